What follows belongs to an exercise in optimizing a design on an open flow for small area, a short achievable clock period and few clock cycles; a production flow would make more cautious choices.
RTL that was checked went through simulation tests only; none was proved equivalent to the original.
Order is by start time. A run may have started before the one above it ended, and the first run may already hold edits.
Some runs may be left out. An edit can pass the tests and still lose a function that they never use.
Function not checked in runs 2, 17 and 18: the RTL went through the layout flow alone.
Power figures rest on the tool's default switching activity, not on a simulated workload.

===== design/flow/config.mk =====
export PLATFORM = sky130hd
export DESIGN_NAME = thermy_ck8
export DESIGN_NICKNAME = thermy_ck8
export VERILOG_FILES = /design/flow/design.v
export SDC_FILE = /design/flow/constraint.sdc
export NUM_CORES = 4
export LEC_CHECK = 0
export CAP_MARGIN = 20
export CORE_MARGIN = 2
export CORE_UTILIZATION = 20
export PLACE_DENSITY = 0.3
export SLEW_MARGIN = 20

===== design/flow/constraint.sdc =====
create_clock -name core_clock -period 20.0 [get_ports {clk}]
set_input_delay 4.0000 -clock core_clock [delete_from_list [all_inputs] [get_ports {clk}]]
set_output_delay 4.0000 -clock core_clock [all_outputs]
set_load 0.01 [all_outputs]

===== design/flow/design.v =====
module ck_table (
    input  wire [7:0] idx,
    output reg  [7:0] val
);
    integer j;
    always @(*) begin
        val = idx;
        for (j = 0; j < 8; j = j + 1)
            val = val[7] ? ((val << 1) ^ 8'h07) : (val << 1);
    end
endmodule
module out_fifo #(
    parameter DEPTH = 4,
    parameter AW    = 2
) (
    input  wire       clk,
    input  wire       rst,
    input  wire       push,
    input  wire [7:0] push_data,
    output wire       full,
    output wire       out_valid,
    input  wire       out_ready,
    output wire [7:0] out_data
);
    reg [7:0]  mem [0:DEPTH-1];
    reg [AW-1:0] wr_ptr, rd_ptr;
    reg [AW:0]   count;
    wire pop = out_valid && out_ready;
    wire do_push = push && !full;
    assign full      = (count == DEPTH);
    assign out_valid = (count != 0);
    assign out_data  = mem[rd_ptr];
    always @(posedge clk) begin
        if (rst) begin
            wr_ptr <= 0;
            rd_ptr <= 0;
            count  <= 0;
        end else begin
            if (do_push) begin
                mem[wr_ptr] <= push_data;
                wr_ptr <= wr_ptr + 1'b1;
            end
            if (pop)
                rd_ptr <= rd_ptr + 1'b1;
            case ({do_push, pop})
                2'b10: count <= count + 1'b1;
                2'b01: count <= count - 1'b1;
                default: ;
            endcase
        end
    end
endmodule
module ed_rowbuf #(
    parameter WMAX = 32,
    parameter AW   = 5,
    parameter EW   = 16
) (
    input  wire                 clk,
    input  wire                 clear,
    input  wire                 adv,
    input  wire                 diffuse,
    input  wire [AW-1:0]        x,
    input  wire                 last,        
    input  wire signed [EW-1:0] d7,
    input  wire signed [EW-1:0] d3,
    input  wire signed [EW-1:0] d5,
    input  wire signed [EW-1:0] d1,
    output wire signed [EW-1:0] ecur_x
);
    reg [EW*WMAX-1:0] ecur_v;
    reg [EW*WMAX-1:0] enxt_v;
    wire [AW-1:0] xl = x - 1'b1;
    wire [AW-1:0] xr = x + 1'b1;
    assign ecur_x = ecur_v[EW*x +: EW];
    wire signed [EW-1:0] ecur_r = ecur_v[EW*xr +: EW];
    wire signed [EW-1:0] enxt_l = enxt_v[EW*xl +: EW];
    wire signed [EW-1:0] enxt_c = enxt_v[EW*x  +: EW];
    wire signed [EW-1:0] enxt_r = enxt_v[EW*xr +: EW];
    wire signed [EW-1:0] sum_r7 = ecur_r + d7;
    wire signed [EW-1:0] sum_l3 = enxt_l + d3;
    wire signed [EW-1:0] sum_c5 = enxt_c + d5;
    wire signed [EW-1:0] sum_r1 = enxt_r + d1;
    genvar i;
    generate
        for (i = 0; i < WMAX; i = i + 1) begin : g_ent
            wire hit_l = diffuse && (x != 0) && (xl == i);
            wire hit_c = diffuse && (x == i);
            wire hit_r = diffuse && !last && (xr == i);
            wire [EW-1:0] nxt_i = hit_l ? sum_l3 :
                                  hit_c ? sum_c5 :
                                  hit_r ? sum_r1 : enxt_v[EW*i +: EW];
            always @(posedge clk) begin
                if (clear) begin
                    ecur_v[EW*i +: EW] <= {EW{1'b0}};
                    enxt_v[EW*i +: EW] <= {EW{1'b0}};
                end else if (adv) begin
                    ecur_v[EW*i +: EW] <= nxt_i;
                    enxt_v[EW*i +: EW] <= {EW{1'b0}};
                end else begin
                    if (hit_r)
                        ecur_v[EW*i +: EW] <= sum_r7;
                    enxt_v[EW*i +: EW] <= nxt_i;
                end
            end
        end
    endgenerate
endmodule
module thermy_ck8 #(
    parameter WMAX = 32,             
    parameter AW   = 5,              
    parameter [7:0] PRE0 = 8'h51,
    parameter [7:0] PRE1 = 8'h78
) (
    input  wire        clk,
    input  wire        rst,
    input  wire        cmd_valid,
    output wire        cmd_ready,
    input  wire [31:0] cmd_data,
    output reg  [31:0] res,
    output reg         res_valid,
    output wire        out_valid,
    input  wire        out_ready,
    output wire [7:0]  out_data
);
    localparam [7:0] E_ILL = 8'd1, E_ENC = 8'd2, E_CFG = 8'd3, E_SEQ = 8'd4;
    localparam [7:0] OP_NOP = 8'h00, OP_SETCTRL = 8'h01, OP_SETW = 8'h02,
                     OP_SETA = 8'h03, OP_RDREG = 8'h04, OP_CLRERR = 8'h05,
                     OP_RSTRAS = 8'h06, OP_CKCLR = 8'h10, OP_CKUPD = 8'h11,
                     OP_CKRD = 8'h12, OP_FRBT = 8'h20, OP_FRBR = 8'h21,
                     OP_FRPUT = 8'h22, OP_FRI2B = 8'h23, OP_REVB = 8'h24,
                     OP_FCCLR = 8'h30, OP_FCPUT = 8'h31, OP_DQPIX = 8'h40,
                     OP_BPPIX = 8'h50;
    localparam [3:0] S_IDLE   = 4'd0,
                     S_DEC    = 4'd1,
                     S_HDR    = 4'd2,    
                     S_PAY    = 4'd3,    
                     S_PCK    = 4'd4,    
                     S_PTERM  = 4'd5,    
                     S_BYTE   = 4'd6,    
                     S_I2B    = 4'd7,    
                     S_ED_MUL = 4'd8,    
                     S_ED_DIV = 4'd9,    
                     S_ED_Q   = 4'd10;   
    localparam [2:0] FC_IDLE = 3'd0, FC_BUSY = 3'd1, FC_OK = 3'd2, FC_BADPRE = 3'd3,
                     FC_BADTYPE = 3'd4, FC_BADCK = 3'd5, FC_BADTERM = 3'd6;
    localparam [3:0] P_P0 = 4'd0, P_P1 = 4'd1, P_CMD = 4'd2, P_TYPE = 4'd3,
                     P_L0 = 4'd4, P_L1 = 4'd5, P_PAY = 4'd6, P_CK = 4'd7,
                     P_TERM = 4'd8;
    reg [7:0]  errcode;
    reg        mode, rev, route;
    reg [15:0] width;
    reg [7:0]  alpha;
    reg [7:0]  ckcrc;
    reg [7:0]  frcmd;
    reg        frtype;
    reg [15:0] frrem;
    reg [7:0]  frcrc;
    reg [2:0]  fcstat;
    reg [3:0]  fcphase;
    reg [7:0]  fccmd;
    reg        fctype;
    reg [15:0] fclen;
    reg [15:0] fcrem;
    reg [7:0]  fccrc;
    reg [15:0] dqx;
    reg [31:0] dqy;
    reg [31:0] dqout;
    reg [15:0] bpx;
    reg [7:0]  bpacc;
    reg [31:0] bplines;
    reg [31:0] outcnt;
    wire fropen = (frrem != 16'd0);
    reg [3:0]  state;
    reg [31:0] cw;           
    reg [2:0]  hdr_idx;
    reg [7:0]  pay_byte;     
    reg        i2b_active;
    reg [3:0]  i2b_j;
    reg [21:0] s_reg;        
    reg [29:0] rem;          
    reg [7:0]  gq;           
    reg [2:0]  dcnt;
    assign cmd_ready = (state == S_IDLE);
    reg        push;
    reg [7:0]  push_data;
    wire       fifo_full;
    out_fifo u_out (
        .clk(clk), .rst(rst),
        .push(push), .push_data(push_data), .full(fifo_full),
        .out_valid(out_valid), .out_ready(out_ready), .out_data(out_data)
    );
    wire [7:0] ck_next, fr_next, fc_next;
    ck_table u_ck_ck (.idx(ckcrc ^ cw[7:0]),   .val(ck_next));
    ck_table u_ck_fr (.idx(frcrc ^ pay_byte),  .val(fr_next));
    ck_table u_ck_fc (.idx(fccrc ^ cw[7:0]),   .val(fc_next));
    wire [7:0]  op = cw[31:24];
    wire [7:0]  b8 = cw[7:0];
    reg         known;
    reg         rsv_bad;
    reg  [7:0]  err;
    always @(*) begin
        known   = 1'b1;
        rsv_bad = 1'b0;
        case (op)
            OP_NOP, OP_CLRERR, OP_RSTRAS, OP_CKCLR, OP_CKRD, OP_FCCLR:
                rsv_bad = (cw[23:0] != 24'd0);
            OP_SETA, OP_CKUPD, OP_FRPUT, OP_REVB, OP_FCPUT, OP_BPPIX:
                rsv_bad = (cw[23:8] != 16'd0);
            OP_RDREG:
                rsv_bad = (cw[23:8] != 16'd0) || (b8 > 8'h18);
            OP_SETW:
                rsv_bad = (cw[23:16] != 8'd0);
            OP_SETCTRL:
                rsv_bad = (cw[23:3] != 21'd0);
            OP_FRI2B:
                rsv_bad = (cw[23:21] != 3'd0);
            OP_FRBT, OP_FRBR, OP_DQPIX:
                rsv_bad = 1'b0;
            default:
                known = 1'b0;
        endcase
        err = 8'd0;
        if (!known || rsv_bad)
            err = E_ILL;
        else begin
            case (op)
                OP_SETCTRL:
                    if (dqx != 16'd0 || bpx != 16'd0) err = E_CFG;
                OP_SETW:
                    if (cw[15:0] == 16'd0 || cw[2:0] != 3'd0 || cw[15:0] > WMAX ||
                        dqx != 16'd0 || bpx != 16'd0) err = E_CFG;
                OP_FRBT, OP_FRBR:
                    if (fropen) err = E_SEQ;
                OP_FRPUT:
                    if (!fropen) err = E_SEQ;
                OP_FRI2B:
                    if (!fropen) err = E_SEQ;
                    else if ({12'd0, cw[19:16]} > frrem) err = E_ENC;
                OP_FCPUT:
                    if (fcstat >= FC_OK) err = E_SEQ;
                OP_DQPIX, OP_BPPIX:
                    if (width == 16'd0) err = E_CFG;
                    else if (route && bpx[2:0] == 3'd7 && !fropen) err = E_SEQ;
                default: ;
            endcase
        end
    end
    wire ignored = (errcode != 8'd0) && (op != OP_RDREG) && (op != OP_CLRERR);
    reg [31:0] rdval;
    always @(*) begin
        case (b8)
            8'h00: rdval = {21'd0, (bpx != 16'd0), (dqx != 16'd0), fropen, errcode};
            8'h01: rdval = {29'd0, route, rev, mode};
            8'h02: rdval = {16'd0, width};
            8'h03: rdval = {24'd0, alpha};
            8'h04: rdval = {24'd0, ckcrc};
            8'h05: rdval = {24'd0, frcmd};
            8'h06: rdval = {31'd0, frtype};
            8'h07: rdval = {16'd0, frrem};
            8'h08: rdval = {24'd0, frcrc};
            8'h09: rdval = {29'd0, fcstat};
            8'h0A: rdval = {28'd0, fcphase};
            8'h0B: rdval = {24'd0, fccmd};
            8'h0C: rdval = {31'd0, fctype};
            8'h0D: rdval = {16'd0, fclen};
            8'h0E: rdval = {16'd0, fcrem};
            8'h0F: rdval = {24'd0, fccrc};
            8'h10: rdval = {16'd0, dqx};
            8'h11: rdval = dqy;
            8'h12: rdval = dqout;
            8'h13: rdval = {16'd0, bpx};
            8'h14: rdval = {24'd0, bpacc};
            8'h15: rdval = bplines;
            8'h16: rdval = outcnt;
            8'h17: rdval = {16'd0, WMAX[15:0]};    
            8'h18: rdval = {16'd0, PRE1, PRE0};
            default: rdval = 32'd0;
        endcase
    end
    wire [21:0] luma_s = 22'd2125 * cw[7:0] + 22'd7154 * cw[15:8] + 22'd721 * cw[23:16];
    wire        th_white = (luma_s > 22'd1280000);
    wire [29:0] blend_num = s_reg * alpha + 30'd2550000 * (8'd255 - alpha) + 30'd1275000;
    wire [29:0] div_step  = 30'd2550000 << dcnt;
    wire [AW-1:0] x = dqx[AW-1:0];
    wire signed [15:0] ecur_x;
    wire signed [16:0] ed_m = $signed({9'd0, gq}) + ecur_x;
    wire        ed_white = (ed_m > 17'sd128);
    wire signed [16:0] ed_o = ed_white ? (ed_m - 17'sd255) : ed_m;
    wire [16:0] ed_abs = ed_o[16] ? (-ed_o) : ed_o;
    wire [19:0] mag7 = (ed_abs * 7) >> 4;
    wire [19:0] mag3 = (ed_abs * 3) >> 4;
    wire [19:0] mag5 = (ed_abs * 5) >> 4;
    wire [19:0] mag1 = ed_abs >> 4;
    wire signed [15:0] d7 = ed_o[16] ? -mag7[15:0] : mag7[15:0];
    wire signed [15:0] d3 = ed_o[16] ? -mag3[15:0] : mag3[15:0];
    wire signed [15:0] d5 = ed_o[16] ? -mag5[15:0] : mag5[15:0];
    wire signed [15:0] d1 = ed_o[16] ? -mag1[15:0] : mag1[15:0];
    reg  [7:0] bp_c;
    always @(*) begin
        if (state == S_ED_Q)
            bp_c = ed_white ? 8'hFF : 8'h00;
        else if (op == OP_DQPIX)
            bp_c = th_white ? 8'hFF : 8'h00;
        else
            bp_c = b8;
    end
    wire [2:0]  bp_k     = bpx[2:0];
    wire [7:0]  bp_acc   = bpacc | ({7'd0, (bp_c < 8'd128)} << bp_k);
    wire        bp_done  = (bp_k == 3'd7);
    wire [7:0]  bp_rev   = {bp_acc[0], bp_acc[1], bp_acc[2], bp_acc[3],
                            bp_acc[4], bp_acc[5], bp_acc[6], bp_acc[7]};
    wire [7:0]  bp_byte  = rev ? bp_rev : bp_acc;
    wire [15:0] bpx_inc  = bpx + 16'd1;
    wire [15:0] dqx_inc  = dqx + 16'd1;
    wire [3:0] i2b_idx  = cw[20] ? (cw[19:16] - 4'd1 - i2b_j) : i2b_j;
    wire [7:0] i2b_byte = (i2b_idx == 4'd0) ? cw[7:0] :
                          (i2b_idx == 4'd1) ? cw[15:8] : 8'd0;
    reg [7:0] hdr_byte;
    always @(*) begin
        case (hdr_idx)
            3'd0: hdr_byte = PRE0;
            3'd1: hdr_byte = PRE1;
            3'd2: hdr_byte = frcmd;
            3'd3: hdr_byte = {7'd0, frtype};
            3'd4: hdr_byte = frrem[7:0];
            3'd5: hdr_byte = frrem[15:8];
            3'd6: hdr_byte = 8'h00;
            default: hdr_byte = 8'hFF;
        endcase
    end
    always @(*) begin
        push = 1'b0;
        push_data = 8'd0;
        case (state)
            S_HDR:   begin push = 1'b1; push_data = hdr_byte; end
            S_PAY:   begin push = 1'b1; push_data = pay_byte; end
            S_PCK:   begin push = 1'b1; push_data = frcrc;    end
            S_PTERM: begin push = 1'b1; push_data = 8'hFF;    end
            S_BYTE:  begin push = 1'b1; push_data = pay_byte; end
            default: ;
        endcase
    end
    wire emit_ok = push && !fifo_full;
    wire i2b_more = i2b_active && (i2b_j != cw[19:16]);
    wire dec_ok   = (state == S_DEC) && !ignored && (err == 8'd0);
    wire rb_clear = dec_ok && (op == OP_SETW || op == OP_RSTRAS ||
                               (op == OP_SETCTRL && cw[0] != mode));
    wire rb_diff  = (state == S_ED_Q);
    wire rb_adv   = (dqx_inc == width) &&
                    ((dec_ok && op == OP_DQPIX && mode == 1'b0) || rb_diff);
    ed_rowbuf #(.WMAX(WMAX), .AW(AW), .EW(16)) u_rowbuf (
        .clk(clk), .clear(rb_clear), .adv(rb_adv), .diffuse(rb_diff),
        .x(x), .last(dqx_inc == width),
        .d7(d7), .d3(d3), .d5(d5), .d1(d1),
        .ecur_x(ecur_x)
    );
    always @(posedge clk) begin
        if (rst) begin
            state      <= S_IDLE;
            cw         <= 32'd0;
            hdr_idx    <= 3'd0;
            pay_byte   <= 8'd0;
            i2b_active <= 1'b0;
            i2b_j      <= 4'd0;
            s_reg      <= 22'd0;
            rem        <= 30'd0;
            gq         <= 8'd0;
            dcnt       <= 3'd0;
            errcode    <= 8'd0;
            mode       <= 1'b0;
            rev        <= 1'b0;
            route      <= 1'b0;
            width      <= 16'd0;
            alpha      <= 8'hFF;
            ckcrc      <= 8'd0;
            frcmd      <= 8'd0;
            frtype     <= 1'b0;
            frrem      <= 16'd0;
            frcrc      <= 8'd0;
            fcstat     <= FC_IDLE;
            fcphase    <= P_P0;
            fccmd      <= 8'd0;
            fctype     <= 1'b0;
            fclen      <= 16'd0;
            fcrem      <= 16'd0;
            fccrc      <= 8'd0;
            dqx        <= 16'd0;
            dqy        <= 32'd0;
            dqout      <= 32'd0;
            bpx        <= 16'd0;
            bpacc      <= 8'd0;
            bplines    <= 32'd0;
            outcnt     <= 32'd0;
            res        <= 32'd0;
            res_valid  <= 1'b0;
        end else begin
            res_valid <= 1'b0;
            if (emit_ok)
                outcnt <= outcnt + 32'd1;
            case (state)
            S_IDLE: begin
                if (cmd_valid) begin
                    cw    <= cmd_data;
                    state <= S_DEC;
                end
            end
            S_DEC: begin
                state <= S_IDLE;
                if (ignored) begin
                end else if (err != 8'd0) begin
                    if (errcode == 8'd0)
                        errcode <= err;
                end else begin
                    case (op)
                    OP_SETCTRL: begin
                        if (cw[0] != mode) begin
                            dqx <= 16'd0; dqy <= 32'd0;
                            bpx <= 16'd0; bpacc <= 8'd0; bplines <= 32'd0;
                        end
                        mode  <= cw[0];
                        rev   <= cw[1];
                        route <= cw[2];
                    end
                    OP_SETW: begin
                        width <= cw[15:0];
                        dqx <= 16'd0; dqy <= 32'd0;
                        bpx <= 16'd0; bpacc <= 8'd0; bplines <= 32'd0;
                    end
                    OP_RSTRAS: begin
                        dqx <= 16'd0; dqy <= 32'd0;
                        bpx <= 16'd0; bpacc <= 8'd0; bplines <= 32'd0;
                    end
                    OP_SETA:   alpha <= b8;
                    OP_RDREG:  begin res <= rdval; res_valid <= 1'b1; end
                    OP_CLRERR: errcode <= 8'd0;
                    OP_CKCLR:  ckcrc <= 8'd0;
                    OP_CKUPD:  ckcrc <= ck_next;
                    OP_CKRD:   begin res <= {24'd0, ckcrc}; res_valid <= 1'b1; end
                    OP_REVB: begin
                        res <= {24'd0, b8[0], b8[1], b8[2], b8[3], b8[4], b8[5], b8[6], b8[7]};
                        res_valid <= 1'b1;
                    end
                    OP_FRBT, OP_FRBR: begin
                        frcmd   <= b8;
                        frtype  <= op[0];
                        frcrc   <= 8'd0;
                        frrem   <= cw[23:8];
                        hdr_idx <= 3'd0;
                        state   <= S_HDR;
                    end
                    OP_FRPUT: begin
                        pay_byte   <= b8;
                        i2b_active <= 1'b0;
                        state      <= S_PAY;
                    end
                    OP_FRI2B: begin
                        i2b_active <= 1'b1;
                        i2b_j      <= 4'd0;
                        if (cw[19:16] != 4'd0)
                            state <= S_I2B;
                    end
                    OP_FCCLR: begin
                        fcstat <= FC_IDLE; fcphase <= P_P0;
                        fccmd <= 8'd0; fctype <= 1'b0;
                        fclen <= 16'd0; fcrem <= 16'd0; fccrc <= 8'd0;
                    end
                    OP_FCPUT: begin
                        case (fcphase)
                        P_P0: if (b8 == PRE0) begin fcstat <= FC_BUSY; fcphase <= P_P1; end
                              else fcstat <= FC_BADPRE;
                        P_P1: if (b8 == PRE1) fcphase <= P_CMD;
                              else fcstat <= FC_BADPRE;
                        P_CMD: begin fccmd <= b8; fcphase <= P_TYPE; end
                        P_TYPE: if (b8 <= 8'd1) begin fctype <= b8[0]; fcphase <= P_L0; end
                                else fcstat <= FC_BADTYPE;
                        P_L0: begin fclen <= {8'd0, b8}; fcphase <= P_L1; end
                        P_L1: begin
                            fclen <= {b8, fclen[7:0]};
                            fcrem <= {b8, fclen[7:0]};
                            fccrc <= 8'd0;
                            fcphase <= ({b8, fclen[7:0]} == 16'd0) ? P_CK : P_PAY;
                        end
                        P_PAY: begin
                            fccrc <= fc_next;
                            fcrem <= fcrem - 16'd1;
                            if (fcrem == 16'd1) fcphase <= P_CK;
                        end
                        P_CK: if (b8 == fccrc) fcphase <= P_TERM;
                              else fcstat <= FC_BADCK;
                        P_TERM: if (b8 == 8'hFF) fcstat <= FC_OK;
                                else fcstat <= FC_BADTERM;
                        default: ;
                        endcase
                    end
                    OP_DQPIX: begin
                        if (mode == 1'b0) begin
                            dqout <= {alpha, {3{bp_c}}};
                            if (bp_done) begin
                                bpacc    <= 8'd0;
                                pay_byte <= bp_byte;
                                i2b_active <= 1'b0;
                                state    <= route ? S_PAY : S_BYTE;
                            end else
                                bpacc <= bp_acc;
                            if (bpx_inc == width) begin
                                bpx <= 16'd0; bplines <= bplines + 32'd1;
                            end else
                                bpx <= bpx_inc;
                            if (dqx_inc == width) begin
                                dqx <= 16'd0; dqy <= dqy + 32'd1;
                            end else
                                dqx <= dqx_inc;
                        end else begin
                            s_reg <= luma_s;
                            state <= S_ED_MUL;
                        end
                    end
                    OP_BPPIX: begin
                        if (bp_done) begin
                            bpacc    <= 8'd0;
                            pay_byte <= bp_byte;
                            i2b_active <= 1'b0;
                            state    <= route ? S_PAY : S_BYTE;
                        end else
                            bpacc <= bp_acc;
                        if (bpx_inc == width) begin
                            bpx <= 16'd0; bplines <= bplines + 32'd1;
                        end else
                            bpx <= bpx_inc;
                    end
                    default: ;  
                    endcase
                end
            end
            S_HDR: begin
                if (!fifo_full) begin
                    hdr_idx <= hdr_idx + 3'd1;
                    if (hdr_idx == 3'd7 || (hdr_idx == 3'd5 && frrem != 16'd0))
                        state <= S_IDLE;
                end
            end
            S_I2B: begin
                pay_byte <= i2b_byte;
                i2b_j    <= i2b_j + 4'd1;
                state    <= S_PAY;
            end
            S_PAY: begin
                if (!fifo_full) begin
                    frcrc <= fr_next;
                    frrem <= frrem - 16'd1;
                    if (frrem == 16'd1)
                        state <= S_PCK;
                    else
                        state <= i2b_more ? S_I2B : S_IDLE;
                end
            end
            S_PCK: begin
                if (!fifo_full)
                    state <= S_PTERM;
            end
            S_PTERM: begin
                if (!fifo_full)
                    state <= i2b_more ? S_I2B : S_IDLE;
            end
            S_BYTE: begin
                if (!fifo_full)
                    state <= S_IDLE;
            end
            S_ED_MUL: begin
                rem   <= blend_num;
                gq    <= 8'd0;
                dcnt  <= 3'd7;
                state <= S_ED_DIV;
            end
            S_ED_DIV: begin
                if (rem >= div_step) begin
                    rem      <= rem - div_step;
                    gq[dcnt] <= 1'b1;
                end
                if (dcnt == 3'd0)
                    state <= S_ED_Q;
                else
                    dcnt <= dcnt - 3'd1;
            end
            S_ED_Q: begin
                state <= S_IDLE;
                dqout <= {8'hFF, {3{bp_c}}};
                if (dqx_inc == width) begin
                    dqx <= 16'd0; dqy <= dqy + 32'd1;
                end else
                    dqx <= dqx_inc;
                if (bp_done) begin
                    bpacc    <= 8'd0;
                    pay_byte <= bp_byte;
                    i2b_active <= 1'b0;
                    state    <= route ? S_PAY : S_BYTE;
                end else
                    bpacc <= bp_acc;
                if (bpx_inc == width) begin
                    bpx <= 16'd0; bplines <= bplines + 32'd1;
                end else
                    bpx <= bpx_inc;
            end
            default: state <= S_IDLE;
            endcase
        end
    end
endmodule

===== design/flow/run.sh =====
#!/bin/bash
# synth_recipe.tcl (not shown) runs the flow's synth.tcl, then flattens the netlist and writes it again
# the make line also repeats each setting of config.mk as NAME=value (left out here)
make -C /OpenROAD-flow-scripts/flow DESIGN_CONFIG=/design/flow/config.mk WORK_HOME=/design/flow/orfs CLKGATE_MAP_FILE= SYNTH_SCRIPT=/design/flow/synth_recipe.tcl finish

==> impl_metrics.csv, run 1 <==
group,metric,value,unit
finish,area_delta_synth_final,16.1,%
sta,finalSetupTns,0,ns
synth,synth_comb_area_leader,"compound AO/OA/AOI/OAI gates",
clocking,cts_setup_buffers,0,
pwr,finalPower,0.00920,W
setup_path,cp.required,20.85,ns
finish,reg.largest.list,"u_rowbuf.ecur_v x512, u_rowbuf.enxt_v x512",
setup_path,cp_slowest_cell,"nor2_2",
setup_path,crit_top_cell,"a21oi_1",
finish,fin_nets,15000,
setup_path,slowest_delay,0.78,ns
placed_design,post-place-ws,3.97,ns
finish,utilization,0.233,
floorplan,core,597000,sq um
synth,syn_avg_cell_area,8.16,sq um
placed_design,numPortBuffers,78,
global_routing,antenna_found_initial,85,
setup_path,r2r_slack,3.81,ns
sta,finalClockSkew,0.0975,ns
synth,synth_compound_gate_area_share,0.219,
setup_path,critPathLaunchType,"register",
run,cap_violations,0,
synth,synth_top_area_cell,"dfxtp_1",
floorplan,rows,284,
synth,yosysWarnings,4,
drt,ant_nets,0,
drt,vias_per_cell,5.45,
pwr,p_per_area,66.2,nW/um^2
finish,final_cell_mix,"nor2_1, dfxtp_1, nand2_1",
sta,max_slew_margin,0.101,
drt,totalWireLength,818000,microns
synth,synthMuxAreaShare,0.139,
synth,ys_seq_area_frac,0.252,
synth,synth_area,120000,sq um
setup_path,endpoint_kind,"register",
global_routing,grt_max_degree,148,
floorplan,fp.dieArea,605000,sq um
finish,final_common_cell,"nor2_1",
global_routing,grt_usage,0.261,
clocking,clk_latency,1.04,ns
synth,yosys.area_share.adder,0.103,
sta,rsz0062_at_grt,"false",
placed_design,place.detailed.hpwl,573000,microns
placed_design,gp_congestion,0.932,
clocking,h-tree-depth,4,
drt,route.vias.total,122000,
sta,finalCritPeriodShare,0.809,
clocking,root_buffer,"clkbuf_16",
synth,synth-edff-count,32,
setup_path,crit_type,"register to register",
pwr,power.leakage,49.5,nW
clocking,path_clk_slew,0.06,ns
drt,drt-initial-drc-count,13500,
global_routing,grt_overflow_total,0,
clocking,post_cts_resized,0,
global_routing,grt_pass1_wl,1090000,microns
synth,syn_inst,14700,
floorplan,io_pins,79,
sta,clock.fmax,0.0618,GHz
sta,setup_viol,0,
pwr,ir_drop,0.0000788,V
synth,synthXorXnorAreaFrac,0.0364,
finish,n_fill_cell,65400,
setup_path,worst_ep_arrival_time,17.04,ns
floorplan,initial_core_util,0.200,
sta,final-hold-violation-count,0,
synth,async_reset_ff_frac,0,
run_status,status,"finished clean",
floorplan,die_h,778,microns
setup_path,crit_fanout,54,
clocking,ctsHoldBuffers,0,
synth,netlist-cell-type-count,116,
drt,dr.pass1.iters,6,
drt,wire_per_inst,36.5,microns
drt,drc,0,
global_routing,grt_pass1_vias,117000,
sta,post-route-min-period,16.19,ns
synth,synth_seq_cells,1492,
sta,slew_viol_final,0,
sta,worst_pin_slew,1.35,ns
synth,synth_top_flop_cell,"dfxtp_1",
synth,synthDominantCellAreaShare,0.244,
synth,synth.top_cells.by_area,"dfxtp_1, mux4_2, nor2_1",
clocking,cts_tree,"built",
finish,drive_gt1_frac,0.135,
clocking,cts_buffer_depth,4,
synth,yosys.area_share.simple,0.188,
min_path,hold_class,"register to register",
clocking,cts_buffers,208,
floorplan,die_w,778,microns
clocking,clock_sink_count,1492,
sta,fin_ws,3.81,ns
[where the power goes]
group	total (W)	leakage (nW)	switching, W	internal [W]
clock	0.00418	3.57	0.00176	0.00243
combinational	0.00183	33.8	0.00125	0.000580
sequential	0.00319	12.1	0.000116	0.00307
[layout make-up]
cell class | instances | area (sq um) | area share
Tap cell | 8008 | 10000 | 0.0721
Multi-Input combinational cell | 11200 | 84100 | 0.605
Clock inverter | 84 | 1170 | 0.00845
Inverter | 654 | 2460 | 0.0177
Clock buffer | 288 | 6050 | 0.0435
Timing Repair Buffer | 581 | 4850 | 0.0349
Antenna cell | 74 | 185 | 0.00133
Sequential cell | 1492 | 30200 | 0.217
[cell families after synthesis]
group | after synthesis
multiplexers | 861
XOR/XNOR | 490
flip-flops | 1492
AND/OR/NAND/NOR | 5137
other | 2
adder cells (fa/ha/maj) | 809
buffers and inverters | 1966
AO/OA/AOI/OAI | 3915
[routing by layer]
metal / wire length, microns / global-route usage / up-vias / share of wire
li1: - / - / 52100 / -
met1: 334000 / 0.326 / 62300 / 0.41
met2: 365000 / 0.410 / 6070 / 0.45
met3: 61800 / 0.0569 / 1600 / 0.076
met4: 57500 / 0.159 / 26 / 0.070
met5: 165 / 0 / - / 0.00020
[cells in the mapped netlist, drive strengths merged (44+ instances only)]
library cell	count
a21o	51
o31ai	44
nor4	50
a31oi	71
mux2i	189
ha	521
a211oi	793
nor2	2246
o21bai	70
fa	287
dfxtp	1460
a221oi	331
nor2b	84
clkbuf	1124
nand4	54
nand3	416
o211ai	83
buf	188
nand2	1370
and3	114
xnor2	324
and2	298
o21a	59
mux4	636
or3	74
nor3	272
xor2	166
o21ai	521
a22oi	286
a21oi	1220
a22o	52
inv	652
[worst max-delay path: cells and delay by family (launching register included)]
kind	cells	cell delay, ns
compound gates	23	6.26
xor+xnor	6	1.85
fa+ha+maj	3	1.08
buf+inv	5	2.29
flops	1	0.77
mux	3	1.72
simple gates	8	1.94
[through the flow]
step                      hold WS [ns]  std cells  cell area, sq um
final                            0.452      22400            139000
after floorplan                  0.432      14700            120000
after global routing             0.482      22400            139000
after CTS                        0.452      22300            139000
after global placement           0.442      21900            132000
after detailed placement         0.445      22000            132000
[worst paths after layout]
path,endpoint,from,cells after the start
setup reg to reg,u_rowbuf.ecur_v[159]$_SDFFE_PP0P_,dqx[0]$_SDFFE_PP0P_,48
setup / recovery,u_rowbuf.ecur_v[159]$_SDFFE_PP0P_,dqx[0]$_SDFFE_PP0P_,48
hold reg to reg,fccmd[2]$_SDFFE_PP0P_,fccmd[2]$_SDFFE_PP0P_,2
hold / removal,fccmd[2]$_SDFFE_PP0P_,fccmd[2]$_SDFFE_PP0P_,2
Testbench counts, summed over its fixed seeds: cycles 85,976.
==> run 2: changes to the inputs <==
==> design/flow/design.v (replaced) <==
module ck_table (
    input  wire [7:0] idx,
    output reg  [7:0] val
);
    integer j;
    always @(*) begin
        val = idx;
        for (j = 0; j < 8; j = j + 1)
            val = val[7] ? ((val << 1) ^ 8'h07) : (val << 1);
    end
endmodule
module out_fifo (
    input  wire       clk,
    input  wire       rst,
    input  wire       prod,         
    input  wire [7:0] prod_data,
    output wire       prod_ok,
    output reg        out_valid,
    input  wire       out_ready,
    output reg  [7:0] out_data
);
    reg       o1_v;
    reg [7:0] o1_d;
    assign prod_ok = !o1_v;
    wire take = !out_valid || out_ready;
    always @(posedge clk) begin
        if (take)
            out_data <= o1_v ? o1_d : prod_data;
        if (!take && prod)
            o1_d <= prod_data;
        if (rst) begin
            out_valid <= 1'b0;
            o1_v      <= 1'b0;
        end else if (take) begin
            out_valid <= o1_v || prod;
            o1_v      <= 1'b0;
        end else if (prod)
            o1_v <= 1'b1;
    end
endmodule
module ed_rowbuf (
    input  wire       clk,
    input  wire       shift,
    input  wire [2:0] bw,
    input  wire [7:0] vin,
    output wire [7:0] tap1,
    output wire [7:0] tap2,
    output wire [7:0] tap3
);
    reg [7:0] r [1:31];
    integer i;
    always @(posedge clk) begin
        if (shift) begin
            for (i = 1; i < 31; i = i + 1)
                r[i] <= r[i+1];
            r[31] <= vin;
            if (bw == 3'd1) r[7]  <= vin;
            if (bw == 3'd2) r[15] <= vin;
            if (bw == 3'd3) r[23] <= vin;
        end
    end
    assign tap1 = r[1];
    assign tap2 = r[2];
    assign tap3 = r[3];
endmodule
module thermy_ck8 #(
    parameter WMAX = 32,
    parameter AW   = 5,
    parameter [7:0] PRE0 = 8'h51,
    parameter [7:0] PRE1 = 8'h78
) (
    input  wire        clk,
    input  wire        rst,
    input  wire        cmd_valid,
    output wire        cmd_ready,
    input  wire [31:0] cmd_data,
    output reg  [31:0] res,
    output reg         res_valid,
    output wire        out_valid,
    input  wire        out_ready,
    output wire [7:0]  out_data
);
    localparam [2:0] E_ILL = 3'd1, E_ENC = 3'd2, E_CFG = 3'd3, E_SEQ = 3'd4;
    localparam [7:0] OP_NOP = 8'h00, OP_SETCTRL = 8'h01, OP_SETW = 8'h02,
                     OP_SETA = 8'h03, OP_RDREG = 8'h04, OP_CLRERR = 8'h05,
                     OP_RSTRAS = 8'h06, OP_CKCLR = 8'h10, OP_CKUPD = 8'h11,
                     OP_CKRD = 8'h12, OP_FRBT = 8'h20, OP_FRBR = 8'h21,
                     OP_FRPUT = 8'h22, OP_FRI2B = 8'h23, OP_REVB = 8'h24,
                     OP_FCCLR = 8'h30, OP_FCPUT = 8'h31, OP_DQPIX = 8'h40,
                     OP_BPPIX = 8'h50;
    localparam [2:0] FC_IDLE = 3'd0, FC_BUSY = 3'd1, FC_OK = 3'd2, FC_BADPRE = 3'd3,
                     FC_BADTYPE = 3'd4, FC_BADCK = 3'd5, FC_BADTERM = 3'd6;
    localparam [3:0] P_P0 = 4'd0, P_P1 = 4'd1, P_CMD = 4'd2, P_TYPE = 4'd3,
                     P_L0 = 4'd4, P_L1 = 4'd5, P_PAY = 4'd6, P_CK = 4'd7,
                     P_TERM = 4'd8;
    localparam [21:0] DIV = 22'd2550000;
    localparam [1:0]  K_BP = 2'd0, K_TH = 2'd1, K_ED = 2'd2;
    reg [2:0]  errcode;
    reg        mode, rev, route;
    reg [2:0]  wc;               
    reg [7:0]  alpha;
    reg [7:0]  ckcrc;
    reg [7:0]  frcmd;
    reg        frtype;
    reg [15:0] frrem;
    reg [2:0]  fcstat;
    reg [3:0]  fcphase;
    reg [7:0]  fccmd;
    reg        fctype;
    reg [15:0] fclen;
    reg [15:0] fcrem;
    reg [7:0]  fccrc;
    reg [4:0]  dqx;
    reg [31:0] dqy;
    reg [4:0]  bpx;
    reg [31:0] bplines;
    reg [31:0] outcnt;
    reg        zrow;             
    reg [7:0]  frcrc;            
    reg [7:0]  bpacc;            
    reg [2:0]  kb;               
    reg [7:0]  dq_hi;            
    reg        dq_w;             
    reg [2:0]  bw;               
    wire fropen = (frrem != 16'd0);
    reg [31:0] cin, sk;
    reg        cin_v, sk_v;
    reg        rdy;
    assign cmd_ready = rdy;
    wire [31:0] c     = sk_v ? sk : cin;
    wire        c_v   = sk_v | cin_v;
    wire [7:0]  op    = c[31:24];
    wire [7:0]  b8    = c[7:0];
    reg known, rsv_bad;
    reg [2:0] err;
    wire [4:0] wm1      = {wc[1:0] - 2'd1, 3'b111};    
    wire       dqx_last = (dqx == wm1);
    wire       bpx_last = (bpx == wm1);
    wire [2:0] k        = bpx[2:0];
    always @(*) begin
        known   = 1'b1;
        rsv_bad = 1'b0;
        case (op)
            OP_NOP, OP_CLRERR, OP_RSTRAS, OP_CKCLR, OP_CKRD, OP_FCCLR:
                rsv_bad = (c[23:0] != 24'd0);
            OP_SETA, OP_CKUPD, OP_FRPUT, OP_REVB, OP_FCPUT, OP_BPPIX:
                rsv_bad = (c[23:8] != 16'd0);
            OP_RDREG:
                rsv_bad = (c[23:8] != 16'd0) || (b8 > 8'h18);
            OP_SETW:
                rsv_bad = (c[23:16] != 8'd0);
            OP_SETCTRL:
                rsv_bad = (c[23:3] != 21'd0);
            OP_FRI2B:
                rsv_bad = (c[23:21] != 3'd0);
            OP_FRBT, OP_FRBR, OP_DQPIX:
                rsv_bad = 1'b0;
            default:
                known = 1'b0;
        endcase
        err = 3'd0;
        if (!known || rsv_bad)
            err = E_ILL;
        else begin
            case (op)
                OP_SETCTRL:
                    if (dqx != 5'd0 || bpx != 5'd0) err = E_CFG;
                OP_SETW:
                    if (c[15:0] == 16'd0 || c[2:0] != 3'd0 || c[15:0] > WMAX ||
                        dqx != 5'd0 || bpx != 5'd0) err = E_CFG;
                OP_FRBT, OP_FRBR:
                    if (fropen) err = E_SEQ;
                OP_FRPUT:
                    if (!fropen) err = E_SEQ;
                OP_FRI2B:
                    if (!fropen) err = E_SEQ;
                    else if ({12'd0, c[19:16]} > frrem) err = E_ENC;
                OP_FCPUT:
                    if (fcstat >= FC_OK) err = E_SEQ;
                OP_DQPIX, OP_BPPIX:
                    if (wc == 3'd0) err = E_CFG;
                    else if (route && k == 3'd7 && !fropen) err = E_SEQ;
                default: ;
            endcase
        end
    end
    reg  [3:0] i2b_j;            
    wire       i2b_cont = (i2b_j != 4'd0);
    wire ignored = (errcode != 3'd0) && (op != OP_RDREG) && (op != OP_CLRERR) && !i2b_cont;
    wire ok      = i2b_cont || (!ignored && err == 3'd0);
    reg v1, v2, v3, v4, v5, v6;
    wire pp_empty = !(v1 | v2 | v3 | v4 | v5 | v6);
    localparam TQD = 4;
    reg [TQD-1:0] q_v;
    wire q_full  = q_v[TQD-1];
    wire q_empty = !q_v[0];
    reg  hdr_busy;
    wire is_fr   = (op == OP_FRBT) || (op == OP_FRBR);
    wire pushy   = is_fr || (op == OP_FRPUT) || (op == OP_FRI2B) ||
                   (op == OP_DQPIX) || (op == OP_BPPIX);
    wire drainy  = (op == OP_SETW) || (op == OP_RSTRAS) ||
                   ((op == OP_RDREG) && (b8 == 8'h08 || b8 == 8'h12 || b8 == 8'h14));
    wire i2b_n0  = (c[19:16] == 4'd0);
    wire i2b_more = (op == OP_FRI2B) && ok && !i2b_n0 && (i2b_j != c[19:16] - 4'd1);
    wire blk   = (pushy && q_full) || (is_fr && hdr_busy) ||
                 (drainy && !(pp_empty && q_empty));
    wire adv   = c_v && !blk;             
    wire done  = adv && !i2b_more;        
    wire x_ok  = adv && ok;               
    reg [31:0] rdval;
    always @(*) begin
        case (b8[4:0])
            5'h00: rdval = {21'd0, (bpx != 5'd0), (dqx != 5'd0), fropen, 5'd0, errcode};
            5'h01: rdval = {29'd0, route, rev, mode};
            5'h02: rdval = {26'd0, wc, 3'd0};
            5'h03: rdval = {24'd0, alpha};
            5'h04: rdval = {24'd0, ckcrc};
            5'h05: rdval = {24'd0, frcmd};
            5'h06: rdval = {31'd0, frtype};
            5'h07: rdval = {16'd0, frrem};
            5'h08: rdval = {24'd0, frcrc};
            5'h09: rdval = {29'd0, fcstat};
            5'h0A: rdval = {28'd0, fcphase};
            5'h0B: rdval = {24'd0, fccmd};
            5'h0C: rdval = {31'd0, fctype};
            5'h0D: rdval = {16'd0, fclen};
            5'h0E: rdval = {16'd0, fcrem};
            5'h0F: rdval = {24'd0, fccrc};
            5'h10: rdval = {27'd0, dqx};
            5'h11: rdval = dqy;
            5'h12: rdval = {dq_hi, {24{dq_w}}};
            5'h13: rdval = {27'd0, bpx};
            5'h14: rdval = {24'd0, bpacc};
            5'h15: rdval = bplines;
            5'h16: rdval = outcnt;
            5'h17: rdval = {16'd0, WMAX[15:0]};
            5'h18: rdval = {16'd0, PRE1, PRE0};
            default: rdval = 32'd0;
        endcase
    end
    wire [7:0] ck_next, fc_next, fr_next;
    ck_table u_ck_ck (.idx(ckcrc ^ b8), .val(ck_next));
    ck_table u_ck_fc (.idx(fccrc ^ b8), .val(fc_next));
    wire is_pix   = (op == OP_DQPIX) || (op == OP_BPPIX);
    wire pix_byte = is_pix && (k == 3'd7);
    wire frem1    = (frrem == 16'd1);
    wire [3:0] i2b_idx  = c[20] ? (c[19:16] - 4'd1 - i2b_j) : i2b_j;
    wire [7:0] i2b_byte = (i2b_idx == 4'd0) ? c[7:0] :
                          (i2b_idx == 4'd1) ? c[15:8] : 8'd0;
    reg        t_push;
    reg        t_hdr, t_close, t_route, t_rev, t_fill;
    reg [7:0]  t_byte;
    reg [3:0]  oc_inc;
    reg        fr_dec;
    always @(*) begin
        t_push = 1'b0; t_hdr = 1'b0; t_close = 1'b0; t_route = 1'b1;
        t_rev = 1'b0; t_fill = 1'b1; t_byte = b8; oc_inc = 4'd0; fr_dec = 1'b0;
        if (x_ok) begin
            if (is_fr) begin
                t_push = 1'b1; t_hdr = 1'b1;
                t_close = (c[23:8] == 16'd0);
                oc_inc = t_close ? 4'd8 : 4'd6;
            end else if (op == OP_FRPUT) begin
                t_push = 1'b1; t_close = frem1; fr_dec = 1'b1;
                oc_inc = frem1 ? 4'd3 : 4'd1;
            end else if (op == OP_FRI2B) begin
                if (!i2b_n0) begin
                    t_push = 1'b1; t_close = frem1; fr_dec = 1'b1; t_byte = i2b_byte;
                    oc_inc = frem1 ? 4'd3 : 4'd1;
                end
            end else if (pix_byte) begin
                t_push = 1'b1; t_route = route; t_rev = rev; t_fill = 1'b0;
                t_close = route && frem1; fr_dec = route;
                oc_inc = (route && frem1) ? 4'd3 : 4'd1;
            end
        end
    end
    wire [7:0] ri = ~c[7:0], gi = ~c[15:8], bi = ~c[23:16];
    wire [21:0] u_luma = 22'd2125 * ri + 22'd7154 * gi + 22'd721 * bi;
    reg [1:0]  k1, k2, k3, k4, k5;
    reg        bit1, bit2, bit3, bit4, bit5, bit6;
    reg        z1, z2, z3, z4;
    reg        f1, f2, f3, f4, f5, f6;
    reg        ed6;
    reg [21:0] u1;
    reg [29:0] n2;
    reg [21:0] rm3, rm4;
    reg [4:0]  lo3;
    reg [1:0]  lo4;
    reg [2:0]  q3;
    reg [5:0]  q4;
    reg signed [9:0] base5;
    reg signed [8:0] o6;
    reg signed [6:0] cc;        
    reg signed [4:0] ea;        
    reg signed [6:0] eb;        
    wire pix_go = x_ok && is_pix;
    wire ed_go  = pix_go && (op == OP_DQPIX) && mode;
    wire [29:0] blend = 30'd651525000 - u1 * alpha;
    wire        th_white = (u1 < 22'd1270000);
    function [22:0] dstep(input [22:0] win);
        reg [23:0] t;
        begin
            t = {1'b0, win} - {2'b00, DIV};
            dstep = t[23] ? {1'b0, win[21:0]} : {1'b1, t[21:0]};
        end
    endfunction
    wire [22:0] s7 = dstep(n2[29:7]);
    wire [22:0] s6 = dstep({s7[21:0], n2[6]});
    wire [22:0] s5 = dstep({s6[21:0], n2[5]});
    wire [22:0] s4 = dstep({rm3, lo3[4]});
    wire [22:0] s3 = dstep({s4[21:0], lo3[3]});
    wire [22:0] s2 = dstep({s3[21:0], lo3[2]});
    wire [22:0] s1 = dstep({rm4, lo4[1]});
    wire [22:0] s0 = dstep({s1[21:0], lo4[0]});
    wire [7:0]  gq = {q4, s1[22], s0[22]};
    wire [7:0] tap1, tap2, tap3;
    wire [1:0] pend = {1'b0, (v5 && k5 == K_ED)} + {1'b0, (v6 && ed6)};
    wire [7:0] tap  = (pend == 2'd0) ? tap1 : (pend == 2'd1) ? tap2 : tap3;
    wire signed [9:0] e_row  = z4 ? 10'sd0 : {{2{tap[7]}}, tap};
    wire signed [9:0] base_n = $signed({2'b00, gq}) + e_row;
    wire signed [9:0] m    = base5 + (f5 ? 10'sd0 : {{3{cc[6]}}, cc});
    wire              ed_w = (m > 10'sd128);
    wire signed [9:0] o_f  = ed_w ? (m - 10'sd255) : m;
    wire signed [8:0] o_n  = o_f[8:0];
    function signed [7:0] share(input signed [8:0] o, input [2:0] kk);
        reg [8:0]  mag;
        reg [11:0] pr;
        begin
            mag = o[8] ? -o : o;
            pr  = mag * kk;
            share = o[8] ? -{1'b0, pr[10:4]} : {1'b0, pr[10:4]};
        end
    endfunction
    wire signed [7:0] d7n = share(o_n, 3'd7);
    wire signed [7:0] d3 = share(o6, 3'd3);
    wire signed [7:0] d5 = share(o6, 3'd5);
    wire signed [7:0] d1 = share(o6, 3'd1);
    wire signed [7:0] ring_in = f6 ? {eb[6], eb} : ({eb[6], eb} + d3);
    wire signed [7:0] eb_n    = (f6 ? 8'sd0 : {{3{ea[4]}}, ea}) + d5;
    ed_rowbuf u_ring (
        .clk(clk), .shift(v6 && ed6), .bw(bw), .vin(ring_in),
        .tap1(tap1), .tap2(tap2), .tap3(tap3)
    );
    wire [7:0] pk_acc  = bpacc | ({7'd0, bit6} << kb);
    wire       pk_fill = v6 && (kb == 3'd7);
    always @(posedge clk) begin
        u1    <= u_luma;
        n2    <= blend;
        rm3   <= s5[21:0];
        lo3   <= n2[4:0];
        q3    <= {s7[22], s6[22], s5[22]};
        rm4   <= s2[21:0];
        lo4   <= lo3[1:0];
        q4    <= {q3, s4[22], s3[22], s2[22]};
        base5 <= base_n;
        o6    <= o_n;
        k1 <= (op == OP_BPPIX) ? K_BP : mode ? K_ED : K_TH;
        bit1 <= !b8[7];
        z1 <= zrow;
        f1 <= (dqx == 5'd0);
        k2 <= k1; bit2 <= (k1 == K_TH) ? !th_white : bit1; z2 <= z1; f2 <= f1;
        k3 <= k2; bit3 <= bit2; z3 <= z2; f3 <= f2;
        k4 <= k3; bit4 <= bit3; f4 <= f3; z4 <= z3;
        k5 <= k4; bit5 <= bit4; f5 <= f4;
        ed6 <= (k5 == K_ED); bit6 <= (k5 == K_ED) ? !ed_w : bit5; f6 <= f5;
        if (v5 && k5 == K_ED)
            cc <= d7n[6:0];
        if (v6 && ed6) begin
            eb <= eb_n[6:0];
            ea <= d1[4:0];
        end
        if (rst) begin
            v1 <= 1'b0; v2 <= 1'b0; v3 <= 1'b0; v4 <= 1'b0; v5 <= 1'b0; v6 <= 1'b0;
        end else begin
            v1 <= pix_go; v2 <= v1; v3 <= v2; v4 <= v3; v5 <= v4; v6 <= v5;
        end
    end
    reg [TQD-1:0] q_hdr, q_cl, q_rt, q_rv, q_fl;
    reg [7:0]     q_b [0:TQD-1];
    reg [15:0]    hdr_len;
    reg  [2:0] hj;
    reg  [1:0] ph;                
    wire       prod_ok;
    wire       h_v   = q_v[0];
    wire       h_hdr = q_hdr[0];
    wire       e_go  = h_v && prod_ok && (h_hdr || ph != 2'd0 || q_fl[0]);
    reg  [7:0] hdr_byte;
    always @(*) begin
        case (hj)
            3'd0: hdr_byte = PRE0;
            3'd1: hdr_byte = PRE1;
            3'd2: hdr_byte = frcmd;
            3'd3: hdr_byte = {7'd0, frtype};
            3'd4: hdr_byte = hdr_len[7:0];
            default: hdr_byte = hdr_len[15:8];
        endcase
    end
    wire [7:0] hb    = q_b[0];
    wire [7:0] hb_rv = {hb[0], hb[1], hb[2], hb[3], hb[4], hb[5], hb[6], hb[7]};
    wire [7:0] e_data = h_hdr ? hdr_byte : (q_rv[0] ? hb_rv : hb);
    wire [7:0] e_byte = (ph == 2'd1) ? frcrc : (ph == 2'd2) ? 8'hFF : e_data;
    ck_table u_ck_fr (.idx(frcrc ^ e_data), .val(fr_next));
    wire e_pop = e_go && ((ph == 2'd2) ||
                          (ph == 2'd0 && !q_cl[0] && (!h_hdr || hj == 3'd5)));
    out_fifo u_out (
        .clk(clk), .rst(rst), .prod(e_go), .prod_data(e_byte), .prod_ok(prod_ok),
        .out_valid(out_valid), .out_ready(out_ready), .out_data(out_data)
    );
    reg [TQD-1:0] fsel;
    reg           found;
    integer qi;
    always @(*) begin
        found = 1'b0;
        fsel  = {TQD{1'b0}};
        for (qi = 0; qi < TQD; qi = qi + 1)
            if (!found && q_v[qi] && !q_hdr[qi] && !q_fl[qi]) begin
                fsel[qi] = 1'b1;
                found = 1'b1;
            end
    end
    reg [TQD-1:0] nv, nh, ncl, nrt, nrv, nfl;
    reg [7:0]     nb [0:TQD-1];
    reg [TQD-1:0] fv, fh, fcl, frt, frv, ffl;
    reg [7:0]     fb [0:TQD-1];
    integer qj;
    reg placed;
    always @(*) begin
        for (qj = 0; qj < TQD; qj = qj + 1) begin
            fv[qj] = q_v[qj]; fh[qj] = q_hdr[qj]; fcl[qj] = q_cl[qj];
            frt[qj] = q_rt[qj]; frv[qj] = q_rv[qj];
            ffl[qj] = q_fl[qj] || (pk_fill && fsel[qj]);
            fb[qj]  = (pk_fill && fsel[qj]) ? pk_acc : q_b[qj];
        end
        for (qj = 0; qj < TQD; qj = qj + 1) begin
            if (e_pop) begin
                if (qj < TQD - 1) begin
                    nv[qj] = fv[qj+1]; nh[qj] = fh[qj+1]; ncl[qj] = fcl[qj+1];
                    nrt[qj] = frt[qj+1]; nrv[qj] = frv[qj+1]; nfl[qj] = ffl[qj+1];
                    nb[qj] = fb[qj+1];
                end else begin
                    nv[qj] = 1'b0; nh[qj] = 1'b0; ncl[qj] = 1'b0;
                    nrt[qj] = 1'b0; nrv[qj] = 1'b0; nfl[qj] = 1'b0;
                    nb[qj] = 8'd0;
                end
            end else begin
                nv[qj] = fv[qj]; nh[qj] = fh[qj]; ncl[qj] = fcl[qj];
                nrt[qj] = frt[qj]; nrv[qj] = frv[qj]; nfl[qj] = ffl[qj];
                nb[qj] = fb[qj];
            end
        end
        placed = 1'b0;
        for (qj = 0; qj < TQD; qj = qj + 1)
            if (t_push && !placed && !nv[qj]) begin
                placed = 1'b1;
                nv[qj] = 1'b1; nh[qj] = t_hdr; ncl[qj] = t_close;
                nrt[qj] = t_route; nrv[qj] = t_rev; nfl[qj] = t_fill;
                nb[qj] = t_byte;
            end
    end
    integer qk;
    always @(posedge clk) begin
        for (qk = 0; qk < TQD; qk = qk + 1) begin
            q_hdr[qk] <= nh[qk]; q_cl[qk] <= ncl[qk]; q_rt[qk] <= nrt[qk];
            q_rv[qk] <= nrv[qk]; q_fl[qk] <= nfl[qk]; q_b[qk] <= nb[qk];
        end
        if (rst) begin
            q_v <= {TQD{1'b0}};
            hj  <= 3'd0;
            ph  <= 2'd0;
            frcrc <= 8'd0;
            hdr_busy <= 1'b0;
        end else begin
            q_v <= nv;
            if (e_go) begin
                if (ph == 2'd0) begin
                    if (h_hdr) begin
                        frcrc <= 8'd0;
                        if (hj == 3'd5) begin
                            hj <= 3'd0;
                            if (q_cl[0]) ph <= 2'd1;
                        end else
                            hj <= hj + 3'd1;
                    end else begin
                        if (q_rt[0]) frcrc <= fr_next;
                        if (q_cl[0]) ph <= 2'd1;
                    end
                end else if (ph == 2'd1)
                    ph <= 2'd2;
                else
                    ph <= 2'd0;
            end
            if (x_ok && is_fr)
                hdr_busy <= 1'b1;
            else if (e_pop && h_hdr)
                hdr_busy <= 1'b0;
        end
        if (x_ok && is_fr)
            hdr_len <= c[23:8];
    end
    wire clr_ras = x_ok && ((op == OP_SETW) || (op == OP_RSTRAS) ||
                            (op == OP_SETCTRL && c[0] != mode));
    always @(posedge clk) begin
        if (rdy) cin <= cmd_data;
        if (!sk_v) sk <= cin;
        if (rst) begin
            cin_v <= 1'b0;
            sk_v  <= 1'b0;
            rdy   <= 1'b1;
        end else begin
            cin_v <= rdy ? cmd_valid : cin_v;
            if (sk_v) begin
                if (done) begin
                    sk_v <= 1'b0;
                    rdy  <= 1'b1;
                end
            end else if (cin_v && !done) begin
                sk_v <= 1'b1;
                rdy  <= 1'b0;
            end
        end
    end
    always @(posedge clk) begin
        if (rst) begin
            errcode    <= 3'd0;
            mode       <= 1'b0;
            rev        <= 1'b0;
            route      <= 1'b0;
            wc         <= 3'd0;
            alpha      <= 8'hFF;
            ckcrc      <= 8'd0;
            frcmd      <= 8'd0;
            frtype     <= 1'b0;
            frrem      <= 16'd0;
            fcstat     <= FC_IDLE;
            fcphase    <= P_P0;
            fccmd      <= 8'd0;
            fctype     <= 1'b0;
            fclen      <= 16'd0;
            fcrem      <= 16'd0;
            fccrc      <= 8'd0;
            dqx        <= 5'd0;
            dqy        <= 32'd0;
            bpx        <= 5'd0;
            bplines    <= 32'd0;
            outcnt     <= 32'd0;
            zrow       <= 1'b1;
            res        <= 32'd0;
            res_valid  <= 1'b0;
            i2b_j      <= 4'd0;
            bpacc      <= 8'd0;
            kb         <= 3'd0;
            dq_hi      <= 8'd0;
            dq_w       <= 1'b0;
            bw         <= 3'd0;
        end else begin
            res_valid <= 1'b0;
            outcnt <= outcnt + {28'd0, oc_inc};
            if (fr_dec)
                frrem <= frrem - 16'd1;
            if (v6) begin
                kb <= kb + 3'd1;
                bpacc <= (kb == 3'd7) ? 8'd0 : pk_acc;
            end
            if (v1 && k1 == K_ED) dq_hi <= 8'hFF;
            if (v1 && k1 == K_TH) dq_hi <= alpha;
            if (v5 && k5 == K_ED) dq_w <= ed_w;
            if (v5 && k5 == K_TH) dq_w <= !bit5;
            if (adv && op == OP_FRI2B && ok && !i2b_n0)
                i2b_j <= i2b_more ? i2b_j + 4'd1 : 4'd0;
            if (done && !ok && !ignored && errcode == 3'd0)
                errcode <= err;
            if (clr_ras) begin
                dqx <= 5'd0; dqy <= 32'd0;
                bpx <= 5'd0; bplines <= 32'd0;
                zrow <= 1'b1;
            end
            if (done && ok) begin
                case (op)
                OP_SETCTRL: begin
                    mode  <= c[0];
                    rev   <= c[1];
                    route <= c[2];
                end
                OP_SETW: begin
                    wc <= c[5:3];
                    bw <= c[5:3];
                end
                OP_RSTRAS: begin
                    kb <= 3'd0;
                    bpacc <= 8'd0;
                end
                OP_SETA:   alpha <= b8;
                OP_RDREG:  begin res <= rdval; res_valid <= 1'b1; end
                OP_CLRERR: errcode <= 3'd0;
                OP_CKCLR:  ckcrc <= 8'd0;
                OP_CKUPD:  ckcrc <= ck_next;
                OP_CKRD:   begin res <= {24'd0, ckcrc}; res_valid <= 1'b1; end
                OP_REVB: begin
                    res <= {24'd0, b8[0], b8[1], b8[2], b8[3], b8[4], b8[5], b8[6], b8[7]};
                    res_valid <= 1'b1;
                end
                OP_FRBT, OP_FRBR: begin
                    frcmd  <= b8;
                    frtype <= op[0];
                    frrem  <= c[23:8];
                end
                OP_FCCLR: begin
                    fcstat <= FC_IDLE; fcphase <= P_P0;
                    fccmd <= 8'd0; fctype <= 1'b0;
                    fclen <= 16'd0; fcrem <= 16'd0; fccrc <= 8'd0;
                end
                OP_FCPUT: begin
                    case (fcphase)
                    P_P0: if (b8 == PRE0) begin fcstat <= FC_BUSY; fcphase <= P_P1; end
                          else fcstat <= FC_BADPRE;
                    P_P1: if (b8 == PRE1) fcphase <= P_CMD;
                          else fcstat <= FC_BADPRE;
                    P_CMD: begin fccmd <= b8; fcphase <= P_TYPE; end
                    P_TYPE: if (b8 <= 8'd1) begin fctype <= b8[0]; fcphase <= P_L0; end
                            else fcstat <= FC_BADTYPE;
                    P_L0: begin fclen <= {8'd0, b8}; fcphase <= P_L1; end
                    P_L1: begin
                        fclen <= {b8, fclen[7:0]};
                        fcrem <= {b8, fclen[7:0]};
                        fccrc <= 8'd0;
                        fcphase <= ({b8, fclen[7:0]} == 16'd0) ? P_CK : P_PAY;
                    end
                    P_PAY: begin
                        fccrc <= fc_next;
                        fcrem <= fcrem - 16'd1;
                        if (fcrem == 16'd1) fcphase <= P_CK;
                    end
                    P_CK: if (b8 == fccrc) fcphase <= P_TERM;
                          else fcstat <= FC_BADCK;
                    P_TERM: if (b8 == 8'hFF) fcstat <= FC_OK;
                            else fcstat <= FC_BADTERM;
                    default: ;
                    endcase
                end
                OP_DQPIX, OP_BPPIX: begin
                    if (bpx_last) begin
                        bpx <= 5'd0; bplines <= bplines + 32'd1;
                    end else
                        bpx <= bpx + 5'd1;
                    if (op == OP_DQPIX) begin
                        if (dqx_last) begin
                            dqx <= 5'd0; dqy <= dqy + 32'd1;
                            if (mode) zrow <= 1'b0;
                        end else
                            dqx <= dqx + 5'd1;
                    end
                end
                default: ;
                endcase
            end
        end
    end
endmodule
==> run 2 against run 1 <==
Largest cell class unchanged. Synthesized cell count shrank 61%. Final area decreased by 55%. First-iteration DRC count fell by 79%. Register-to-register slack better by 7.9 ns.
==> impl_metrics.csv, run 2 <==
group,metric,value,unit
clocking,clock_sink_count,860,
synth,synth.top_cells.by_area,"edfxtp_1, dfxtp_1, fa_1",
synth,synth_area,53600,sq um
sta,worst_pin_slew,1.06,ns
floorplan,core,267000,sq um
finish,n_fill_cell,29000,
synth,syn_inst,5680,
global_routing,grt_pass1_vias,42100,
setup_path,crit_type,"register to register",
synth,async_reset_ff_frac,0,
drt,drc,0,
placed_design,gp_congestion,0.845,
sta,post-route-min-period,8.29,ns
global_routing,grt_usage,0.138,
setup_path,critPathLaunchType,"register",
floorplan,fp.dieArea,272000,sq um
drt,ant_nets,0,
run,cap_violations,0,
sta,rsz0062_at_grt,"false",
finish,final_common_cell,"nor2_1",
synth,synth.most_common_cell,"nor2_1",
synth,synth-edff-count,355,
placed_design,numPortBuffers,78,
setup_path,worst_ep_arrival_time,8.90,ns
global_routing,grt_max_degree,178,
finish,fin_nets,6318,
synth,netlist-cell-type-count,112,
clocking,cts_setup_buffers,0,
floorplan,die_w,522,microns
finish,stdcell_area,62500,sq um
synth,yosysWarnings,8,
clocking,ctsHoldBuffers,0,
sta,finalClockSkew,0.0972,ns
synth,synth_top_flop_cell,"dfxtp_1",
finish,drive_gt1_frac,0.0683,
floorplan,initial_core_util,0.201,
sta,setup_viol,0,
finish,utilization,0.234,
drt,totalWireLength,189000,microns
synth,ys_seq_area_frac,0.388,
drt,vias_per_cell,4.38,
finish,regArea,20800,sq um
placed_design,place.detailed.hpwl,142000,microns
setup_path,endpoint_kind,"register",
finish,largest_reg_flops,248,
finish,final_cell_mix,"nor2_1, dfxtp_1, inv_1",
global_routing,grt_pass1_wl,283000,microns
clocking,cts_tree,"built",
floorplan,die_h,522,microns
run_status,status,"finished clean",
drt,wire_per_inst,20.2,microns
clocking,clk_latency,0.80,ns
finish,multi_input_area,30100,sq um
global_routing,antenna_found_initial,14,
synth,synth_top_area_cell,"edfxtp_1",
placed_design,place_area,58600,sq um
floorplan,io_pins,79,
sta,finalSetupTns,0,ns
setup_path,cp.required,20.62,ns
finish,largest-register,"u_ring.r",
global_routing,grt_overflow_total,0,
finish,area_delta_synth_final,16.6,%
synth,synth_seq_cells,860,
min_path,hold_class,"register to register",
clocking,h-tree-depth,3,
sta,finalCritPeriodShare,0.414,
synth,syn_avg_cell_area,9.43,sq um
sta,clock.fmax,0.121,GHz
synth,yosys-top-cells-count,"nor2_1, dfxtp_1, inv_1",
clocking,cts_buffer_depth,3,
clocking,root_buffer,"clkbuf_16",
floorplan,rows,190,
clocking,post_cts_resized,0,
drt,dr.pass1.iters,6,
clocking,path_clk_slew,0.06,ns
sta,slew_viol_final,0,
synth,synthDominantCellAreaShare,0.199,
sta,max_slew_margin,0.272,
drt,drt-initial-drc-count,2813,
sta,fin_ws,11.71,ns
sta,final-hold-violation-count,0,
placed_design,post-place-ws,11.73,ns
clocking,cts_buffers,114,
setup_path,crit_fanout,14,
drt,route.vias.total,41100,
==> run 2: path summary, 6_finish.rpt <==
kind	slack, ns	start	endpoint	cells past startpoint
setup / recovery	11.71	sk_v$_SDFF_PP0_	u1[21]$_DFF_P_	26
hold / removal	0.32	bit4$_DFF_P_	bit5$_DFF_P_	0
setup reg to reg	11.71	sk_v$_SDFF_PP0_	u1[21]$_DFF_P_	26
hold reg to reg	0.32	bit4$_DFF_P_	bit5$_DFF_P_	0
==> run 2: metal layers <==
metal | GRT usage | vias to the layer above | wire [microns]
li1 | - | 20100 | -
met1 | 0.184 | 20000 | 88000
met2 | 0.229 | 752 | 88100
met3 | 0.0204 | 233 | 7410
met4 | 0.0405 | 2 | 5660
met5 | 0 | - | 12
==> run 2: per-stage QoR <==
| stage | cells | hold WS (ns) |
|---|---|---|
| 2_1_floorplan | 5680 | 0.310 |
| 3_3_place_gp | 9164 | 0.312 |
| 3_5_place_dp | 9164 | 0.312 |
| 4_1_cts | 9381 | 0.323 |
| 5_1_grt | 9382 | 0.323 |
| 6_report | 9385 | 0.320 |
==> run 2: final cells by class <==
class | instances | share of cell area
diodes | 4 | 0.000160
clock buffers | 153 | 0.0503
clock inverters | 64 | 0.0112
inverters | 499 | 0.0301
multi-input cells | 4091 | 0.482
flip-flops and latches | 860 | 0.333
well taps | 3552 | 0.0711
repair buffers | 162 | 0.0229
==> run 2: kinds of logic after synthesis <==
group	synth area share
AOI/OAI and AO/OA	0.150
xor gates and xnor gates	0.0584
adders and majority gates	0.160
buffers and inverters	0.0529
DFF	0.388
muxes	0.0225
and+or+nand+nor	0.169
==> run 2: critical path: stages, from the launching register on <==
cell and delay [ns]:
dfxtp_4 0.48, mux2i_1 0.78, inv_1 0.29, fa_1 0.62, inv_1 0.10, ha_1 0.30
fa_1 0.54, inv_1 0.06, fa_1 0.54, inv_1 0.04, ha_1 0.32, a21o_1 0.19
a21oi_1 0.23, o21bai_1 0.10, a21oi_1 0.22, xnor2_1 0.20, fa_1 0.47, fa_1 0.47
fa_1 0.54, inv_1 0.04, ha_1 0.34, or2_2 0.31, a21oi_1 0.21, o31ai_1 0.13
nor4_1 0.19, nor3_1 0.13, a31o_2 0.25
Power of run 2 is not shown: default switching activity piles up to over one toggle a cycle in this logic, so the estimate is an artifact.
==> run 3: changes to the inputs <==
--- a/design/flow/design.v
+++ b/design/flow/design.v
@@ -64,4 +64,485 @@
     assign tap3 = r[3];
 endmodule
+module ed_luma (
+    input  wire [23:0] p,
+    output wire [21:0] y
+);
+    wire n1 = (~p[1]) ^ (~p[4]);
+    wire n2 = (~p[1]) & (~p[4]);
+    wire n3 = (~p[1]) ^ (~p[2]) ^ (~p[4]);
+    wire n4 = ((~p[1]) & (~p[2])) | ((~p[1]) & (~p[4])) | ((~p[2]) & (~p[4]));
+    wire n5 = (~p[2]) ^ (~p[3]) ^ (~p[5]);
+    wire n6 = ((~p[2]) & (~p[3])) | ((~p[2]) & (~p[5])) | ((~p[3]) & (~p[5]));
+    wire n7 = (~p[0]) ^ (~p[3]) ^ (~p[4]);
+    wire n8 = ((~p[0]) & (~p[3])) | ((~p[0]) & (~p[4])) | ((~p[3]) & (~p[4]));
+    wire n9 = (~p[6]) ^ p[10] ^ (~p[13]);
+    wire n10 = ((~p[6]) & p[10]) | ((~p[6]) & (~p[13])) | (p[10] & (~p[13]));
+    wire n11 = (~p[5]) ^ (~p[7]) ^ p[11];
+    wire n12 = ((~p[5]) & (~p[7])) | ((~p[5]) & p[11]) | ((~p[7]) & p[11]);
+    wire n13 = (~p[14]) ^ (~p[16]) ^ (~p[17]);
+    wire n14 = ((~p[14]) & (~p[16])) | ((~p[14]) & (~p[17])) | ((~p[16]) & (~p[17]));
+    wire n15 = (~p[19]) ^ (~p[23]);
+    wire n16 = (~p[19]) & (~p[23]);
+    wire n17 = (~p[2]) ^ (~p[5]) ^ (~p[6]);
+    wire n18 = ((~p[2]) & (~p[5])) | ((~p[2]) & (~p[6])) | ((~p[5]) & (~p[6]));
+    wire n19 = p[12] ^ (~p[15]) ^ (~p[17]);
+    wire n20 = (p[12] & (~p[15])) | (p[12] & (~p[17])) | ((~p[15]) & (~p[17]));
+    wire n21 = (~p[18]) ^ (~p[20]) ^ n2;
+    wire n22 = ((~p[18]) & (~p[20])) | ((~p[18]) & n2) | ((~p[20]) & n2);
+    wire n23 = (~p[3]) ^ (~p[6]) ^ (~p[7]);
+    wire n24 = ((~p[3]) & (~p[6])) | ((~p[3]) & (~p[7])) | ((~p[6]) & (~p[7]));
+    wire n25 = p[13] ^ (~p[16]) ^ (~p[18]);
+    wire n26 = (p[13] & (~p[16])) | (p[13] & (~p[18])) | ((~p[16]) & (~p[18]));
+    wire n27 = (~p[19]) ^ (~p[21]);
+    wire n28 = (~p[19]) & (~p[21]);
+    wire n29 = (~p[4]) ^ (~p[7]) ^ p[8];
+    wire n30 = ((~p[4]) & (~p[7])) | ((~p[4]) & p[8]) | ((~p[7]) & p[8]);
+    wire n31 = p[14] ^ (~p[17]) ^ (~p[19]);
+    wire n32 = (p[14] & (~p[17])) | (p[14] & (~p[19])) | ((~p[17]) & (~p[19]));
+    wire n33 = (~p[20]) ^ (~p[22]) ^ 1'b1;
+    wire n34 = ((~p[20]) & (~p[22])) | ((~p[20]) & 1'b1) | ((~p[22]) & 1'b1);
+    wire n35 = (~p[0]) ^ (~p[5]) ^ p[9];
+    wire n36 = ((~p[0]) & (~p[5])) | ((~p[0]) & p[9]) | ((~p[5]) & p[9]);
+    wire n37 = p[15] ^ (~p[18]) ^ (~p[20]);
+    wire n38 = (p[15] & (~p[18])) | (p[15] & (~p[20])) | ((~p[18]) & (~p[20]));
+    wire n39 = (~p[21]) ^ (~p[23]);
+    wire n40 = (~p[21]) & (~p[23]);
+    wire n41 = (~p[1]) ^ (~p[6]) ^ p[10];
+    wire n42 = ((~p[1]) & (~p[6])) | ((~p[1]) & p[10]) | ((~p[6]) & p[10]);
+    wire n43 = (~p[19]) ^ (~p[21]) ^ (~p[22]);
+    wire n44 = ((~p[19]) & (~p[21])) | ((~p[19]) & (~p[22])) | ((~p[21]) & (~p[22]));
+    wire n45 = (~p[2]) ^ (~p[7]) ^ (~p[8]);
+    wire n46 = ((~p[2]) & (~p[7])) | ((~p[2]) & (~p[8])) | ((~p[7]) & (~p[8]));
+    wire n47 = p[11] ^ (~p[20]) ^ (~p[22]);
+    wire n48 = (p[11] & (~p[20])) | (p[11] & (~p[22])) | ((~p[20]) & (~p[22]));
+    wire n49 = (~p[3]) ^ (~p[9]) ^ p[12];
+    wire n50 = ((~p[3]) & (~p[9])) | ((~p[3]) & p[12]) | ((~p[9]) & p[12]);
+    wire n51 = (~p[0]) ^ (~p[1]);
+    wire n52 = (~p[0]) & (~p[1]);
+    wire n53 = p[8] ^ (~p[11]) ^ (~p[16]);
+    wire n54 = (p[8] & (~p[11])) | (p[8] & (~p[16])) | ((~p[11]) & (~p[16]));
+    wire n55 = (~p[20]) ^ 1'b1;
+    wire n56 = (~p[20]) & 1'b1;
+    wire n57 = p[9] ^ (~p[12]) ^ (~p[17]);
+    wire n58 = (p[9] & (~p[12])) | (p[9] & (~p[17])) | ((~p[12]) & (~p[17]));
+    wire n59 = (~p[21]) ^ n5 ^ n4;
+    wire n60 = ((~p[21]) & n5) | ((~p[21]) & n4) | (n5 & n4);
+    wire n61 = (~p[16]) ^ (~p[18]) ^ (~p[22]);
+    wire n62 = ((~p[16]) & (~p[18])) | ((~p[16]) & (~p[22])) | ((~p[18]) & (~p[22]));
+    wire n63 = n7 ^ n9 ^ n6;
+    wire n64 = (n7 & n9) | (n7 & n6) | (n9 & n6);
+    wire n65 = n1 ^ n11 ^ n13;
+    wire n66 = (n1 & n11) | (n1 & n13) | (n11 & n13);
+    wire n67 = n15 ^ n8 ^ n10;
+    wire n68 = (n15 & n8) | (n15 & n10) | (n8 & n10);
+    wire n69 = n17 ^ n19 ^ n21;
+    wire n70 = (n17 & n19) | (n17 & n21) | (n19 & n21);
+    wire n71 = n12 ^ n14 ^ n16;
+    wire n72 = (n12 & n14) | (n12 & n16) | (n14 & n16);
+    wire n73 = n23 ^ n25 ^ n27;
+    wire n74 = (n23 & n25) | (n23 & n27) | (n25 & n27);
+    wire n75 = n18 ^ n20 ^ n22;
+    wire n76 = (n18 & n20) | (n18 & n22) | (n20 & n22);
+    wire n77 = n29 ^ n31 ^ n33;
+    wire n78 = (n29 & n31) | (n29 & n33) | (n31 & n33);
+    wire n79 = n24 ^ n26 ^ n28;
+    wire n80 = (n24 & n26) | (n24 & n28) | (n26 & n28);
+    wire n81 = n35 ^ n37 ^ n39;
+    wire n82 = (n35 & n37) | (n35 & n39) | (n37 & n39);
+    wire n83 = n30 ^ n32 ^ n34;
+    wire n84 = (n30 & n32) | (n30 & n34) | (n32 & n34);
+    wire n85 = 1'b1 ^ n41 ^ n43;
+    wire n86 = (1'b1 & n41) | (1'b1 & n43) | (n41 & n43);
+    wire n87 = n36 ^ n38 ^ n40;
+    wire n88 = (n36 & n38) | (n36 & n40) | (n38 & n40);
+    wire n89 = (~p[23]) ^ 1'b1 ^ n45;
+    wire n90 = ((~p[23]) & 1'b1) | ((~p[23]) & n45) | (1'b1 & n45);
+    wire n91 = n47 ^ n42 ^ n44;
+    wire n92 = (n47 & n42) | (n47 & n44) | (n42 & n44);
+    wire n93 = (~p[21]) ^ (~p[23]) ^ 1'b1;
+    wire n94 = ((~p[21]) & (~p[23])) | ((~p[21]) & 1'b1) | ((~p[23]) & 1'b1);
+    wire n95 = n49 ^ n46 ^ n48;
+    wire n96 = (n49 & n46) | (n49 & n48) | (n46 & n48);
+    wire n97 = (~p[4]) ^ (~p[10]) ^ p[13];
+    wire n98 = ((~p[4]) & (~p[10])) | ((~p[4]) & p[13]) | ((~p[10]) & p[13]);
+    wire n99 = (~p[22]) ^ 1'b1 ^ n50;
+    wire n100 = ((~p[22]) & 1'b1) | ((~p[22]) & n50) | (1'b1 & n50);
+    wire n101 = (~p[5]) ^ (~p[11]) ^ p[14];
+    wire n102 = ((~p[5]) & (~p[11])) | ((~p[5]) & p[14]) | ((~p[11]) & p[14]);
+    wire n103 = (~p[23]) ^ 1'b1;
+    wire n104 = (~p[23]) & 1'b1;
+    wire n105 = (~p[6]) ^ (~p[12]) ^ p[15];
+    wire n106 = ((~p[6]) & (~p[12])) | ((~p[6]) & p[15]) | ((~p[12]) & p[15]);
+    wire n107 = (~p[0]) ^ (~p[2]);
+    wire n108 = (~p[0]) & (~p[2]);
+    wire n109 = (~p[3]) ^ (~p[10]) ^ (~p[19]);
+    wire n110 = ((~p[3]) & (~p[10])) | ((~p[3]) & (~p[19])) | ((~p[10]) & (~p[19]));
+    wire n111 = n3 ^ n53 ^ n55;
+    wire n112 = (n3 & n53) | (n3 & n55) | (n53 & n55);
+    wire n113 = n57 ^ n59 ^ n54;
+    wire n114 = (n57 & n59) | (n57 & n54) | (n59 & n54);
+    wire n115 = n61 ^ n63 ^ n58;
+    wire n116 = (n61 & n63) | (n61 & n58) | (n63 & n58);
+    wire n117 = n65 ^ n67 ^ n62;
+    wire n118 = (n65 & n67) | (n65 & n62) | (n67 & n62);
+    wire n119 = n69 ^ n71 ^ n66;
+    wire n120 = (n69 & n71) | (n69 & n66) | (n71 & n66);
+    wire n121 = n73 ^ n75 ^ n70;
+    wire n122 = (n73 & n75) | (n73 & n70) | (n75 & n70);
+    wire n123 = n77 ^ n79 ^ n74;
+    wire n124 = (n77 & n79) | (n77 & n74) | (n79 & n74);
+    wire n125 = n81 ^ n83 ^ n78;
+    wire n126 = (n81 & n83) | (n81 & n78) | (n83 & n78);
+    wire n127 = n85 ^ n87 ^ n82;
+    wire n128 = (n85 & n87) | (n85 & n82) | (n87 & n82);
+    wire n129 = n89 ^ n91 ^ n86;
+    wire n130 = (n89 & n91) | (n89 & n86) | (n91 & n86);
+    wire n131 = n93 ^ n95 ^ n90;
+    wire n132 = (n93 & n95) | (n93 & n90) | (n95 & n90);
+    wire n133 = n97 ^ n99 ^ n94;
+    wire n134 = (n97 & n99) | (n97 & n94) | (n99 & n94);
+    wire n135 = n101 ^ n103 ^ n98;
+    wire n136 = (n101 & n103) | (n101 & n98) | (n103 & n98);
+    wire n137 = 1'b1 ^ n105 ^ n102;
+    wire n138 = (1'b1 & n105) | (1'b1 & n102) | (n105 & n102);
+    wire n139 = (~p[7]) ^ (~p[13]);
+    wire n140 = (~p[7]) & (~p[13]);
+    wire n141 = (~p[1]) ^ (~p[8]);
+    wire n142 = (~p[1]) & (~p[8]);
+    wire n143 = (~p[9]) ^ (~p[18]) ^ n107;
+    wire n144 = ((~p[9]) & (~p[18])) | ((~p[9]) & n107) | ((~p[18]) & n107);
+    wire n145 = n51 ^ n109 ^ n108;
+    wire n146 = (n51 & n109) | (n51 & n108) | (n109 & n108);
+    wire n147 = n52 ^ n111 ^ n110;
+    wire n148 = (n52 & n111) | (n52 & n110) | (n111 & n110);
+    wire n149 = n56 ^ n113 ^ n112;
+    wire n150 = (n56 & n113) | (n56 & n112) | (n113 & n112);
+    wire n151 = n60 ^ n115 ^ n114;
+    wire n152 = (n60 & n115) | (n60 & n114) | (n115 & n114);
+    wire n153 = n64 ^ n117 ^ n116;
+    wire n154 = (n64 & n117) | (n64 & n116) | (n117 & n116);
+    wire n155 = n68 ^ n119 ^ n118;
+    wire n156 = (n68 & n119) | (n68 & n118) | (n119 & n118);
+    wire n157 = n72 ^ n121 ^ n120;
+    wire n158 = (n72 & n121) | (n72 & n120) | (n121 & n120);
+    wire n159 = n76 ^ n123 ^ n122;
+    wire n160 = (n76 & n123) | (n76 & n122) | (n123 & n122);
+    wire n161 = n80 ^ n125 ^ n124;
+    wire n162 = (n80 & n125) | (n80 & n124) | (n125 & n124);
+    wire n163 = n84 ^ n127 ^ n126;
+    wire n164 = (n84 & n127) | (n84 & n126) | (n127 & n126);
+    wire n165 = n88 ^ n129 ^ n128;
+    wire n166 = (n88 & n129) | (n88 & n128) | (n129 & n128);
+    wire n167 = n92 ^ n131 ^ n130;
+    wire n168 = (n92 & n131) | (n92 & n130) | (n131 & n130);
+    wire n169 = n96 ^ n133 ^ n132;
+    wire n170 = (n96 & n133) | (n96 & n132) | (n133 & n132);
+    wire n171 = n100 ^ n135 ^ n134;
+    wire n172 = (n100 & n135) | (n100 & n134) | (n135 & n134);
+    wire n173 = n104 ^ n137 ^ n136;
+    wire n174 = (n104 & n137) | (n104 & n136) | (n137 & n136);
+    wire n175 = n106 ^ n139 ^ n138;
+    wire n176 = (n106 & n139) | (n106 & n138) | (n139 & n138);
+    wire n177 = (~p[14]) ^ 1'b1 ^ n140;
+    wire n178 = ((~p[14]) & 1'b1) | ((~p[14]) & n140) | (1'b1 & n140);
+    wire n179 = (~p[15]) ^ 1'b1;
+    wire n180 = (~p[15]) & 1'b1;
+    wire [21:0] ra = {1'b1, n179, n177, n175, n173, n171, n169, n167, n165, n163, n161, n159, n157, n155, n153, n151, n149, n147, n145, n143, (~p[17]), (~p[0])};
+    wire [21:0] rb = {n180, n178, n176, n174, n172, n170, n168, n166, n164, n162, n160, n158, n156, n154, n152, n150, n148, n146, n144, n142, n141, (~p[16])};
+    assign y = ra + rb;
+endmodule
+module ed_blend (
+    input  wire [21:0] u,
+    input  wire [7:0] a,
+    output wire [29:0] y
+);
+    wire n1 = (a[0] & u[5]) ^ (a[1] & u[4]);
+    wire n2 = (a[0] & u[5]) & (a[1] & u[4]);
+    wire n3 = (a[0] & u[6]) ^ (a[1] & u[5]) ^ (a[2] & u[4]);
+    wire n4 = ((a[0] & u[6]) & (a[1] & u[5])) | ((a[0] & u[6]) & (a[2] & u[4])) | ((a[1] & u[5]) & (a[2] & u[4]));
+    wire n5 = (a[3] & u[3]) ^ (a[4] & u[2]);
+    wire n6 = (a[3] & u[3]) & (a[4] & u[2]);
+    wire n7 = (a[0] & u[7]) ^ (a[1] & u[6]) ^ (a[2] & u[5]);
+    wire n8 = ((a[0] & u[7]) & (a[1] & u[6])) | ((a[0] & u[7]) & (a[2] & u[5])) | ((a[1] & u[6]) & (a[2] & u[5]));
+    wire n9 = (a[3] & u[4]) ^ (a[4] & u[3]) ^ (a[5] & u[2]);
+    wire n10 = ((a[3] & u[4]) & (a[4] & u[3])) | ((a[3] & u[4]) & (a[5] & u[2])) | ((a[4] & u[3]) & (a[5] & u[2]));
+    wire n11 = (a[0] & u[8]) ^ (a[1] & u[7]) ^ (a[2] & u[6]);
+    wire n12 = ((a[0] & u[8]) & (a[1] & u[7])) | ((a[0] & u[8]) & (a[2] & u[6])) | ((a[1] & u[7]) & (a[2] & u[6]));
+    wire n13 = (a[3] & u[5]) ^ (a[4] & u[4]) ^ (a[5] & u[3]);
+    wire n14 = ((a[3] & u[5]) & (a[4] & u[4])) | ((a[3] & u[5]) & (a[5] & u[3])) | ((a[4] & u[4]) & (a[5] & u[3]));
+    wire n15 = (a[0] & u[9]) ^ (a[1] & u[8]) ^ (a[2] & u[7]);
+    wire n16 = ((a[0] & u[9]) & (a[1] & u[8])) | ((a[0] & u[9]) & (a[2] & u[7])) | ((a[1] & u[8]) & (a[2] & u[7]));
+    wire n17 = (a[3] & u[6]) ^ (a[4] & u[5]) ^ (a[5] & u[4]);
+    wire n18 = ((a[3] & u[6]) & (a[4] & u[5])) | ((a[3] & u[6]) & (a[5] & u[4])) | ((a[4] & u[5]) & (a[5] & u[4]));
+    wire n19 = (a[0] & u[10]) ^ (a[1] & u[9]) ^ (a[2] & u[8]);
+    wire n20 = ((a[0] & u[10]) & (a[1] & u[9])) | ((a[0] & u[10]) & (a[2] & u[8])) | ((a[1] & u[9]) & (a[2] & u[8]));
+    wire n21 = (a[3] & u[7]) ^ (a[4] & u[6]) ^ (a[5] & u[5]);
+    wire n22 = ((a[3] & u[7]) & (a[4] & u[6])) | ((a[3] & u[7]) & (a[5] & u[5])) | ((a[4] & u[6]) & (a[5] & u[5]));
+    wire n23 = (a[6] & u[4]) ^ (a[7] & u[3]);
+    wire n24 = (a[6] & u[4]) & (a[7] & u[3]);
+    wire n25 = (a[0] & u[11]) ^ (a[1] & u[10]) ^ (a[2] & u[9]);
+    wire n26 = ((a[0] & u[11]) & (a[1] & u[10])) | ((a[0] & u[11]) & (a[2] & u[9])) | ((a[1] & u[10]) & (a[2] & u[9]));
+    wire n27 = (a[3] & u[8]) ^ (a[4] & u[7]) ^ (a[5] & u[6]);
+    wire n28 = ((a[3] & u[8]) & (a[4] & u[7])) | ((a[3] & u[8]) & (a[5] & u[6])) | ((a[4] & u[7]) & (a[5] & u[6]));
+    wire n29 = (a[6] & u[5]) ^ (a[7] & u[4]);
+    wire n30 = (a[6] & u[5]) & (a[7] & u[4]);
+    wire n31 = (a[0] & u[12]) ^ (a[1] & u[11]) ^ (a[2] & u[10]);
+    wire n32 = ((a[0] & u[12]) & (a[1] & u[11])) | ((a[0] & u[12]) & (a[2] & u[10])) | ((a[1] & u[11]) & (a[2] & u[10]));
+    wire n33 = (a[3] & u[9]) ^ (a[4] & u[8]) ^ (a[5] & u[7]);
+    wire n34 = ((a[3] & u[9]) & (a[4] & u[8])) | ((a[3] & u[9]) & (a[5] & u[7])) | ((a[4] & u[8]) & (a[5] & u[7]));
+    wire n35 = (a[6] & u[6]) ^ (a[7] & u[5]) ^ 1'b1;
+    wire n36 = ((a[6] & u[6]) & (a[7] & u[5])) | ((a[6] & u[6]) & 1'b1) | ((a[7] & u[5]) & 1'b1);
+    wire n37 = (a[0] & u[13]) ^ (a[1] & u[12]) ^ (a[2] & u[11]);
+    wire n38 = ((a[0] & u[13]) & (a[1] & u[12])) | ((a[0] & u[13]) & (a[2] & u[11])) | ((a[1] & u[12]) & (a[2] & u[11]));
+    wire n39 = (a[3] & u[10]) ^ (a[4] & u[9]) ^ (a[5] & u[8]);
+    wire n40 = ((a[3] & u[10]) & (a[4] & u[9])) | ((a[3] & u[10]) & (a[5] & u[8])) | ((a[4] & u[9]) & (a[5] & u[8]));
+    wire n41 = (a[6] & u[7]) ^ (a[7] & u[6]) ^ 1'b1;
+    wire n42 = ((a[6] & u[7]) & (a[7] & u[6])) | ((a[6] & u[7]) & 1'b1) | ((a[7] & u[6]) & 1'b1);
+    wire n43 = (a[0] & u[14]) ^ (a[1] & u[13]) ^ (a[2] & u[12]);
+    wire n44 = ((a[0] & u[14]) & (a[1] & u[13])) | ((a[0] & u[14]) & (a[2] & u[12])) | ((a[1] & u[13]) & (a[2] & u[12]));
+    wire n45 = (a[3] & u[11]) ^ (a[4] & u[10]) ^ (a[5] & u[9]);
+    wire n46 = ((a[3] & u[11]) & (a[4] & u[10])) | ((a[3] & u[11]) & (a[5] & u[9])) | ((a[4] & u[10]) & (a[5] & u[9]));
+    wire n47 = (a[6] & u[8]) ^ (a[7] & u[7]) ^ 1'b1;
+    wire n48 = ((a[6] & u[8]) & (a[7] & u[7])) | ((a[6] & u[8]) & 1'b1) | ((a[7] & u[7]) & 1'b1);
+    wire n49 = (a[0] & u[15]) ^ (a[1] & u[14]) ^ (a[2] & u[13]);
+    wire n50 = ((a[0] & u[15]) & (a[1] & u[14])) | ((a[0] & u[15]) & (a[2] & u[13])) | ((a[1] & u[14]) & (a[2] & u[13]));
+    wire n51 = (a[3] & u[12]) ^ (a[4] & u[11]) ^ (a[5] & u[10]);
+    wire n52 = ((a[3] & u[12]) & (a[4] & u[11])) | ((a[3] & u[12]) & (a[5] & u[10])) | ((a[4] & u[11]) & (a[5] & u[10]));
+    wire n53 = (a[6] & u[9]) ^ (a[7] & u[8]);
+    wire n54 = (a[6] & u[9]) & (a[7] & u[8]);
+    wire n55 = (a[0] & u[16]) ^ (a[1] & u[15]) ^ (a[2] & u[14]);
+    wire n56 = ((a[0] & u[16]) & (a[1] & u[15])) | ((a[0] & u[16]) & (a[2] & u[14])) | ((a[1] & u[15]) & (a[2] & u[14]));
+    wire n57 = (a[3] & u[13]) ^ (a[4] & u[12]) ^ (a[5] & u[11]);
+    wire n58 = ((a[3] & u[13]) & (a[4] & u[12])) | ((a[3] & u[13]) & (a[5] & u[11])) | ((a[4] & u[12]) & (a[5] & u[11]));
+    wire n59 = (a[6] & u[10]) ^ (a[7] & u[9]) ^ 1'b1;
+    wire n60 = ((a[6] & u[10]) & (a[7] & u[9])) | ((a[6] & u[10]) & 1'b1) | ((a[7] & u[9]) & 1'b1);
+    wire n61 = (a[0] & u[17]) ^ (a[1] & u[16]) ^ (a[2] & u[15]);
+    wire n62 = ((a[0] & u[17]) & (a[1] & u[16])) | ((a[0] & u[17]) & (a[2] & u[15])) | ((a[1] & u[16]) & (a[2] & u[15]));
+    wire n63 = (a[3] & u[14]) ^ (a[4] & u[13]) ^ (a[5] & u[12]);
+    wire n64 = ((a[3] & u[14]) & (a[4] & u[13])) | ((a[3] & u[14]) & (a[5] & u[12])) | ((a[4] & u[13]) & (a[5] & u[12]));
+    wire n65 = (a[6] & u[11]) ^ (a[7] & u[10]) ^ 1'b1;
+    wire n66 = ((a[6] & u[11]) & (a[7] & u[10])) | ((a[6] & u[11]) & 1'b1) | ((a[7] & u[10]) & 1'b1);
+    wire n67 = (a[0] & u[18]) ^ (a[1] & u[17]) ^ (a[2] & u[16]);
+    wire n68 = ((a[0] & u[18]) & (a[1] & u[17])) | ((a[0] & u[18]) & (a[2] & u[16])) | ((a[1] & u[17]) & (a[2] & u[16]));
+    wire n69 = (a[3] & u[15]) ^ (a[4] & u[14]) ^ (a[5] & u[13]);
+    wire n70 = ((a[3] & u[15]) & (a[4] & u[14])) | ((a[3] & u[15]) & (a[5] & u[13])) | ((a[4] & u[14]) & (a[5] & u[13]));
+    wire n71 = (a[6] & u[12]) ^ (a[7] & u[11]);
+    wire n72 = (a[6] & u[12]) & (a[7] & u[11]);
+    wire n73 = (a[0] & u[19]) ^ (a[1] & u[18]) ^ (a[2] & u[17]);
+    wire n74 = ((a[0] & u[19]) & (a[1] & u[18])) | ((a[0] & u[19]) & (a[2] & u[17])) | ((a[1] & u[18]) & (a[2] & u[17]));
+    wire n75 = (a[3] & u[16]) ^ (a[4] & u[15]) ^ (a[5] & u[14]);
+    wire n76 = ((a[3] & u[16]) & (a[4] & u[15])) | ((a[3] & u[16]) & (a[5] & u[14])) | ((a[4] & u[15]) & (a[5] & u[14]));
+    wire n77 = (a[6] & u[13]) ^ (a[7] & u[12]);
+    wire n78 = (a[6] & u[13]) & (a[7] & u[12]);
+    wire n79 = (a[0] & u[20]) ^ (a[1] & u[19]) ^ (a[2] & u[18]);
+    wire n80 = ((a[0] & u[20]) & (a[1] & u[19])) | ((a[0] & u[20]) & (a[2] & u[18])) | ((a[1] & u[19]) & (a[2] & u[18]));
+    wire n81 = (a[3] & u[17]) ^ (a[4] & u[16]) ^ (a[5] & u[15]);
+    wire n82 = ((a[3] & u[17]) & (a[4] & u[16])) | ((a[3] & u[17]) & (a[5] & u[15])) | ((a[4] & u[16]) & (a[5] & u[15]));
+    wire n83 = (a[6] & u[14]) ^ (a[7] & u[13]) ^ 1'b1;
+    wire n84 = ((a[6] & u[14]) & (a[7] & u[13])) | ((a[6] & u[14]) & 1'b1) | ((a[7] & u[13]) & 1'b1);
+    wire n85 = (a[0] & u[21]) ^ (a[1] & u[20]) ^ (a[2] & u[19]);
+    wire n86 = ((a[0] & u[21]) & (a[1] & u[20])) | ((a[0] & u[21]) & (a[2] & u[19])) | ((a[1] & u[20]) & (a[2] & u[19]));
+    wire n87 = (a[3] & u[18]) ^ (a[4] & u[17]) ^ (a[5] & u[16]);
+    wire n88 = ((a[3] & u[18]) & (a[4] & u[17])) | ((a[3] & u[18]) & (a[5] & u[16])) | ((a[4] & u[17]) & (a[5] & u[16]));
+    wire n89 = (a[6] & u[15]) ^ (a[7] & u[14]);
+    wire n90 = (a[6] & u[15]) & (a[7] & u[14]);
+    wire n91 = (a[1] & u[21]) ^ (a[2] & u[20]) ^ (a[3] & u[19]);
+    wire n92 = ((a[1] & u[21]) & (a[2] & u[20])) | ((a[1] & u[21]) & (a[3] & u[19])) | ((a[2] & u[20]) & (a[3] & u[19]));
+    wire n93 = (a[4] & u[18]) ^ (a[5] & u[17]) ^ (a[6] & u[16]);
+    wire n94 = ((a[4] & u[18]) & (a[5] & u[17])) | ((a[4] & u[18]) & (a[6] & u[16])) | ((a[5] & u[17]) & (a[6] & u[16]));
+    wire n95 = (a[2] & u[21]) ^ (a[3] & u[20]) ^ (a[4] & u[19]);
+    wire n96 = ((a[2] & u[21]) & (a[3] & u[20])) | ((a[2] & u[21]) & (a[4] & u[19])) | ((a[3] & u[20]) & (a[4] & u[19]));
+    wire n97 = (a[0] & u[4]) ^ (a[1] & u[3]) ^ (a[2] & u[2]);
+    wire n98 = ((a[0] & u[4]) & (a[1] & u[3])) | ((a[0] & u[4]) & (a[2] & u[2])) | ((a[1] & u[3]) & (a[2] & u[2]));
+    wire n99 = (a[2] & u[3]) ^ (a[3] & u[2]) ^ (a[4] & u[1]);
+    wire n100 = ((a[2] & u[3]) & (a[3] & u[2])) | ((a[2] & u[3]) & (a[4] & u[1])) | ((a[3] & u[2]) & (a[4] & u[1]));
+    wire n101 = (a[5] & u[0]) ^ 1'b1;
+    wire n102 = (a[5] & u[0]) & 1'b1;
+    wire n103 = (a[5] & u[1]) ^ (a[6] & u[0]) ^ 1'b1;
+    wire n104 = ((a[5] & u[1]) & (a[6] & u[0])) | ((a[5] & u[1]) & 1'b1) | ((a[6] & u[0]) & 1'b1);
+    wire n105 = n3 ^ n5 ^ n2;
+    wire n106 = (n3 & n5) | (n3 & n2) | (n5 & n2);
+    wire n107 = (a[6] & u[1]) ^ (a[7] & u[0]) ^ n7;
+    wire n108 = ((a[6] & u[1]) & (a[7] & u[0])) | ((a[6] & u[1]) & n7) | ((a[7] & u[0]) & n7);
+    wire n109 = n9 ^ n4 ^ n6;
+    wire n110 = (n9 & n4) | (n9 & n6) | (n4 & n6);
+    wire n111 = (a[6] & u[2]) ^ (a[7] & u[1]) ^ n11;
+    wire n112 = ((a[6] & u[2]) & (a[7] & u[1])) | ((a[6] & u[2]) & n11) | ((a[7] & u[1]) & n11);
+    wire n113 = n13 ^ n8 ^ n10;
+    wire n114 = (n13 & n8) | (n13 & n10) | (n8 & n10);
+    wire n115 = (a[6] & u[3]) ^ (a[7] & u[2]) ^ n15;
+    wire n116 = ((a[6] & u[3]) & (a[7] & u[2])) | ((a[6] & u[3]) & n15) | ((a[7] & u[2]) & n15);
+    wire n117 = n17 ^ n12 ^ n14;
+    wire n118 = (n17 & n12) | (n17 & n14) | (n12 & n14);
+    wire n119 = 1'b1 ^ n19 ^ n21;
+    wire n120 = (1'b1 & n19) | (1'b1 & n21) | (n19 & n21);
+    wire n121 = n23 ^ n16 ^ n18;
+    wire n122 = (n23 & n16) | (n23 & n18) | (n16 & n18);
+    wire n123 = n25 ^ n27 ^ n29;
+    wire n124 = (n25 & n27) | (n25 & n29) | (n27 & n29);
+    wire n125 = n20 ^ n22 ^ n24;
+    wire n126 = (n20 & n22) | (n20 & n24) | (n22 & n24);
+    wire n127 = n31 ^ n33 ^ n35;
+    wire n128 = (n31 & n33) | (n31 & n35) | (n33 & n35);
+    wire n129 = n26 ^ n28 ^ n30;
+    wire n130 = (n26 & n28) | (n26 & n30) | (n28 & n30);
+    wire n131 = n37 ^ n39 ^ n41;
+    wire n132 = (n37 & n39) | (n37 & n41) | (n39 & n41);
+    wire n133 = n32 ^ n34 ^ n36;
+    wire n134 = (n32 & n34) | (n32 & n36) | (n34 & n36);
+    wire n135 = n43 ^ n45 ^ n47;
+    wire n136 = (n43 & n45) | (n43 & n47) | (n45 & n47);
+    wire n137 = n38 ^ n40 ^ n42;
+    wire n138 = (n38 & n40) | (n38 & n42) | (n40 & n42);
+    wire n139 = n49 ^ n51 ^ n53;
+    wire n140 = (n49 & n51) | (n49 & n53) | (n51 & n53);
+    wire n141 = n44 ^ n46 ^ n48;
+    wire n142 = (n44 & n46) | (n44 & n48) | (n46 & n48);
+    wire n143 = n55 ^ n57 ^ n59;
+    wire n144 = (n55 & n57) | (n55 & n59) | (n57 & n59);
+    wire n145 = n50 ^ n52 ^ n54;
+    wire n146 = (n50 & n52) | (n50 & n54) | (n52 & n54);
+    wire n147 = n61 ^ n63 ^ n65;
+    wire n148 = (n61 & n63) | (n61 & n65) | (n63 & n65);
+    wire n149 = n56 ^ n58 ^ n60;
+    wire n150 = (n56 & n58) | (n56 & n60) | (n58 & n60);
+    wire n151 = n67 ^ n69 ^ n71;
+    wire n152 = (n67 & n69) | (n67 & n71) | (n69 & n71);
+    wire n153 = n62 ^ n64 ^ n66;
+    wire n154 = (n62 & n64) | (n62 & n66) | (n64 & n66);
+    wire n155 = n73 ^ n75 ^ n77;
+    wire n156 = (n73 & n75) | (n73 & n77) | (n75 & n77);
+    wire n157 = n68 ^ n70 ^ n72;
+    wire n158 = (n68 & n70) | (n68 & n72) | (n70 & n72);
+    wire n159 = n79 ^ n81 ^ n83;
+    wire n160 = (n79 & n81) | (n79 & n83) | (n81 & n83);
+    wire n161 = n74 ^ n76 ^ n78;
+    wire n162 = (n74 & n76) | (n74 & n78) | (n76 & n78);
+    wire n163 = n85 ^ n87 ^ n89;
+    wire n164 = (n85 & n87) | (n85 & n89) | (n87 & n89);
+    wire n165 = n80 ^ n82 ^ n84;
+    wire n166 = (n80 & n82) | (n80 & n84) | (n82 & n84);
+    wire n167 = (a[7] & u[15]) ^ n91 ^ n93;
+    wire n168 = ((a[7] & u[15]) & n91) | ((a[7] & u[15]) & n93) | (n91 & n93);
+    wire n169 = n86 ^ n88 ^ n90;
+    wire n170 = (n86 & n88) | (n86 & n90) | (n88 & n90);
+    wire n171 = (a[5] & u[18]) ^ (a[6] & u[17]) ^ (a[7] & u[16]);
+    wire n172 = ((a[5] & u[18]) & (a[6] & u[17])) | ((a[5] & u[18]) & (a[7] & u[16])) | ((a[6] & u[17]) & (a[7] & u[16]));
+    wire n173 = n95 ^ n92 ^ n94;
+    wire n174 = (n95 & n92) | (n95 & n94) | (n92 & n94);
+    wire n175 = (a[3] & u[21]) ^ (a[4] & u[20]) ^ (a[5] & u[19]);
+    wire n176 = ((a[3] & u[21]) & (a[4] & u[20])) | ((a[3] & u[21]) & (a[5] & u[19])) | ((a[4] & u[20]) & (a[5] & u[19]));
+    wire n177 = (a[6] & u[18]) ^ (a[7] & u[17]) ^ n96;
+    wire n178 = ((a[6] & u[18]) & (a[7] & u[17])) | ((a[6] & u[18]) & n96) | ((a[7] & u[17]) & n96);
+    wire n179 = (a[4] & u[21]) ^ (a[5] & u[20]) ^ (a[6] & u[19]);
+    wire n180 = ((a[4] & u[21]) & (a[5] & u[20])) | ((a[4] & u[21]) & (a[6] & u[19])) | ((a[5] & u[20]) & (a[6] & u[19]));
+    wire n181 = (a[0] & u[2]) ^ (a[1] & u[1]);
+    wire n182 = (a[0] & u[2]) & (a[1] & u[1]);
+    wire n183 = (a[0] & u[3]) ^ (a[1] & u[2]) ^ (a[2] & u[1]);
+    wire n184 = ((a[0] & u[3]) & (a[1] & u[2])) | ((a[0] & u[3]) & (a[2] & u[1])) | ((a[1] & u[2]) & (a[2] & u[1]));
+    wire n185 = (a[3] & u[1]) ^ (a[4] & u[0]) ^ 1'b1;
+    wire n186 = ((a[3] & u[1]) & (a[4] & u[0])) | ((a[3] & u[1]) & 1'b1) | ((a[4] & u[0]) & 1'b1);
+    wire n187 = n1 ^ n99 ^ n101;
+    wire n188 = (n1 & n99) | (n1 & n101) | (n99 & n101);
+    wire n189 = n103 ^ n105 ^ n100;
+    wire n190 = (n103 & n105) | (n103 & n100) | (n105 & n100);
+    wire n191 = n107 ^ n109 ^ n104;
+    wire n192 = (n107 & n109) | (n107 & n104) | (n109 & n104);
+    wire n193 = n111 ^ n113 ^ n108;
+    wire n194 = (n111 & n113) | (n111 & n108) | (n113 & n108);
+    wire n195 = n115 ^ n117 ^ n112;
+    wire n196 = (n115 & n117) | (n115 & n112) | (n117 & n112);
+    wire n197 = n119 ^ n121 ^ n116;
+    wire n198 = (n119 & n121) | (n119 & n116) | (n121 & n116);
+    wire n199 = n123 ^ n125 ^ n120;
+    wire n200 = (n123 & n125) | (n123 & n120) | (n125 & n120);
+    wire n201 = n127 ^ n129 ^ n124;
+    wire n202 = (n127 & n129) | (n127 & n124) | (n129 & n124);
+    wire n203 = n131 ^ n133 ^ n128;
+    wire n204 = (n131 & n133) | (n131 & n128) | (n133 & n128);
+    wire n205 = n135 ^ n137 ^ n132;
+    wire n206 = (n135 & n137) | (n135 & n132) | (n137 & n132);
+    wire n207 = n139 ^ n141 ^ n136;
+    wire n208 = (n139 & n141) | (n139 & n136) | (n141 & n136);
+    wire n209 = n143 ^ n145 ^ n140;
+    wire n210 = (n143 & n145) | (n143 & n140) | (n145 & n140);
+    wire n211 = n147 ^ n149 ^ n144;
+    wire n212 = (n147 & n149) | (n147 & n144) | (n149 & n144);
+    wire n213 = n151 ^ n153 ^ n148;
+    wire n214 = (n151 & n153) | (n151 & n148) | (n153 & n148);
+    wire n215 = n155 ^ n157 ^ n152;
+    wire n216 = (n155 & n157) | (n155 & n152) | (n157 & n152);
+    wire n217 = n159 ^ n161 ^ n156;
+    wire n218 = (n159 & n161) | (n159 & n156) | (n161 & n156);
+    wire n219 = n163 ^ n165 ^ n160;
+    wire n220 = (n163 & n165) | (n163 & n160) | (n165 & n160);
+    wire n221 = n167 ^ n169 ^ n164;
+    wire n222 = (n167 & n169) | (n167 & n164) | (n169 & n164);
+    wire n223 = n171 ^ n173 ^ n168;
+    wire n224 = (n171 & n173) | (n171 & n168) | (n173 & n168);
+    wire n225 = n175 ^ n177 ^ n172;
+    wire n226 = (n175 & n177) | (n175 & n172) | (n177 & n172);
+    wire n227 = (a[7] & u[18]) ^ n179 ^ n176;
+    wire n228 = ((a[7] & u[18]) & n179) | ((a[7] & u[18]) & n176) | (n179 & n176);
+    wire n229 = (a[5] & u[21]) ^ (a[6] & u[20]) ^ (a[7] & u[19]);
+    wire n230 = ((a[5] & u[21]) & (a[6] & u[20])) | ((a[5] & u[21]) & (a[7] & u[19])) | ((a[6] & u[20]) & (a[7] & u[19]));
+    wire n231 = (a[0] & u[1]) ^ (a[1] & u[0]);
+    wire n232 = (a[0] & u[1]) & (a[1] & u[0]);
+    wire n233 = (a[2] & u[0]) ^ 1'b1 ^ n181;
+    wire n234 = ((a[2] & u[0]) & 1'b1) | ((a[2] & u[0]) & n181) | (1'b1 & n181);
+    wire n235 = (a[3] & u[0]) ^ n183 ^ n182;
+    wire n236 = ((a[3] & u[0]) & n183) | ((a[3] & u[0]) & n182) | (n183 & n182);
+    wire n237 = n97 ^ n185 ^ n184;
+    wire n238 = (n97 & n185) | (n97 & n184) | (n185 & n184);
+    wire n239 = n98 ^ n187 ^ n186;
+    wire n240 = (n98 & n187) | (n98 & n186) | (n187 & n186);
+    wire n241 = n102 ^ n189 ^ n188;
+    wire n242 = (n102 & n189) | (n102 & n188) | (n189 & n188);
+    wire n243 = n106 ^ n191 ^ n190;
+    wire n244 = (n106 & n191) | (n106 & n190) | (n191 & n190);
+    wire n245 = n110 ^ n193 ^ n192;
+    wire n246 = (n110 & n193) | (n110 & n192) | (n193 & n192);
+    wire n247 = n114 ^ n195 ^ n194;
+    wire n248 = (n114 & n195) | (n114 & n194) | (n195 & n194);
+    wire n249 = n118 ^ n197 ^ n196;
+    wire n250 = (n118 & n197) | (n118 & n196) | (n197 & n196);
+    wire n251 = n122 ^ n199 ^ n198;
+    wire n252 = (n122 & n199) | (n122 & n198) | (n199 & n198);
+    wire n253 = n126 ^ n201 ^ n200;
+    wire n254 = (n126 & n201) | (n126 & n200) | (n201 & n200);
+    wire n255 = n130 ^ n203 ^ n202;
+    wire n256 = (n130 & n203) | (n130 & n202) | (n203 & n202);
+    wire n257 = n134 ^ n205 ^ n204;
+    wire n258 = (n134 & n205) | (n134 & n204) | (n205 & n204);
+    wire n259 = n138 ^ n207 ^ n206;
+    wire n260 = (n138 & n207) | (n138 & n206) | (n207 & n206);
+    wire n261 = n142 ^ n209 ^ n208;
+    wire n262 = (n142 & n209) | (n142 & n208) | (n209 & n208);
+    wire n263 = n146 ^ n211 ^ n210;
+    wire n264 = (n146 & n211) | (n146 & n210) | (n211 & n210);
+    wire n265 = n150 ^ n213 ^ n212;
+    wire n266 = (n150 & n213) | (n150 & n212) | (n213 & n212);
+    wire n267 = n154 ^ n215 ^ n214;
+    wire n268 = (n154 & n215) | (n154 & n214) | (n215 & n214);
+    wire n269 = n158 ^ n217 ^ n216;
+    wire n270 = (n158 & n217) | (n158 & n216) | (n217 & n216);
+    wire n271 = n162 ^ n219 ^ n218;
+    wire n272 = (n162 & n219) | (n162 & n218) | (n219 & n218);
+    wire n273 = n166 ^ n221 ^ n220;
+    wire n274 = (n166 & n221) | (n166 & n220) | (n221 & n220);
+    wire n275 = n170 ^ n223 ^ n222;
+    wire n276 = (n170 & n223) | (n170 & n222) | (n223 & n222);
+    wire n277 = n174 ^ n225 ^ n224;
+    wire n278 = (n174 & n225) | (n174 & n224) | (n225 & n224);
+    wire n279 = n178 ^ n227 ^ n226;
+    wire n280 = (n178 & n227) | (n178 & n226) | (n227 & n226);
+    wire n281 = n180 ^ n229 ^ n228;
+    wire n282 = (n180 & n229) | (n180 & n228) | (n229 & n228);
+    wire n283 = (a[6] & u[21]) ^ (a[7] & u[20]) ^ n230;
+    wire n284 = ((a[6] & u[21]) & (a[7] & u[20])) | ((a[6] & u[21]) & n230) | ((a[7] & u[20]) & n230);
+    wire [29:0] ra = {1'b0, (a[7] & u[21]), n283, n281, n279, n277, n275, n273, n271, n269, n267, n265, n263, n261, n259, n257, n255, n253, n251, n249, n247, n245, n243, n241, n239, n237, n235, n233, 1'b1, (a[0] & u[0])};
+    wire [29:0] rb = {1'b0, n284, n282, n280, n278, n276, n274, n272, n270, n268, n266, n264, n262, n260, n258, n256, n254, n252, n250, n248, n246, n244, n242, n240, n238, n236, n234, n232, n231, 1'b1};
+    assign y = ra + rb;
+endmodule
 module thermy_ck8 #(
     parameter WMAX = 32,
@@ -94,5 +575,5 @@
                      P_L0 = 4'd4, P_L1 = 4'd5, P_PAY = 4'd6, P_CK = 4'd7,
                      P_TERM = 4'd8;
-    localparam [21:0] DIV = 22'd2550000;
+    localparam [17:0] DV = 18'd159375;       
     localparam [1:0]  K_BP = 2'd0, K_TH = 2'd1, K_ED = 2'd2;
     reg [2:0]  errcode;
@@ -116,4 +597,5 @@
     reg [31:0] bplines;
     reg [31:0] outcnt;
+    reg [3:0]  oc_pend;          
     reg        zrow;             
     reg [7:0]  frcrc;            
@@ -128,6 +610,5 @@
     reg        rdy;
     assign cmd_ready = rdy;
-    wire [31:0] c     = sk_v ? sk : cin;
-    wire        c_v   = sk_v | cin_v;
+    wire [31:0] c     = cin;
     wire [7:0]  op    = c[31:24];
     wire [7:0]  b8    = c[7:0];
@@ -189,10 +670,10 @@
     wire ignored = (errcode != 3'd0) && (op != OP_RDREG) && (op != OP_CLRERR) && !i2b_cont;
     wire ok      = i2b_cont || (!ignored && err == 3'd0);
-    reg v1, v2, v3, v4, v5, v6;
-    wire pp_empty = !(v1 | v2 | v3 | v4 | v5 | v6);
+    reg v1, v2, v3, v4, v5, v6, v7;
+    wire pp_empty = !(v1 | v2 | v3 | v4 | v5 | v6 | v7);
     localparam TQD = 4;
     reg [TQD-1:0] q_v;
-    wire q_full  = q_v[TQD-1];
-    wire q_empty = !q_v[0];
+    wire q_full  = &q_v;
+    wire q_empty = !(|q_v);
     reg  hdr_busy;
     wire is_fr   = (op == OP_FRBT) || (op == OP_FRBR);
@@ -201,9 +682,10 @@
     wire drainy  = (op == OP_SETW) || (op == OP_RSTRAS) ||
                    ((op == OP_RDREG) && (b8 == 8'h08 || b8 == 8'h12 || b8 == 8'h14));
+    wire oc_wait = (op == OP_RDREG) && (b8 == 8'h16) && (oc_pend != 4'd0);
     wire i2b_n0  = (c[19:16] == 4'd0);
     wire i2b_more = (op == OP_FRI2B) && ok && !i2b_n0 && (i2b_j != c[19:16] - 4'd1);
-    wire blk   = (pushy && q_full) || (is_fr && hdr_busy) ||
+    wire blk   = (pushy && q_full) || (is_fr && hdr_busy) || oc_wait ||
                  (drainy && !(pp_empty && q_empty));
-    wire adv   = c_v && !blk;             
+    wire adv   = cin_v && !blk;           
     wire done  = adv && !i2b_more;        
     wire x_ok  = adv && ok;               
@@ -276,114 +758,142 @@
         end
     end
-    wire [7:0] ri = ~c[7:0], gi = ~c[15:8], bi = ~c[23:16];
-    wire [21:0] u_luma = 22'd2125 * ri + 22'd7154 * gi + 22'd721 * bi;
-    reg [1:0]  k1, k2, k3, k4, k5;
-    reg        bit1, bit2, bit3, bit4, bit5, bit6;
-    reg        z1, z2, z3, z4;
-    reg        f1, f2, f3, f4, f5, f6;
-    reg        ed6;
-    reg [21:0] u1;
-    reg [29:0] n2;
-    reg [21:0] rm3, rm4;
-    reg [4:0]  lo3;
-    reg [1:0]  lo4;
-    reg [2:0]  q3;
-    reg [5:0]  q4;
-    reg signed [9:0] base5;
-    reg signed [8:0] o6;
-    reg signed [6:0] cc;        
-    reg signed [4:0] ea;        
-    reg signed [6:0] eb;        
     wire pix_go = x_ok && is_pix;
-    wire ed_go  = pix_go && (op == OP_DQPIX) && mode;
-    wire [29:0] blend = 30'd651525000 - u1 * alpha;
-    wire        th_white = (u1 < 22'd1270000);
-    function [22:0] dstep(input [22:0] win);
-        reg [23:0] t;
+    reg [1:0]  k1, k2, k3, k4, k5, k6, k7;
+    reg        bit1, bit2, bit3, bit4, bit5, bit6, bit7;
+    reg        z1, z2, z3, z4, z5;
+    reg        f1, f2, f3, f4, f5, f6, f7;
+    reg [23:0] rgb1;
+    reg [21:0] u2;
+    reg [7:0]  a2;
+    reg [25:0] p3;
+    reg [17:0] rm4, rm5;
+    reg [4:0]  lo4;
+    reg [1:0]  lo5;
+    reg [2:0]  q4;
+    reg [5:0]  q5;
+    reg signed [9:0] base6;
+    reg signed [9:0] ml;        
+    reg signed [6:0] eb;        
+    reg signed [4:0] ea;        
+    wire [21:0] u_luma;
+    ed_luma u_luma_i (.p(rgb1), .y(u_luma));
+    wire [29:0] blend;
+    ed_blend u_blend_i (.u(u2), .a(a2), .y(blend));
+    wire        th_white = (u2 < 22'd1270000);
+    function [18:0] dstep(input [18:0] win);
+        reg [19:0] t;
         begin
-            t = {1'b0, win} - {2'b00, DIV};
-            dstep = t[23] ? {1'b0, win[21:0]} : {1'b1, t[21:0]};
+            t = {1'b0, win} - {2'b00, DV};
+            dstep = t[19] ? {1'b0, win[17:0]} : {1'b1, t[17:0]};
         end
     endfunction
-    wire [22:0] s7 = dstep(n2[29:7]);
-    wire [22:0] s6 = dstep({s7[21:0], n2[6]});
-    wire [22:0] s5 = dstep({s6[21:0], n2[5]});
-    wire [22:0] s4 = dstep({rm3, lo3[4]});
-    wire [22:0] s3 = dstep({s4[21:0], lo3[3]});
-    wire [22:0] s2 = dstep({s3[21:0], lo3[2]});
-    wire [22:0] s1 = dstep({rm4, lo4[1]});
-    wire [22:0] s0 = dstep({s1[21:0], lo4[0]});
-    wire [7:0]  gq = {q4, s1[22], s0[22]};
+    wire [18:0] s7 = dstep(p3[25:7]);
+    wire [18:0] s6 = dstep({s7[17:0], p3[6]});
+    wire [18:0] s5 = dstep({s6[17:0], p3[5]});
+    wire [18:0] s4 = dstep({rm4, lo4[4]});
+    wire [18:0] s3 = dstep({s4[17:0], lo4[3]});
+    wire [18:0] s2 = dstep({s3[17:0], lo4[2]});
+    wire [18:0] s1 = dstep({rm5, lo5[1]});
+    wire [18:0] s0 = dstep({s1[17:0], lo5[0]});
+    wire [7:0]  gq = ~{q5, s1[18], s0[18]};
     wire [7:0] tap1, tap2, tap3;
-    wire [1:0] pend = {1'b0, (v5 && k5 == K_ED)} + {1'b0, (v6 && ed6)};
+    wire [1:0] pend = {1'b0, (v6 && k6 == K_ED)} + {1'b0, (v7 && k7 == K_ED)};
     wire [7:0] tap  = (pend == 2'd0) ? tap1 : (pend == 2'd1) ? tap2 : tap3;
-    wire signed [9:0] e_row  = z4 ? 10'sd0 : {{2{tap[7]}}, tap};
+    wire signed [9:0] e_row  = z5 ? 10'sd0 : {{2{tap[7]}}, tap};
     wire signed [9:0] base_n = $signed({2'b00, gq}) + e_row;
-    wire signed [9:0] m    = base5 + (f5 ? 10'sd0 : {{3{cc[6]}}, cc});
-    wire              ed_w = (m > 10'sd128);
-    wire signed [9:0] o_f  = ed_w ? (m - 10'sd255) : m;
-    wire signed [8:0] o_n  = o_f[8:0];
-    function signed [7:0] share(input signed [8:0] o, input [2:0] kk);
-        reg [8:0]  mag;
-        reg [11:0] pr;
+    function [9:0] err_of(input [9:0] mm);    
+        reg w, n;
+        reg [7:0] a;
         begin
-            mag = o[8] ? -o : o;
-            pr  = mag * kk;
-            share = o[8] ? -{1'b0, pr[10:4]} : {1'b0, pr[10:4]};
+            w = !mm[9] && (mm[8] || (mm[7] && (mm[6:0] != 7'd0)));
+            if (!w) begin
+                n = mm[9];
+                a = mm[9] ? (~mm[7:0] + 8'd1) : mm[7:0];
+            end else if (!mm[8]) begin
+                n = (mm[7:0] != 8'hFF);
+                a = ~mm[7:0];
+            end else begin
+                n = 1'b0;
+                a = mm[7:0] + 8'd1;
+            end
+            err_of = {w, n, a};
         end
     endfunction
-    wire signed [7:0] d7n = share(o_n, 3'd7);
-    wire signed [7:0] d3 = share(o6, 3'd3);
-    wire signed [7:0] d5 = share(o6, 3'd5);
-    wire signed [7:0] d1 = share(o6, 3'd1);
-    wire signed [7:0] ring_in = f6 ? {eb[6], eb} : ({eb[6], eb} + d3);
-    wire signed [7:0] eb_n    = (f6 ? 8'sd0 : {{3{ea[4]}}, ea}) + d5;
+    wire [9:0]  el  = err_of(ml);
+    wire [10:0] a7  = {el[7:0], 3'b000} - {3'b000, el[7:0]};
+    wire [5:0]  t7  = a7[9:4];
+    wire        c_n = el[8] && !f6;
+    wire [9:0]  c_x = f6 ? 10'd0 : ({4'd0, t7} ^ {10{el[8]}});
+    wire signed [9:0] m_n = base6 + c_x + {9'd0, c_n};
+    wire [9:0] et  = err_of(ml);
+    wire       t_w = et[9];
+    wire       t_n = et[8];
+    wire [9:0] a3  = {et[7:0], 1'b0} + {2'b00, et[7:0]};
+    wire [10:0] a5 = {et[7:0], 2'b00} + {3'b000, et[7:0]};
+    wire [7:0] d3  = {3'd0, a3[8:4]} ^ {8{t_n}};           
+    wire [7:0] d5  = {2'd0, a5[9:4]} ^ {8{t_n}};
+    wire [4:0] d1  = {1'b0, et[7:4]} ^ {5{t_n}};
+    wire [7:0] ebx = {eb[6], eb};
+    wire [7:0] ring_in = f7 ? ebx : (ebx + d3 + {7'd0, t_n});
+    wire [7:0] eb_n    = (f7 ? 8'd0 : {{3{ea[4]}}, ea}) + d5 + {7'd0, t_n};
+    wire [4:0] ea_n    = d1 + {4'd0, t_n};
+    wire ed7 = v7 && (k7 == K_ED);
     ed_rowbuf u_ring (
-        .clk(clk), .shift(v6 && ed6), .bw(bw), .vin(ring_in),
+        .clk(clk), .shift(ed7), .bw(bw), .vin(ring_in),
         .tap1(tap1), .tap2(tap2), .tap3(tap3)
     );
-    wire [7:0] pk_acc  = bpacc | ({7'd0, bit6} << kb);
-    wire       pk_fill = v6 && (kb == 3'd7);
+    wire       pbit    = (k7 == K_ED) ? !t_w : bit7;
+    wire [7:0] pk_acc  = bpacc | ({7'd0, pbit} << kb);
+    wire       pk_fill = v7 && (kb == 3'd7);
     always @(posedge clk) begin
-        u1    <= u_luma;
-        n2    <= blend;
-        rm3   <= s5[21:0];
-        lo3   <= n2[4:0];
-        q3    <= {s7[22], s6[22], s5[22]};
-        rm4   <= s2[21:0];
-        lo4   <= lo3[1:0];
-        q4    <= {q3, s4[22], s3[22], s2[22]};
-        base5 <= base_n;
-        o6    <= o_n;
+        rgb1  <= c[23:0];
+        u2    <= u_luma;
+        a2    <= alpha;
+        p3    <= blend[29:4];
+        rm4   <= s5[17:0];
+        lo4   <= p3[4:0];
+        q4    <= {s7[18], s6[18], s5[18]};
+        rm5   <= s2[17:0];
+        lo5   <= lo4[1:0];
+        q5    <= {q4, s4[18], s3[18], s2[18]};
+        base6 <= base_n;
         k1 <= (op == OP_BPPIX) ? K_BP : mode ? K_ED : K_TH;
         bit1 <= !b8[7];
         z1 <= zrow;
         f1 <= (dqx == 5'd0);
-        k2 <= k1; bit2 <= (k1 == K_TH) ? !th_white : bit1; z2 <= z1; f2 <= f1;
-        k3 <= k2; bit3 <= bit2; z3 <= z2; f3 <= f2;
-        k4 <= k3; bit4 <= bit3; f4 <= f3; z4 <= z3;
-        k5 <= k4; bit5 <= bit4; f5 <= f4;
-        ed6 <= (k5 == K_ED); bit6 <= (k5 == K_ED) ? !ed_w : bit5; f6 <= f5;
-        if (v5 && k5 == K_ED)
-            cc <= d7n[6:0];
-        if (v6 && ed6) begin
+        k2 <= k1; bit2 <= bit1; z2 <= z1; f2 <= f1;
+        k3 <= k2; bit3 <= (k2 == K_TH) ? !th_white : bit2; z3 <= z2; f3 <= f2;
+        k4 <= k3; bit4 <= bit3; z4 <= z3; f4 <= f3;
+        k5 <= k4; bit5 <= bit4; z5 <= z4; f5 <= f4;
+        k6 <= k5; bit6 <= bit5; f6 <= f5;
+        k7 <= k6; bit7 <= bit6; f7 <= f6;
+        if (v6 && k6 == K_ED)
+            ml <= m_n;
+        if (ed7) begin
             eb <= eb_n[6:0];
-            ea <= d1[4:0];
+            ea <= ea_n;
         end
         if (rst) begin
-            v1 <= 1'b0; v2 <= 1'b0; v3 <= 1'b0; v4 <= 1'b0; v5 <= 1'b0; v6 <= 1'b0;
+            v1 <= 1'b0; v2 <= 1'b0; v3 <= 1'b0; v4 <= 1'b0; v5 <= 1'b0;
+            v6 <= 1'b0; v7 <= 1'b0;
         end else begin
-            v1 <= pix_go; v2 <= v1; v3 <= v2; v4 <= v3; v5 <= v4; v6 <= v5;
+            v1 <= pix_go; v2 <= v1; v3 <= v2; v4 <= v3; v5 <= v4; v6 <= v5; v7 <= v6;
         end
     end
     reg [TQD-1:0] q_hdr, q_cl, q_rt, q_rv, q_fl;
     reg [7:0]     q_b [0:TQD-1];
+    reg [1:0]     q_wr, q_rd;
     reg [15:0]    hdr_len;
     reg  [2:0] hj;
     reg  [1:0] ph;                
     wire       prod_ok;
-    wire       h_v   = q_v[0];
-    wire       h_hdr = q_hdr[0];
-    wire       e_go  = h_v && prod_ok && (h_hdr || ph != 2'd0 || q_fl[0]);
+    wire       h_v   = q_v[q_rd];
+    wire       h_hdr = q_hdr[q_rd];
+    wire       h_cl  = q_cl[q_rd];
+    wire       h_rt  = q_rt[q_rd];
+    wire       h_rv  = q_rv[q_rd];
+    wire       h_fl  = q_fl[q_rd];
+    wire [7:0] hb    = q_b[q_rd];
+    wire       e_go  = h_v && prod_ok && (h_hdr || ph != 2'd0 || h_fl);
     reg  [7:0] hdr_byte;
     always @(*) begin
@@ -397,17 +907,17 @@
         endcase
     end
-    wire [7:0] hb    = q_b[0];
-    wire [7:0] hb_rv = {hb[0], hb[1], hb[2], hb[3], hb[4], hb[5], hb[6], hb[7]};
-    wire [7:0] e_data = h_hdr ? hdr_byte : (q_rv[0] ? hb_rv : hb);
+    wire [7:0] hb_rv  = {hb[0], hb[1], hb[2], hb[3], hb[4], hb[5], hb[6], hb[7]};
+    wire [7:0] e_data = h_hdr ? hdr_byte : (h_rv ? hb_rv : hb);
     wire [7:0] e_byte = (ph == 2'd1) ? frcrc : (ph == 2'd2) ? 8'hFF : e_data;
     ck_table u_ck_fr (.idx(frcrc ^ e_data), .val(fr_next));
     wire e_pop = e_go && ((ph == 2'd2) ||
-                          (ph == 2'd0 && !q_cl[0] && (!h_hdr || hj == 3'd5)));
+                          (ph == 2'd0 && !h_cl && (!h_hdr || hj == 3'd5)));
     out_fifo u_out (
         .clk(clk), .rst(rst), .prod(e_go), .prod_data(e_byte), .prod_ok(prod_ok),
         .out_valid(out_valid), .out_ready(out_ready), .out_data(out_data)
     );
-    reg [TQD-1:0] fsel;
-    reg           found;
+    wire [TQD-1:0] unf = q_v & ~q_hdr & ~q_fl;
+    reg  [TQD-1:0] fsel;
+    reg            found;
     integer qi;
     always @(*) begin
@@ -415,56 +925,26 @@
         fsel  = {TQD{1'b0}};
         for (qi = 0; qi < TQD; qi = qi + 1)
-            if (!found && q_v[qi] && !q_hdr[qi] && !q_fl[qi]) begin
-                fsel[qi] = 1'b1;
+            if (!found && unf[(q_rd + qi) % TQD]) begin
+                fsel[(q_rd + qi) % TQD] = 1'b1;
                 found = 1'b1;
             end
     end
-    reg [TQD-1:0] nv, nh, ncl, nrt, nrv, nfl;
-    reg [7:0]     nb [0:TQD-1];
-    reg [TQD-1:0] fv, fh, fcl, frt, frv, ffl;
-    reg [7:0]     fb [0:TQD-1];
-    integer qj;
-    reg placed;
-    always @(*) begin
-        for (qj = 0; qj < TQD; qj = qj + 1) begin
-            fv[qj] = q_v[qj]; fh[qj] = q_hdr[qj]; fcl[qj] = q_cl[qj];
-            frt[qj] = q_rt[qj]; frv[qj] = q_rv[qj];
-            ffl[qj] = q_fl[qj] || (pk_fill && fsel[qj]);
-            fb[qj]  = (pk_fill && fsel[qj]) ? pk_acc : q_b[qj];
-        end
-        for (qj = 0; qj < TQD; qj = qj + 1) begin
-            if (e_pop) begin
-                if (qj < TQD - 1) begin
-                    nv[qj] = fv[qj+1]; nh[qj] = fh[qj+1]; ncl[qj] = fcl[qj+1];
-                    nrt[qj] = frt[qj+1]; nrv[qj] = frv[qj+1]; nfl[qj] = ffl[qj+1];
-                    nb[qj] = fb[qj+1];
-                end else begin
-                    nv[qj] = 1'b0; nh[qj] = 1'b0; ncl[qj] = 1'b0;
-                    nrt[qj] = 1'b0; nrv[qj] = 1'b0; nfl[qj] = 1'b0;
-                    nb[qj] = 8'd0;
-                end
-            end else begin
-                nv[qj] = fv[qj]; nh[qj] = fh[qj]; ncl[qj] = fcl[qj];
-                nrt[qj] = frt[qj]; nrv[qj] = frv[qj]; nfl[qj] = ffl[qj];
-                nb[qj] = fb[qj];
-            end
-        end
-        placed = 1'b0;
-        for (qj = 0; qj < TQD; qj = qj + 1)
-            if (t_push && !placed && !nv[qj]) begin
-                placed = 1'b1;
-                nv[qj] = 1'b1; nh[qj] = t_hdr; ncl[qj] = t_close;
-                nrt[qj] = t_route; nrv[qj] = t_rev; nfl[qj] = t_fill;
-                nb[qj] = t_byte;
-            end
-    end
     integer qk;
     always @(posedge clk) begin
         for (qk = 0; qk < TQD; qk = qk + 1) begin
-            q_hdr[qk] <= nh[qk]; q_cl[qk] <= ncl[qk]; q_rt[qk] <= nrt[qk];
-            q_rv[qk] <= nrv[qk]; q_fl[qk] <= nfl[qk]; q_b[qk] <= nb[qk];
+            if (t_push && q_wr == qk) begin
+                q_hdr[qk] <= t_hdr; q_cl[qk] <= t_close; q_rt[qk] <= t_route;
+                q_rv[qk] <= t_rev; q_b[qk] <= t_byte;
+            end else if (pk_fill && fsel[qk])
+                q_b[qk] <= pk_acc;
+            if (t_push && q_wr == qk)
+                q_fl[qk] <= t_fill;
+            else if (pk_fill && fsel[qk])
+                q_fl[qk] <= 1'b1;
         end
         if (rst) begin
-            q_v <= {TQD{1'b0}};
+            q_v  <= {TQD{1'b0}};
+            q_wr <= 2'd0;
+            q_rd <= 2'd0;
             hj  <= 3'd0;
             ph  <= 2'd0;
@@ -472,5 +952,11 @@
             hdr_busy <= 1'b0;
         end else begin
-            q_v <= nv;
+            for (qk = 0; qk < TQD; qk = qk + 1)
+                if (t_push && q_wr == qk)
+                    q_v[qk] <= 1'b1;
+                else if (e_pop && q_rd == qk)
+                    q_v[qk] <= 1'b0;
+            if (t_push) q_wr <= q_wr + 2'd1;
+            if (e_pop)  q_rd <= q_rd + 2'd1;
             if (e_go) begin
                 if (ph == 2'd0) begin
@@ -479,10 +965,10 @@
                         if (hj == 3'd5) begin
                             hj <= 3'd0;
-                            if (q_cl[0]) ph <= 2'd1;
+                            if (h_cl) ph <= 2'd1;
                         end else
                             hj <= hj + 3'd1;
                     end else begin
-                        if (q_rt[0]) frcrc <= fr_next;
-                        if (q_cl[0]) ph <= 2'd1;
+                        if (h_rt) frcrc <= fr_next;
+                        if (h_cl) ph <= 2'd1;
                     end
                 end else if (ph == 2'd1)
@@ -499,9 +985,10 @@
             hdr_len <= c[23:8];
     end
-    wire clr_ras = x_ok && ((op == OP_SETW) || (op == OP_RSTRAS) ||
-                            (op == OP_SETCTRL && c[0] != mode));
+    wire load_cin = !cin_v || done;
+    wire acc      = cmd_valid && rdy;
+    wire sk_v_n   = sk_v ? !load_cin : (acc && !load_cin);
     always @(posedge clk) begin
-        if (rdy) cin <= cmd_data;
-        if (!sk_v) sk <= cin;
+        if (load_cin) cin <= sk_v ? sk : cmd_data;
+        if (!sk_v)    sk  <= cmd_data;
         if (rst) begin
             cin_v <= 1'b0;
@@ -509,16 +996,11 @@
             rdy   <= 1'b1;
         end else begin
-            cin_v <= rdy ? cmd_valid : cin_v;
-            if (sk_v) begin
-                if (done) begin
-                    sk_v <= 1'b0;
-                    rdy  <= 1'b1;
-                end
-            end else if (cin_v && !done) begin
-                sk_v <= 1'b1;
-                rdy  <= 1'b0;
-            end
+            if (load_cin) cin_v <= sk_v || acc;
+            sk_v <= sk_v_n;
+            rdy  <= !sk_v_n;
         end
     end
+    wire clr_ras = x_ok && ((op == OP_SETW) || (op == OP_RSTRAS) ||
+                            (op == OP_SETCTRL && c[0] != mode));
     always @(posedge clk) begin
         if (rst) begin
@@ -545,4 +1027,5 @@
             bplines    <= 32'd0;
             outcnt     <= 32'd0;
+            oc_pend    <= 4'd0;
             zrow       <= 1'b1;
             res        <= 32'd0;
@@ -556,15 +1039,16 @@
         end else begin
             res_valid <= 1'b0;
-            outcnt <= outcnt + {28'd0, oc_inc};
+            oc_pend <= oc_inc;
+            outcnt  <= outcnt + {28'd0, oc_pend};
             if (fr_dec)
                 frrem <= frrem - 16'd1;
-            if (v6) begin
+            if (v7) begin
                 kb <= kb + 3'd1;
                 bpacc <= (kb == 3'd7) ? 8'd0 : pk_acc;
             end
-            if (v1 && k1 == K_ED) dq_hi <= 8'hFF;
-            if (v1 && k1 == K_TH) dq_hi <= alpha;
-            if (v5 && k5 == K_ED) dq_w <= ed_w;
-            if (v5 && k5 == K_TH) dq_w <= !bit5;
+            if (v2 && k2 == K_ED) dq_hi <= 8'hFF;
+            if (v2 && k2 == K_TH) dq_hi <= a2;
+            if (ed7) dq_w <= t_w;
+            if (v7 && k7 == K_TH) dq_w <= !bit7;
             if (adv && op == OP_FRI2B && ok && !i2b_n0)
                 i2b_j <= i2b_more ? i2b_j + 4'd1 : 4'd0;
--- a/design/flow/config.mk
+++ b/design/flow/config.mk
@@ -8,5 +8,5 @@
 export CAP_MARGIN = 20
 export CORE_MARGIN = 2
-export CORE_UTILIZATION = 20
-export PLACE_DENSITY = 0.3
+export CORE_UTILIZATION = 50
+export PLACE_DENSITY = 0.6
 export SLEW_MARGIN = 20
==> run 3 against run 2 <==
Still clean on timing, DRC and antenna. Hold slack worse by 0.012 ns. Maximum frequency rose by 34%. Global-route usage increased by 14 points. Via count down 5.3%. Synthesized area shrank 4.9%. Final area is 9.8% lower. First-iteration DRC count grew 33%. Flip-flop and latch count rose by 41. Critical path depth shrank 6. Synthesized cell count fell by 8.9%. Largest cell class unchanged. Highest routed layer unchanged.
==> impl_metrics.csv, run 3 <==
group,metric,value,unit
synth,synth_top_flop_cell,"dfxtp_1",
floorplan,core,101000,sq um
finish,final_common_cell,"dfxtp_1",
synth,synth_seq_cells,901,
sta,final-hold-violation-count,0,
synth,async_reset_ff_frac,0,
run,cap_violations,0,
clocking,cts_buffers,98,
run_status,status,"finished clean",
drt,vias_per_cell,5.86,
synth,synth-edff-count,386,
placed_design,place.detailed.hpwl,104000,microns
clocking,cts_buffer_depth,3,
sta,worst_pin_slew,1.05,ns
sta,finalClockSkew,0.0660,ns
sta,finalSetupTns,0,ns
setup_path,critPathLaunchType,"register",
finish,fin_nets,5605,
clocking,cts_tree,"built",
synth,yosysWarnings,6,
sta,post-route-min-period,6.20,ns
drt,totalWireLength,145000,microns
synth,syn_inst,5175,
clocking,cts_setup_buffers,0,
drt,drc,0,
floorplan,initial_core_util,0.502,
placed_design,gp_congestion,0.977,
global_routing,grt_max_degree,120,
synth,synthDominantCellAreaShare,0.228,
sta,slew_viol_final,0,
clocking,root_buffer,"clkbuf_16",
drt,drt-initial-drc-count,3753,
floorplan,rows,117,
finish,drive_gt1_frac,0.0691,
sta,clock.fmax,0.161,GHz
sta,setup_viol,0,
min_path,hold_class,"register to register",
finish,final_cell_mix,"dfxtp_1, nor2_1, nand2_1",
placed_design,numPortBuffers,78,
drt,ant_nets,0,
setup_path,cp.required,20.56,ns
drt,dr.pass1.iters,9,
clocking,post_cts_resized,0,
finish,area_delta_synth_final,10.6,%
synth,yosys-top-cells-count,"dfxtp_1, nor2_1, nand2_1",
synth,synth_area,50900,sq um
finish,largest-register,"u_ring.r",
floorplan,io_pins,79,
clocking,path_clk_slew,0.06,ns
finish,n_fill_cell,8945,
clocking,ctsHoldBuffers,0,
synth,synth_top_area_cell,"edfxtp_1",
drt,wire_per_inst,21.9,microns
global_routing,antenna_found_initial,11,
global_routing,grt_pass1_vias,36900,
clocking,clk_latency,0.72,ns
sta,finalCritPeriodShare,0.310,
synth,netlist-cell-type-count,118,
synth,syn_avg_cell_area,9.84,sq um
synth,ys_seq_area_frac,0.430,
floorplan,die_h,323,microns
global_routing,grt_usage,0.278,
global_routing,grt_overflow_total,0,
clocking,h-tree-depth,3,
setup_path,crit_fanout,14,
sta,rsz0062_at_grt,"false",
clocking,clock_sink_count,901,
drt,route.vias.total,38900,
setup_path,crit_type,"register to register",
floorplan,fp.dieArea,104000,sq um
global_routing,grt_pass1_wl,224000,microns
setup_path,worst_ep_arrival_time,6.75,ns
finish,largest_reg_flops,248,
floorplan,die_w,323,microns
sta,max_slew_margin,0.291,
setup_path,endpoint_kind,"register",
synth,synth.top_cells.by_area,"edfxtp_1, dfxtp_1, fa_1",
synth,synth.most_common_cell,"dfxtp_1",
-- run 3: per-stage QoR --
step	instances	setup WS, ns	util	area, sq um	hold WS (ns)
finish	6637	13.80	0.555	56300	0.308
global route	6636	13.38	0.555	56300	0.314
CTS	6633	13.80	0.555	56300	0.314
detailed placement	6448	13.58	0.522	53000	0.314
global placement	6448	13.62	0.522	52900	0.310
floorplan	5175	13.73	-	50900	0.310
-- run 3: worst max-delay path: stages, from the launching register on --
cell	delay, ns
dfxtp_1	0.58
buf_4	0.30
nand2_1	0.09
fa_1	0.48
fa_1	0.59
fa_1	0.46
fa_1	0.54
inv_1	0.04
ha_1	0.31
o21ai_0	0.08
nand2b_1	0.11
nand4_1	0.10
o31ai_1	0.45
a21oi_1	0.20
o21ai_0	0.39
a41oi_1	0.28
o211ai_1	0.34
nor2_1	0.14
o211ai_1	0.27
a31oi_1	0.16
xnor2_1	0.14
-- run 3: metal layers --
metal,GRT usage,vias to the layer above,share of wire
met1,0.424,19000,0.47
met5,0,-,0.000090
li1,-,18300,-
met4,0.0970,2,0.033
met3,0.0454,219,0.077
met2,0.398,1408,0.42
-- run 3: cells by family (layout without fill, tap and decap cells) --
family / Yosys count / after routing / synth area share
multiplexers: 147 / 147 / 0.0319
adder cells (fa/ha/maj): 389 / 389 / 0.125
XOR/XNOR: 328 / 328 / 0.0564
buffers and inverters: 633 / 723 / 0.0481
AND/OR/NAND/NOR: 1666 / 1666 / 0.161
flip-flops: 901 / 901 / 0.430
other: 0 / 4 / 0
AO/OA/AOI/OAI: 1111 / 1111 / 0.148
-- run 3: final timing paths --
check	startpoint	end	slack (ns)	depth (start not counted)
worst min register to register	z4$_DFF_P_	z5$_DFF_P_	0.31	0
worst max-delay path	a2[5]$_DFF_P_	p3[24]$_DFF_P_	13.80	20
worst min-delay path	z4$_DFF_P_	z5$_DFF_P_	0.31	0
worst max register to register	a2[5]$_DFF_P_	p3[24]$_DFF_P_	13.80	20
-- run 3: area by class of cell --
class                   count  area [sq um]  area share
diodes                      4          10.0    0.000178
clock buffers             143          2810      0.0498
clock inverters            42           549     0.00975
inverters                 408          1540      0.0273
multi-input cells        3641         26600       0.473
flip-flops and latches    901         21900       0.389
well taps                1368          1710      0.0304
repair buffers            130          1180      0.0209
Testbench counts for the RTL of run 3, summed over its fixed seeds: cycles 10,576.
Power of run 3 is left out for the same reason.
==> run 4: changes to the inputs <==
--- a/design/flow/design.v
+++ b/design/flow/design.v
@@ -597,5 +597,6 @@
     reg [31:0] bplines;
     reg [31:0] outcnt;
-    reg [3:0]  oc_pend;          
+    reg [3:0]  oc_pend;
+    reg        dqy_inc, bpl_inc;  
     reg        zrow;             
     reg [7:0]  frcrc;            
@@ -670,10 +671,12 @@
     wire ignored = (errcode != 3'd0) && (op != OP_RDREG) && (op != OP_CLRERR) && !i2b_cont;
     wire ok      = i2b_cont || (!ignored && err == 3'd0);
-    reg v1, v2, v3, v4, v5, v6, v7;
-    wire pp_empty = !(v1 | v2 | v3 | v4 | v5 | v6 | v7);
+    reg v1, v3, v4, v5, v6, v7;
+    wire pp_empty = !(v1 | v3 | v4 | v5 | v6 | v7);
     localparam TQD = 4;
     reg [TQD-1:0] q_v;
-    wire q_full  = &q_v;
-    wire q_empty = !(|q_v);
+    reg           tp_v;         
+    reg  [1:0]    q_wr;
+    wire q_full  = &(q_v | ({{(TQD-1){1'b0}}, tp_v} << q_wr));
+    wire q_empty = !(|q_v) && !tp_v;
     reg  hdr_busy;
     wire is_fr   = (op == OP_FRBT) || (op == OP_FRBR);
@@ -682,15 +685,16 @@
     wire drainy  = (op == OP_SETW) || (op == OP_RSTRAS) ||
                    ((op == OP_RDREG) && (b8 == 8'h08 || b8 == 8'h12 || b8 == 8'h14));
-    wire oc_wait = (op == OP_RDREG) && (b8 == 8'h16) && (oc_pend != 4'd0);
     wire i2b_n0  = (c[19:16] == 4'd0);
     wire i2b_more = (op == OP_FRI2B) && ok && !i2b_n0 && (i2b_j != c[19:16] - 4'd1);
-    wire blk   = (pushy && q_full) || (is_fr && hdr_busy) || oc_wait ||
+    wire blk   = (pushy && q_full) || (is_fr && hdr_busy) ||
                  (drainy && !(pp_empty && q_empty));
     wire adv   = cin_v && !blk;           
     wire done  = adv && !i2b_more;        
     wire x_ok  = adv && ok;               
+    reg        rq_v, rq_rev;    
+    reg [7:0]  rq_b;
     reg [31:0] rdval;
     always @(*) begin
-        case (b8[4:0])
+        case (rq_b[4:0])
             5'h00: rdval = {21'd0, (bpx != 5'd0), (dqx != 5'd0), fropen, 5'd0, errcode};
             5'h01: rdval = {29'd0, route, rev, mode};
@@ -759,11 +763,9 @@
     end
     wire pix_go = x_ok && is_pix;
-    reg [1:0]  k1, k2, k3, k4, k5, k6, k7;
-    reg        bit1, bit2, bit3, bit4, bit5, bit6, bit7;
-    reg        z1, z2, z3, z4, z5;
-    reg        f1, f2, f3, f4, f5, f6, f7;
-    reg [23:0] rgb1;
-    reg [21:0] u2;
-    reg [7:0]  a2;
+    reg [1:0]  k1, k3, k4, k5, k6, k7;
+    reg        bit1, bit3, bit4, bit5, bit6, bit7;
+    reg        z1, z3, z4, z5;
+    reg        f1, f3, f4, f5, f6, f7;
+    reg [21:0] u1;
     reg [25:0] p3;
     reg [17:0] rm4, rm5;
@@ -777,8 +779,8 @@
     reg signed [4:0] ea;        
     wire [21:0] u_luma;
-    ed_luma u_luma_i (.p(rgb1), .y(u_luma));
+    ed_luma u_luma_i (.p(c[23:0]), .y(u_luma));
     wire [29:0] blend;
-    ed_blend u_blend_i (.u(u2), .a(a2), .y(blend));
-    wire        th_white = (u2 < 22'd1270000);
+    ed_blend u_blend_i (.u(u1), .a(alpha), .y(blend));
+    wire        th_white = (u1 < 22'd1270000);
     function [18:0] dstep(input [18:0] win);
         reg [19:0] t;
@@ -847,7 +849,5 @@
     wire       pk_fill = v7 && (kb == 3'd7);
     always @(posedge clk) begin
-        rgb1  <= c[23:0];
-        u2    <= u_luma;
-        a2    <= alpha;
+        u1    <= u_luma;
         p3    <= blend[29:4];
         rm4   <= s5[17:0];
@@ -862,6 +862,5 @@
         z1 <= zrow;
         f1 <= (dqx == 5'd0);
-        k2 <= k1; bit2 <= bit1; z2 <= z1; f2 <= f1;
-        k3 <= k2; bit3 <= (k2 == K_TH) ? !th_white : bit2; z3 <= z2; f3 <= f2;
+        k3 <= k1; bit3 <= (k1 == K_TH) ? !th_white : bit1; z3 <= z1; f3 <= f1;
         k4 <= k3; bit4 <= bit3; z4 <= z3; f4 <= f3;
         k5 <= k4; bit5 <= bit4; z5 <= z4; f5 <= f4;
@@ -875,13 +874,15 @@
         end
         if (rst) begin
-            v1 <= 1'b0; v2 <= 1'b0; v3 <= 1'b0; v4 <= 1'b0; v5 <= 1'b0;
+            v1 <= 1'b0; v3 <= 1'b0; v4 <= 1'b0; v5 <= 1'b0;
             v6 <= 1'b0; v7 <= 1'b0;
         end else begin
-            v1 <= pix_go; v2 <= v1; v3 <= v2; v4 <= v3; v5 <= v4; v6 <= v5; v7 <= v6;
+            v1 <= pix_go; v3 <= v1; v4 <= v3; v5 <= v4; v6 <= v5; v7 <= v6;
         end
     end
     reg [TQD-1:0] q_hdr, q_cl, q_rt, q_rv, q_fl;
     reg [7:0]     q_b [0:TQD-1];
-    reg [1:0]     q_wr, q_rd;
+    reg [1:0]     q_rd;
+    reg           tp_hdr, tp_close, tp_route, tp_rev, tp_fill;
+    reg [7:0]     tp_byte;
     reg [15:0]    hdr_len;
     reg  [2:0] hj;
@@ -933,11 +934,11 @@
     always @(posedge clk) begin
         for (qk = 0; qk < TQD; qk = qk + 1) begin
-            if (t_push && q_wr == qk) begin
-                q_hdr[qk] <= t_hdr; q_cl[qk] <= t_close; q_rt[qk] <= t_route;
-                q_rv[qk] <= t_rev; q_b[qk] <= t_byte;
+            if (tp_v && q_wr == qk) begin
+                q_hdr[qk] <= tp_hdr; q_cl[qk] <= tp_close; q_rt[qk] <= tp_route;
+                q_rv[qk] <= tp_rev; q_b[qk] <= tp_byte;
             end else if (pk_fill && fsel[qk])
                 q_b[qk] <= pk_acc;
-            if (t_push && q_wr == qk)
-                q_fl[qk] <= t_fill;
+            if (tp_v && q_wr == qk)
+                q_fl[qk] <= tp_fill;
             else if (pk_fill && fsel[qk])
                 q_fl[qk] <= 1'b1;
@@ -946,4 +947,5 @@
             q_v  <= {TQD{1'b0}};
             q_wr <= 2'd0;
+            tp_v <= 1'b0;
             q_rd <= 2'd0;
             hj  <= 3'd0;
@@ -953,9 +955,10 @@
         end else begin
             for (qk = 0; qk < TQD; qk = qk + 1)
-                if (t_push && q_wr == qk)
+                if (tp_v && q_wr == qk)
                     q_v[qk] <= 1'b1;
                 else if (e_pop && q_rd == qk)
                     q_v[qk] <= 1'b0;
-            if (t_push) q_wr <= q_wr + 2'd1;
+            if (tp_v) q_wr <= q_wr + 2'd1;
+            tp_v <= t_push;
             if (e_pop)  q_rd <= q_rd + 2'd1;
             if (e_go) begin
@@ -984,4 +987,6 @@
         if (x_ok && is_fr)
             hdr_len <= c[23:8];
+        tp_hdr <= t_hdr; tp_close <= t_close; tp_route <= t_route;
+        tp_rev <= t_rev; tp_fill <= t_fill; tp_byte <= t_byte;
     end
     wire load_cin = !cin_v || done;
@@ -1031,4 +1036,7 @@
             res        <= 32'd0;
             res_valid  <= 1'b0;
+            rq_v       <= 1'b0;
+            dqy_inc    <= 1'b0;
+            bpl_inc    <= 1'b0;
             i2b_j      <= 4'd0;
             bpacc      <= 8'd0;
@@ -1038,5 +1046,9 @@
             bw         <= 3'd0;
         end else begin
-            res_valid <= 1'b0;
+            rq_v <= 1'b0;
+            res_valid <= rq_v;
+            if (rq_v)
+                res <= rq_rev ? {24'd0, rq_b[0], rq_b[1], rq_b[2], rq_b[3],
+                                 rq_b[4], rq_b[5], rq_b[6], rq_b[7]} : rdval;
             oc_pend <= oc_inc;
             outcnt  <= outcnt + {28'd0, oc_pend};
@@ -1047,6 +1059,6 @@
                 bpacc <= (kb == 3'd7) ? 8'd0 : pk_acc;
             end
-            if (v2 && k2 == K_ED) dq_hi <= 8'hFF;
-            if (v2 && k2 == K_TH) dq_hi <= a2;
+            if (v1 && k1 == K_ED) dq_hi <= 8'hFF;
+            if (v1 && k1 == K_TH) dq_hi <= alpha;
             if (ed7) dq_w <= t_w;
             if (v7 && k7 == K_TH) dq_w <= !bit7;
@@ -1055,8 +1067,13 @@
             if (done && !ok && !ignored && errcode == 3'd0)
                 errcode <= err;
+            dqy_inc <= 1'b0;
+            bpl_inc <= 1'b0;
             if (clr_ras) begin
                 dqx <= 5'd0; dqy <= 32'd0;
                 bpx <= 5'd0; bplines <= 32'd0;
                 zrow <= 1'b1;
+            end else begin
+                if (dqy_inc) dqy <= dqy + 32'd1;
+                if (bpl_inc) bplines <= bplines + 32'd1;
             end
             if (done && ok) begin
@@ -1076,13 +1093,10 @@
                 end
                 OP_SETA:   alpha <= b8;
-                OP_RDREG:  begin res <= rdval; res_valid <= 1'b1; end
+                OP_RDREG:  begin rq_v <= 1'b1; rq_rev <= 1'b0; rq_b <= b8; end
                 OP_CLRERR: errcode <= 3'd0;
                 OP_CKCLR:  ckcrc <= 8'd0;
                 OP_CKUPD:  ckcrc <= ck_next;
-                OP_CKRD:   begin res <= {24'd0, ckcrc}; res_valid <= 1'b1; end
-                OP_REVB: begin
-                    res <= {24'd0, b8[0], b8[1], b8[2], b8[3], b8[4], b8[5], b8[6], b8[7]};
-                    res_valid <= 1'b1;
-                end
+                OP_CKRD:   begin rq_v <= 1'b1; rq_rev <= 1'b0; rq_b <= 8'h04; end
+                OP_REVB:   begin rq_v <= 1'b1; rq_rev <= 1'b1; rq_b <= b8; end
                 OP_FRBT, OP_FRBR: begin
                     frcmd  <= b8;
@@ -1125,10 +1139,10 @@
                 OP_DQPIX, OP_BPPIX: begin
                     if (bpx_last) begin
-                        bpx <= 5'd0; bplines <= bplines + 32'd1;
+                        bpx <= 5'd0; bpl_inc <= 1'b1;
                     end else
                         bpx <= bpx + 5'd1;
                     if (op == OP_DQPIX) begin
                         if (dqx_last) begin
-                            dqx <= 5'd0; dqy <= dqy + 32'd1;
+                            dqx <= 5'd0; dqy_inc <= 1'b1;
                             if (mode) zrow <= 1'b0;
                         end else
--- a/design/flow/config.mk
+++ b/design/flow/config.mk
@@ -8,5 +8,5 @@
 export CAP_MARGIN = 20
 export CORE_MARGIN = 2
-export CORE_UTILIZATION = 50
-export PLACE_DENSITY = 0.6
+export CORE_UTILIZATION = 20
+export PLACE_DENSITY = 0.3
 export SLEW_MARGIN = 20
==> run 4 against run 3 <==
Still clean. Global-route usage decreased by 14 points. Clock skew increased by 0.010 ns. Critical path depth decreased by 1. Routed wire length increased by 27%. Non-clock buffer count increased by 25. First-iteration DRC count decreased by 32%. Synthesized area decreased by 1.2%. Flip-flop and latch count decreased by 12. Via count decreased by 3.1%. Final cell count increased by 29%. Die area increased by 140%. Critical path type unchanged. Highest routed layer is now met4.
==> impl_metrics.csv, run 4 <==
group,metric,value,unit
global_routing,grt_usage,0.141,
finish,area_delta_synth_final,17.0,%
global_routing,met3_usage,0.0175,
synth,synth.top_cells.by_area,"edfxtp_1, dfxtp_1, fa_1",
sta,rsz0062_at_grt,"false",
clocking,root_buffer,"clkbuf_16",
sta,worst_pin_slew,1.14,ns
floorplan,fp.dieArea,256000,sq um
finish,drive_gt1_frac,0.0790,
synth,yosysWarnings,6,
setup_path,crit_top_cell,"fa_1",
setup_path,critPathLaunchType,"register",
synth,yosys-top-cells-count,"dfxtp_1, nor2_1, edfxtp_1",
setup_path,r2r-end,"u1[21]$_DFF_P_",
clocking,ctsHoldBuffers,0,
drt,drt-initial-drc-count,2541,
synth,synth_seq_cells,889,
clocking,post_cts_resized,0,
setup_path,r2r-start,"cin[6]$_DFFE_PN_",
floorplan,core,251000,sq um
run,cap_violations,0,
global_routing,grt_use_met1,0.207,
global_routing,grt_pass1_vias,37500,
setup_path,cp_num_cells,19,
sta,slew_viol_final,0,
floorplan,io_pins,79,
global_routing,grt_max_degree,122,
finish,largest-register,"u_ring.r",
synth,synth_top_area_cell,"edfxtp_1",
floorplan,initial_core_util,0.201,
placed_design,gp_congestion,0.822,
clocking,clk_latency,0.76,ns
clocking,clock_sink_count,889,
setup_path,crit_path_end,"u1[21]$_DFF_P_",
clocking,cts_tree,"built",
finish,final_cell_mix,"dfxtp_1, nor2_1, edfxtp_1",
setup_path,r2r_slack,13.55,ns
placed_design,place.detailed.hpwl,136000,microns
sta,post-route-min-period,6.45,ns
drt,wire_per_inst,21.6,microns
global_routing,busiest_layer,"met2",
setup_path,path_buf_inv,4,
synth,synth_area,50300,sq um
setup_path,startpoint,"cin[6]$_DFFE_PN_",
setup_path,crit_fanout,14,
placed_design,numPortBuffers,78,
global_routing,antenna_found_initial,10,
global_routing,grt_pass1_wl,270000,microns
clocking,path_clk_slew,0.06,ns
clocking,cts_buffer_depth,3,
floorplan,die_w,506,microns
min_path,hold_class,"register to register",
synth,synth.most_common_cell,"dfxtp_1",
synth,syn_avg_cell_area,9.93,sq um
clocking,h-tree-depth,3,
sta,clock.fmax,0.155,GHz
setup_path,crit_type,"register to register",
global_routing,grt_use_met2,0.218,
drt,drc,0,
setup_path,cp.required,20.56,ns
clocking,cts_buffers,107,
setup_path,cp_slowest_cell,"o41ai_1",
finish,largest_reg_flops,248,
synth,async_reset_ff_frac,0,
setup_path,path_cells,"buf_4 -> clkinv_1 -> fa_1 -> inv_1 -> fa_1 -> fa_1 -> inv_1 -> fa_1 -> ha_1 -> and2_1 -> o21ai_0 -> o21ai_0 -> o41ai_1 -> nand4b_1 -> a31oi_1 -> and4_1 -> a2111oi_0 -> a21oi_1 -> xnor2_1",
clocking,cts_setup_buffers,0,
synth,netlist-cell-type-count,112,
sta,final-hold-violation-count,0,
finish,final_common_cell,"dfxtp_1",
drt,vias_per_cell,4.41,
setup_path,slowest_delay,0.69,ns
synth,synthDominantCellAreaShare,0.236,
sta,finalClockSkew,0.0761,ns
global_routing,grt_overflow_total,0,
setup_path,reg2reg_depth,19,
synth,synth-edff-count,395,
drt,dr.pass1.iters,6,
setup_path,endpoint_kind,"register",
synth,syn_inst,5069,
setup_path,crit_family,"adder cells",
sta,max_slew_margin,0.236,
synth,ys_seq_area_frac,0.432,
sta,finalCritPeriodShare,0.322,
setup_path,worst_ep_arrival_time,7.01,ns
drt,totalWireLength,185000,microns
synth,synth_top_flop_cell,"dfxtp_1",
floorplan,die_h,506,microns
floorplan,rows,184,
drt,route.vias.total,37700,
sta,setup_viol,0,
run_status,status,"finished clean",
sta,finalSetupTns,0,ns
finish,fin_nets,5544,
drt,ant_nets,0,
run 4: logic make-up (layout without fill, tap and decap cells):
logic type,count (synthesis),count (layout),synth area share
XOR/XNOR,371,371,0.0647
other,0,6,0
flip-flops,889,889,0.432
AND/OR/NAND/NOR,1581,1581,0.153
AO/OA/AOI/OAI,1087,1087,0.146
multiplexers,116,116,0.0265
buffers and inverters,625,759,0.0480
adder cells (fa/ha/maj),400,400,0.129
run 4: worst min-delay path by stage:
stage,end,startpoint,cells after the start
floorplan,bit4$_DFF_P_,bit3$_DFF_P_,0
global placement,k5[1]$_DFF_P_,k4[1]$_DFF_P_,0
detailed placement,lo5[0]$_DFF_P_,lo4[0]$_DFF_P_,0
CTS,lo5[0]$_DFF_P_,lo4[0]$_DFF_P_,0
global route,lo4[3]$_DFF_P_,p3[3]$_DFF_P_,0
finish,lo4[3]$_DFF_P_,p3[3]$_DFF_P_,0
run 4: layer usage:
metal | up-vias | part of all wire
li1 | 18000 | -
met1 | 18900 | 0.50
met2 | 709 | 0.44
met3 | 182 | 0.038
met4 | 0 | 0.022
met5 | - | 0
run 4: cell type report:
type                    instances  area [sq um]
inverters                     401          1510
clock buffers                 141          3000
diodes                          6          15.0
well taps                    3348          4190
multi-input cells            3555         26200
flip-flops and latches        889         21800
clock inverters                62           837
fillers                     27100        192000
repair buffers                155          1360
run 4: through the flow:
| step | cells | hold WS (ns) | worst slack [ns] | instance area [sq um] | util |
|---|---|---|---|---|---|
| 3_3_place_gp | 8348 | 0.311 | 13.59 | 55000 | 0.219 |
| 5_1_grt | 8553 | 0.329 | 13.10 | 58900 | 0.235 |
| 2_1_floorplan | 5069 | 0.310 | 13.48 | 50300 | - |
| 6_report | 8557 | 0.320 | 13.55 | 58900 | 0.235 |
| 4_1_cts | 8551 | 0.326 | 13.56 | 58900 | 0.235 |
| 3_5_place_dp | 8348 | 0.312 | 13.54 | 55000 | 0.220 |
Testbench counts for the RTL of run 4, summed over its fixed seeds: cycles 10,576.
Power of run 4 is left out for the same reason.
==> run 5: changes to the inputs <==
--- a/design/flow/config.mk
+++ b/design/flow/config.mk
@@ -9,4 +9,6 @@
 export CORE_MARGIN = 2
 export CORE_UTILIZATION = 20
+export CTS_BUF_LIST = sky130_fd_sc_hd__clkbuf_4 sky130_fd_sc_hd__clkbuf_8
+export CTS_CLUSTER_SIZE = 20
 export PLACE_DENSITY = 0.3
 export SLEW_MARGIN = 20
==> run 5 against run 4 <==
Still clean on timing, DRC and antenna. Via count up 0.79%. Core utilization about the same. Final cell count up 1.3%. Maximum frequency up 1.0%. Count of clock-buffer cells in the layout up 122. Global-route usage up 0.11 points. First-iteration DRC count down 1.3%. Clock skew down 0.0022 ns. Critical path depth unchanged. Register-to-register slack better by 0.06 ns. Routed wire length up 0.21%. Non-clock buffer count unchanged. Critical path type unchanged. Highest routed layer is now met5.
==> impl_metrics.csv, run 5 <==
group,metric,value,unit
placed_design,post-place-ws,13.54,ns
clocking,path_clk_slew,0.06,ns
clocking,h-tree-depth,4,
sta,worst_pin_slew,1.16,ns
synth,async_reset_ff_frac,0,
global_routing,grt_max_degree,122,
finish,final_cell_mix,"dfxtp_1, nor2_1, edfxtp_1",
finish,n_fill_cell,27100,
global_routing,grt_use_met2,0.218,
setup_path,crit_fanout,14,
clocking,clock_sink_count,889,
global_routing,grt_use_met1,0.206,
floorplan,initial_core_util,0.201,
synth,syn_inst,5069,
finish,area_delta_synth_final,16.9,%
global_routing,grt_overflow_total,0,
sta,finalClockSkew,0.0738,ns
synth,synth_area,50300,sq um
clocking,cts_buffer_depth,3,
synth,syn_avg_cell_area,9.93,sq um
clocking,cts_tree,"built",
sta,fin_ws,13.62,ns
finish,fin_nets,5603,
floorplan,rows,184,
floorplan,die_h,506,microns
synth,synth_top_area_cell,"edfxtp_1",
placed_design,place.detailed.hpwl,136000,microns
global_routing,met3_usage,0.0238,
floorplan,fp.dieArea,256000,sq um
synth,ys_seq_area_frac,0.432,
finish,drive_gt1_frac,0.103,
drt,ant_nets,0,
run,cap_violations,0,
floorplan,io_pins,79,
drt,route.vias.total,38000,
global_routing,grt_usage,0.142,
drt,totalWireLength,185000,microns
finish,stdcell_area,58800,sq um
clocking,cts_setup_buffers,0,
drt,dr.pass1.iters,6,
setup_path,endpoint_kind,"register",
synth,yosysWarnings,6,
synth,synthDominantCellAreaShare,0.236,
synth,synth.top_cells.by_area,"edfxtp_1, dfxtp_1, fa_1",
clocking,clk_latency,0.96,ns
finish,largest-register,"u_ring.r",
setup_path,cp.required,20.80,ns
global_routing,antenna_found_initial,14,
drt,vias_per_cell,4.39,
sta,hold_ws,0.319,ns
placed_design,place_area,55000,sq um
drt,drt-initial-drc-count,2508,
synth,synth-edff-count,395,
drt,wire_per_inst,21.4,microns
synth,netlist-cell-type-count,112,
setup_path,worst_ep_arrival_time,7.18,ns
setup_path,critPathLaunchType,"register",
sta,clock.fmax,0.157,GHz
run_status,status,"finished clean",
sta,final-hold-violation-count,0,
placed_design,numPortBuffers,78,
sta,finalCritPeriodShare,0.319,
finish,largest_reg_flops,248,
sta,rsz0062_at_grt,"false",
finish,final_common_cell,"dfxtp_1",
synth,synth_seq_cells,889,
clocking,root_buffer,"clkbuf_8",
global_routing,busiest_layer,"met2",
min_path,hold_class,"register to register",
floorplan,die_w,506,microns
sta,post-route-min-period,6.38,ns
synth,yosys-top-cells-count,"dfxtp_1, nor2_1, edfxtp_1",
sta,setup_viol,0,
sta,finalSetupTns,0,ns
global_routing,grt_pass1_wl,272000,microns
clocking,cts_buffers,166,
synth,synth.most_common_cell,"dfxtp_1",
drt,drc,0,
clocking,ctsHoldBuffers,0,
setup_path,crit_type,"register to register",
synth,synth_top_flop_cell,"dfxtp_1",
global_routing,grt_pass1_vias,38000,
sta,slew_viol_final,0,
placed_design,gp_congestion,0.822,
clocking,post_cts_resized,0,
sta,max_slew_margin,0.226,
floorplan,core,251000,sq um
-- run 5: cell families (layout without fill, tap and decap cells) --
group	after synthesis	count (layout)	share of synthesized area
AO/OA/AOI/OAI	1087	1087	0.146
XOR/XNOR	371	371	0.0647
adder cells (fa/ha/maj)	400	400	0.129
buffers and inverters	625	866	0.0480
flip-flops	889	889	0.432
multiplexers	116	116	0.0265
other	0	6	0
AND/OR/NAND/NOR	1581	1581	0.153
-- run 5: metrics by stage --
stage                     utilization  instances
after global placement          0.219       8348
final                           0.235       8664
after global routing            0.235       8662
after floorplan                     -       5069
after CTS                       0.235       8658
after detailed placement        0.220       8348
-- run 5: area by class of cell --
class / instances / area [sq um] / area share
antenna: 6 / 15.0 / 0.000255
clock buffer: 263 / 3240 / 0.0550
clock inverter: 47 / 548 / 0.00931
inverter: 401 / 1510 / 0.0257
multi-input combinational: 3555 / 26200 / 0.446
sequential: 889 / 21800 / 0.370
tap: 3348 / 4190 / 0.0712
timing repair buffer: 155 / 1360 / 0.0232
-- run 5: worst max-delay path, cell delays in order, from the launching register on --
cell and delay [ns]:
edfxtp_1 0.32, buf_4 0.36, clkinv_1 0.44, fa_1 0.61
inv_1 0.05, fa_1 0.49, fa_1 0.52, inv_1 0.05
fa_1 0.41, ha_1 0.36, and2_1 0.18, o21ai_0 0.15
o21ai_0 0.17, o41ai_1 0.64, nand4b_1 0.23, a31oi_1 0.12
and4_1 0.22, a2111oi_0 0.57, a21oi_1 0.19, xnor2_1 0.16
-- run 5: path summary, 6_finish.rpt --
check,start,end,cells after the start,slack [ns]
setup / recovery,cin[6]$_DFFE_PN_,u1[21]$_DFF_P_,19,13.62
hold / removal,p3[3]$_DFF_P_,lo4[3]$_DFF_P_,0,0.32
setup reg to reg,cin[6]$_DFFE_PN_,u1[21]$_DFF_P_,19,13.62
hold reg to reg,p3[3]$_DFF_P_,lo4[3]$_DFF_P_,0,0.32
-- run 5: layer usage --
metal / share of wire / routed length (microns)
met1: 0.50 / 91700
met2: 0.44 / 81900
met3: 0.041 / 7570
met4: 0.021 / 3930
met5: 0.000043 / 8
Power of run 5 is left out for the same reason.
==> run 6: changes to the inputs <==
==> design/flow/design.v: back to that of run 3 <==
--- a/design/flow/config.mk
+++ b/design/flow/config.mk
@@ -9,6 +9,4 @@
 export CORE_MARGIN = 2
 export CORE_UTILIZATION = 20
-export CTS_BUF_LIST = sky130_fd_sc_hd__clkbuf_4 sky130_fd_sc_hd__clkbuf_8
-export CTS_CLUSTER_SIZE = 20
 export PLACE_DENSITY = 0.3
 export SLEW_MARGIN = 20
==> run 6 against run 5 <==
Core utilization about the same. Synthesized area rose by 1.2%. Final area increased by 1.3%. Flip-flop and latch count is 12 higher.
==> impl_metrics.csv, run 6 <==
group,metric,value,unit
finish,final_common_cell,"dfxtp_1",
clocking,h-tree-depth,3,
finish,n_fill_cell,27500,
sta,clock.fmax,0.165,GHz
drt,totalWireLength,173000,microns
synth,synth_top_flop_cell,"dfxtp_1",
floorplan,rows,185,
synth,syn_inst,5175,
clocking,post_cts_resized,0,
finish,fin_nets,5639,
synth,synth_area,50900,sq um
floorplan,fp.dieArea,259000,sq um
floorplan,die_h,509,microns
synth,synth-edff-count,386,
synth,async_reset_ff_frac,0,
clocking,clk_latency,0.80,ns
finish,drive_gt1_frac,0.0779,
sta,finalSetupTns,0,ns
drt,wire_per_inst,20.0,microns
floorplan,initial_core_util,0.201,
clocking,path_clk_slew,0.06,ns
sta,rsz0062_at_grt,"false",
floorplan,core,254000,sq um
setup_path,worst_ep_arrival_time,6.53,ns
clocking,cts_buffer_depth,3,
placed_design,place.detailed.hpwl,127000,microns
global_routing,grt_usage,0.133,
sta,final-hold-violation-count,0,
floorplan,die_w,509,microns
synth,syn_avg_cell_area,9.84,sq um
setup_path,crit_type,"register to register",
setup_path,crit_fanout,16,
synth,synth.most_common_cell,"dfxtp_1",
finish,largest-register,"u_ring.r",
synth,synthDominantCellAreaShare,0.228,
setup_path,endpoint_kind,"register",
clocking,cts_buffers,116,
synth,synth_compound_gate_area_share,0.148,
finish,largest_reg_flops,248,
setup_path,critPathLaunchType,"register",
run,cap_violations,0,
placed_design,numPortBuffers,78,
clocking,root_buffer,"clkbuf_16",
synth,synthXorXnorAreaFrac,0.0564,
sta,worst_pin_slew,1.06,ns
finish,multi_input_area,26600,sq um
synth,synth.top_cells.by_area,"edfxtp_1, dfxtp_1, fa_1",
global_routing,grt_pass1_wl,262000,microns
synth,synth_comb_area_leader,"simple AND/OR/NAND/NOR gates",
floorplan,io_pins,79,
sta,setup_viol,0,
synth,synthMuxAreaShare,0.0319,
global_routing,grt_max_degree,116,
sta,slew_viol_final,0,
sta,finalClockSkew,0.0847,ns
clocking,cts_tree,"built",
drt,ant_nets,0,
finish,regArea,21900,sq um
finish,area_delta_synth_final,17.1,%
clocking,clock_sink_count,901,
clocking,ctsHoldBuffers,0,
drt,drt-initial-drc-count,2399,
synth,ys_seq_area_frac,0.430,
synth,synth_top_area_cell,"edfxtp_1",
sta,post-route-min-period,6.06,ns
setup_path,cp.required,20.47,ns
placed_design,gp_congestion,0.817,
drt,route.vias.total,38000,
finish,utilization,0.235,
sta,max_slew_margin,0.294,
global_routing,antenna_found_initial,5,
global_routing,grt_pass1_vias,39200,
drt,vias_per_cell,4.37,
min_path,hold_class,"register to register",
run_status,status,"finished clean",
synth,yosys.area_share.adder,0.125,
finish,final_cell_mix,"dfxtp_1, nor2_1, nand2_1",
synth,yosys.area_share.simple,0.161,
clocking,cts_setup_buffers,0,
synth,yosys-top-cells-count,"dfxtp_1, nor2_1, nand2_1",
global_routing,grt_overflow_total,0,
sta,finalCritPeriodShare,0.303,
synth,synth_seq_cells,901,
drt,drc,0,
synth,yosysWarnings,6,
synth,netlist-cell-type-count,118,
drt,dr.pass1.iters,5,
run 6: stage by stage:
step / setup WS [ns] / cells / hold WS, ns / cell area (sq um)
final: 13.94 / 8683 / 0.321 / 59600
after global routing: 13.50 / 8682 / 0.324 / 59600
after CTS: 13.72 / 8678 / 0.325 / 59600
after detailed placement: 13.25 / 8459 / 0.312 / 55600
after global placement: 13.27 / 8458 / 0.311 / 55600
after floorplan: 13.73 / 5175 / 0.310 / 50900
run 6: final cells by class:
cell class | count | area share
Sequential cell | 901 | 0.367
Timing Repair Buffer | 146 | 0.0224
Clock inverter | 63 | 0.0114
Inverter | 408 | 0.0258
Antenna cell | 2 | 0.0000839
Clock buffer | 156 | 0.0555
Multi-Input combinational cell | 3641 | 0.447
Tap cell | 3366 | 0.0706
run 6: layer usage:
metal,GRT usage,vias up,share of wire
li1,-,18400,-
met1,0.176,18800,0.47
met2,0.224,599,0.48
met3,0.0172,194,0.035
met4,0.0384,4,0.025
met5,0,-,0.00012
run 6: worst max-delay path, stage by stage (launching register included):
cell and delay, ns:
edfxtp_1 0.50, inv_1 0.14, ha_1 0.20, or3b_2 0.54, nor3_1 0.48, a31oi_1 0.15, a221o_1 0.31, or4_4 0.54
o311ai_4 0.55, nand2_2 0.41, a21oi_1 0.58, nand2_1 0.56, o21ai_1 0.54, buf_4 0.26
run 6: logic make-up (layout without fill, tap and decap cells):
| group | after synthesis | count (layout) |
|---|---|---|
| AOI/OAI and AO/OA | 1111 | 1111 |
| xor gates and xnor gates | 328 | 328 |
| adders and majority gates | 389 | 389 |
| buffers and inverters | 633 | 773 |
| DFF | 901 | 901 |
| muxes | 147 | 147 |
| other | 0 | 2 |
| and+or+nand+nor | 1666 | 1666 |
run 6: path summary, 6_finish.rpt:
kind,from,to,slack [ns],cells after the start
setup / recovery,cin[16]$_DFFE_PN_,q_b[2][2]$_DFFE_PP_,13.94,13
hold / removal,bit6$_DFF_P_,bit7$_DFF_P_,0.32,0
setup reg to reg,cin[16]$_DFFE_PN_,q_b[2][2]$_DFFE_PP_,13.94,13
hold reg to reg,bit6$_DFF_P_,bit7$_DFF_P_,0.32,0
Testbench counts for the RTL of run 6, summed over its fixed seeds: cycles 10,576.
Power of run 6 is not shown: the default activity estimate is doubtful for this run.
==> run 7: changes to the inputs <==
==> design/flow/design.v: back to that of run 4 <==
==> design/flow/flow/run.sh (new file) <==
#!/bin/bash
set -euo pipefail
bash standard.sh SETUP_SLACK_MARGIN=14.8 SKIP_GATE_CLONING=1 \
    "BUFFER_PORTS_ARGS=-buffer_cell sky130_fd_sc_hd__buf_4" finish > standard_make.log 2>&1
==> design/flow/standard.sh (new file) <==
#!/bin/bash
# synth_recipe.tcl (not shown) runs the flow's synth.tcl, then flattens the netlist and writes it again
# the make line also repeats each setting of config.mk as NAME=value (left out here)
make -C /OpenROAD-flow-scripts/flow DESIGN_CONFIG=/design/flow/config.mk WORK_HOME=/design/flow/orfs CLKGATE_MAP_FILE= SYNTH_SCRIPT=/design/flow/synth_recipe.tcl "${@:-finish}"
removed: design/flow/run.sh
==> run 7 against run 6 <==
Still clean. Routed wire length grew 9.1%. Final cell count increased by 0.30%. Clock skew increased by 0.015 ns. Flip-flop and latch count decreased by 12. Non-clock buffer count grew 160.
==> impl_metrics.csv, run 7 <==
group,metric,value,unit
finish,layout.cells.non_filler,8709,
synth,synth.top_cells.by_area,"edfxtp_1, dfxtp_1, fa_1",
clocking,ctsHoldBuffers,0,
clocking,root_buffer,"clkbuf_16",
finish,final_common_cell,"nor2_1",
floorplan,die_h,506,microns
sta,hold_ws,0.251,ns
sta,finalCritPeriodShare,0.273,
floorplan,die_w,506,microns
setup_path,path_cells,"buf_6",
finish,drive_gt1_frac,0.158,
setup_path,worst_ep_arrival_time,1.45,ns
floorplan,rows,184,
drt,vias_per_cell,4.42,
finish,largest_reg_flops,248,
sta,rsz0062_at_grt,"true",
setup_path,r2r-end,"p3[22]$_DFF_P_",
synth,async_reset_ff_frac,0,
setup_path,path_buf_inv,1,
finish,fin_nets,5697,
global_routing,antenna_found_initial,12,
clocking,cts_buffers,109,
placed_design,gp_congestion,0.815,
drt,dr.pass1.iters,7,
setup_path,reg2reg_depth,22,
placed_design,numPortBuffers,78,
drt,wire_per_inst,21.7,microns
finish,largest-register,"u_ring.r",
min_path,hold_depth,0,
floorplan,core,251000,sq um
floorplan,io_pins,79,
clocking,cts_buffer_depth,3,
setup_path,r2r_slack,14.90,ns
sta,finalSetupTns,0,ns
sta,slew_viol_final,0,
setup_path,crit_family,"flip-flops",
synth,ys_seq_area_frac,0.432,
finish,multi_input_area,27100,sq um
synth,synth_area,50300,sq um
placed_design,place.detailed.hpwl,135000,microns
global_routing,grt_max_degree,179,
floorplan,fp.dieArea,256000,sq um
synth,synth_top_flop_cell,"dfxtp_1",
global_routing,grt_overflow_total,0,
sta,clock.fmax,0.183,GHz
run_status,status,"finished clean",
global_routing,grt_pass1_vias,38100,
drt,drc,0,
synth,yosysWarnings,6,
min_path,whs_endpoint,"bit7$_DFF_P_",
drt,totalWireLength,189000,microns
clocking,clock_sink_count,889,
run,cap_violations,0,
sta,finalClockSkew,0.0998,ns
clocking,cts_tree,"built",
synth,synth_top_area_cell,"edfxtp_1",
finish,final_cell_mix,"nor2_1, dfxtp_1, edfxtp_1",
finish,n_fill_cell,26900,
setup_path,crit_fanout,1,
synth,synth-edff-count,395,
sta,setup_viol,0,
global_routing,grt_usage,0.144,
synth,netlist-cell-type-count,112,
min_path,hold_class,"register to register",
floorplan,initial_core_util,0.201,
sta,worst_pin_slew,1.17,ns
drt,ant_nets,0,
clocking,path_clk_slew,0.06,ns
setup_path,r2r-start,"alpha[1]$_SDFFE_PP1P_",
sta,post-route-min-period,5.45,ns
min_path,hold_path.startpoint,"bit6$_DFF_P_",
synth,syn_inst,5069,
synth,synth_seq_cells,889,
placed_design,placed_cells,8344,
setup_path,crit_type,"register to output pin",
synth,yosys-top-cells-count,"dfxtp_1, nor2_1, edfxtp_1",
synth,synth.most_common_cell,"dfxtp_1",
synth,synthDominantCellAreaShare,0.236,
setup_path,critPathLaunchType,"register",
finish,regArea,21900,sq um
setup_path,cp_slowest_cell,"edfxtp_1",
setup_path,endpoint_kind,"output pin",
drt,drt-initial-drc-count,2723,
synth,syn_avg_cell_area,9.93,sq um
finish,area_delta_synth_final,21.9,%
clocking,clk_latency,0.80,ns
clocking,h-tree-depth,3,
drt,route.vias.total,38500,
global_routing,grt_pass1_wl,275000,microns
setup_path,cp.required,16.00,ns
setup_path,slowest_delay,0.48,ns
sta,final-hold-violation-count,0,
sta,max_slew_margin,0.208,
-- run 7: routing by layer --
metal,GRT usage,share of wire,vias up
li1,-,-,18300
met1,0.217,0.51,19200
met2,0.216,0.43,816
met3,0.0183,0.043,187
met4,0.0343,0.019,8
met5,0,0.00030,-
-- run 7: metrics by stage --
step,cell area (sq um),utilization,worst slack (ns)
after CTS,60400,0.241,14.43
after floorplan,50400,-,14.80
final,61400,0.245,14.55
after global placement,54800,0.219,13.57
after global routing,61400,0.245,14.47
after detailed placement,54900,0.219,13.53
-- run 7: worst max path at each step --
stage | startpoint | endpoint | cells after the start
final | u_out.out_data[5]$_DFFE_PP_ | out_data[5] | 1
after global routing | u_out.out_data[5]$_DFFE_PP_ | out_data[5] | 1
after CTS | u_out.out_data[5]$_DFFE_PP_ | out_data[5] | 1
after detailed placement | alpha[3]$_SDFFE_PP1P_ | p3[25]$_DFF_P_ | 17
after global placement | ml[0]$_DFFE_PP_ | u_ring.r[15][5]$_DFFE_PP_ | 20
after floorplan | rst | rq_b[0]$_SDFFCE_PN0P_ | 3
-- run 7: final cells by class --
type	count	area share
Clock buffer	153	0.0513
Timing Repair Buffer	306	0.0466
Inverter	401	0.0255
Clock inverter	54	0.0104
Sequential cell	889	0.356
Multi-Input combinational cell	3555	0.441
Tap cell	3348	0.0683
Antenna cell	3	0.000122
-- run 7: repair_timing --
| action | 4_1_cts | 5_1_grt |
|---|---|---|
| setup buffers | 95 | 60 |
| setup endpoints to repair | 350 | 147 |
| gates cloned | 0 | 0 |
| resized for setup | 233 | 130 |
| pin swaps | 37 | 91 |
-- run 7: kinds of logic (layout without fill, tap and decap cells) --
kind of cell             after synthesis  count (layout)  share of synthesized area
AND/OR/NAND/NOR                     1581            1581                      0.153
AO/OA/AOI/OAI                       1087            1087                      0.146
flip-flops                           889             889                      0.432
buffers and inverters                625             914                     0.0480
adder cells (fa/ha/maj)              400             400                      0.129
XOR/XNOR                             371             371                     0.0647
multiplexers                         116             116                     0.0265
other                                  0               3                          0
Testbench counts for the RTL of run 7, summed over its fixed seeds: cycles 10,576.
Power of run 7 is not shown: default switching activity piles up to over one toggle a cycle in this logic, so the estimate is an artifact.
==> run 8: changes to the inputs <==
==> design/flow/flow/run.sh (replaced) <==
#!/bin/bash
set -euo pipefail
bash standard.sh SETUP_SLACK_MARGIN=${MARGIN:-14.4} SKIP_GATE_CLONING=1 finish > standard_make.log 2>&1
==> run 8 against run 7 <==
Highest routed layer is now met4. Maximum frequency is 0.87% lower. Hold slack better by 0.059 ns. Via count down 1.9%. Clock skew down 0.023 ns. Register-to-register slack lost 0.28 ns. Non-clock buffer count shrank 105. Final area down 3.0%. First-iteration DRC count is 10% lower. Final cell count shrank 1.2%. Routed wire length decreased by 2.7%.
==> impl_metrics.csv, run 8 <==
group,metric,value,unit
placed_design,place_area,55000,sq um
synth,synth_compound_gate_area_share,0.146,
setup_path,slowest_delay,0.38,ns
synth,syn_inst,5069,
global_routing,grt_pass1_vias,37800,
sta,worst_pin_slew,0.988,ns
finish,final_cell_mix,"dfxtp_1, nor2_1, edfxtp_1",
synth,synth_comb_area_leader,"simple AND/OR/NAND/NOR gates",
sta,finalCritPeriodShare,0.275,
finish,largest_reg_flops,248,
finish,stdcell_area,59500,sq um
global_routing,grt_pass1_wl,270000,microns
drt,drt-initial-drc-count,2446,
drt,dr.pass1.iters,5,
clocking,root_buffer,"clkbuf_16",
placed_design,placed_cells,8344,
setup_path,worst_ep_arrival_time,1.50,ns
floorplan,io_pins,79,
synth,synthMuxAreaShare,0.0265,
drt,drc,0,
synth,synth-edff-count,395,
sta,finalSetupTns,0,ns
floorplan,initial_core_util,0.201,
finish,fin_nets,5590,
floorplan,die_w,506,microns
setup_path,path_buf_inv,1,
synth,ys_seq_area_frac,0.432,
sta,finalClockSkew,0.0770,ns
floorplan,fp.dieArea,256000,sq um
sta,rsz0062_at_grt,"false",
synth,syn_avg_cell_area,9.93,sq um
synth,netlist-cell-type-count,112,
synth,synth_top_flop_cell,"dfxtp_1",
floorplan,rows,184,
setup_path,crit_family,"flip-flops",
drt,ant_nets,0,
finish,largest-register,"u_ring.r",
sta,post-route-min-period,5.50,ns
clocking,h-tree-depth,3,
synth,synth_area,50300,sq um
clocking,cts_buffer_depth,3,
placed_design,gp_congestion,0.812,
global_routing,grt_overflow_total,0,
setup_path,critPathLaunchType,"register",
clocking,path_clk_slew,0.06,ns
min_path,hold_class,"register to register",
drt,route.vias.total,37800,
global_routing,antenna_found_initial,11,
placed_design,numPortBuffers,78,
run,cap_violations,0,
setup_path,crit_fanout,2,
setup_path,endpoint_kind,"output pin",
placed_design,place.detailed.hpwl,135000,microns
clocking,clock_sink_count,889,
synth,yosys.area_share.adder,0.129,
finish,layout.cells.non_filler,8603,
clocking,clk_latency,0.78,ns
setup_path,path_cells,"clkdlybuf4s15_1",
global_routing,grt_usage,0.141,
setup_path,cp_slowest_cell,"dfxtp_1",
synth,synth.top_cells.by_area,"edfxtp_1, dfxtp_1, fa_1",
clocking,cts_tree,"built",
synth,synth_seq_cells,889,
run_status,status,"finished clean",
sta,clock.fmax,0.182,GHz
synth,synthDominantCellAreaShare,0.236,
setup_path,cp.required,16.00,ns
finish,final_common_cell,"dfxtp_1",
drt,wire_per_inst,21.4,microns
sta,setup_viol,0,
setup_path,crit_type,"register to output pin",
synth,synth.most_common_cell,"dfxtp_1",
floorplan,die_h,506,microns
global_routing,grt_max_degree,149,
sta,final-hold-violation-count,0,
sta,slew_viol_final,0,
synth,yosys-top-cells-count,"dfxtp_1, nor2_1, edfxtp_1",
finish,area_delta_synth_final,18.3,%
synth,yosysWarnings,6,
synth,synthXorXnorAreaFrac,0.0647,
synth,async_reset_ff_frac,0,
drt,totalWireLength,184000,microns
clocking,cts_buffers,107,
finish,drive_gt1_frac,0.0992,
synth,yosys.area_share.simple,0.153,
drt,vias_per_cell,4.39,
floorplan,core,251000,sq um
synth,synth_top_area_cell,"edfxtp_1",
sta,max_slew_margin,0.335,
-- run 8: metrics by stage --
step           worst slack (ns)  utilization  hold WS (ns)
2_1_floorplan             14.41            -         0.310
3_3_place_gp              13.58        0.219         0.311
3_5_place_dp              13.60        0.219         0.312
4_1_cts                   14.40        0.235         0.319
5_1_grt                   14.39        0.237         0.302
6_report                  14.50        0.237         0.310
-- run 8: layout make-up --
class | count | area (sq um)
fill | 27000 | 191000
sequential | 889 | 21800
timing repair buffer | 201 | 1800
tap | 3348 | 4190
clock inverter | 59 | 616
antenna | 5 | 12.5
multi-input combinational | 3555 | 26600
clock buffer | 145 | 3010
inverter | 401 | 1540
-- run 8: routing by layer --
| layer | up-vias | global-route usage | routed length, microns |
|---|---|---|---|
| li1 | 18100 | - | - |
| met2 | 689 | 0.220 | 81300 |
| met5 | - | 0 | 0 |
| met4 | 0 | 0.0348 | 3790 |
| met1 | 18900 | 0.206 | 92300 |
| met3 | 162 | 0.0163 | 6540 |
-- run 8: logic make-up after synthesis --
kind of cell               after synthesis
xor gates and xnor gates               371
muxes                                  116
buffers and inverters                  625
AOI/OAI and AO/OA                     1087
adders and majority gates              400
DFF                                    889
and+or+nand+nor                       1581
-- run 8: timing repair --
action | CTS | global route
gates resized for setup | 97 | 56
cloned | 0 | 0
setup buffers | 15 | 34
pin swaps | 7 | 17
setup endpoints to repair | 148 | 100
endpoints found under the hold margin | 0 | 0
hold buffers | 0 | 0
-- run 8: final timing paths --
| check | start | endpoint | slack [ns] | cells after the start |
|---|---|---|---|---|
| max | res[7]$_SDFFE_PP0P_ | res[7] | 14.50 | 1 |
| min | k4[1]$_DFF_P_ | k5[1]$_DFF_P_ | 0.31 | 0 |
| max reg2reg | cin[1]$_DFFE_PN_ | u1[21]$_DFF_P_ | 14.62 | 19 |
| min reg2reg | k4[1]$_DFF_P_ | k5[1]$_DFF_P_ | 0.31 | 0 |
Power of run 8 is left out for the same reason.
==> run 9: changes to the inputs <==
==> design/flow/flow/run.sh (replaced) <==
#!/bin/bash
set -euo pipefail
bash standard.sh SETUP_SLACK_MARGIN=14.4 SKIP_GATE_CLONING=1 \
    "BUFFER_PORTS_ARGS=-buffer_cell sky130_fd_sc_hd__buf_4" finish > standard_make.log 2>&1
--- a/design/flow/config.mk
+++ b/design/flow/config.mk
@@ -8,5 +8,5 @@
 export CAP_MARGIN = 20
 export CORE_MARGIN = 2
-export CORE_UTILIZATION = 20
-export PLACE_DENSITY = 0.3
+export CORE_UTILIZATION = 50
+export PLACE_DENSITY = 0.6
 export SLEW_MARGIN = 20
==> run 9 against run 8 <==
Non-clock buffer count shrank 25. Final cell count down 24%. Critical path type is now register to register. Highest routed layer is now met5. First-iteration DRC count rose by 38%. Die area down 60%. Maximum frequency is 1.2% lower. Sequential share of layout area rose by 2.2 points. Core utilization increased by 32 points. Via count up 0.31%.
==> impl_metrics.csv, run 9 <==
group,metric,value,unit
setup_path,cp_slowest_cell,"or4_1",
finish,drive_gt1_frac,0.104,
placed_design,place.detailed.hpwl,99700,microns
run,cap_violations,0,
sta,clock.fmax,0.180,GHz
synth,syn_avg_cell_area,9.93,sq um
setup_path,endpoint_kind,"register",
finish,final_cell_mix,"dfxtp_1, nor2_1, edfxtp_1",
drt,drt-initial-drc-count,3380,
drt,drc,0,
finish,utilization,0.561,
setup_path,cp.required,20.53,ns
setup_path,reg2reg_depth,12,
drt,wire_per_inst,21.2,microns
global_routing,grt_pass1_vias,35900,
synth,synth.top_cells.by_area,"edfxtp_1, dfxtp_1, fa_1",
clocking,cts_buffer_depth,3,
clocking,cts_tree,"built",
floorplan,die_h,321,microns
clocking,path_clk_slew,0.06,ns
placed_design,numPortBuffers,78,
sta,rsz0062_at_grt,"false",
sta,finalClockSkew,0.0347,ns
placed_design,placed_cells,6265,
finish,fin_nets,5554,
setup_path,crit_type,"register to register",
clocking,ctsHoldBuffers,0,
synth,synth_top_area_cell,"edfxtp_1",
sta,final-hold-violation-count,0,
sta,post-route-min-period,5.57,ns
sta,worst_pin_slew,1.22,ns
floorplan,io_pins,79,
clocking,clk_latency,0.70,ns
global_routing,grt_max_degree,185,
drt,totalWireLength,138000,microns
synth,syn_inst,5069,
run_status,status,"finished clean",
setup_path,path_cells,"or4_1 -> nor2_1 -> nand2_1 -> o31ai_1 -> o41ai_1 -> o2111ai_1 -> or2_2 -> or3_1 -> buf_4 -> inv_1 -> buf_4 -> a211oi_1",
finish,final_common_cell,"dfxtp_1",
setup_path,worst_ep_arrival_time,6.10,ns
synth,synth_top_flop_cell,"dfxtp_1",
finish,stdcell_area,56200,sq um
clocking,clock_sink_count,889,
clocking,h-tree-depth,3,
finish,area_delta_synth_final,11.6,%
finish,layout.cells.non_filler,6502,
global_routing,antenna_found_initial,6,
synth,synth-edff-count,395,
placed_design,place_area,52000,sq um
clocking,root_buffer,"clkbuf_16",
drt,dr.pass1.iters,6,
setup_path,crit_top_cell,"buf_4",
floorplan,core,100000,sq um
finish,largest_reg_flops,248,
sta,slew_viol_final,0,
setup_path,crit_fanout,38,
floorplan,rows,116,
synth,synth.most_common_cell,"dfxtp_1",
synth,yosysWarnings,6,
synth,ys_seq_area_frac,0.432,
clocking,cts_buffers,96,
synth,async_reset_ff_frac,0,
drt,route.vias.total,37900,
sta,finalSetupTns,0,ns
drt,vias_per_cell,5.83,
floorplan,fp.dieArea,103000,sq um
drt,ant_nets,0,
sta,setup_viol,0,
min_path,hold_class,"register to register",
finish,n_fill_cell,8760,
sta,finalCritPeriodShare,0.279,
global_routing,grt_overflow_total,0,
placed_design,gp_congestion,0.986,
synth,yosys-top-cells-count,"dfxtp_1, nor2_1, edfxtp_1",
finish,largest-register,"u_ring.r",
sta,max_slew_margin,0.180,
synth,netlist-cell-type-count,112,
global_routing,grt_usage,0.264,
setup_path,slowest_delay,0.83,ns
min_path,hold_depth,0,
synth,synth_seq_cells,889,
synth,synthDominantCellAreaShare,0.236,
floorplan,die_w,321,microns
synth,synth_area,50300,sq um
global_routing,grt_pass1_wl,212000,microns
setup_path,critPathLaunchType,"register",
floorplan,initial_core_util,0.503,
[run 9: worst max-delay path: cells and delay by family, from the launching register on]
family | cells | cell delay [ns]
compound gates | 4 | 1.94
flops | 1 | 0.73
simple gates | 5 | 1.93
buf+inv | 3 | 0.80
[run 9: routing by layer]
metal | routed length, microns | global-route usage
met4 | 4660 | 0.0947
met5 | 45 | 0
met1 | 62400 | 0.380
met2 | 60300 | 0.402
met3 | 10700 | 0.0454
[run 9: worst paths after layout]
check,start,to,slack (ns)
max reg2reg,cin[28]$_DFFE_PN_,frrem[15]$_SDFF_PP0_,14.43
min,f3$_DFF_P_,f4$_DFF_P_,0.32
max,cin[28]$_DFFE_PN_,frrem[15]$_SDFF_PP0_,14.43
min reg2reg,f3$_DFF_P_,f4$_DFF_P_,0.32
[run 9: logic make-up after synthesis]
group                    synth area share
flip-flops                          0.432
adder cells (fa/ha/maj)             0.129
XOR/XNOR                           0.0647
buffers and inverters              0.0480
AO/OA/AOI/OAI                       0.146
AND/OR/NAND/NOR                     0.153
multiplexers                       0.0265
[run 9: stage by stage]
| step | setup WS, ns | hold WS (ns) |
|---|---|---|
| 2_1_floorplan | 14.41 | 0.310 |
| 3_3_place_gp | 14.00 | 0.311 |
| 3_5_place_dp | 13.86 | 0.312 |
| 4_1_cts | 14.22 | 0.326 |
| 5_1_grt | 14.32 | 0.329 |
| 6_report | 14.43 | 0.323 |
[run 9: timing repair]
action | 4_1_cts | 5_1_grt
pin swaps | 1 | 10
setup buffers | 1 | 51
endpoints found under the setup margin | 51 | 99
resized for setup | 20 | 46
[run 9: area by class of cell]
cell class / count / area (sq um) / area share
antenna: 1 / 2.50 / 0.0000446
clock buffer: 139 / 2760 / 0.0491
clock inverter: 43 / 587 / 0.0105
inverter: 401 / 1540 / 0.0274
multi-input combinational: 3555 / 26500 / 0.471
sequential: 889 / 21800 / 0.388
tap: 1298 / 1620 / 0.0289
timing repair buffer: 176 / 1430 / 0.0254
Power of run 9 is left out for the same reason.
==> run 10: changes to the inputs <==
--- a/design/flow/config.mk
+++ b/design/flow/config.mk
@@ -8,5 +8,7 @@
 export CAP_MARGIN = 20
 export CORE_MARGIN = 2
-export CORE_UTILIZATION = 50
-export PLACE_DENSITY = 0.6
+export CORE_UTILIZATION = 20
+export CTS_CLUSTER_DIAMETER = 150
+export CTS_CLUSTER_SIZE = 20
+export PLACE_DENSITY = 0.3
 export SLEW_MARGIN = 20
==> run 10 against run 9 <==
Still clean. Die area up 150%. Global-route usage fell by 13 points. Critical path depth shrank 7. Non-clock buffer count is 54 higher. Flip-flop and latch count did not move. Worst setup slack better by 0.095 ns. Routed wire length grew 32%. First-iteration DRC count is 23% lower. Core utilization is 33 points lower. Final area up 2.5%. Hold slack better by 0.0054 ns. Maximum frequency is 1.7% higher.
==> impl_metrics.csv, run 10 <==
group,metric,value,unit
global_routing,antenna_found_initial,10,
floorplan,die_h,506,microns
drt,dr.pass1.iters,7,
finish,final_common_cell,"dfxtp_1",
sta,finalCritPeriodShare,0.274,
synth,ys_seq_area_frac,0.432,
synth,yosysWarnings,6,
clocking,h-tree-depth,2,
clocking,clk_latency,0.72,ns
setup_path,crit_type,"input port to register",
synth,synth_area,50300,sq um
drt,ant_nets,0,
sta,clock.fmax,0.183,GHz
floorplan,die_w,506,microns
floorplan,fp.dieArea,256000,sq um
setup_path,path_cells,"clkbuf_8 -> buf_6 -> buf_6 -> buf_8 -> nor2_1",
floorplan,rows,184,
synth,synth.top_cells.by_area,"edfxtp_1, dfxtp_1, fa_1",
setup_path,crit_fanout,76,
finish,largest_reg_flops,248,
sta,finalClockSkew,0.0717,ns
sta,setup_viol,0,
synth,synth_seq_cells,889,
clocking,cts_buffer_depth,3,
global_routing,grt_pass1_vias,37300,
sta,worst_pin_slew,1.20,ns
setup_path,r2r_slack,14.67,ns
finish,final_cell_mix,"dfxtp_1, nor2_1, edfxtp_1",
setup_path,cp_slowest_cell,"buf_6",
drt,drc,0,
clocking,ctsHoldBuffers,0,
clocking,root_buffer,"clkbuf_16",
synth,async_reset_ff_frac,0,
finish,largest-register,"u_ring.r",
setup_path,slowest_delay,0.53,ns
sta,slew_viol_final,0,
drt,wire_per_inst,21.4,microns
drt,route.vias.total,37200,
synth,synthDominantCellAreaShare,0.236,
synth,synth_top_area_cell,"edfxtp_1",
placed_design,place.detailed.hpwl,136000,microns
run_status,status,"finished clean",
min_path,hold_class,"register to register",
floorplan,core,251000,sq um
global_routing,grt_overflow_total,0,
sta,max_slew_margin,0.194,
floorplan,initial_core_util,0.201,
synth,synth.most_common_cell,"dfxtp_1",
global_routing,grt_pass1_wl,267000,microns
global_routing,grt_max_degree,81,
finish,fin_nets,5563,
clocking,clock_sink_count,889,
synth,synth-edff-count,395,
placed_design,numPortBuffers,78,
setup_path,cp.required,20.54,ns
drt,totalWireLength,182000,microns
sta,post-route-min-period,5.47,ns
setup_path,critPathLaunchType,"input port",
placed_design,gp_congestion,0.815,
finish,utilization,0.230,
synth,syn_inst,5069,
sta,rsz0062_at_grt,"false",
global_routing,grt_usage,0.139,
setup_path,endpoint_kind,"register",
finish,drive_gt1_frac,0.103,
sta,final-hold-violation-count,0,
setup_path,crit_top_cell,"buf_6",
synth,synth_top_flop_cell,"dfxtp_1",
synth,syn_avg_cell_area,9.93,sq um
drt,drt-initial-drc-count,2588,
floorplan,io_pins,79,
sta,finalSetupTns,0,ns
run,cap_violations,0,
clocking,cts_buffers,51,
synth,netlist-cell-type-count,112,
synth,yosys-top-cells-count,"dfxtp_1, nor2_1, edfxtp_1",
clocking,cts_tree,"built",
drt,vias_per_cell,4.37,
finish,area_delta_synth_final,14.4,%
setup_path,worst_ep_arrival_time,6.02,ns
clocking,path_clk_slew,0.10,ns
[run 10: cell counts after synthesis]
Identical to the previous run, type by type.
[run 10: timing repair]
action | 4_1_cts | 5_1_grt
endpoints found under the setup margin | 184 | 230
resized for setup | 66 | 81
setup buffers | 24 | 45
pin swaps | 8 | 21
[run 10: final timing paths]
path,from,end,cells after the start
setup / recovery,rst,fcstat[2]$_SDFFE_PP0P_,5
hold / removal,bit6$_DFF_P_,bit7$_DFF_P_,0
setup reg to reg,cin[0]$_DFFE_PN_,fclen[11]$_SDFFE_PP0P_,18
hold reg to reg,bit6$_DFF_P_,bit7$_DFF_P_,0
[run 10: logic make-up after synthesis]
| kind of cell | share of synthesized area |
|---|---|
| compound gates | 0.146 |
| xor+xnor | 0.0647 |
| fa+ha+maj | 0.129 |
| buf+inv | 0.0480 |
| flops | 0.432 |
| mux | 0.0265 |
| simple gates | 0.153 |
[run 10: final cells by class]
| class | instances | area, sq um |
|---|---|---|
| clock buffer | 83 | 1400 |
| clock inverter | 8 | 103 |
| inverter | 401 | 1550 |
| tap | 3348 | 4190 |
| timing repair buffer | 230 | 1900 |
| sequential | 889 | 21800 |
| multi-input combinational | 3555 | 26600 |
| antenna | 2 | 5.00 |
| fill | 27100 | 193000 |
[run 10: stage by stage]
step	worst slack (ns)	area (sq um)	hold WS, ns	std cells
CTS	14.37	56900	0.331	8469
floorplan	14.41	50300	0.310	5069
detailed placement	13.04	54900	0.312	8354
global placement	13.07	54900	0.311	8353
finish	14.53	57600	0.329	8516
global route	14.40	57600	0.336	8514
[run 10: metal layers]
metal | part of all wire | global-route usage
met5 | 0.00020 | 0
met4 | 0.017 | 0.0254
met3 | 0.034 | 0.0153
met2 | 0.44 | 0.215
met1 | 0.51 | 0.207
[run 10: critical path: cells and delay by family]
family / cells / cell delay, ns
and+or+nand+nor: 1 / 0.11
buffers and inverters: 4 / 1.73
Power of run 10 is left out for the same reason.
==> run 11: changes to the inputs <==
--- a/design/flow/design.v
+++ b/design/flow/design.v
@@ -744,5 +744,5 @@
         if (x_ok) begin
             if (is_fr) begin
-                t_push = 1'b1; t_hdr = 1'b1;
+                t_push = 1'b1; t_hdr = 1'b1; t_byte = c[15:8];
                 t_close = (c[23:8] == 16'd0);
                 oc_inc = t_close ? 4'd8 : 4'd6;
@@ -885,5 +885,5 @@
     reg           tp_hdr, tp_close, tp_route, tp_rev, tp_fill;
     reg [7:0]     tp_byte;
-    reg [15:0]    hdr_len;
+    reg [7:0]     hdr_hi;       
     reg  [2:0] hj;
     reg  [1:0] ph;                
@@ -904,6 +904,6 @@
             3'd2: hdr_byte = frcmd;
             3'd3: hdr_byte = {7'd0, frtype};
-            3'd4: hdr_byte = hdr_len[7:0];
-            default: hdr_byte = hdr_len[15:8];
+            3'd4: hdr_byte = hb;
+            default: hdr_byte = hdr_hi;
         endcase
     end
@@ -986,5 +986,5 @@
         end
         if (x_ok && is_fr)
-            hdr_len <= c[23:8];
+            hdr_hi <= c[23:16];
         tp_hdr <= t_hdr; tp_close <= t_close; tp_route <= t_route;
         tp_rev <= t_rev; tp_fill <= t_fill; tp_byte <= t_byte;
==> run 11 against run 10 <==
Still clean on timing, DRC and antenna. Final cell count is 0.61% lower. Flip-flop and latch count down 8. Largest cell class unchanged. Hold slack worse by 0.0097 ns. Via count decreased by 1.4%. Highest routed layer is now met4.
==> impl_metrics.csv, run 11 <==
group,metric,value,unit
run_status,status,"finished clean",
placed_design,place.detailed.hpwl,124000,microns
synth,netlist-cell-type-count,112,
synth,synth_top_flop_cell,"dfxtp_1",
synth,synth_area,50000,sq um
synth,synth.most_common_cell,"nor2_1",
clocking,cts_buffers,51,
clocking,root_buffer,"clkbuf_16",
clocking,h-tree-depth,2,
clocking,clk_latency,0.74,ns
synth,yosys.area_share.adder,0.130,
sta,post-route-min-period,5.46,ns
setup_path,cp.required,20.60,ns
sta,slew_viol_final,0,
setup_path,endpoint_kind,"register",
finish,final_cell_mix,"nor2_1, dfxtp_1, inv_1",
placed_design,post-place-ws,13.64,ns
run,cap_violations,0,
global_routing,grt_pass1_wl,254000,microns
setup_path,crit_type,"input port to register",
finish,n_fill_cell,27200,
setup_path,worst_ep_arrival_time,6.06,ns
clocking,path_clk_slew,0.09,ns
floorplan,initial_core_util,0.201,
floorplan,rows,183,
global_routing,grt_usage,0.131,
sta,finalSetupTns,0,ns
floorplan,io_pins,79,
synth,ys_seq_area_frac,0.430,
sta,rsz0062_at_grt,"true",
sta,finalClockSkew,0.0731,ns
min_path,hold_depth,0,
synth,synth_comb_area_leader,"simple AND/OR/NAND/NOR gates",
synth,syn_avg_cell_area,9.84,sq um
synth,synthDominantCellAreaShare,0.232,
clocking,cts_buffer_depth,3,
floorplan,core,249000,sq um
clocking,clock_sink_count,881,
sta,fin_ws,14.54,ns
synth,syn_inst,5082,
sta,final-hold-violation-count,0,
finish,area_delta_synth_final,13.3,%
setup_path,reg2reg_depth,21,
drt,drt-initial-drc-count,2523,
synth,synthMuxAreaShare,0.0267,
finish,fin_nets,5530,
min_path,hold_class,"register to register",
placed_design,gp_congestion,0.840,
placed_design,numPortBuffers,78,
finish,largest_reg_flops,248,
global_routing,grt_pass1_vias,36900,
floorplan,die_w,504,microns
drt,drc,0,
setup_path,critPathLaunchType,"input port",
synth,synth_seq_cells,881,
finish,largest-register,"u_ring.r",
synth,synth-edff-count,387,
sta,worst_pin_slew,1.13,ns
floorplan,fp.dieArea,254000,sq um
synth,yosysWarnings,6,
finish,utilization,0.228,
floorplan,die_h,504,microns
drt,wire_per_inst,20.1,microns
drt,route.vias.total,36700,
sta,max_slew_margin,0.237,
synth,synth_compound_gate_area_share,0.136,
drt,totalWireLength,170000,microns
sta,finalCritPeriodShare,0.273,
synth,synth_top_area_cell,"edfxtp_1",
global_routing,antenna_found_initial,3,
synth,synthXorXnorAreaFrac,0.0658,
setup_path,crit_fanout,97,
clocking,cts_tree,"built",
drt,dr.pass1.iters,7,
sta,setup_viol,0,
drt,ant_nets,0,
synth,synth.top_cells.by_area,"edfxtp_1, dfxtp_1, fa_1",
global_routing,grt_max_degree,165,
synth,yosys-top-cells-count,"nor2_1, dfxtp_1, inv_1",
synth,yosys.area_share.simple,0.163,
synth,async_reset_ff_frac,0,
finish,drive_gt1_frac,0.0869,
global_routing,grt_overflow_total,0,
finish,final_common_cell,"nor2_1",
sta,clock.fmax,0.183,GHz
drt,vias_per_cell,4.34,
==> run 11: cell types whose count changed after synthesis, moves of 7 or more <==
cell	before	now
o2111ai_1	16	8
nand2_1	367	392
a2111oi_0	6	15
edfxtp_1	395	387
nand4_1	50	43
o211ai_1	34	11
o221a_2	9	0
inv_1	392	408
nor3_1	91	103
a21oi_1	364	330
nor2_1	486	516
nand3_1	114	128
o21ai_1	15	4
a211oi_1	39	50
==> run 11: per-layer routing <==
metal,GRT usage,up-vias,wire length [microns]
met2,0.222,500,81000
met4,0.0338,0,4570
li1,-,17800,-
met3,0.0138,146,4380
met5,0,-,0
met1,0.176,18300,80400
==> run 11: layout make-up <==
| class | count | area, sq um | area share |
|---|---|---|---|
| Multi-Input combinational cell | 3572 | 26400 | 0.466 |
| Clock buffer | 83 | 1420 | 0.0250 |
| Inverter | 411 | 1580 | 0.0279 |
| Antenna cell | 2 | 5.00 | 0.0000883 |
| Clock inverter | 7 | 121 | 0.00214 |
| Sequential cell | 881 | 21500 | 0.380 |
| Tap cell | 3330 | 4170 | 0.0735 |
| Timing Repair Buffer | 178 | 1420 | 0.0251 |
==> run 11: timing repair <==
item                       4_1_cts  5_1_grt
gates resized for setup         39       57
setup buffers                   17       21
pin swaps                        1        8
cloned                           0        0
hold buffers                     0        0
setup endpoints to repair      135      148
==> run 11: path summary, 6_finish.rpt <==
check                  startpoint                  endpoint  slack, ns
hold / removal       bit6$_DFF_P_              bit7$_DFF_P_       0.32
setup reg to reg  ml[0]$_DFFE_PP_  u_ring.r[7][6]$_DFFE_PP_      14.63
setup / recovery              rst    fclen[11]$_SDFFE_PP0P_      14.54
hold reg to reg      bit6$_DFF_P_              bit7$_DFF_P_       0.32
==> run 11: kinds of logic (layout without fill, tap and decap cells) <==
group / count (synthesis) / after routing
and+or+nand+nor: 1666 / 1666
AOI/OAI and AO/OA: 1015 / 1015
DFF: 881 / 881
buffers and inverters: 629 / 679
adders and majority gates: 399 / 399
xor gates and xnor gates: 375 / 375
muxes: 117 / 117
other: 0 / 2
==> run 11: stage by stage <==
step / hold slack (ns) / cell area (sq um) / std cells
2_1_floorplan: 0.310 / 50000 / 5082
3_3_place_gp: 0.310 / 54400 / 8334
3_5_place_dp: 0.312 / 54400 / 8334
4_1_cts: 0.326 / 56300 / 8441
5_1_grt: 0.338 / 56600 / 8463
6_report: 0.319 / 56700 / 8464
==> run 11: critical path: stages <==
cell      delay (ns)
clkbuf_8        0.58
buf_4           0.53
buf_4           0.65
nor2_1          0.11
Testbench counts for the RTL of run 11, summed over its fixed seeds: cycles 10,576.
Power of run 11 is not shown: the default activity estimate is doubtful for this run.
==> run 12: changes to the inputs <==
==> design/flow/flow/run.sh (replaced) <==
#!/bin/bash
set -euo pipefail
bash standard.sh SETUP_SLACK_MARGIN=14.8 SKIP_GATE_CLONING=1 \
    "BUFFER_PORTS_ARGS=-buffer_cell sky130_fd_sc_hd__buf_4" finish > standard_make.log 2>&1
==> run 12 against run 11 <==
Still clean on timing, DRC and antenna. Core utilization rose by 0.47 points. Via count rose by 0.31%. Critical path depth fell by 3. Global-route usage barely moved. Clock skew fell by 0.0074 ns. Maximum frequency rose by 3.5%. Hold slack improved by 0.0073 ns. Final area rose by 2.1%. Worst setup slack improved by 0.18 ns. Count of clock-buffer cells in the layout did not move. Sequential share of layout area fell by 0.64 points. Register-to-register slack improved by 0.40 ns. Critical path type is now register to output pin. Largest cell class unchanged.
==> impl_metrics.csv, run 12 <==
group,metric,value,unit
clocking,cts_buffers,51,
finish,final_common_cell,"nor2_1",
synth,syn_avg_cell_area,9.84,sq um
sta,finalCritPeriodShare,0.264,
floorplan,initial_core_util,0.201,
setup_path,r2r-start,"ml[1]$_DFFE_PP_",
clocking,clock_sink_count,881,
synth,synth_top_flop_cell,"dfxtp_1",
finish,n_fill_cell,27100,
clocking,path_clk_slew,0.09,ns
finish,largest-register,"u_ring.r",
drt,drt-initial-drc-count,2029,
setup_path,endpoint_kind,"output pin",
sta,rsz0062_at_grt,"true",
sta,worst_pin_slew,1.16,ns
placed_design,post-place-ws,13.79,ns
clocking,cts_buffer_depth,3,
sta,fin_ws,14.72,ns
synth,synthDominantCellAreaShare,0.232,
drt,route.vias.total,36800,
finish,largest_reg_flops,248,
setup_path,crit_type,"register to output pin",
setup_path,cp_slowest_cell,"edfxtp_1",
synth,netlist-cell-type-count,112,
sta,clock.fmax,0.189,GHz
floorplan,fp.dieArea,254000,sq um
global_routing,grt_max_degree,173,
floorplan,die_h,504,microns
finish,area_delta_synth_final,15.6,%
sta,slew_viol_final,0,
placed_design,place.detailed.hpwl,125000,microns
synth,async_reset_ff_frac,0,
min_path,hold_path.startpoint,"bit4$_DFF_P_",
synth,synth-edff-count,387,
synth,yosys-top-cells-count,"nor2_1, dfxtp_1, inv_1",
setup_path,cp.required,16.00,ns
setup_path,worst_ep_arrival_time,1.28,ns
synth,ys_seq_area_frac,0.430,
drt,wire_per_inst,20.1,microns
global_routing,antenna_found_initial,3,
floorplan,io_pins,79,
global_routing,grt_usage,0.131,
run_status,status,"finished clean",
synth,yosysWarnings,6,
setup_path,slowest_delay,0.41,ns
sta,finalSetupTns,0,ns
synth,synth_area,50000,sq um
clocking,cts_tree,"built",
sta,max_slew_margin,0.228,
setup_path,startpoint,"u_out.out_data[7]$_DFFE_PP_",
synth,synth_seq_cells,881,
sta,post-route-min-period,5.28,ns
floorplan,core,249000,sq um
finish,final_cell_mix,"nor2_1, dfxtp_1, inv_1",
placed_design,numPortBuffers,78,
run,cap_violations,0,
setup_path,path_buf_inv,1,
drt,drc,0,
finish,fin_nets,5580,
drt,vias_per_cell,4.32,
clocking,clk_latency,0.75,ns
drt,dr.pass1.iters,5,
drt,ant_nets,0,
floorplan,die_w,504,microns
setup_path,path_cells,"buf_6",
synth,synth.most_common_cell,"nor2_1",
finish,drive_gt1_frac,0.117,
global_routing,grt_pass1_vias,37400,
sta,final-hold-violation-count,0,
clocking,h-tree-depth,2,
drt,totalWireLength,171000,microns
synth,synth_top_area_cell,"edfxtp_1",
setup_path,crit_family,"flip-flops",
synth,syn_inst,5082,
global_routing,grt_overflow_total,0,
floorplan,rows,183,
finish,multi_input_area,26800,sq um
sta,setup_viol,0,
min_path,hold_class,"register to register",
global_routing,grt_pass1_wl,255000,microns
setup_path,crit_fanout,1,
synth,synth.top_cells.by_area,"edfxtp_1, dfxtp_1, fa_1",
setup_path,critPathLaunchType,"register",
finish,regArea,21600,sq um
clocking,root_buffer,"clkbuf_16",
placed_design,gp_congestion,0.847,
clocking,ctsHoldBuffers,0,
sta,finalClockSkew,0.0658,ns
==> run 12: cell counts after synthesis <==
No cell type changed its count.
==> run 12: worst paths after layout <==
path                              endpoint  slack, ns  depth (start not counted)
hold reg to reg               bit5$_DFF_P_       0.33                          0
hold / removal                bit5$_DFF_P_       0.33                          0
setup reg to reg  u_ring.r[7][6]$_DFFE_PP_      15.03                         21
setup / recovery               out_data[7]      14.72                          1
==> run 12: final cells by class <==
| cell class | instances | share of cell area |
|---|---|---|
| antenna | 2 | 0.0000865 |
| inverter | 411 | 0.0275 |
| tap | 3330 | 0.0720 |
| clock buffer | 83 | 0.0252 |
| multi-input combinational | 3572 | 0.463 |
| clock inverter | 7 | 0.00158 |
| sequential | 881 | 0.373 |
| timing repair buffer | 228 | 0.0369 |
==> run 12: cell families (layout without fill, tap and decap cells) <==
family	Yosys count	after routing	synth area share
other cells	0	2	0
buf+inv	629	729	0.0488
fa+ha+maj	399	399	0.130
mux	117	117	0.0267
xor+xnor	375	375	0.0658
compound gates	1015	1015	0.136
flops	881	881	0.430
simple gates	1666	1666	0.163
==> run 12: what timing repair did <==
item                       4_1_cts  5_1_grt
gates resized for setup        194      108
setup endpoints to repair      290      167
setup buffers                   57       30
pin swaps                       19       47
==> run 12: per-stage QoR <==
stage	hold WS [ns]	utilization	area [sq um]	std cells
4_1_cts	0.334	0.230	57100	8481
2_1_floorplan	0.310	-	50000	5082
3_5_place_dp	0.312	0.219	54400	8334
5_1_grt	0.339	0.233	57800	8513
3_3_place_gp	0.313	0.219	54400	8334
6_report	0.326	0.233	57800	8514
==> run 12: metal layers <==
metal,share of wire,vias to the layer above,track usage
li1,-,17900,-
met1,0.47,18200,0.177
met2,0.47,535,0.219
met3,0.027,167,0.0132
met4,0.034,2,0.0404
met5,0.000053,-,0
Power of run 12 is not shown: the default activity estimate is doubtful for this run.
==> run 13: changes to the inputs <==
==> design/flow/flow/run.sh (replaced) <==
#!/bin/bash
set -euo pipefail
bash standard.sh SETUP_SLACK_MARGIN=14.6 SKIP_GATE_CLONING=1 \
    "BUFFER_PORTS_ARGS=-buffer_cell sky130_fd_sc_hd__buf_4" finish > standard_make.log 2>&1
--- a/design/flow/config.mk
+++ b/design/flow/config.mk
@@ -6,4 +6,5 @@
 export NUM_CORES = 4
 export LEC_CHECK = 0
+export ABC_AREA = 1
 export CAP_MARGIN = 20
 export CORE_MARGIN = 2
==> run 13 against run 12 <==
Still clean. Maximum frequency shrank 3.8%. Synthesized area grew 4.3%. Routed wire length grew 12%. Flip-flop and latch count is the same. Worst setup slack lost 0.21 ns. Count of clock-buffer cells in the layout shrank 1. Via count grew 15%. Synthesized cell count grew 26%. Final cell count grew 16%. Final area grew 2.3%. Core utilization shrank 0.45 points. Global-route usage grew 1.1 points.
==> impl_metrics.csv, run 13 <==
group,metric,value,unit
run_status,status,"finished clean",
clocking,cts_buffer_depth,3,
finish,final_cell_mix,"nand2_1, inv_1, nor2_1",
sta,clock.fmax,0.182,GHz
floorplan,rows,187,
synth,synthDominantCellAreaShare,0.223,
floorplan,die_h,515,microns
setup_path,r2r-start,"alpha[0]$_SDFFE_PP1P_",
sta,rsz0062_at_grt,"true",
synth,ys_seq_area_frac,0.412,
clocking,path_clk_slew,0.09,ns
finish,stdcell_area,59200,sq um
synth,synth_top_area_cell,"edfxtp_1",
sta,slew_viol_final,0,
synth,synth_area,52200,sq um
global_routing,grt_pass1_wl,282000,microns
finish,final_common_cell,"nand2_1",
synth,syn_inst,6405,
synth,yosysWarnings,6,
floorplan,die_w,515,microns
finish,multi_input_area,26400,sq um
placed_design,place_area,56700,sq um
drt,vias_per_cell,4.26,
finish,n_fill_cell,28600,
drt,dr.pass1.iters,6,
sta,worst_pin_slew,1.14,ns
clocking,root_buffer,"clkbuf_16",
clocking,cts_tree,"built",
clocking,clock_sink_count,881,
min_path,hold_class,"register to register",
synth,syn_avg_cell_area,8.14,sq um
synth,synth_seq_cells,881,
clocking,cts_buffers,52,
floorplan,initial_core_util,0.201,
global_routing,grt_pass1_vias,41600,
setup_path,critPathLaunchType,"register",
global_routing,grt_usage,0.142,
synth,synth-edff-count,387,
placed_design,gp_congestion,0.835,
min_path,hold_depth,0,
sta,post-route-min-period,5.49,ns
finish,regArea,21600,sq um
finish,fin_nets,6904,
global_routing,grt_overflow_total,0,
global_routing,grt_max_degree,78,
clocking,h-tree-depth,2,
clocking,clk_latency,0.76,ns
drt,drc,0,
sta,setup_viol,0,
drt,totalWireLength,192000,microns
synth,synth.most_common_cell,"nand2_1",
sta,max_slew_margin,0.233,
synth,synth_top_flop_cell,"dfxtp_1",
placed_design,numPortBuffers,78,
drt,wire_per_inst,19.4,microns
floorplan,core,259000,sq um
setup_path,startpoint,"u_out.out_data[7]$_DFFE_PP_",
finish,area_delta_synth_final,13.5,%
setup_path,cp_slowest_cell,"edfxtp_1",
synth,synth.top_cells.by_area,"edfxtp_1, dfxtp_1, nand2_1",
synth,async_reset_ff_frac,0,
setup_path,path_cells,"buf_6",
setup_path,r2r_slack,14.87,ns
setup_path,crit_type,"register to output pin",
sta,finalCritPeriodShare,0.274,
finish,drive_gt1_frac,0.0755,
setup_path,crit_fanout,1,
setup_path,worst_ep_arrival_time,1.49,ns
setup_path,crit_family,"flip-flops",
floorplan,fp.dieArea,265000,sq um
setup_path,cp.required,16.00,ns
synth,netlist-cell-type-count,72,
synth,yosys-top-cells-count,"nand2_1, inv_1, nor2_1",
drt,route.vias.total,42200,
setup_path,path_buf_inv,1,
sta,finalSetupTns,0,ns
clocking,ctsHoldBuffers,0,
sta,final-hold-violation-count,0,
drt,ant_nets,0,
run,cap_violations,0,
finish,largest-register,"u_ring.r",
drt,drt-initial-drc-count,2691,
setup_path,slowest_delay,0.55,ns
setup_path,reg2reg_depth,20,
global_routing,antenna_found_initial,15,
setup_path,cp_num_cells,1,
setup_path,endpoint_kind,"output pin",
placed_design,place.detailed.hpwl,147000,microns
sta,finalClockSkew,0.0830,ns
finish,largest_reg_flops,248,
floorplan,io_pins,79,
min_path,hold_path.startpoint,"k3[0]$_DFF_P_",
## run 13: area by class of cell
| class | count | share of cell area |
|---|---|---|
| multi-input cells | 4318 | 0.446 |
| flip-flops and latches | 881 | 0.364 |
| well taps | 3402 | 0.0719 |
| inverters | 1042 | 0.0668 |
| repair buffers | 174 | 0.0244 |
| clock buffers | 82 | 0.0242 |
| clock inverters | 9 | 0.00243 |
| diodes | 5 | 0.000211 |
## run 13: final timing paths
path,to
min,k4[0]$_DFF_P_
min reg2reg,k4[0]$_DFF_P_
max,out_data[7]
max reg2reg,p3[20]$_DFF_P_
## run 13: kinds of logic (layout without fill, tap and decap cells)
logic type | count (synthesis) | after routing | synth area share
AO/OA/AOI/OAI | 992 | 992 | 0.111
XOR/XNOR | 268 | 268 | 0.0451
adder cells (fa/ha/maj) | 399 | 399 | 0.125
buffers and inverters | 1206 | 1307 | 0.0893
flip-flops | 881 | 881 | 0.412
multiplexers | 8 | 8 | 0.00173
other | 0 | 5 | 0
AND/OR/NAND/NOR | 2651 | 2651 | 0.216
## run 13: stage by stage
stage | setup slack (ns) | hold WS (ns) | std cells | utilization
after floorplan | 12.90 | 0.310 | 6405 | -
after global placement | 13.16 | 0.311 | 9770 | 0.219
after detailed placement | 13.11 | 0.312 | 9770 | 0.219
after CTS | 14.35 | 0.327 | 9876 | 0.226
after global routing | 14.40 | 0.330 | 9909 | 0.228
final | 14.51 | 0.327 | 9913 | 0.228
## run 13: per-layer routing
layer  part of all wire  global-route usage  vias to the layer above
met5            0.00050                   0                        -
met4              0.019              0.0248                       14
met3              0.041              0.0187                      124
met2               0.44               0.223                      684
met1               0.49               0.207                    20500
li1                   -                   -                    20900
## run 13: repair_timing
action                                  in CTS  in global routing
setup buffers                               15                 32
endpoints found under the setup margin     148                101
pin swaps                                    4                 18
resized for setup                           54                 84
hold endpoints to repair                     0                  0
Power of run 13 is left out: the tool's default activity adds up to more than one toggle a clock period on the data nets, which glitch-free logic cannot reach.
==> run 14: changes to the inputs <==
--- a/design/flow/config.mk
+++ b/design/flow/config.mk
@@ -6,5 +6,4 @@
 export NUM_CORES = 4
 export LEC_CHECK = 0
-export ABC_AREA = 1
 export CAP_MARGIN = 20
 export CORE_MARGIN = 2
==> run 14 against run 13 <==
Register-to-register slack lost 0.04 ns. Core utilization increased by 0.16 points. Sequential share of layout area grew 1.3 points. Final area is 3.5% lower. Synthesized cell count shrank 21%. Routed wire length down 12%. Critical path type unchanged. Highest routed layer unchanged.
==> impl_metrics.csv, run 14 <==
group,metric,value,unit
finish,drive_gt1_frac,0.0947,
global_routing,antenna_found_initial,5,
sta,setup_viol,0,
setup_path,slowest_delay,0.46,ns
sta,clock.fmax,0.188,GHz
drt,drt-initial-drc-count,2201,
placed_design,numPortBuffers,78,
finish,final_cell_mix,"nor2_1, dfxtp_1, inv_1",
clocking,h-tree-depth,2,
setup_path,worst_ep_arrival_time,1.32,ns
run,cap_violations,0,
clocking,cts_buffer_depth,3,
placed_design,gp_congestion,0.841,
synth,syn_inst,5082,
floorplan,fp.dieArea,254000,sq um
global_routing,grt_pass1_vias,37500,
finish,n_fill_cell,27100,
sta,finalClockSkew,0.0641,ns
synth,synth_top_area_cell,"edfxtp_1",
synth,synth.top_cells.by_area,"edfxtp_1, dfxtp_1, fa_1",
placed_design,placed_cells,8339,
floorplan,initial_core_util,0.201,
drt,dr.pass1.iters,6,
finish,fin_nets,5553,
drt,ant_nets,0,
sta,final-hold-violation-count,0,
placed_design,post-place-ws,13.84,ns
sta,max_slew_margin,0.250,
setup_path,path_buf_inv,1,
floorplan,core,249000,sq um
sta,fin_ws,14.68,ns
sta,finalCritPeriodShare,0.266,
drt,drc,0,
synth,yosysWarnings,6,
finish,largest-register,"u_ring.r",
setup_path,cp_slowest_cell,"dfxtp_1",
floorplan,die_h,504,microns
synth,synth-edff-count,387,
min_path,hold_class,"register to register",
clocking,cts_buffers,52,
clocking,ctsHoldBuffers,0,
clocking,clk_latency,0.74,ns
finish,area_delta_synth_final,14.2,%
synth,ys_seq_area_frac,0.430,
synth,synth_top_flop_cell,"dfxtp_1",
setup_path,cp.required,16.00,ns
clocking,root_buffer,"clkbuf_16",
global_routing,grt_max_degree,174,
clocking,cts_tree,"built",
finish,largest_reg_flops,248,
sta,worst_pin_slew,1.12,ns
synth,yosys-top-cells-count,"nor2_1, dfxtp_1, inv_1",
global_routing,grt_pass1_wl,255000,microns
synth,syn_avg_cell_area,9.84,sq um
synth,synth.most_common_cell,"nor2_1",
global_routing,grt_overflow_total,0,
setup_path,critPathLaunchType,"register",
sta,finalSetupTns,0,ns
setup_path,endpoint_kind,"output pin",
synth,synth_area,50000,sq um
clocking,clock_sink_count,881,
drt,wire_per_inst,19.9,microns
drt,vias_per_cell,4.32,
finish,layout.cells.non_filler,8487,
placed_design,place.detailed.hpwl,123000,microns
setup_path,crit_family,"flip-flops",
setup_path,crit_fanout,2,
sta,rsz0062_at_grt,"false",
sta,post-route-min-period,5.32,ns
floorplan,rows,183,
synth,netlist-cell-type-count,112,
synth,synthDominantCellAreaShare,0.232,
synth,async_reset_ff_frac,0,
floorplan,io_pins,79,
clocking,path_clk_slew,0.10,ns
drt,totalWireLength,169000,microns
finish,final_common_cell,"nor2_1",
floorplan,die_w,504,microns
run_status,status,"finished clean",
global_routing,grt_usage,0.130,
synth,synth_seq_cells,881,
setup_path,crit_type,"register to output pin",
drt,route.vias.total,36600,
setup_path,path_cells,"buf_4",
sta,slew_viol_final,0,
-- run 14: cell count changes after synthesis, moves of 46 or more --
cell	previous run	this run
mux2i_1	0	50
nand3_1	276	128
xnor2_1	77	222
o22ai_1	55	9
and3_1	3	52
and2_1	3	129
inv_1	1001	408
nor2b_1	0	49
o21ai_0	352	142
a22oi_1	15	85
nand2_1	1470	392
mux2_2	8	59
nand4_1	90	43
-- run 14: final timing paths --
kind	start	end	slack [ns]	cells past startpoint
worst min register to register	z1$_DFF_P_	z3$_DFF_P_	0.32	0
worst max register to register	cin[2]$_DFFE_PN_	u1[21]$_DFF_P_	14.83	19
worst min-delay path	z1$_DFF_P_	z3$_DFF_P_	0.32	0
worst max-delay path	res[7]$_SDFFE_PP0P_	res[7]	14.68	1
-- run 14: layout make-up --
type / instances / area [sq um] / share of cell area
clock buffers: 80 / 1410 / 0.0246
inverters: 411 / 1570 / 0.0275
diodes: 4 / 10.0 / 0.000175
multi-input cells: 3572 / 26600 / 0.465
flip-flops and latches: 881 / 21500 / 0.377
clock inverters: 9 / 148 / 0.00259
well taps: 3330 / 4170 / 0.0730
repair buffers: 200 / 1720 / 0.0301
-- run 14: cells by family (layout without fill, tap and decap cells) --
family / Yosys count / in the layout / share of synthesized area
xor gates and xnor gates: 375 / 375 / 0.0658
AOI/OAI and AO/OA: 1015 / 1015 / 0.136
buffers and inverters: 629 / 700 / 0.0488
DFF: 881 / 881 / 0.430
other: 0 / 4 / 0
muxes: 117 / 117 / 0.0267
and+or+nand+nor: 1666 / 1666 / 0.163
adders and majority gates: 399 / 399 / 0.130
-- run 14: stage by stage --
step                      hold WS (ns)  area (sq um)  utilization
after floorplan                  0.310         50000            -
after global placement           0.311         54400        0.219
after detailed placement         0.312         54400        0.219
after CTS                        0.315         56400        0.227
after global routing             0.309         57100        0.230
final                            0.316         57100        0.230
-- run 14: what timing repair did --
item,4_1_cts,5_1_grt
resized for setup,65,87
setup buffers,19,35
pin swaps,6,18
endpoints found under the setup margin,112,158
endpoints found under the hold margin,0,0
-- run 14: metal layers --
layer	track usage	wire length [microns]	share of wire	up-vias
met5	0	27	0.00016	-
met4	0.0327	4580	0.027	4
met3	0.0145	5250	0.031	175
met2	0.226	81100	0.48	581
met1	0.171	78000	0.46	18000
li1	-	-	-	17800
Power of run 14 is not shown: the default activity estimate is doubtful for this run.
==> run 15: changes to the inputs <==
==> design/flow/flow/run.sh (replaced) <==
#!/bin/bash
set -euo pipefail
bash standard.sh SETUP_SLACK_MARGIN=14.8 SKIP_GATE_CLONING=1 MATCH_CELL_FOOTPRINT=0 \
    "BUFFER_PORTS_ARGS=-buffer_cell sky130_fd_sc_hd__buf_4" finish > standard_make.log 2>&1
==> run 15 against run 14 <==
Still clean. Worst setup slack better by 0.033 ns. Count of clock-buffer cells in the layout is 2 higher. Core utilization rose by 0.30 points. Global-route usage up 0.068 points. Clock skew increased by 0.0088 ns. First-iteration DRC count is 2.5% lower. Via count up 0.34%. Synthesized cell count unchanged. Register-to-register slack better by 0.19 ns. Sequential share of layout area shrank 0.37 points. Critical path depth did not move. Die area stayed put. Critical path type unchanged. Critical endpoint is now out_data[3]. Highest routed layer unchanged.
==> impl_metrics.csv, run 15 <==
group,metric,value,unit
synth,async_reset_ff_frac,0,
setup_path,crit_type,"register to output pin",
clocking,cts_tree,"built",
setup_path,cp_num_cells,1,
sta,final-hold-violation-count,0,
sta,worst_pin_slew,1.04,ns
setup_path,critPathLaunchType,"register",
clocking,path_clk_slew,0.08,ns
sta,finalSetupTns,0,ns
drt,route.vias.total,36800,
sta,post-route-min-period,5.29,ns
floorplan,io_pins,79,
finish,fin_nets,5584,
global_routing,grt_max_degree,167,
global_routing,grt_overflow_total,0,
run,cap_violations,0,
finish,n_fill_cell,27000,
setup_path,path_buf_inv,1,
synth,netlist-cell-type-count,112,
drt,drt-initial-drc-count,2146,
sta,slew_viol_final,0,
setup_path,slowest_delay,0.41,ns
clocking,clock_sink_count,881,
setup_path,cp_slowest_cell,"edfxtp_1",
drt,dr.pass1.iters,5,
synth,synth_area,50000,sq um
drt,vias_per_cell,4.31,
finish,final_common_cell,"nor2_1",
floorplan,die_h,504,microns
setup_path,path_cells,"buf_6",
synth,synth-edff-count,387,
floorplan,initial_core_util,0.201,
setup_path,crit_family,"flip-flops",
finish,largest_reg_flops,248,
synth,syn_inst,5082,
clocking,cts_buffers,52,
drt,totalWireLength,171000,microns
clocking,root_buffer,"clkbuf_16",
finish,drive_gt1_frac,0.116,
finish,final_cell_mix,"nor2_1, dfxtp_1, inv_1",
clocking,clk_latency,0.75,ns
drt,drc,0,
drt,wire_per_inst,20.0,microns
placed_design,placed_cells,8339,
setup_path,crit_fanout,1,
drt,ant_nets,0,
setup_path,endpoint_kind,"output pin",
finish,layout.cells.non_filler,8519,
finish,largest-register,"u_ring.r",
setup_path,reg2reg_depth,18,
global_routing,antenna_found_initial,5,
clocking,cts_buffer_depth,3,
clocking,h-tree-depth,2,
run_status,status,"finished clean",
floorplan,die_w,504,microns
sta,finalClockSkew,0.0729,ns
synth,synth.top_cells.by_area,"edfxtp_1, dfxtp_1, fa_1",
sta,max_slew_margin,0.304,
synth,synth_top_area_cell,"edfxtp_1",
global_routing,grt_usage,0.131,
synth,synthDominantCellAreaShare,0.232,
finish,area_delta_synth_final,15.7,%
synth,synth_seq_cells,881,
global_routing,grt_pass1_wl,255000,microns
placed_design,numPortBuffers,78,
sta,rsz0062_at_grt,"true",
setup_path,worst_ep_arrival_time,1.29,ns
sta,clock.fmax,0.189,GHz
synth,ys_seq_area_frac,0.430,
floorplan,core,249000,sq um
placed_design,place.detailed.hpwl,123000,microns
min_path,hold_class,"register to register",
synth,synth_top_flop_cell,"dfxtp_1",
sta,setup_viol,0,
floorplan,rows,183,
synth,synth.most_common_cell,"nor2_1",
setup_path,cp.required,16.00,ns
placed_design,gp_congestion,0.847,
synth,syn_avg_cell_area,9.84,sq um
global_routing,grt_pass1_vias,37500,
synth,yosysWarnings,6,
clocking,ctsHoldBuffers,0,
synth,yosys-top-cells-count,"nor2_1, dfxtp_1, inv_1",
sta,finalCritPeriodShare,0.265,
floorplan,fp.dieArea,254000,sq um
min_path,hold_depth,0,
run 15: cell count changes in the layout (fill, tap and decap cells not counted), sizes merged:
cell	before	now
clkbuf	81	83
buf	199	230
inv	404	407
clkinv	9	4
clkinvlp	7	8
run 15: metrics by stage:
stage / cell area [sq um] / worst slack [ns] / utilization / hold WS [ns]
global route: 57800 / 14.61 / 0.233 / 0.313
global placement: 54400 / 13.67 / 0.219 / 0.311
finish: 57800 / 14.71 / 0.233 / 0.291
floorplan: 50000 / 14.82 / - / 0.310
detailed placement: 54400 / 13.72 / 0.219 / 0.312
CTS: 57200 / 14.60 / 0.230 / 0.289
run 15: timing repair:
| item | CTS | global route |
|---|---|---|
| setup buffers | 59 | 26 |
| pin swaps | 22 | 38 |
| resized for setup | 200 | 99 |
| gates cloned | 0 | 0 |
| endpoints found under the setup margin | 383 | 286 |
run 15: cell families after synthesis:
kind of cell               Yosys count  share of synthesized area
and+or+nand+nor                   1666                      0.163
AOI/OAI and AO/OA                 1015                      0.136
DFF                                881                      0.430
buffers and inverters              629                     0.0488
adders and majority gates          399                      0.130
xor gates and xnor gates           375                     0.0658
muxes                              117                     0.0267
run 15: routing by layer:
metal,global-route usage,vias up,share of wire
met5,0,-,0.000076
met2,0.227,500,0.48
met3,0.0140,162,0.029
met1,0.173,18200,0.46
li1,-,17900,-
met4,0.0325,2,0.030
run 15: area by class of cell:
type                            count  area (sq um)  area share
Inverter                          411          1570      0.0272
Multi-Input combinational cell   3572         26800       0.463
Clock buffer                       82          1420      0.0246
Tap cell                         3330          4170      0.0720
Sequential cell                   881         21600       0.373
Antenna cell                        4          10.0    0.000173
Timing Repair Buffer              231          2160      0.0373
Clock inverter                      8           145     0.00251
run 15: final timing paths:
path	from	to	slack, ns
hold reg to reg	k3[1]$_DFF_P_	k4[1]$_DFF_P_	0.29
setup / recovery	u_out.out_data[3]$_DFFE_PP_	out_data[3]	14.71
hold / removal	k3[1]$_DFF_P_	k4[1]$_DFF_P_	0.29
setup reg to reg	alpha[6]$_SDFFE_PP1P_	p3[24]$_DFF_P_	15.02
Power of run 15 is not shown: default switching activity piles up to over one toggle a cycle in this logic, so the estimate is an artifact.
==> run 16: changes to the inputs <==
--- a/design/flow/design.v
+++ b/design/flow/design.v
@@ -673,5 +673,5 @@
     reg v1, v3, v4, v5, v6, v7;
     wire pp_empty = !(v1 | v3 | v4 | v5 | v6 | v7);
-    localparam TQD = 4;
+    localparam TQD = 3;
     reg [TQD-1:0] q_v;
     reg           tp_v;         
@@ -926,6 +926,6 @@
         fsel  = {TQD{1'b0}};
         for (qi = 0; qi < TQD; qi = qi + 1)
-            if (!found && unf[(q_rd + qi) % TQD]) begin
-                fsel[(q_rd + qi) % TQD] = 1'b1;
+            if (!found && unf[({1'b0,q_rd} + qi) % TQD]) begin
+                fsel[({1'b0,q_rd} + qi) % TQD] = 1'b1;
                 found = 1'b1;
             end
@@ -959,7 +959,7 @@
                 else if (e_pop && q_rd == qk)
                     q_v[qk] <= 1'b0;
-            if (tp_v) q_wr <= q_wr + 2'd1;
+            if (tp_v) q_wr <= (q_wr == 2'd2) ? 2'd0 : q_wr + 2'd1;
             tp_v <= t_push;
-            if (e_pop)  q_rd <= q_rd + 2'd1;
+            if (e_pop)  q_rd <= (q_rd == 2'd2) ? 2'd0 : q_rd + 2'd1;
             if (e_go) begin
                 if (ph == 2'd0) begin
==> design/flow/flow/run.sh (replaced) <==
#!/bin/bash
set -euo pipefail
bash standard.sh SETUP_SLACK_MARGIN=14.6 SKIP_GATE_CLONING=1 \
    "BUFFER_PORTS_ARGS=-buffer_cell sky130_fd_sc_hd__buf_4" finish > standard_make.log 2>&1
==> run 16 against run 15 <==
Worst setup slack worse by 0.11 ns. Clock skew up 0.0074 ns. Core utilization about the same. Final cell count down 1.8%. Synthesized cell count down 1.4%. Via count up 0.48%. Largest cell class unchanged. Hold slack better by 0.036 ns. Final area down 1.9%. Sequential share of layout area down 0.068 points.
==> impl_metrics.csv, run 16 <==
group,metric,value,unit
clocking,clock_sink_count,867,
setup_path,reg2reg_depth,22,
synth,synthMuxAreaShare,0.0209,
drt,wire_per_inst,21.2,microns
drt,drt-initial-drc-count,2772,
placed_design,place.detailed.hpwl,128000,microns
clocking,clk_latency,0.75,ns
min_path,hold_class,"register to register",
floorplan,fp.dieArea,249000,sq um
drt,route.vias.total,36900,
setup_path,cp.required,20.42,ns
min_path,hold_depth,0,
finish,fin_nets,5551,
finish,area_delta_synth_final,15.9,%
finish,largest_reg_flops,248,
sta,slew_viol_final,0,
synth,synth_comb_area_leader,"simple AND/OR/NAND/NOR gates",
drt,route.met3.wl,6530,microns
floorplan,initial_core_util,0.201,
sta,finalClockSkew,0.0803,ns
finish,largest-register,"u_ring.r",
synth,synth_top_area_cell,"edfxtp_1",
synth,syn_inst,5010,
clocking,h-tree-depth,2,
setup_path,endpoint_kind,"register",
min_path,whs_endpoint,"k4[0]$_DFF_P_",
synth,syn_avg_cell_area,9.77,sq um
drt,drc,0,
setup_path,cp_slowest_cell,"or3_1",
run,cap_violations,0,
setup_path,r2r_slack,14.65,ns
setup_path,worst_ep_arrival_time,5.83,ns
global_routing,antenna_found_initial,12,
finish,multi_input_area,26100,sq um
synth,async_reset_ff_frac,0,
setup_path,crit_fanout,79,
sta,post-route-min-period,5.40,ns
sta,finalCritPeriodShare,0.270,
clocking,ctsHoldBuffers,0,
drt,dr.pass1.iters,5,
placed_design,gp_congestion,0.806,
synth,synth.most_common_cell,"dfxtp_1",
sta,rsz0062_at_grt,"true",
sta,worst_pin_slew,1.05,ns
drt,routed.top_layer,"met4",
synth,yosys-top-cells-count,"dfxtp_1, nor2_1, inv_1",
setup_path,critPathLaunchType,"input port",
clocking,root_buffer,"clkbuf_16",
finish,final_cell_mix,"nor2_1, dfxtp_1, nand2_1",
sta,final-hold-violation-count,0,
drt,ant_nets,0,
synth,yosys.area_share.adder,0.132,
floorplan,rows,181,
synth,netlist-cell-type-count,107,
synth,synthXorXnorAreaFrac,0.0668,
clocking,path_clk_slew,0.09,ns
synth,synth_seq_cells,867,
placed_design,numPortBuffers,78,
synth,ys_seq_area_frac,0.431,
global_routing,grt_pass1_wl,258000,microns
drt,totalWireLength,177000,microns
drt,wl_met2,74600,microns
clocking,cts_buffers,51,
synth,synth-edff-count,374,
setup_path,crit_type,"input port to register",
finish,n_fill_cell,26300,
synth,yosys.area_share.simple,0.157,
synth,synth_compound_gate_area_share,0.144,
finish,final_common_cell,"nor2_1",
drt,wl_met1,93100,microns
sta,max_slew_margin,0.295,
synth,synthDominantCellAreaShare,0.229,
global_routing,grt_max_degree,171,
run_status,status,"finished clean",
synth,synth.top_cells.by_area,"edfxtp_1, dfxtp_1, fa_1",
synth,synth_top_flop_cell,"dfxtp_1",
drt,vias_per_cell,4.42,
floorplan,die_h,499,microns
finish,drive_gt1_frac,0.112,
setup_path,path_cells,"clkbuf_8 -> buf_16 -> or3_1 -> or2_1 -> nor2_4",
sta,finalSetupTns,0,ns
finish,regArea,21100,sq um
sta,setup_viol,0,
global_routing,grt_pass1_vias,36200,
floorplan,io_pins,79,
clocking,cts_tree,"built",
floorplan,core,243000,sq um
setup_path,r2r-start,"alpha[2]$_SDFFE_PP1P_",
synth,yosysWarnings,6,
setup_path,r2r-end,"p3[25]$_DFF_P_",
min_path,hold_path.startpoint,"k3[0]$_DFF_P_",
global_routing,grt_overflow_total,0,
floorplan,die_w,499,microns
clocking,cts_buffer_depth,3,
global_routing,grt_usage,0.138,
synth,synth_area,49000,sq um
setup_path,slowest_delay,0.45,ns
sta,clock.fmax,0.185,GHz
==> run 16: cell types whose count changed after synthesis, sizes merged, moves of 13 or more <==
cell    before  now
buf         44   31
xor2       153  130
o211ai      14   31
o21ai      146  194
nand2      393  406
xnor2      222  240
edfxtp     387  374
a22oi       85  101
nor2       517  493
==> run 16: how the worst max path moves through the flow <==
stage | end | start | cells past startpoint
after floorplan | rq_b[0]$_SDFFCE_PN0P_ | rst | 3
after global placement | p3[24]$_DFF_P_ | alpha[0]$_SDFFE_PP1P_ | 22
after detailed placement | p3[24]$_DFF_P_ | alpha[0]$_SDFFE_PP1P_ | 22
after CTS | p3[24]$_DFF_P_ | alpha[0]$_SDFFE_PP1P_ | 22
after global routing | p3[25]$_DFF_P_ | alpha[2]$_SDFFE_PP1P_ | 22
final | rq_b[4]$_SDFFCE_PN0P_ | rst | 5
==> run 16: per-layer routing <==
metal / vias to the layer above / global-route usage
met2: 657 / 0.204
met3: 107 / 0.0175
met4: 0 / 0.0236
met1: 18500 / 0.213
met5: - / 0
li1: 17700 / -
==> run 16: cell families (layout without fill, tap and decap cells) <==
| group | Yosys count | in the layout |
|---|---|---|
| compound gates | 1065 | 1065 |
| other cells | 0 | 3 |
| buf+inv | 617 | 764 |
| flops | 867 | 867 |
| xor+xnor | 371 | 371 |
| mux | 96 | 96 |
| simple gates | 1599 | 1599 |
| fa+ha+maj | 395 | 395 |
==> run 16: repair_timing <==
| action | 4_1_cts | 5_1_grt |
|---|---|---|
| endpoints found under the setup margin | 204 | 166 |
| setup buffers | 31 | 72 |
| pin swaps | 15 | 46 |
| resized for setup | 105 | 110 |
==> run 16: critical path, delay by kind of cell <==
family	cells	cell delay, ns
simple gates	3	1.05
buf+inv	2	0.58
==> run 16: layout make-up <==
| type | instances | area share |
|---|---|---|
| tap | 3202 | 0.0706 |
| sequential | 867 | 0.373 |
| clock buffer | 83 | 0.0252 |
| timing repair buffer | 260 | 0.0419 |
| antenna | 3 | 0.000132 |
| inverter | 414 | 0.0281 |
| multi-input combinational | 3526 | 0.459 |
| clock inverter | 7 | 0.00236 |
==> run 16: through the flow <==
step	setup slack, ns	util	cells	hold slack (ns)	cell area, sq um
after global placement	13.39	0.219	8165	0.311	53400
after floorplan	14.68	-	5010	0.310	49000
after CTS	14.58	0.228	8286	0.320	55600
after detailed placement	13.43	0.219	8165	0.312	53400
after global routing	14.36	0.233	8360	0.324	56700
final	14.60	0.233	8362	0.327	56700
Testbench counts for the RTL of run 16, summed over its fixed seeds: cycles 10,584.
Power of run 16 is left out for the same reason.
==> run 17: changes to the inputs <==
--- a/design/flow/design.v
+++ b/design/flow/design.v
@@ -673,5 +673,5 @@
     reg v1, v3, v4, v5, v6, v7;
     wire pp_empty = !(v1 | v3 | v4 | v5 | v6 | v7);
-    localparam TQD = 3;
+    localparam TQD = 4;
     reg [TQD-1:0] q_v;
     reg           tp_v;         
@@ -926,6 +926,6 @@
         fsel  = {TQD{1'b0}};
         for (qi = 0; qi < TQD; qi = qi + 1)
-            if (!found && unf[({1'b0,q_rd} + qi) % TQD]) begin
-                fsel[({1'b0,q_rd} + qi) % TQD] = 1'b1;
+            if (!found && unf[(q_rd + qi) % TQD]) begin
+                fsel[(q_rd + qi) % TQD] = 1'b1;
                 found = 1'b1;
             end
@@ -959,7 +959,7 @@
                 else if (e_pop && q_rd == qk)
                     q_v[qk] <= 1'b0;
-            if (tp_v) q_wr <= (q_wr == 2'd2) ? 2'd0 : q_wr + 2'd1;
+            if (tp_v) q_wr <= q_wr + 2'd1;
             tp_v <= t_push;
-            if (e_pop)  q_rd <= (q_rd == 2'd2) ? 2'd0 : q_rd + 2'd1;
+            if (e_pop)  q_rd <= q_rd + 2'd1;
             if (e_go) begin
                 if (ph == 2'd0) begin
@@ -987,4 +987,6 @@
         if (x_ok && is_fr)
             hdr_hi <= c[23:16];
+        rq_rev <= (op == OP_REVB);
+        rq_b   <= (op == OP_CKRD) ? 8'h04 : b8;
         tp_hdr <= t_hdr; tp_close <= t_close; tp_route <= t_route;
         tp_rev <= t_rev; tp_fill <= t_fill; tp_byte <= t_byte;
@@ -1093,10 +1095,10 @@
                 end
                 OP_SETA:   alpha <= b8;
-                OP_RDREG:  begin rq_v <= 1'b1; rq_rev <= 1'b0; rq_b <= b8; end
+                OP_RDREG:  rq_v <= 1'b1;
                 OP_CLRERR: errcode <= 3'd0;
                 OP_CKCLR:  ckcrc <= 8'd0;
                 OP_CKUPD:  ckcrc <= ck_next;
-                OP_CKRD:   begin rq_v <= 1'b1; rq_rev <= 1'b0; rq_b <= 8'h04; end
-                OP_REVB:   begin rq_v <= 1'b1; rq_rev <= 1'b1; rq_b <= b8; end
+                OP_CKRD:   rq_v <= 1'b1;
+                OP_REVB:   rq_v <= 1'b1;
                 OP_FRBT, OP_FRBR: begin
                     frcmd  <= b8;
==> run 17 against run 16 <==
Final area decreased by 0.21%. Still clean on timing, DRC and antenna. Core utilization decreased by 0.28 points. Sequential share of layout area increased by 0.65 points. Worst setup slack improved by 0.065 ns. Synthesized cell count about the same. Via count decreased by 1.6%. Final cell count decreased by 0.59%. Flip-flop and latch count increased by 14. Register-to-register slack improved by 0.06 ns.
==> impl_metrics.csv, run 17 <==
group,metric,value,unit
synth,ys_seq_area_frac,0.433,
synth,yosys-top-cells-count,"dfxtp_1, nor2_1, inv_1",
setup_path,worst_ep_arrival_time,1.34,ns
synth,synth-edff-count,378,
finish,final_common_cell,"nor2_1",
synth,synth_top_area_cell,"edfxtp_1",
run_status,status,"finished clean",
sta,finalCritPeriodShare,0.267,
drt,route.vias.total,36400,
placed_design,place.detailed.hpwl,122000,microns
finish,largest-register,"u_ring.r",
drt,wl_met2,79800,microns
clocking,cts_buffer_depth,3,
drt,ant_nets,0,
setup_path,slowest_delay,0.42,ns
global_routing,grt_max_degree,181,
global_routing,grt_pass1_wl,250000,microns
synth,synth.most_common_cell,"dfxtp_1",
synth,synth_top_flop_cell,"dfxtp_1",
drt,route.met3.wl,4770,microns
clocking,cts_tree,"built",
min_path,hold_class,"register to register",
sta,finalSetupTns,0,ns
drt,wire_per_inst,20.3,microns
synth,yosys.area_share.adder,0.131,
sta,setup_viol,0,
synth,async_reset_ff_frac,0,
synth,synth_comb_area_leader,"simple AND/OR/NAND/NOR gates",
clocking,path_clk_slew,0.10,ns
sta,final-hold-violation-count,0,
drt,routed.top_layer,"met5",
sta,worst_pin_slew,1.21,ns
synth,synth_seq_cells,881,
run,cap_violations,0,
setup_path,endpoint_kind,"output pin",
finish,regArea,21500,sq um
synth,synth_compound_gate_area_share,0.134,
synth,syn_avg_cell_area,9.86,sq um
placed_design,gp_congestion,0.805,
sta,rsz0062_at_grt,"true",
synth,netlist-cell-type-count,102,
global_routing,grt_overflow_total,0,
floorplan,io_pins,79,
setup_path,critPathLaunchType,"register",
finish,multi_input_area,26200,sq um
floorplan,core,246000,sq um
clocking,h-tree-depth,2,
setup_path,crit_type,"register to output pin",
finish,final_cell_mix,"nor2_1, dfxtp_1, inv_1",
setup_path,crit_fanout,2,
drt,vias_per_cell,4.37,
floorplan,rows,182,
setup_path,path_cells,"buf_4",
placed_design,numPortBuffers,78,
global_routing,antenna_found_initial,6,
synth,synth.top_cells.by_area,"edfxtp_1, dfxtp_1, fa_1",
setup_path,crit_family,"flip-flops",
global_routing,grt_usage,0.131,
clocking,clock_sink_count,881,
drt,drt-initial-drc-count,2175,
clocking,ctsHoldBuffers,0,
finish,largest_reg_flops,248,
sta,max_slew_margin,0.191,
drt,wl_met1,81100,microns
drt,dr.pass1.iters,6,
synth,syn_inst,5014,
sta,clock.fmax,0.187,GHz
finish,fin_nets,5490,
floorplan,die_w,501,microns
sta,finalClockSkew,0.0792,ns
synth,yosys.area_share.simple,0.156,
synth,synthMuxAreaShare,0.0262,
global_routing,grt_pass1_vias,36400,
synth,synthXorXnorAreaFrac,0.0693,
floorplan,fp.dieArea,251000,sq um
finish,n_fill_cell,26600,
floorplan,initial_core_util,0.201,
clocking,root_buffer,"clkbuf_16",
synth,synthDominantCellAreaShare,0.230,
clocking,clk_latency,0.76,ns
clocking,cts_buffers,53,
sta,post-route-min-period,5.34,ns
setup_path,cp_slowest_cell,"dfxtp_2",
floorplan,die_h,501,microns
drt,drc,0,
finish,drive_gt1_frac,0.101,
finish,area_delta_synth_final,14.5,%
setup_path,path_buf_inv,1,
drt,totalWireLength,169000,microns
setup_path,cp.required,16.00,ns
synth,yosysWarnings,6,
sta,slew_viol_final,0,
synth,synth_area,49400,sq um
==> run 17: cell count changes after synthesis, sizes merged, moves of 16 or more <==
| cell | previous run | this run |
|---|---|---|
| a222oi | 8 | 25 |
| a22oi | 101 | 85 |
| xor2 | 130 | 156 |
| nand2 | 406 | 383 |
| o21ai | 194 | 173 |
==> run 17: layout make-up <==
| cell class | count | area share |
|---|---|---|
| sequential | 881 | 0.379 |
| clock inverter | 9 | 0.00219 |
| clock buffer | 81 | 0.0260 |
| multi-input combinational | 3507 | 0.463 |
| timing repair buffer | 199 | 0.0303 |
| inverter | 413 | 0.0280 |
| tap | 3220 | 0.0712 |
| antenna | 3 | 0.000133 |
==> run 17: path summary, 6_finish.rpt <==
| path | from | to | slack, ns | cells after the start |
|---|---|---|---|---|
| min reg2reg | z1$_DFF_P_ | z3$_DFF_P_ | 0.33 | 0 |
| min | z1$_DFF_P_ | z3$_DFF_P_ | 0.33 | 0 |
| max | res[3]$_SDFFE_PP0P_ | res[3] | 14.66 | 1 |
| max reg2reg | alpha[3]$_SDFFE_PP1P_ | p3[24]$_DFF_P_ | 14.71 | 19 |
==> run 17: cell families (layout without fill, tap and decap cells) <==
logic type      Yosys count  after routing
buf+inv                 626            702
simple gates           1592           1592
other cells               0              3
xor+xnor                391            391
flops                   881            881
compound gates         1011           1011
fa+ha+maj               399            399
mux                     114            114
==> run 17: metal layers <==
| layer | up-vias | GRT usage |
|---|---|---|
| li1 | 17500 | - |
| met5 | - | 0 |
| met4 | 2 | 0.0271 |
| met2 | 539 | 0.220 |
| met3 | 144 | 0.0134 |
| met1 | 18100 | 0.181 |
==> run 17: repair_timing <==
| action | 4_1_cts | 5_1_grt |
|---|---|---|
| pin swaps | 15 | 37 |
| endpoints found under the setup margin | 135 | 124 |
| hold endpoints to repair | 0 | 0 |
| cloned | 0 | 0 |
| setup buffers | 21 | 28 |
| resized for setup | 90 | 92 |
==> run 17: through the flow <==
step | worst slack, ns | utilization | instance area (sq um) | instances | hold WS [ns]
after CTS | 14.59 | 0.227 | 55900 | 8282 | 0.332
final | 14.66 | 0.230 | 56600 | 8313 | 0.331
after detailed placement | 13.78 | 0.219 | 53800 | 8171 | 0.312
after floorplan | 14.67 | - | 49500 | 5014 | 0.310
after global routing | 14.48 | 0.230 | 56600 | 8312 | 0.337
after global placement | 13.87 | 0.219 | 53800 | 8171 | 0.311
Power of run 17 is left out for the same reason.
==> run 18: changes to the inputs <==
--- a/design/flow/config.mk
+++ b/design/flow/config.mk
@@ -8,7 +8,7 @@
 export CAP_MARGIN = 20
 export CORE_MARGIN = 2
-export CORE_UTILIZATION = 20
+export CORE_UTILIZATION = 30
 export CTS_CLUSTER_DIAMETER = 150
 export CTS_CLUSTER_SIZE = 20
-export PLACE_DENSITY = 0.3
+export PLACE_DENSITY = 0.45
 export SLEW_MARGIN = 20
==> run 18 against run 17 <==
Synthesized area unchanged. Via count down 0.20%. Sequential share of layout area up 1.2 points. Clock skew down 0.020 ns. Global-route usage up 3.6 points. Flip-flop and latch count unchanged. Die area down 33%. Critical path depth unchanged. Critical path type unchanged.
==> impl_metrics.csv, run 18 <==
group,metric,value,unit
synth,synth.top_cells.by_area,"edfxtp_1, dfxtp_1, fa_1",
clocking,h-tree-depth,2,
run,cap_violations,0,
clocking,cts_buffer_depth,3,
global_routing,grt_max_degree,90,
setup_path,slowest_delay,0.44,ns
floorplan,die_w,410,microns
sta,setup_viol,0,
synth,netlist-cell-type-count,102,
sta,worst_pin_slew,1.13,ns
sta,final-hold-violation-count,0,
floorplan,initial_core_util,0.303,
setup_path,reg2reg_depth,21,
drt,wire_per_inst,19.8,microns
clocking,cts_buffers,50,
setup_path,cp.required,16.00,ns
sta,finalCritPeriodShare,0.265,
min_path,hold_class,"register to register",
drt,dr.pass1.iters,8,
synth,synth.most_common_cell,"dfxtp_1",
synth,yosys-top-cells-count,"dfxtp_1, nor2_1, inv_1",
placed_design,placed_cells,7104,
finish,largest-register,"u_ring.r",
floorplan,rows,148,
synth,ys_seq_area_frac,0.433,
floorplan,core,163000,sq um
sta,slew_viol_final,0,
finish,layout.cells.non_filler,7244,
setup_path,crit_type,"register to output pin",
global_routing,grt_usage,0.167,
sta,finalSetupTns,0,ns
setup_path,crit_family,"flip-flops",
finish,drive_gt1_frac,0.0917,
clocking,clock_sink_count,881,
sta,fin_ws,14.71,ns
setup_path,crit_fanout,2,
placed_design,place.detailed.hpwl,104000,microns
min_path,hold_depth,0,
finish,n_fill_cell,16600,
run_status,status,"finished clean",
clocking,path_clk_slew,0.09,ns
sta,hold_ws,0.321,ns
clocking,root_buffer,"clkbuf_16",
drt,drc,0,
drt,vias_per_cell,5.01,
placed_design,post-place-ws,13.81,ns
drt,totalWireLength,144000,microns
setup_path,worst_ep_arrival_time,1.29,ns
floorplan,fp.dieArea,168000,sq um
sta,max_slew_margin,0.244,
global_routing,grt_pass1_wl,219000,microns
global_routing,grt_pass1_vias,35400,
drt,ant_nets,0,
synth,synth-edff-count,378,
finish,area_delta_synth_final,11.0,%
finish,multi_input_area,26200,sq um
finish,final_common_cell,"dfxtp_1",
drt,route.vias.total,36300,
clocking,cts_tree,"built",
setup_path,cp_num_cells,1,
synth,yosysWarnings,6,
global_routing,antenna_found_initial,0,
synth,synth_seq_cells,881,
placed_design,numPortBuffers,78,
drt,drt-initial-drc-count,2968,
sta,post-route-min-period,5.29,ns
finish,antenna_cells,0,
global_routing,grt_overflow_total,0,
finish,final_cell_mix,"dfxtp_1, nor2_1, inv_1",
setup_path,endpoint_kind,"output pin",
synth,syn_avg_cell_area,9.86,sq um
sta,clock.fmax,0.189,GHz
synth,synthDominantCellAreaShare,0.230,
synth,syn_inst,5014,
synth,synth_top_flop_cell,"dfxtp_1",
setup_path,path_cells,"buf_4",
synth,synth_area,49400,sq um
placed_design,gp_congestion,0.871,
finish,fin_nets,5470,
synth,synth_top_area_cell,"edfxtp_1",
floorplan,io_pins,79,
sta,rsz0062_at_grt,"true",
setup_path,cp_slowest_cell,"dfxtp_1",
finish,largest_reg_flops,248,
synth,async_reset_ff_frac,0,
setup_path,critPathLaunchType,"register",
floorplan,die_h,410,microns
clocking,clk_latency,0.70,ns
finish,regArea,21500,sq um
sta,finalClockSkew,0.0596,ns
setup_path,path_buf_inv,1,
run 18: cell count changes in the layout (fill, tap and decap cells not counted), sizes merged:
cell / previous run / this run
buf: 198 / 181
inv: 409 / 405
diode: 3 / 0
clkinv: 6 / 4
clkinvlp: 7 / 9
run 18: path summary, 6_finish.rpt:
path / startpoint / to / slack, ns
max: res[5]$_SDFFE_PP0P_ / res[5] / 14.71
min: p3[3]$_DFF_P_ / lo4[3]$_DFF_P_ / 0.32
max reg2reg: alpha[1]$_SDFFE_PP1P_ / p3[25]$_DFF_P_ / 14.71
min reg2reg: p3[3]$_DFF_P_ / lo4[3]$_DFF_P_ / 0.32
run 18: worst reg2reg max path: cells and delay by family, from the launching register on:
| family | cells | cell delay, ns |
|---|---|---|
| adders and majority gates | 5 | 2.33 |
| AOI/OAI and AO/OA | 11 | 2.02 |
| buffers and inverters | 3 | 0.22 |
| and+or+nand+nor | 2 | 0.27 |
| DFF | 1 | 0.34 |
run 18: logic make-up after synthesis:
logic type                 share of synthesized area
muxes                                         0.0262
xor gates and xnor gates                      0.0693
DFF                                            0.433
buffers and inverters                         0.0492
AOI/OAI and AO/OA                              0.134
adders and majority gates                      0.131
and+or+nand+nor                                0.156
run 18: metal layers:
layer	wire (microns)	track usage	vias to the layer above
met5	0	0	-
met4	3610	0.0423	0
met3	6520	0.0185	175
met2	67000	0.274	847
met1	66400	0.233	17800
li1	-	-	17500
run 18: through the flow:
stage / util / instance area [sq um]
final: 0.336 / 54900
after global routing: 0.336 / 54900
after CTS: 0.332 / 54200
after detailed placement: 0.321 / 52300
after global placement: 0.321 / 52300
after floorplan: - / 49500
run 18: cell type report:
type | instances | share of cell area
multi-input combinational | 3507 | 0.477
sequential | 881 | 0.391
tap | 2175 | 0.0496
inverter | 413 | 0.0291
timing repair buffer | 182 | 0.0277
clock buffer | 81 | 0.0255
clock inverter | 5 | 0.000934
run 18: what timing repair did:
item	in CTS	in global routing
hold buffers	0	0
resized for setup	62	87
endpoints found under the hold margin	0	0
setup buffers	19	33
cloned	0	0
endpoints found under the setup margin	163	123
pin swaps	6	36
Power of run 18 is left out for the same reason.
==> run 19: changes to the inputs <==
--- a/design/flow/design.v
+++ b/design/flow/design.v
@@ -673,5 +673,5 @@
     reg v1, v3, v4, v5, v6, v7;
     wire pp_empty = !(v1 | v3 | v4 | v5 | v6 | v7);
-    localparam TQD = 4;
+    localparam TQD = 3;
     reg [TQD-1:0] q_v;
     reg           tp_v;         
@@ -926,6 +926,6 @@
         fsel  = {TQD{1'b0}};
         for (qi = 0; qi < TQD; qi = qi + 1)
-            if (!found && unf[(q_rd + qi) % TQD]) begin
-                fsel[(q_rd + qi) % TQD] = 1'b1;
+            if (!found && unf[({1'b0,q_rd} + qi) % TQD]) begin
+                fsel[({1'b0,q_rd} + qi) % TQD] = 1'b1;
                 found = 1'b1;
             end
@@ -959,7 +959,7 @@
                 else if (e_pop && q_rd == qk)
                     q_v[qk] <= 1'b0;
-            if (tp_v) q_wr <= q_wr + 2'd1;
+            if (tp_v) q_wr <= (q_wr == 2'd2) ? 2'd0 : q_wr + 2'd1;
             tp_v <= t_push;
-            if (e_pop)  q_rd <= q_rd + 2'd1;
+            if (e_pop)  q_rd <= (q_rd == 2'd2) ? 2'd0 : q_rd + 2'd1;
             if (e_go) begin
                 if (ph == 2'd0) begin
==> run 19 against run 18 <==
Core utilization fell by 0.076 points. First-iteration DRC count rose by 9.3%. Highest routed layer is now met5. Count of clock-buffer cells in the layout fell by 8. Non-clock buffer count rose by 36.
==> impl_metrics.csv, run 19 <==
group,metric,value,unit
floorplan,io_pins,79,
min_path,hold_depth,0,
floorplan,initial_core_util,0.301,
sta,clock.fmax,0.186,GHz
synth,syn_inst,5093,
setup_path,reg2reg_depth,18,
synth,yosys-top-cells-count,"nor2_1, dfxtp_1, inv_1",
floorplan,die_h,410,microns
setup_path,crit_top_cell,"fa_1",
synth,yosys.area_share.adder,0.130,
finish,final_common_cell,"nor2_1",
setup_path,endpoint_kind,"register",
synth,async_reset_ff_frac,0,
sta,slew_viol_final,0,
run_status,status,"finished clean",
clocking,path_clk_slew,0.10,ns
synth,synth.top_cells.by_area,"edfxtp_1, dfxtp_1, fa_1",
global_routing,grt_max_degree,192,
clocking,cts_buffers,49,
placed_design,numPortBuffers,78,
sta,rsz0062_at_grt,"true",
synth,yosysWarnings,6,
floorplan,rows,149,
global_routing,grt_pass1_vias,35700,
floorplan,die_w,410,microns
synth,synth.most_common_cell,"nor2_1",
synth,synth_seq_cells,867,
synth,synth_comb_area_leader,"simple AND/OR/NAND/NOR gates",
min_path,hold_path.startpoint,"f4$_DFF_P_",
finish,largest-register,"u_ring.r",
floorplan,core,165000,sq um
setup_path,critPathLaunchType,"register",
setup_path,path_cells,"and2_4 -> fa_1 -> fa_1 -> fa_1 -> fa_1 -> ha_2 -> or3_4 -> a211oi_4 -> o31ai_4 -> a21oi_2 -> a31oi_4 -> o41ai_4 -> o21ai_2 -> or4_4 -> nand2_4 -> o2111ai_4 -> o31ai_4 -> o21bai_1",
synth,synth_area,49600,sq um
finish,n_fill_cell,16800,
sta,finalClockSkew,0.0635,ns
drt,drt-initial-drc-count,3245,
drt,vias_per_cell,5.07,
drt,drc,0,
setup_path,cp.required,20.57,ns
drt,dr.pass1.iters,6,
synth,ys_seq_area_frac,0.424,
sta,finalCritPeriodShare,0.269,
setup_path,r2r-end,"p3[25]$_DFF_P_",
finish,fin_nets,5581,
synth,synthXorXnorAreaFrac,0.0662,
setup_path,slowest_delay,0.55,ns
sta,setup_viol,0,
min_path,hold_class,"register to register",
synth,synth_compound_gate_area_share,0.144,
placed_design,gp_congestion,0.908,
sta,final-hold-violation-count,0,
setup_path,cp_slowest_cell,"fa_1",
global_routing,antenna_found_initial,3,
run,cap_violations,0,
setup_path,worst_ep_arrival_time,5.96,ns
global_routing,grt_usage,0.169,
drt,totalWireLength,146000,microns
synth,syn_avg_cell_area,9.73,sq um
clocking,cts_buffer_depth,3,
global_routing,grt_overflow_total,0,
min_path,whs_endpoint,"f5$_DFF_P_",
floorplan,fp.dieArea,169000,sq um
drt,wire_per_inst,19.8,microns
synth,synth_top_flop_cell,"dfxtp_1",
synth,netlist-cell-type-count,112,
global_routing,grt_pass1_wl,222000,microns
clocking,root_buffer,"clkbuf_16",
placed_design,place.detailed.hpwl,106000,microns
clocking,clk_latency,0.71,ns
clocking,clock_sink_count,867,
synth,yosys.area_share.simple,0.167,
synth,synth_top_area_cell,"edfxtp_1",
sta,post-route-min-period,5.39,ns
sta,finalSetupTns,0,ns
clocking,cts_tree,"built",
clocking,h-tree-depth,2,
finish,final_cell_mix,"nor2_1, dfxtp_1, inv_1",
synth,synthDominantCellAreaShare,0.221,
synth,synth-edff-count,365,
sta,worst_pin_slew,1.02,ns
setup_path,crit_type,"register to register",
setup_path,r2r-start,"alpha[0]$_SDFFE_PP1P_",
finish,area_delta_synth_final,11.5,%
finish,largest_reg_flops,248,
drt,route.vias.total,37300,
finish,drive_gt1_frac,0.0941,
drt,ant_nets,0,
sta,max_slew_margin,0.315,
setup_path,r2r_slack,14.61,ns
setup_path,crit_fanout,6,
synth,synthMuxAreaShare,0.0210,
[run 19: layout make-up]
| cell class | instances | area [sq um] | area share |
|---|---|---|---|
| clock inverter | 5 | 116 | 0.00211 |
| multi-input combinational | 3609 | 26600 | 0.482 |
| antenna | 1 | 2.50 | 0.0000453 |
| clock buffer | 73 | 1340 | 0.0242 |
| sequential | 867 | 21100 | 0.381 |
| timing repair buffer | 218 | 1830 | 0.0332 |
| tap | 2189 | 2740 | 0.0496 |
| inverter | 405 | 1560 | 0.0282 |
[run 19: how the worst max path moves through the flow]
stage          slack, ns                   from               endpoint  cells past startpoint
6_report           14.61  alpha[0]$_SDFFE_PP1P_         p3[25]$_DFF_P_                     18
5_1_grt            14.42  alpha[0]$_SDFFE_PP1P_         p3[25]$_DFF_P_                     18
4_1_cts            14.51        ml[0]$_DFFE_PP_        ml[9]$_DFFE_PP_                     23
3_5_place_dp       13.46                    rst   outcnt[3]$_SDFF_PP0_                      4
3_3_place_gp       13.50                    rst  oc_pend[1]$_SDFF_PP0_                      4
2_1_floorplan      14.60  alpha[3]$_SDFFE_PP1P_         p3[24]$_DFF_P_                     21
[run 19: per-stage QoR]
step	util	instance area [sq um]	hold WS [ns]	cells	setup WS (ns)
2_1_floorplan	-	49700	0.310	5093	14.60
3_3_place_gp	0.319	52500	0.310	7197	13.50
3_5_place_dp	0.319	52500	0.312	7197	13.46
4_1_cts	0.332	54600	0.287	7319	14.51
5_1_grt	0.336	55300	0.300	7366	14.42
6_report	0.336	55300	0.299	7367	14.61
[run 19: repair_timing]
| action | in CTS | in global routing |
|---|---|---|
| pin swaps | 13 | 13 |
| endpoints found under the setup margin | 150 | 213 |
| gates resized for setup | 62 | 60 |
| hold buffers | 0 | 0 |
| setup buffers | 44 | 46 |
[run 19: cell families (layout without fill, tap and decap cells)]
kind of cell	after synthesis	in the layout
buffers and inverters	617	701
XOR/XNOR	368	368
adder cells (fa/ha/maj)	395	395
AO/OA/AOI/OAI	1059	1059
other	0	1
AND/OR/NAND/NOR	1689	1689
multiplexers	98	98
flip-flops	867	867
[run 19: routing by layer]
layer	vias up	wire length, microns	track usage	share of wire
met2	901	66500	0.273	0.46
met1	18300	67600	0.233	0.46
met3	221	6570	0.0199	0.045
met4	4	5460	0.0582	0.037
met5	-	23	0	0.00016
li1	17900	-	-	-
[run 19: worst max-delay path, delay by kind of cell, from the launching register on]
kind            cells  cell delay, ns
fa+ha+maj           5            2.14
simple gates        4            1.05
flops               1            0.39
compound gates      9            1.72
Testbench counts for the RTL of run 19, summed over its fixed seeds: cycles 10,584.
Power of run 19 is left out for the same reason.
==> run 20: changes to the inputs <==
==> design/flow/run.sh (new file) <==
#!/bin/bash
# synth_recipe.tcl (not shown) runs the flow's synth.tcl, then flattens the netlist and writes it again
# the make line also repeats each setting of config.mk as NAME=value (left out here)
make -C /OpenROAD-flow-scripts/flow DESIGN_CONFIG=/design/flow/config.mk WORK_HOME=/design/flow/orfs CLKGATE_MAP_FILE= SYNTH_SCRIPT=/design/flow/synth_recipe.tcl finish
removed: design/flow/flow/run.sh
removed: design/flow/standard.sh
==> run 20 against run 19 <==
Worst setup slack worse by 1.3 ns. Register-to-register slack worse by 1.3 ns. Flip-flop and latch count unchanged. Sequential share of layout area up 0.74 points. Critical path type unchanged. Critical endpoint is now p3[24]$_DFF_P_.
==> impl_metrics.csv, run 20 <==
group,metric,value,unit
sta,rsz0062_at_grt,"false",
sta,worst_pin_slew,1.07,ns
finish,largest_reg_flops,248,
synth,ys_seq_area_frac,0.424,
clocking,clk_latency,0.68,ns
global_routing,grt_pass1_vias,35700,
run,cap_violations,0,
setup_path,crit_type,"register to register",
run_status,status,"finished clean",
clocking,cts_tree,"built",
drt,drc,0,
placed_design,place.detailed.hpwl,105000,microns
floorplan,die_h,410,microns
finish,final_common_cell,"nor2_1",
synth,synth-edff-count,365,
setup_path,worst_ep_arrival_time,7.26,ns
finish,area_delta_synth_final,9.16,%
clocking,cts_buffers,49,
drt,dr.pass1.iters,6,
sta,finalSetupTns,0,ns
global_routing,antenna_found_initial,2,
global_routing,grt_overflow_total,0,
sta,max_slew_margin,0.288,
setup_path,crit_fanout,25,
finish,largest-register,"u_ring.r",
drt,ant_nets,0,
sta,slew_viol_final,0,
floorplan,rows,149,
clocking,ctsHoldBuffers,0,
drt,wire_per_inst,19.7,microns
finish,fin_nets,5495,
clocking,cts_setup_buffers,0,
floorplan,fp.dieArea,169000,sq um
synth,async_reset_ff_frac,0,
sta,finalCritPeriodShare,0.333,
synth,netlist-cell-type-count,112,
floorplan,die_w,410,microns
synth,syn_avg_cell_area,9.73,sq um
synth,synth_top_area_cell,"edfxtp_1",
min_path,hold_class,"register to register",
finish,final_cell_mix,"nor2_1, dfxtp_1, inv_1",
synth,synth.top_cells.by_area,"edfxtp_1, dfxtp_1, fa_1",
clocking,cts_buffer_depth,3,
synth,synth.most_common_cell,"nor2_1",
synth,yosys-top-cells-count,"nor2_1, dfxtp_1, inv_1",
clocking,h-tree-depth,2,
clocking,path_clk_slew,0.09,ns
drt,drt-initial-drc-count,2697,
min_path,hold_path.startpoint,"z4$_DFF_P_",
sta,post-route-min-period,6.65,ns
drt,route.vias.total,37000,
synth,synth_top_flop_cell,"dfxtp_1",
setup_path,r2r_slack,13.35,ns
clocking,root_buffer,"clkbuf_16",
synth,synth_area,49600,sq um
synth,synth_seq_cells,867,
global_routing,grt_pass1_wl,221000,microns
setup_path,cp.required,20.61,ns
clocking,post_cts_resized,0,
sta,finalClockSkew,0.0474,ns
sta,final-hold-violation-count,0,
floorplan,initial_core_util,0.301,
global_routing,grt_max_degree,131,
sta,clock.fmax,0.150,GHz
sta,setup_viol,0,
finish,drive_gt1_frac,0.0471,
clocking,clock_sink_count,867,
setup_path,startpoint,"alpha[0]$_SDFFE_PP1P_",
placed_design,gp_congestion,0.883,
setup_path,endpoint_kind,"register",
drt,totalWireLength,144000,microns
floorplan,io_pins,79,
setup_path,critPathLaunchType,"register",
floorplan,core,165000,sq um
setup_path,r2r-start,"alpha[0]$_SDFFE_PP1P_",
drt,vias_per_cell,5.08,
synth,yosysWarnings,6,
synth,syn_inst,5093,
global_routing,grt_usage,0.167,
placed_design,numPortBuffers,78,
synth,synthDominantCellAreaShare,0.221,
run 20: path summary, 6_finish.rpt:
check	cells after the start	end
worst min-delay path	0	z5$_DFF_P_
worst min register to register	0	z5$_DFF_P_
worst max-delay path	19	p3[24]$_DFF_P_
worst max register to register	19	p3[24]$_DFF_P_
run 20: worst max-delay path, cell delays in order, from the launching register on:
cell and delay, ns:
dfxtp_1 0.32, buf_4 0.29, and2_1 0.21, fa_1 0.43
fa_1 0.59, fa_1 0.44, fa_1 0.47, ha_1 0.20
or3_1 0.34, a211oi_1 0.29, o31ai_1 0.16, a21oi_1 0.34
a31oi_1 0.21, o41ai_1 0.63, o21ai_0 0.30, or4_1 0.48
nand2_1 0.12, o2111ai_1 0.22, o31ai_1 0.39, xnor2_1 0.16
run 20: kinds of logic (layout without fill, tap and decap cells):
kind of cell,count (synthesis),in the layout,synth area share
multiplexers,98,98,0.0210
other,0,1,0
adder cells (fa/ha/maj),395,395,0.130
buffers and inverters,617,616,0.0479
XOR/XNOR,368,368,0.0662
AND/OR/NAND/NOR,1689,1689,0.167
AO/OA/AOI/OAI,1059,1059,0.144
flip-flops,867,867,0.424
run 20: final cells by class:
type	instances	area [sq um]
clock inverter	3	47.5
timing repair buffer	132	1210
fill	17000	111000
tap	2189	2740
sequential	867	21000
clock buffer	76	1360
multi-input combinational	3609	26200
antenna	1	2.50
inverter	405	1530
run 20: routing by layer:
metal | GRT usage | vias to the layer above | wire length [microns]
met5 | 0 | - | 0
met4 | 0.0484 | 0 | 4350
met3 | 0.0182 | 194 | 6230
met2 | 0.268 | 836 | 65500
met1 | 0.236 | 18200 | 67500
li1 | - | 17800 | -
run 20: stage by stage:
| stage | area, sq um | hold WS (ns) | setup slack [ns] | instances | utilization |
|---|---|---|---|---|---|
| 6_report | 54100 | 0.322 | 13.35 | 7282 | 0.329 |
| 5_1_grt | 54100 | 0.326 | 12.65 | 7281 | 0.329 |
| 4_1_cts | 54100 | 0.320 | 13.24 | 7281 | 0.329 |
| 3_5_place_dp | 52700 | 0.312 | 13.24 | 7202 | 0.320 |
| 3_3_place_gp | 52700 | 0.311 | 13.37 | 7202 | 0.320 |
| 2_1_floorplan | 49600 | 0.310 | 13.73 | 5093 | - |
Power of run 20 is left out for the same reason.
==> run 21: changes to the inputs <==
--- a/design/flow/design.v
+++ b/design/flow/design.v
@@ -987,6 +987,4 @@
         if (x_ok && is_fr)
             hdr_hi <= c[23:16];
-        rq_rev <= (op == OP_REVB);
-        rq_b   <= (op == OP_CKRD) ? 8'h04 : b8;
         tp_hdr <= t_hdr; tp_close <= t_close; tp_route <= t_route;
         tp_rev <= t_rev; tp_fill <= t_fill; tp_byte <= t_byte;
@@ -1095,10 +1093,10 @@
                 end
                 OP_SETA:   alpha <= b8;
-                OP_RDREG:  rq_v <= 1'b1;
+                OP_RDREG:  begin rq_v <= 1'b1; rq_rev <= 1'b0; rq_b <= b8; end
                 OP_CLRERR: errcode <= 3'd0;
                 OP_CKCLR:  ckcrc <= 8'd0;
                 OP_CKUPD:  ckcrc <= ck_next;
-                OP_CKRD:   rq_v <= 1'b1;
-                OP_REVB:   rq_v <= 1'b1;
+                OP_CKRD:   begin rq_v <= 1'b1; rq_rev <= 1'b0; rq_b <= 8'h04; end
+                OP_REVB:   begin rq_v <= 1'b1; rq_rev <= 1'b1; rq_b <= b8; end
                 OP_FRBT, OP_FRBR: begin
                     frcmd  <= b8;
==> design/flow/flow/run.sh (new file) <==
#!/bin/bash
set -euo pipefail
bash standard.sh SETUP_SLACK_MARGIN=14.6 SKIP_GATE_CLONING=1 \
    "BUFFER_PORTS_ARGS=-buffer_cell sky130_fd_sc_hd__buf_4" finish > standard_make.log 2>&1
==> design/flow/standard.sh (new file) <==
#!/bin/bash
# synth_recipe.tcl (not shown) runs the flow's synth.tcl, then flattens the netlist and writes it again
# the make line also repeats each setting of config.mk as NAME=value (left out here)
make -C /OpenROAD-flow-scripts/flow DESIGN_CONFIG=/design/flow/config.mk WORK_HOME=/design/flow/orfs CLKGATE_MAP_FILE= SYNTH_SCRIPT=/design/flow/synth_recipe.tcl "${@:-finish}"
removed: design/flow/run.sh
==> run 21 against run 20 <==
Non-clock buffer count up 75. Final area up 0.71%. Clock skew up 0.020 ns. Core utilization up 0.68 points. Hold slack better by 0.0035 ns. Critical path type is now register to output pin. Critical endpoint is now res[0].
==> impl_metrics.csv, run 21 <==
group,metric,value,unit
placed_design,place.detailed.hpwl,101000,microns
synth,synth_top_area_cell,"edfxtp_1",
setup_path,path_buf_inv,1,
global_routing,grt_overflow_total,0,
sta,post-route-min-period,5.34,ns
setup_path,r2r_slack,14.81,ns
drt,drt-initial-drc-count,2582,
floorplan,rows,148,
drt,route.vias.total,36500,
sta,final-hold-violation-count,0,
synth,synth.top_cells.by_area,"edfxtp_1, dfxtp_1, fa_1",
floorplan,die_h,408,microns
setup_path,crit_fanout,2,
drt,wire_per_inst,19.5,microns
synth,synth_seq_cells,867,
clocking,cts_tree,"built",
drt,ant_nets,0,
drt,dr.pass1.iters,5,
setup_path,cp.required,16.00,ns
global_routing,antenna_found_initial,4,
clocking,clock_sink_count,867,
finish,n_fill_cell,16600,
clocking,h-tree-depth,2,
run,cap_violations,0,
sta,finalClockSkew,0.0678,ns
sta,slew_viol_final,0,
drt,vias_per_cell,5.02,
floorplan,fp.dieArea,166000,sq um
finish,largest_reg_flops,248,
global_routing,grt_max_degree,90,
placed_design,numPortBuffers,78,
setup_path,path_cells,"buf_4",
clocking,clk_latency,0.72,ns
clocking,cts_buffer_depth,3,
finish,multi_input_area,25900,sq um
setup_path,crit_family,"flip-flops",
clocking,ctsHoldBuffers,0,
min_path,hold_class,"register to register",
floorplan,core,162000,sq um
synth,synthDominantCellAreaShare,0.229,
synth,netlist-cell-type-count,107,
global_routing,grt_usage,0.165,
setup_path,worst_ep_arrival_time,1.34,ns
synth,synth-edff-count,374,
finish,final_cell_mix,"nor2_1, dfxtp_1, nand2_1",
sta,worst_pin_slew,1.07,ns
synth,syn_inst,5010,
finish,final_common_cell,"nor2_1",
drt,totalWireLength,142000,microns
floorplan,io_pins,79,
global_routing,grt_pass1_vias,35100,
finish,drive_gt1_frac,0.0936,
sta,rsz0062_at_grt,"false",
synth,synth_area,49000,sq um
finish,regArea,21100,sq um
synth,syn_avg_cell_area,9.77,sq um
synth,async_reset_ff_frac,0,
sta,setup_viol,0,
synth,synth.most_common_cell,"dfxtp_1",
floorplan,initial_core_util,0.302,
setup_path,slowest_delay,0.47,ns
sta,clock.fmax,0.187,GHz
synth,yosysWarnings,6,
run_status,status,"finished clean",
clocking,cts_buffers,50,
setup_path,endpoint_kind,"output pin",
clocking,root_buffer,"clkbuf_16",
sta,finalSetupTns,0,ns
finish,fin_nets,5497,
clocking,path_clk_slew,0.11,ns
floorplan,die_w,408,microns
finish,area_delta_synth_final,11.3,%
synth,ys_seq_area_frac,0.431,
sta,finalCritPeriodShare,0.267,
global_routing,grt_pass1_wl,217000,microns
setup_path,critPathLaunchType,"register",
finish,largest-register,"u_ring.r",
drt,drc,0,
setup_path,crit_type,"register to output pin",
sta,max_slew_margin,0.289,
synth,yosys-top-cells-count,"dfxtp_1, nor2_1, inv_1",
setup_path,cp_slowest_cell,"dfxtp_1",
placed_design,gp_congestion,0.902,
synth,synth_top_flop_cell,"dfxtp_1",
## run 21: cell types whose count changed after synthesis, moves of 14 or more
cell	before	now
a31oi_1	60	46
nand2_1	387	405
a22oi_1	87	101
nand2b_1	57	40
nor3_1	114	94
nor2_1	507	489
## run 21: logic make-up (layout without fill, tap and decap cells)
family | Yosys count | in the layout | synth area share
xor gates and xnor gates | 371 | 371 | 0.0668
buffers and inverters | 617 | 705 | 0.0485
muxes | 96 | 96 | 0.0209
AOI/OAI and AO/OA | 1065 | 1065 | 0.144
DFF | 867 | 867 | 0.431
and+or+nand+nor | 1599 | 1599 | 0.157
adders and majority gates | 395 | 395 | 0.132
other | 0 | 1 | 0
## run 21: final cells by class
class / count / share of cell area
multi-input combinational: 3526 / 0.475
timing repair buffer: 207 / 0.0312
clock buffer: 79 / 0.0250
antenna: 1 / 0.0000459
clock inverter: 5 / 0.00142
inverter: 414 / 0.0292
sequential: 867 / 0.388
tap: 2175 / 0.0499
## run 21: timing repair
action	CTS	global route
pin swaps	6	24
setup endpoints to repair	181	104
resized for setup	65	88
setup buffers	33	43
## run 21: path summary, 6_finish.rpt
| check | from | cells past startpoint | end |
|---|---|---|---|
| worst min register to register | z1$_DFF_P_ | 0 | z3$_DFF_P_ |
| worst min-delay path | z1$_DFF_P_ | 0 | z3$_DFF_P_ |
| worst max-delay path | res[0]$_SDFFE_PP0P_ | 1 | res[0] |
| worst max register to register | alpha[0]$_SDFFE_PP1P_ | 22 | p3[25]$_DFF_P_ |
## run 21: per-stage QoR
stage               cells  hold slack (ns)  instance area [sq um]  worst slack [ns]  utilization
finish               7274            0.325                  54500             14.66        0.336
global route         7273            0.336                  54500             14.57        0.336
CTS                  7230            0.330                  53800             14.60        0.332
detailed placement   7113            0.312                  51900             13.20        0.320
global placement     7113            0.310                  51900             13.26        0.320
floorplan            5010            0.310                  49000             14.68            -
## run 21: layer usage
layer | global-route usage | up-vias | wire length (microns)
li1 | - | 17600 | -
met2 | 0.268 | 784 | 65200
met4 | 0.0481 | 2 | 4170
met3 | 0.0215 | 187 | 6360
met1 | 0.230 | 17900 | 65800
met5 | 0 | - | 13
Testbench counts for the RTL of run 21, summed over its fixed seeds: cycles 10,584.
Power of run 21 is left out for the same reason.
==> run 22: changes to the inputs <==
--- a/design/flow/config.mk
+++ b/design/flow/config.mk
@@ -8,7 +8,7 @@
 export CAP_MARGIN = 20
 export CORE_MARGIN = 2
-export CORE_UTILIZATION = 30
+export CORE_UTILIZATION = 40
 export CTS_CLUSTER_DIAMETER = 150
 export CTS_CLUSTER_SIZE = 20
-export PLACE_DENSITY = 0.45
+export PLACE_DENSITY = 0.55
 export SLEW_MARGIN = 20
==> run 22 against run 21 <==
Routed wire length fell by 5.6%. Maximum frequency rose by 0.18%. Synthesized area did not move. Global-route usage rose by 4.2 points. Worst setup slack improved by 0.0096 ns. Highest routed layer unchanged. Largest cell class unchanged. Register-to-register slack got worse by 0.06 ns. Hold slack got worse by 0.0034 ns. Sequential share of layout area rose by 0.36 points. Critical path depth did not move.
==> impl_metrics.csv, run 22 <==
group,metric,value,unit
setup_path,r2r-start,"alpha[4]$_SDFFE_PP1P_",
finish,drive_gt1_frac,0.0977,
sta,finalClockSkew,0.0529,ns
finish,fin_nets,5518,
min_path,hold_path.startpoint,"k5[1]$_DFF_P_",
placed_design,gp_congestion,0.892,
synth,synth_area,49000,sq um
setup_path,crit_path_end,"res[0]",
sta,final-hold-violation-count,0,
min_path,hold_depth,0,
sta,clock.fmax,0.188,GHz
setup_path,endpoint_kind,"output pin",
setup_path,crit_type,"register to output pin",
sta,setup_viol,0,
synth,syn_inst,5010,
drt,route.vias.total,36800,
synth,synth-edff-count,374,
floorplan,fp.dieArea,125000,sq um
setup_path,critPathLaunchType,"register",
synth,yosysWarnings,6,
global_routing,grt_pass1_vias,34900,
floorplan,die_w,354,microns
finish,largest_reg_flops,248,
finish,n_fill_cell,11700,
clocking,clk_latency,0.71,ns
clocking,cts_tree,"built",
synth,netlist-cell-type-count,107,
placed_design,numPortBuffers,78,
run,cap_violations,0,
setup_path,path_cells,"buf_4",
setup_path,reg2reg_depth,23,
placed_design,place.detailed.hpwl,96000,microns
synth,async_reset_ff_frac,0,
clocking,path_clk_slew,0.10,ns
setup_path,cp_slowest_cell,"dfxtp_1",
sta,slew_viol_final,0,
clocking,root_buffer,"clkbuf_16",
clocking,cts_buffers,49,
drt,dr.pass1.iters,6,
sta,worst_pin_slew,1.14,ns
floorplan,io_pins,79,
clocking,cts_buffer_depth,3,
drt,drt-initial-drc-count,3229,
sta,rsz0062_at_grt,"false",
setup_path,r2r_slack,14.75,ns
global_routing,antenna_found_initial,1,
synth,synth_seq_cells,867,
setup_path,crit_fanout,2,
sta,post-route-min-period,5.33,ns
drt,ant_nets,0,
floorplan,core,122000,sq um
synth,synth_top_flop_cell,"dfxtp_1",
synth,ys_seq_area_frac,0.431,
finish,final_common_cell,"nor2_1",
drt,drc,0,
run_status,status,"finished clean",
floorplan,rows,128,
synth,synth.top_cells.by_area,"edfxtp_1, dfxtp_1, fa_1",
sta,finalSetupTns,0,ns
setup_path,r2r-end,"p3[18]$_DFF_P_",
synth,syn_avg_cell_area,9.77,sq um
setup_path,startpoint,"res[0]$_SDFFE_PP0P_",
global_routing,grt_usage,0.208,
finish,area_delta_synth_final,10.3,%
setup_path,path_buf_inv,1,
drt,totalWireLength,134000,microns
sta,finalCritPeriodShare,0.266,
global_routing,grt_overflow_total,0,
min_path,hold_class,"register to register",
synth,synthDominantCellAreaShare,0.229,
global_routing,grt_max_degree,73,
sta,max_slew_margin,0.233,
setup_path,slowest_delay,0.47,ns
synth,synth_top_area_cell,"edfxtp_1",
setup_path,worst_ep_arrival_time,1.33,ns
drt,vias_per_cell,5.46,
synth,synth.most_common_cell,"dfxtp_1",
setup_path,cp.required,16.00,ns
clocking,clock_sink_count,867,
setup_path,crit_family,"flip-flops",
synth,yosys-top-cells-count,"dfxtp_1, nor2_1, inv_1",
finish,final_cell_mix,"nor2_1, dfxtp_1, nand2_1",
setup_path,cp_num_cells,1,
finish,largest-register,"u_ring.r",
drt,wire_per_inst,19.8,microns
clocking,h-tree-depth,2,
floorplan,initial_core_util,0.403,
global_routing,grt_pass1_wl,206000,microns
floorplan,die_h,354,microns
run 22: cell counts after synthesis:
Identical to the previous run, type by type.
run 22: layout make-up:
class | instances | area (sq um) | share of cell area
clock buffer | 78 | 1350 | 0.0249
tap | 1625 | 2030 | 0.0377
clock inverter | 4 | 76.3 | 0.00141
inverter | 414 | 1590 | 0.0295
timing repair buffer | 229 | 1920 | 0.0356
sequential | 867 | 21100 | 0.392
multi-input combinational | 3526 | 25900 | 0.479
antenna | 1 | 2.50 | 0.0000463
run 22: timing repair:
action,4_1_cts,5_1_grt
pin swaps,3,34
setup buffers,19,74
gates resized for setup,55,97
hold buffers,0,0
endpoints found under the setup margin,77,130
run 22: cell families after synthesis:
family | count (synthesis) | share of synthesized area
adders and majority gates | 395 | 0.132
and+or+nand+nor | 1599 | 0.157
muxes | 96 | 0.0209
AOI/OAI and AO/OA | 1065 | 0.144
xor gates and xnor gates | 371 | 0.0668
DFF | 867 | 0.431
buffers and inverters | 617 | 0.0485
run 22: stage by stage:
step                std cells  hold WS [ns]  utilization  setup WS [ns]  area (sq um)
finish                   6744         0.322        0.444          14.67         54000
global route             6743         0.337        0.444          14.55         54000
CTS                      6668         0.323        0.436          14.60         53000
detailed placement       6567         0.312        0.422          13.91         51300
global placement         6565         0.311        0.421          13.95         51200
floorplan                5010         0.310            -          14.68         49000
run 22: routing by layer:
layer	vias to the layer above	track usage	wire (microns)
met1	18000	0.290	61300
met5	-	0	13
met4	2	0.0689	4190
met2	959	0.331	61300
met3	209	0.0289	6960
li1	17600	-	-
run 22: how the worst min path moves through the flow:
stage / slack, ns / to
final: 0.32 / k6[1]$_DFF_P_
after global routing: 0.34 / bit5$_DFF_P_
after CTS: 0.32 / k6[0]$_DFF_P_
after detailed placement: 0.31 / k5[1]$_DFF_P_
after global placement: 0.31 / z4$_DFF_P_
after floorplan: 0.31 / bit4$_DFF_P_
Power of run 22 is left out for the same reason.

-- what the ideal ports hide --
How much do the figures lean on ideal ports? The routed layouts below were timed once more, with nothing changed but the port constraints.
Step 1 assumes that a clkbuf_16 drives the clock port and a buf_2 every other input.
Step 2, shift: input delay + t, output delay - t, t = (earliest + latest rising clock arrival at the registers) / 2. This alone moves slack from input paths to output paths.
Three values: ideal ports, drivers, drivers and shift; two values: the first two.
run | t, ns | slack for setup (ns) | worst hold slack (ns) | worst setup path after step 2 | worst register clock-pin slew, ns
run 1 | 1.096 | 3.813 / 3.813 / 3.813 | 0.452 / 0.452 / 0.452 | register to register | 0.07 / 0.07
run 2 | 0.844 | 11.713 / 11.713 / 11.713 | 0.320 / 0.320 / 0.320 | register to register | 0.07 / 0.07
run 3 | 0.760 | 13.802 / 13.802 / 13.588 | 0.308 / 0.308 / 0.308 | input to register | 0.07 / 0.07
run 4 | 0.800 | 13.554 / 13.554 / 13.554 | 0.320 / 0.320 / 0.320 | register to register | 0.07 / 0.07
run 5 | 1.006 | 13.618 / 13.618 / 13.618 | 0.319 / 0.319 / 0.319 | register to register | 0.07 / 0.07
run 6 | 0.842 | 13.938 / 13.938 / 13.389 | 0.321 / 0.321 / 0.321 | input to register | 0.07 / 0.07
run 7 | 0.825 | 14.547 / 14.466 / 14.227 | 0.251 / 0.251 / 0.251 | input to register | 0.07 / 0.07
run 8 | 0.813 | 14.499 / 14.423 / 13.926 | 0.310 / 0.310 / 0.310 | input to register | 0.07 / 0.07
run 9 | 0.751 | 14.430 / 14.430 / 14.158 | 0.323 / 0.323 / 0.323 | input to register | 0.07 / 0.07
run 10 | 0.767 | 14.525 / 14.568 / 13.801 | 0.329 / 0.329 / 0.329 | input to register | 0.11 / 0.11
run 11 | 0.790 | 14.538 / 14.588 / 13.797 | 0.319 / 0.319 / 0.319 | input to register | 0.11 / 0.11
run 12 | 0.802 | 14.720 / 14.633 / 14.201 | 0.326 / 0.326 / 0.326 | input to register | 0.10 / 0.10
run 13 | 0.802 | 14.512 / 14.428 / 14.062 | 0.327 / 0.327 / 0.327 | input to register | 0.10 / 0.10
run 14 | 0.795 | 14.676 / 14.587 / 14.092 | 0.316 / 0.316 / 0.316 | input to register | 0.11 / 0.11
run 15 | 0.803 | 14.709 / 14.621 / 14.175 | 0.291 / 0.291 / 0.291 | input to register | 0.11 / 0.11
run 16 | 0.791 | 14.596 / 14.599 / 13.857 | 0.327 / 0.327 / 0.327 | input to register | 0.11 / 0.11
run 17 | 0.805 | 14.660 / 14.575 / 14.005 | 0.331 / 0.331 / 0.331 | input to register | 0.10 / 0.10
run 18 | 0.747 | 14.706 / 14.620 / 14.051 | 0.321 / 0.321 / 0.321 | input to register | 0.10 / 0.10
run 19 | 0.754 | 14.611 / 14.611 / 13.988 | 0.299 / 0.299 / 0.299 | input to register | 0.10 / 0.10
run 20 | 0.728 | 13.347 / 13.347 / 13.347 | 0.322 / 0.322 / 0.322 | register to register | 0.10 / 0.10
run 21 | 0.759 | 14.663 / 14.585 / 14.008 | 0.325 / 0.325 / 0.325 | input to register | 0.11 / 0.11
run 22 | 0.756 | 14.673 / 14.593 / 14.093 | 0.322 / 0.322 / 0.322 | input to register | 0.11 / 0.11
After both steps setup and hold are still met in every run listed. For run 11, which loses most, drivers alone change the setup slack by +0.050 ns; drivers and shift together by -0.741 ns.
